Context: an optimization exercise on an open-source flow, tuned for small area, a short achievable clock period and few clock cycles per item. The choices shown serve that exercise and are no tape-out recipe.
At most, simulation tests tie the RTL to the original design; equivalence was not proved.
The runs stand in the order in which they began. Some may have run side by side, so a run need not build on the results above it, and the first need not be the original design.
The series may have gaps, and a smaller design here may also do less where the tests do not look.
Function not checked in runs 2, 3, 10 and 11: the RTL went through the layout flow alone. The clock port is modelled as an ideal driver; clocking choices that lean on that would not hold on a real chip.

File: config.mk
export PLATFORM = sky130hd
export DESIGN_NAME = bd_quant
export DESIGN_NICKNAME = bd_quant
export VERILOG_FILES = /design/flow/design.v
export SDC_FILE = /design/flow/constraint.sdc
export NUM_CORES = 8
export LEC_CHECK = 0
export CAP_MARGIN = 20
export CORE_MARGIN = 2
export CORE_UTILIZATION = 40
export SLEW_MARGIN = 20
export SYNTH_MEMORY_MAX_BITS = 16384
File: constraint.sdc
create_clock -name core_clock -period 70.0 [get_ports {clk}]
set_input_delay 14.0000 -clock core_clock [delete_from_list [all_inputs] [get_ports {clk}]]
set_output_delay 14.0000 -clock core_clock [all_outputs]
set_load 0.01 [all_outputs]
File: design.v
module bd_quant (
    input  wire       clk,
    input  wire       rst,           
    input  wire       cmd_valid,
    output wire       cmd_ready,
    input  wire [3:0] cmd_alg,       
    input  wire [7:0] cmd_thresh,    
    input  wire [7:0] cmd_msize,     
    input  wire       cmd_inv,
    input  wire [7:0] cmd_width,     
    input  wire [7:0] cmd_height,    
    input  wire       pix_valid,
    output wire       pix_ready,
    input  wire [7:0] pix_r,
    input  wire [7:0] pix_g,
    input  wire [7:0] pix_b,
    output reg        out_valid,
    input  wire       out_ready,
    output reg        out_bit
);
    localparam MAXW = 240;
    localparam [3:0] A_FLAT = 4'd0, A_FS  = 4'd1, A_BAYER = 4'd2, A_ATK = 4'd3,
                     A_JAR  = 4'd4, A_STU = 4'd5, A_BUR   = 4'd6, A_SIE = 4'd7,
                     A_SIL  = 4'd8;
    reg        running;
    reg [3:0]  alg;
    reg [7:0]  thresh;
    reg [1:0]  nlog;         
    reg        inv;
    reg [7:0]  width;
    reg [7:0]  height;
    reg [7:0]  x;            
    reg [7:0]  y;
    wire is_ed = (alg != A_FLAT) && (alg != A_BAYER);
    assign cmd_ready = !running;
    wire [7:0] last_step = is_ed ? width + 8'd1 : width - 8'd1;
    wire       have_pix  = running && (x < width);
    wire       out_free  = !out_valid || out_ready;
    assign pix_ready = have_pix && out_free;
    wire       pix_fire  = pix_valid && pix_ready;
    wire       step      = pix_fire || (running && !have_pix);
    wire [17:0] lum = 18'd299 * pix_r + 18'd587 * pix_g + 18'd114 * pix_b;
    wire d_flat = lum > 18'd102000;
    function [5:0] bayer8;
        input [2:0] r, c;
        begin
            bayer8 = {b2(r[0], c[0]), b2(r[1], c[1]), b2(r[2], c[2])};
        end
    endfunction
    function [1:0] b2;
        input r, c;
        begin
            case ({r, c})
                2'b00: b2 = 2'd0;
                2'b01: b2 = 2'd2;
                2'b10: b2 = 2'd3;
                default: b2 = 2'd1;
            endcase
        end
    endfunction
    reg [5:0] bm;
    always @* begin
        case (nlog)
            2'd1:    bm = {4'd0, b2(y[0], x[0])};
            2'd2:    bm = {2'd0, b2(y[0], x[0]), b2(y[1], x[1])};
            default: bm = bayer8(y[2:0], x[2:0]);
        endcase
    end
    wire [26:0] bay_lhs = ({9'd0, lum} << (2 * nlog + 1)) + 27'd510000 * bm;
    wire [26:0] bay_rhs = (27'd3000 * thresh) << (2 * nlog);
    wire        d_bayer = bay_lhs >= bay_rhs;
    localparam WW = 22;      
    localparam MW = 20;      
    reg signed [MW-1:0] m1 [0:MAXW-1];
    reg signed [MW-1:0] m2 [0:MAXW-1];
    reg signed [WW-1:0] ra, rb;
    reg signed [WW-1:0] n1w [0:3];
    reg signed [WW-1:0] n2w [0:3];
    wire signed [WW-1:0] up = (y != 8'd0 && x < width) ? {{(WW-MW){m1[x][MW-1]}}, m1[x]} : {WW{1'b0}};
    wire signed [WW-1:0] w  = $signed({{(WW-18){1'b0}}, lum}) + up + ra;
    wire signed [WW-1:0] thr1000 = $signed({{(WW-18){1'b0}}, 18'd1000 * thresh});
    wire                 d_ed = w >= thr1000;
    wire signed [WW-1:0] e  = !have_pix ? {WW{1'b0}} :
                              d_ed ? w - $signed(22'd255000) : w;
    function signed [WW-1:0] share;
        input signed [WW-1:0] ev;
        input [3:0] n;
        input [2:0] k;
        input [4:0] q;
        reg signed [WW+3:0] p;
        reg signed [WW+3:0] s;
        reg [WW+2:0] mag;
        reg [WW+2:0] quo;
        begin
            p = ev * $signed({1'b0, n});
            s = p >>> k;
            if (s < 0) mag = -s + q - 1;
            else       mag = s;
            quo = mag / q;
            if (s < 0) share = -$signed(quo[WW-1:0]);
            else       share = quo[WW-1:0];
        end
    endfunction
    reg signed [WW-1:0] sh [0:11];
    integer i;
    always @* begin
        for (i = 0; i < 12; i = i + 1) sh[i] = {WW{1'b0}};
        case (alg)
            A_FS: begin                          
                sh[0] = share(e, 4'd7, 3'd4, 5'd1);
                sh[3] = share(e, 4'd3, 3'd4, 5'd1);
                sh[4] = share(e, 4'd5, 3'd4, 5'd1);
                sh[5] = share(e, 4'd1, 3'd4, 5'd1);
            end
            A_ATK: begin                         
                sh[0] = share(e, 4'd1, 3'd3, 5'd1);
                sh[1] = share(e, 4'd1, 3'd3, 5'd1);
                sh[3] = share(e, 4'd1, 3'd3, 5'd1);
                sh[4] = share(e, 4'd1, 3'd3, 5'd1);
                sh[5] = share(e, 4'd1, 3'd3, 5'd1);
                sh[9] = share(e, 4'd1, 3'd3, 5'd1);
            end
            A_JAR: begin                         
                sh[0]  = share(e, 4'd7, 3'd4, 5'd3);
                sh[1]  = share(e, 4'd5, 3'd4, 5'd3);
                sh[2]  = share(e, 4'd3, 3'd4, 5'd3);
                sh[3]  = share(e, 4'd5, 3'd4, 5'd3);
                sh[4]  = share(e, 4'd7, 3'd4, 5'd3);
                sh[5]  = share(e, 4'd5, 3'd4, 5'd3);
                sh[6]  = share(e, 4'd3, 3'd4, 5'd3);
                sh[7]  = share(e, 4'd1, 3'd4, 5'd3);
                sh[8]  = share(e, 4'd3, 3'd4, 5'd3);
                sh[9]  = share(e, 4'd5, 3'd4, 5'd3);
                sh[10] = share(e, 4'd3, 3'd4, 5'd3);
                sh[11] = share(e, 4'd1, 3'd4, 5'd3);
            end
            A_STU: begin                         
                sh[0]  = share(e, 4'd8, 3'd1, 5'd21);
                sh[1]  = share(e, 4'd4, 3'd1, 5'd21);
                sh[2]  = share(e, 4'd2, 3'd1, 5'd21);
                sh[3]  = share(e, 4'd4, 3'd1, 5'd21);
                sh[4]  = share(e, 4'd8, 3'd1, 5'd21);
                sh[5]  = share(e, 4'd4, 3'd1, 5'd21);
                sh[6]  = share(e, 4'd2, 3'd1, 5'd21);
                sh[7]  = share(e, 4'd1, 3'd1, 5'd21);
                sh[8]  = share(e, 4'd2, 3'd1, 5'd21);
                sh[9]  = share(e, 4'd4, 3'd1, 5'd21);
                sh[10] = share(e, 4'd2, 3'd1, 5'd21);
                sh[11] = share(e, 4'd1, 3'd1, 5'd21);
            end
            A_BUR: begin                         
                sh[0] = share(e, 4'd8, 3'd5, 5'd1);
                sh[1] = share(e, 4'd4, 3'd5, 5'd1);
                sh[2] = share(e, 4'd2, 3'd5, 5'd1);
                sh[3] = share(e, 4'd4, 3'd5, 5'd1);
                sh[4] = share(e, 4'd8, 3'd5, 5'd1);
                sh[5] = share(e, 4'd4, 3'd5, 5'd1);
                sh[6] = share(e, 4'd2, 3'd5, 5'd1);
            end
            A_SIE: begin                         
                sh[0]  = share(e, 4'd5, 3'd5, 5'd1);
                sh[1]  = share(e, 4'd3, 3'd5, 5'd1);
                sh[2]  = share(e, 4'd2, 3'd5, 5'd1);
                sh[3]  = share(e, 4'd4, 3'd5, 5'd1);
                sh[4]  = share(e, 4'd5, 3'd5, 5'd1);
                sh[5]  = share(e, 4'd4, 3'd5, 5'd1);
                sh[6]  = share(e, 4'd2, 3'd5, 5'd1);
                sh[8]  = share(e, 4'd2, 3'd5, 5'd1);
                sh[9]  = share(e, 4'd3, 3'd5, 5'd1);
                sh[10] = share(e, 4'd2, 3'd5, 5'd1);
            end
            A_SIL: begin                         
                sh[0] = share(e, 4'd2, 3'd2, 5'd1);
                sh[3] = share(e, 4'd1, 3'd2, 5'd1);
                sh[4] = share(e, 4'd1, 3'd2, 5'd1);
            end
            default: ;
        endcase
    end
    wire [7:0] wcol = x - 8'd2;
    wire       wr_col = (x >= 8'd2);
    wire signed [WW-1:0] m2_old = (y != 8'd0) ? {{(WW-MW){m2[wcol][MW-1]}}, m2[wcol]} : {WW{1'b0}};
    wire signed [WW-1:0] n1_done = n1w[0] + sh[2] + m2_old;
    wire signed [WW-1:0] n2_done = n2w[0] + sh[7];
    reg d;
    always @* begin
        case (alg)
            A_FLAT:  d = d_flat;
            A_BAYER: d = d_bayer;
            default: d = d_ed;
        endcase
    end
    always @(posedge clk) begin
        if (rst) begin
            running   <= 1'b0;
            out_valid <= 1'b0;
            out_bit   <= 1'b0;
            x         <= 8'd0;
            y         <= 8'd0;
            ra        <= {WW{1'b0}};
            rb        <= {WW{1'b0}};
            for (i = 0; i < 4; i = i + 1) begin
                n1w[i] <= {WW{1'b0}};
                n2w[i] <= {WW{1'b0}};
            end
        end else begin
            if (out_ready) out_valid <= 1'b0;
            if (pix_fire) begin
                out_valid <= 1'b1;
                out_bit   <= d ^ inv;
            end
            if (!running) begin
                if (cmd_valid) begin
                    running <= 1'b1;
                    alg     <= (cmd_alg > A_SIL) ? A_FLAT : cmd_alg;
                    thresh  <= cmd_thresh;
                    case (cmd_msize)
                        8'd2:    nlog <= 2'd1;
                        8'd8:    nlog <= 2'd3;
                        default: nlog <= 2'd2;
                    endcase
                    inv     <= cmd_inv;
                    width   <= cmd_width;
                    height  <= cmd_height;
                    x       <= 8'd0;
                    y       <= 8'd0;
                    ra      <= {WW{1'b0}};
                    rb      <= {WW{1'b0}};
                    for (i = 0; i < 4; i = i + 1) begin
                        n1w[i] <= {WW{1'b0}};
                        n2w[i] <= {WW{1'b0}};
                    end
                end
            end else if (step) begin
                if (is_ed) begin
                    if (wr_col) begin
                        m1[wcol] <= n1_done[MW-1:0];
                        m2[wcol] <= n2_done[MW-1:0];
                    end
                end
                if (x == last_step) begin
                    x  <= 8'd0;
                    y  <= y + 8'd1;
                    if (y == height - 8'd1) running <= 1'b0;
                    ra <= {WW{1'b0}};
                    rb <= {WW{1'b0}};
                    for (i = 0; i < 4; i = i + 1) begin
                        n1w[i] <= {WW{1'b0}};
                        n2w[i] <= {WW{1'b0}};
                    end
                end else begin
                    x      <= x + 8'd1;
                    ra     <= rb + sh[0];
                    rb     <= sh[1];
                    n1w[0] <= n1w[1] + sh[3];
                    n1w[1] <= n1w[2] + sh[4];
                    n1w[2] <= n1w[3] + sh[5];
                    n1w[3] <= sh[6];
                    n2w[0] <= n2w[1] + sh[8];
                    n2w[1] <= n2w[2] + sh[9];
                    n2w[2] <= n2w[3] + sh[10];
                    n2w[3] <= sh[11];
                end
            end
        end
    end
endmodule
File: run.sh
#!/bin/bash
# synth_recipe.tcl (not shown) runs the flow's synth.tcl, then flattens the netlist and writes it again
# the make line also repeats each setting of config.mk as NAME=value (left out here)
make -C /OpenROAD-flow-scripts/flow DESIGN_CONFIG=/design/flow/config.mk WORK_HOME=/design/flow/orfs CLKGATE_MAP_FILE= SYNTH_SCRIPT=/design/flow/synth_recipe.tcl finish
==> results of run 1 <==
-- final timing paths --
kind              cells past startpoint     start          end
hold reg to reg                       2     rb[0]        rb[0]
setup reg to reg                    116  register  m1[120][19]
setup / recovery                    133  pix_b[1]  m1[120][19]
hold / removal                        2     rb[0]        rb[0]
-- layer usage --
layer	wire length, um	part of all wire, %	global-route usage [%]	vias to the layer above
met3	136600	9.4	5.071	2404
met2	668600	46	39.91	13326
li1	-	-	-	103673
met4	76670	5.3	11.38	36
met1	571900	39	35.11	137583
met5	245	0.017	0	-
-- cell usage after synthesis, types with 54 or more instances --
master / count
a211oi_1: 132
a21o_1: 165
a21oi_1: 880
a22oi_1: 315
a31oi_1: 142
and2_1: 131
and3_1: 130
buf_1: 304
buf_2: 54
clkbuf_1: 830
dfxtp_1: 231
edfxtp_1: 9631
fa_1: 197
ha_1: 672
inv_1: 747
mux2_2: 76
mux2i_1: 258
mux4_2: 3018
nand2_1: 1051
nand2b_1: 109
nand3_1: 325
nand4_1: 105
nor2_1: 1394
nor2b_1: 65
nor3_1: 305
nor4_1: 81
o211ai_1: 128
o21a_1: 67
o21ai_0: 522
o21bai_1: 203
o221ai_1: 61
o22ai_1: 87
o31ai_1: 69
or2_2: 60
or3_1: 115
xnor2_1: 1036
xor2_1: 349
-- flip-flops by register name, summed over array words and instances, names as in the netlist, 2 cells and up, named ones only --
signal  flops
m2       4800
height      8
m1       4800
width       8
y           8
n1w        80
nlog        2
rb         22
x           8
n2w        80
thresh      8
ra         22
alg         4
-- per-stage QoR --
stage | util, % | cells
after global routing | 45.31 | 41562
after CTS | 45.27 | 41475
after floorplan | - | 25152
final | 45.32 | 41618
after global placement | 42.26 | 39611
after detailed placement | 42.27 | 39616
-- worst max-delay path: cells and delay by family --
kind                       cells  cell delay, ns
AOI/OAI and AO/OA             64           19.86
xor gates and xnor gates       8            2.90
adders and majority gates     18            7.08
buffers and inverters         18            3.04
muxes                          3            1.03
and+or+nand+nor               22            6.14
-- cell type report --
type	count	area share (%)
tap	14744	3.692
multi-input combinational	13254	28.57
sequential	9862	58.81
timing repair buffer	998	1.661
antenna	131	0.06560
clock buffer	1385	5.895
inverter	770	0.5879
clock inverter	474	0.7186
-- kinds of logic (layout without fill, tap and decap cells) --
family,Yosys count,after routing
simple gates,4090,4090
other cells,0,131
flops,9862,9862
buf+inv,2036,3627
xor+xnor,1404,1404
fa+ha+maj,906,906
mux,3366,3366
compound gates,3488,3488
-- layout by cell type (no fill, tap or decap), drive strengths merged, types with 197 or more instances in the layout --
| master | n |
|---|---|
| fa | 197 |
| nand2 | 1053 |
| o21ai | 580 |
| xor2 | 350 |
| edfxtp | 9631 |
| nand3 | 327 |
| mux4 | 3025 |
| mux2i | 262 |
| a22oi | 317 |
| o21bai | 203 |
| inv | 789 |
| nor2 | 1398 |
| xnor2 | 1043 |
| dfxtp | 231 |
| clkbuf | 1386 |
| a21oi | 893 |
| ha | 672 |
| nor3 | 312 |
| buf | 929 |
| clkinv | 382 |
==> flow_metrics.env, run 1 <==
export IMPL_synth_area_top_cells="edfxtp_1, mux4_2, xnor2_1"
export IMPL_place_congestion=0.9794
export IMPL_nFillCells=93708
export IMPL_fin_skew_ns=0.1149
export IMPL_synth_top_area_cell="edfxtp_1"
export IMPL_cts_tree="built"
export IMPL_drc=0
export IMPL_slowest_stage="a222oi_1"
export IMPL_async_flop_share_pct=0
export IMPL_cts_clk_slew_worst_paths_ns=0.06
export IMPL_setup_viol=0
export IMPL_synth_nets=26087
export IMPL_synth_xor_area_share_pct=2.832
export IMPL_grt_pass1_vias=249028
export IMPL_area_growth_pct=13.12
export IMPL_post_dp_cell_area_mm2=0.4661
export IMPL_synth_edff_count=9631
export IMPL_critPathLaunchType="input port"
export IMPL_cts_sink_count=9862
export IMPL_period_share_pct=76.60
export IMPL_synth_compound_area_share_pct=5.357
export IMPL_tightest_slew_ns=1.349
export IMPL_cts_inserted_buffers=1110
export IMPL_synthMuxAreaShare_pct=16.23
export IMPL_finalWorstSetupSlack_ns=16.38
export IMPL_wl_um=1454000
export IMPL_seq_area_frac_synth_pct=66.51
export IMPL_max_freq_mhz=18.65
export IMPL_criticalPathCategory="input port to register"
export IMPL_core_area_mm2=1.103
export IMPL_cp_max_fo=240
export IMPL_synth_adder_area_share_pct=2.880
export IMPL_drive_above_1_share_pct=22.75
export IMPL_synthCells=25152
export IMPL_relSlewSlack_pct=10.09
export IMPL_wl_per_cell_um=34.94
export IMPL_clk_latency_ns=1.25
export IMPL_io_pins=70
export IMPL_hold_buffers=0
export IMPL_cp_required_ns=70.81
export IMPL_synth_simple_area_share_pct=4.332
export IMPL_yosys_warnings=4
export IMPL_synth_top_area_share_pct=65.47
export IMPL_dieWidth_um=1055
export IMPL_final_cell_area_mm2=0.4997
export IMPL_avgSynthCellArea_um2=17.56
export IMPL_drt_antenna_violating_nets=0
export IMPL_antenna_found_initial=125
export IMPL_hold_viol=0
export IMPL_grt_pass1_wl_um=2004000
export IMPL_nets=26931
export IMPL_rsz0062_at_grt="no"
export IMPL_netlist_cell_type_count=165
export IMPL_fin_tns_setup_ns=0
export IMPL_port_buffers=69
export IMPL_cts_max_level=7
export IMPL_synth_comb_area_leader="multiplexers"
export IMPL_timing_hold_ws_ns=0.4669
export IMPL_grt_usage_pct=25.60
export IMPL_maxSlewViolCount=0
export IMPL_dr_pass1_iters=8
export IMPL_dieArea_mm2=1.113
export IMPL_reg2reg_slack_ns=28.14
export IMPL_end_kind="register"
export IMPL_start_util_pct=40.07
export IMPL_dp_hpwl_um=901900
export IMPL_drt_iter0_drc=35130
export IMPL_vias=257022
export IMPL_clock_path_buffers=6
export IMPL_status="complete, no violations"
export IMPL_cp_slowest_stage_delay_ns=0.82
export IMPL_layout_area_seq_mm2=0.2939
export IMPL_synthFlopType="edfxtp_1"
export IMPL_mappedNetlistArea_mm2=0.4418
export IMPL_ys_seq_elements=9862
export IMPL_cts_resized=0
export IMPL_hp_class="register to register"
export IMPL_max_cap_violations=0
export IMPL_cts_root_buf="clkbuf_16"
export IMPL_critPathArrivalTime_ns=54.43
export IMPL_grt_max_degree=241
export IMPL_core_rowCount=386
export IMPL_viasPerCell=6.176
export IMPL_postCtsSetupRepairBufs=0
export IMPL_overflow=0
export IMPL_pre_cts_ws_ns=15.62
export IMPL_min_period_ns=53.62
export IMPL_multi_input_area_mm2=0.1428
export IMPL_chipHeight_um=1055
Testbench counts, summed over its fixed seeds: cycles 61,816, items 61,440.
Power of run 1 is left out: the tool's default activity adds up to more than one toggle a clock period on the data nets, which glitch-free logic cannot reach.
==> run 2: changes to the inputs <==
==> design.v (replaced) <==
module bd_quant (
    input  wire       clk,
    input  wire       rst,           
    input  wire       cmd_valid,
    output wire       cmd_ready,
    input  wire [3:0] cmd_alg,       
    input  wire [7:0] cmd_thresh,    
    input  wire [7:0] cmd_msize,     
    input  wire       cmd_inv,
    input  wire [7:0] cmd_width,     
    input  wire [7:0] cmd_height,    
    input  wire       pix_valid,
    output wire       pix_ready,
    input  wire [7:0] pix_r,
    input  wire [7:0] pix_g,
    input  wire [7:0] pix_b,
    output wire       out_valid,
    input  wire       out_ready,
    output wire       out_bit
);
    localparam RING = 240;
    reg        busy;
    reg        is_ed, is_bay;
    reg        k_fs, k_atk, k_jjn, k_stu, k_bur, k_sie, k_sl;
    reg [7:0]  thresh;
    reg [1:0]  nlog;
    reg        inv;
    reg [7:0]  wm1, hm1;         
    assign cmd_ready = !busy;
    wire accept = cmd_valid && !busy;
    reg        pr;               
    reg        s0v;
    reg [7:0]  s0r, s0g, s0b;
    reg [7:0]  xp, yp;           
    reg        all_in;
    reg        first;            
    reg [7:0]  hc;               
    assign pix_ready = pr;
    wire pix_fire = pix_valid && pr;
    reg [1:0]  fc;
    reg        ov;
    reg [2:0]  fb;
    assign out_valid = ov;
    assign out_bit   = fb[0];
    wire pop = ov && out_ready;
    reg        ve, vw;
    wire       credit = ({1'b0, fc} + {2'b0, ve}) <= 3'd2;
    wire       slot   = !is_ed || first || (hc == xp);
    wire       take   = s0v && credit && slot;
    wire       x_last = (xp == wm1);
    wire       y_last = (yp == hm1);
    wire [7:0] xp_n = !take ? xp : (x_last ? 8'd0 : xp + 8'd1);
    wire [7:0] yp_n = !take ? yp : (x_last ? yp + 8'd1 : yp);
    wire [7:0] hc_n = (take && first) ? 8'd1 : (hc == RING - 1) ? 8'd0 : hc + 8'd1;
    wire       first_n = first && !take;
    wire       s0v_n = pix_fire || (s0v && !take);
    wire [2:0] fc_n  = {1'b0, fc} + {2'b0, ve} - {2'b0, pop};
    wire       credit_n = (fc_n + {2'b0, take}) <= 3'd2;
    wire       slot_n = !is_ed || first_n || (hc_n == xp_n);
    wire       all_in_n = all_in || (pix_fire && (xp_n == wm1) && (yp_n == hm1));
    reg  [18:0] ra1 [0:RING-1];      
    reg  [17:0] ra2 [0:RING-1];      
    wire [17:0] lum = 18'd299 * s0r + 18'd587 * s0g + 18'd114 * s0b;
    wire signed [19:0] up = (yp == 8'd0) ? 20'sd0 : {ra1[0][18], ra1[0]};
    wire signed [19:0] cval = $signed({2'b00, lum}) + up;
    function [1:0] b2;
        input r, c;
        begin
            case ({r, c})
                2'b00: b2 = 2'd0;
                2'b01: b2 = 2'd2;
                2'b10: b2 = 2'd3;
                default: b2 = 2'd1;
            endcase
        end
    endfunction
    reg [5:0] m6;    
    always @* begin
        case (nlog)
            2'd1:    m6 = {b2(yp[0], xp[0]), 4'd0};
            2'd2:    m6 = {b2(yp[0], xp[0]), b2(yp[1], xp[1]), 2'd0};
            default: m6 = {b2(yp[0], xp[0]), b2(yp[1], xp[1]), b2(yp[2], xp[2])};
        endcase
    end
    wire [17:0] boff = 18'd3984 * m6 + ((6'd3 * m6) >> 3);
    wire [17:0] k0   = 18'd1000 * thresh;
    wire [18:0] k15  = {1'b0, k0} + {2'b0, k0[17:1]};      
    wire        d_bay  = ({1'b0, lum} + {1'b0, boff}) >= k15;
    wire        d_flat = lum > 18'd102000;
    wire        d_fb   = is_bay ? d_bay : d_flat;
    reg signed [19:0] ce;
    reg        dfe, xg1e, xg2e, y0e, xle, lste;
    reg signed [16:0] q1, q2;        
    reg        [5:0]  r1, r2;
    function signed [18:0] share;
        input signed [16:0] q;
        input [5:0] r;
        input [3:0] n;
        input [2:0] kd;      
        reg [9:0] nr;
        reg [3:0] f;
        begin
            nr = n * r;
            case (kd)
                3'd0: f = nr[7:4];
                3'd1: f = nr[6:3];
                3'd2: f = nr / 48;
                3'd3: f = nr / 42;
                3'd4: f = nr[8:5];
                default: f = nr[5:2];
            endcase
            share = q * $signed({1'b0, n}) + $signed({15'd0, f});
        end
    endfunction
    wire [2:0] kd = k_fs ? 3'd0 : k_atk ? 3'd1 : k_jjn ? 3'd2 : k_stu ? 3'd3 :
                    (k_bur || k_sie) ? 3'd4 : 3'd5;
    wire [3:0] na = k_fs ? 4'd7 : k_atk ? 4'd1 : k_jjn ? 4'd7 : k_stu ? 4'd8 :
                    k_bur ? 4'd8 : k_sie ? 4'd5 : 4'd2;
    wire [3:0] nb = k_fs ? 4'd0 : k_atk ? 4'd1 : k_jjn ? 4'd5 : k_stu ? 4'd4 :
                    k_bur ? 4'd4 : k_sie ? 4'd3 : 4'd0;
    wire signed [18:0] sa = xg1e ? share(q1, r1, na, kd) : 19'sd0;
    wire signed [18:0] sb = xg2e ? share(q2, r2, nb, kd) : 19'sd0;
    wire signed [19:0] wv = ce + sa + sb;
    wire        d_ed = wv >= $signed({2'b00, k0});
    wire signed [18:0] ev = d_ed ? wv - 20'sd255000 : wv;
    wire signed [15:0] e16 = {ev[18], ev[18:4]};
    wire [15:0] uj = e16 + 16'sd16384 * 3;
    wire [32:0] pj = uj * 17'd43691;
    wire [14:0] qj = pj[31:17];
    wire [1:0]  r3 = uj[1:0] + qj[1:0];
    wire signed [18:0] e2 = {ev[18], ev[18:1]};
    wire [18:0] us = e2 + 19'sd172032;
    wire [42:0] ps = us * 24'd798916;
    wire [13:0] qs = ps[37:24];
    wire [4:0]  r21 = us[4:0] + 5'd11 * qs[4:0];
    reg signed [16:0] qn;
    reg        [5:0]  rn;
    always @* begin
        if (k_fs)       begin qn = {{2{ev[18]}}, ev[18:4]}; rn = {2'b0, ev[3:0]}; end
        else if (k_atk) begin qn = {ev[18], ev[18:3]};      rn = {3'b0, ev[2:0]}; end
        else if (k_jjn) begin qn = $signed({2'b0, qj}) - 17'sd16384; rn = {r3, ev[3:0]}; end
        else if (k_stu) begin qn = $signed({3'b0, qs}) - 17'sd8192;  rn = {r21, ev[0]}; end
        else if (k_bur || k_sie) begin qn = {{3{ev[18]}}, ev[18:5]}; rn = {1'b0, ev[4:0]}; end
        else            begin qn = ev[18:2];                rn = {4'b0, ev[1:0]}; end
    end
    wire dbit = (is_ed ? d_ed : dfe) ^ inv;
    reg        xg1w, xg2w, y0w, xlw, lstw;
    function [3:0] tw;
        input [3:0] t;       
        input fs, atk, jjn, stu, bur, sie;
        begin
            tw = 4'd0;
            case (t)
                4'd0: tw = (jjn) ? 4'd3 : (stu || bur || sie) ? 4'd2 : 4'd0;
                4'd1: tw = fs ? 4'd3 : atk ? 4'd1 : jjn ? 4'd5 : (stu || bur || sie) ? 4'd4 : 4'd1;
                4'd2: tw = fs ? 4'd5 : atk ? 4'd1 : jjn ? 4'd7 : (stu || bur) ? 4'd8 : sie ? 4'd5 : 4'd1;
                4'd3: tw = fs ? 4'd1 : atk ? 4'd1 : jjn ? 4'd5 : (stu || bur || sie) ? 4'd4 : 4'd0;
                4'd4: tw = (jjn) ? 4'd3 : (stu || bur || sie) ? 4'd2 : 4'd0;
                4'd5: tw = (jjn || stu) ? 4'd1 : 4'd0;
                4'd6: tw = jjn ? 4'd3 : (stu || sie) ? 4'd2 : 4'd0;
                4'd7: tw = atk ? 4'd1 : jjn ? 4'd5 : stu ? 4'd4 : sie ? 4'd3 : 4'd0;
                4'd8: tw = jjn ? 4'd3 : (stu || sie) ? 4'd2 : 4'd0;
                4'd9: tw = (jjn || stu) ? 4'd1 : 4'd0;
                default: tw = 4'd0;
            endcase
        end
    endfunction
    wire signed [18:0] s1m2 = share(q1, r1, tw(4'd0, k_fs, k_atk, k_jjn, k_stu, k_bur, k_sie), kd);
    wire signed [18:0] s1m1 = share(q1, r1, tw(4'd1, k_fs, k_atk, k_jjn, k_stu, k_bur, k_sie), kd);
    wire signed [18:0] s1z  = share(q1, r1, tw(4'd2, k_fs, k_atk, k_jjn, k_stu, k_bur, k_sie), kd);
    wire signed [18:0] s1p1 = share(q1, r1, tw(4'd3, k_fs, k_atk, k_jjn, k_stu, k_bur, k_sie), kd);
    wire signed [18:0] s1p2 = share(q1, r1, tw(4'd4, k_fs, k_atk, k_jjn, k_stu, k_bur, k_sie), kd);
    wire signed [18:0] s2m2 = share(q1, r1, tw(4'd5, k_fs, k_atk, k_jjn, k_stu, k_bur, k_sie), kd);
    wire signed [18:0] s2m1 = share(q1, r1, tw(4'd6, k_fs, k_atk, k_jjn, k_stu, k_bur, k_sie), kd);
    wire signed [18:0] s2z  = share(q1, r1, tw(4'd7, k_fs, k_atk, k_jjn, k_stu, k_bur, k_sie), kd);
    wire signed [18:0] s2p1 = share(q1, r1, tw(4'd8, k_fs, k_atk, k_jjn, k_stu, k_bur, k_sie), kd);
    wire signed [18:0] s2p2 = share(q1, r1, tw(4'd9, k_fs, k_atk, k_jjn, k_stu, k_bur, k_sie), kd);
    reg signed [18:0] p1a, p1b;
    reg signed [17:0] p2a, p2b;
    wire signed [18:0] a2z  = y0w ? 19'sd0 : {ra2[2][17], ra2[2]};
    wire [18:0] n1_x  = a2z + s1z + p1a;
    wire [17:0] n2_x  = s2z + p2a;
    wire [18:0] n1_m1 = ra1[3] + (vw && xg1w ? s1m1 : 19'sd0);
    wire [17:0] n2_m1 = ra2[3] + (vw && xg1w ? s2m1[17:0] : 18'sd0);
    wire [18:0] n1_m2 = ra1[4] + (vw && xg2w ? s1m2 : 19'sd0);
    wire [17:0] n2_m2 = ra2[4] + (vw && xg2w ? s2m2[17:0] : 18'sd0);
    integer i;
    always @(posedge clk) begin
        for (i = 1; i < RING; i = i + 1) begin
            ra1[i] <= ra1[i-1];
            ra2[i] <= ra2[i-1];
        end
        ra1[0] <= ra1[RING-1];
        ra2[0] <= ra2[RING-1];
        if (vw) begin
            ra1[3] <= n1_x;
            ra2[3] <= n2_x;
        end
        ra1[4] <= n1_m1;
        ra2[4] <= n2_m1;
        ra1[5] <= n1_m2;
        ra2[5] <= n2_m2;
    end
    always @(posedge clk) begin
        if (rst) begin
            busy   <= 1'b0;
            pr     <= 1'b0;
            s0v    <= 1'b0;
            ve     <= 1'b0;
            vw     <= 1'b0;
            fc     <= 2'd0;
            ov     <= 1'b0;
            all_in <= 1'b0;
            first  <= 1'b0;
            p1a    <= 19'sd0;
            p1b    <= 19'sd0;
            p2a    <= 18'sd0;
            p2b    <= 18'sd0;
        end else begin
            if (accept) begin
                busy   <= 1'b1;
                is_ed  <= (cmd_alg == 4'd1) || (cmd_alg >= 4'd3 && cmd_alg <= 4'd8);
                is_bay <= (cmd_alg == 4'd2);
                k_fs   <= (cmd_alg == 4'd1);
                k_atk  <= (cmd_alg == 4'd3);
                k_jjn  <= (cmd_alg == 4'd4);
                k_stu  <= (cmd_alg == 4'd5);
                k_bur  <= (cmd_alg == 4'd6);
                k_sie  <= (cmd_alg == 4'd7);
                k_sl   <= (cmd_alg == 4'd8);
                thresh <= cmd_thresh;
                case (cmd_msize)
                    8'd2:    nlog <= 2'd1;
                    8'd8:    nlog <= 2'd3;
                    default: nlog <= 2'd2;
                endcase
                inv    <= cmd_inv;
                wm1    <= cmd_width - 8'd1;
                hm1    <= cmd_height - 8'd1;
                xp     <= 8'd0;
                yp     <= 8'd0;
                all_in <= 1'b0;
                first  <= 1'b1;
                pr     <= 1'b1;
                p1a    <= 19'sd0;
                p1b    <= 19'sd0;
                p2a    <= 18'sd0;
                p2b    <= 18'sd0;
            end else begin
                xp     <= xp_n;
                yp     <= yp_n;
                first  <= first_n;
                all_in <= all_in_n;
                pr     <= busy && !all_in_n && (!s0v_n || (credit_n && slot_n));
                if (vw && lstw) busy <= 1'b0;
                if (vw) begin
                    if (xlw) begin
                        p1a <= 19'sd0;
                        p1b <= 19'sd0;
                        p2a <= 18'sd0;
                        p2b <= 18'sd0;
                    end else begin
                        p1a <= p1b + s1p1;
                        p1b <= s1p2;
                        p2a <= p2b + s2p1[17:0];
                        p2b <= s2p2[17:0];
                    end
                end
            end
            hc  <= hc_n;
            s0v <= s0v_n;
            ve  <= take;
            vw  <= ve;
            fc  <= fc_n[1:0];
            ov  <= (fc_n != 3'd0);
            if (pop) begin
                fb[0] <= fb[1];
                fb[1] <= fb[2];
            end
            if (ve) begin
                case (fc - {1'b0, pop})
                    2'd0: fb[0] <= dbit;
                    2'd1: fb[1] <= dbit;
                    default: fb[2] <= dbit;
                endcase
            end
        end
        if (pix_fire) begin
            s0r <= pix_r;
            s0g <= pix_g;
            s0b <= pix_b;
        end
        if (take) begin
            ce   <= cval;
            dfe  <= d_fb;
            xg1e <= (xp != 8'd0);
            xg2e <= (xp >= 8'd2);
            y0e  <= (yp == 8'd0);
            xle  <= x_last;
            lste <= x_last && y_last;
        end
        if (ve) begin
            q2   <= q1;
            r2   <= r1;
            q1   <= qn;
            r1   <= rn;
            xg1w <= xg1e;
            xg2w <= xg2e;
            y0w  <= y0e;
            xlw  <= xle;
            lstw <= lste;
        end
    end
endmodule
==> flow_metrics.env, run 2 <==
export IMPL_status="complete, no violations"
export IMPL_period_share_pct=38.51
export IMPL_end_kind="register"
export IMPL_path_delay_family="adder cells"
export IMPL_synthTopCellsByCount="dfxtp_1, inv_1, ha_1"
export IMPL_yosys_warnings=3
export IMPL_cts_resized=0
export IMPL_layout_common_cells="dfxtp_1, inv_1, ha_1"
export IMPL_critPathArrivalTime_ns=27.79
export IMPL_max_cap_violations=0
export IMPL_synth_top_area_share_pct=74.46
export IMPL_synthCells=16448
export IMPL_clock_path_buffers=4
export IMPL_cts_tree="built"
export IMPL_area_growth_pct=16.54
export IMPL_critPathLaunchType="register"
export IMPL_worst_r2r_endpoint="r1[5]"
export IMPL_viasPerCell=4.211
export IMPL_synth_simple_area_share_pct=4.270
export IMPL_core_rowCount=285
export IMPL_netlist_cell_type_count=111
export IMPL_avgSynthCellArea_um2=14.65
export IMPL_wl_per_cell_um=15.47
export IMPL_synth_nets=18256
export IMPL_whs_path_depth=0
export IMPL_fin_tns_setup_ns=0
export IMPL_cp_max_fo=42
export IMPL_synth_adder_area_share_pct=10.63
export IMPL_cts_inserted_buffers=812
export IMPL_layout_commonest_cell="dfxtp_1"
export IMPL_overflow=0
export IMPL_r2r_start="k_fs"
export IMPL_grt_max_degree=61
export IMPL_cts_root_buf="clkbuf_16"
export IMPL_top_register="ra1"
export IMPL_setup_viol=0
export IMPL_drc=0
export IMPL_chipHeight_um=780.2
export IMPL_dp_hpwl_um=265900
export IMPL_place_congestion=0.8289
export IMPL_async_flop_share_pct=0
export IMPL_min_period_ns=26.96
export IMPL_drt_iter0_drc=5177
export IMPL_clk_latency_ns=1.18
export IMPL_reg2reg_slack_ns=43.04
export IMPL_drive_above_1_share_pct=9.129
export IMPL_synth_xor_area_share_pct=1.961
export IMPL_core_area_mm2=0.6012
export IMPL_port_buffers=69
export IMPL_min_from="ra1[31][6]"
export IMPL_dieWidth_um=780.2
export IMPL_yosysMostFrequentCell="dfxtp_1"
export IMPL_nets=19050
export IMPL_dieArea_mm2=0.6087
export IMPL_drt_antenna_violating_nets=0
export IMPL_synth_compound_area_share_pct=3.901
export IMPL_seq_area_frac_synth_pct=76.49
export IMPL_path_buf_inv=13
export IMPL_fin_skew_ns=0.1637
export IMPL_postCtsSetupRepairBufs=0
export IMPL_grt_pass1_wl_um=636900
export IMPL_hold_buffers=0
export IMPL_hold_viol=0
export IMPL_synth_top_area_cell="dfxtp_1"
export IMPL_final_cells=25994
export IMPL_dp_cells=24464
export IMPL_cts_clk_slew_worst_paths_ns=0.07
export IMPL_rsz0062_at_grt="no"
export IMPL_final_core_util_pct=46.71
export IMPL_max_freq_mhz=37.10
export IMPL_antenna_found_initial=43
export IMPL_wl_um=402200
export IMPL_cts_sink_count=9127
export IMPL_grt_pass1_vias=111541
export IMPL_tightest_slew_ns=1.088
export IMPL_cp_required_ns=70.83
export IMPL_hp_class="register to register"
export IMPL_slowest_stage="mux2i_2"
export IMPL_start_util_pct=40.09
export IMPL_cp_slowest_stage_delay_ns=0.70
export IMPL_mappedNetlistArea_mm2=0.2410
export IMPL_r2r_cells=107
export IMPL_maxSlewViolCount=0
export IMPL_synthFlopType="dfxtp_1"
export IMPL_ys_seq_elements=9127
export IMPL_min_to="ra1[32][6]"
export IMPL_synth_comb_area_leader="adder cells"
export IMPL_grt_usage_pct=13.16
export IMPL_criticalPathCategory="register to register"
export IMPL_vias=109470
export IMPL_cts_max_level=6
export IMPL_top_regs="ra1 (4560), ra2 (4320), ce (20)"
export IMPL_largest_register_ffs=4560
export IMPL_dr_pass1_iters=6
export IMPL_relSlewSlack_pct=27.41
export IMPL_io_pins=70
export IMPL_cpMostUsedCell="ha_1"
export IMPL_synth_area_top_cells="dfxtp_1, ha_1, fa_1"
export IMPL_synthMuxAreaShare_pct=0.3655
export IMPL_synth_edff_count=163
-- run 2: metal layers --
layer	GRT usage, %	part of all wire, %	vias to the layer above
met1	18.77	49	52347
li1	-	-	54589
met3	2.340	4.5	711
met4	3.912	2.7	4
met5	0	0.0067	-
met2	20.46	43	1819
-- run 2: how the worst max path moves through the flow --
stage / start / to / slack, ns / cells past startpoint
after floorplan: k_jjn / r1[5] / 46.60 / 100
after global placement: k_fs / r1[5] / 42.29 / 106
after detailed placement: k_fs / r1[5] / 42.54 / 107
after CTS: k_fs / r1[5] / 42.44 / 107
after global routing: k_fs / r1[5] / 40.96 / 108
final: k_fs / r1[5] / 43.04 / 107
-- run 2: per-stage QoR --
step	cell area, um2	worst slack, ns	hold slack [ns]
after floorplan	241000	46.60	0.3096
after global placement	251900	42.29	0.3096
after detailed placement	251900	42.54	0.3121
after CTS	280800	42.44	0.1799
after global routing	280800	40.96	0.2083
final	280800	43.04	0.2030
-- run 2: cell type report --
| type | instances | area [um2] |
|---|---|---|
| clock inverters | 401 | 5743 |
| repair buffers | 175 | 1486 |
| fillers | 52306 | 320400 |
| well taps | 8036 | 10050 |
| multi-input cells | 5794 | 51010 |
| diodes | 15 | 37.54 |
| flip-flops and latches | 9127 | 184300 |
| inverters | 1332 | 5000 |
| clock buffers | 1114 | 23160 |
-- run 2: cell families after synthesis --
logic type                 count (synthesis)
AOI/OAI and AO/OA                       1438
xor gates and xnor gates                 530
adders and majority gates               1743
buffers and inverters                   1527
DFF                                     9127
muxes                                     82
other                                      1
and+or+nand+nor                         2000
-- run 2: worst register-to-register path, delay by kind of cell, from the launching register on --
family | cells | cell delay, ns
xor+xnor | 9 | 2.09
buf+inv | 13 | 2.60
mux | 5 | 1.69
flops | 1 | 0.33
compound gates | 32 | 6.25
fa+ha+maj | 25 | 9.76
simple gates | 23 | 3.97
Power of run 2 is left out for the same reason.
==> run 3: changes to the inputs <==
==> design.v (replaced) <==
module bq_csa #(parameter N = 8) (
    input  wire [N-1:0] a, b, c,
    output wire [N-1:0] s, co       
);
    assign s  = a ^ b ^ c;
    assign co = (a & b) | (a & c) | (b & c);
endmodule
module bq_rca #(parameter N = 8) (
    input  wire [N-1:0] a, b,
    input  wire         ci,
    output wire [N-1:0] s
);
    wire [N:0] c;
    assign c[0] = ci;
    genvar i;
    generate
        for (i = 0; i < N; i = i + 1) begin : g
            assign s[i]   = a[i] ^ b[i] ^ c[i];
            assign c[i+1] = (a[i] & b[i]) | (a[i] & c[i]) | (b[i] & c[i]);
        end
    endgenerate
endmodule
module bq_add3 #(parameter N = 8) (
    input  wire [N-1:0] a, b, c,
    output wire [N-1:0] s
);
    wire [N-1:0] ps, pc;
    bq_csa #(N) u_c (.a(a), .b(b), .c(c), .s(ps), .co(pc));
    bq_rca #(N) u_r (.a(ps), .b({pc[N-2:0], 1'b0}), .ci(1'b0), .s(s));
endmodule
module bq_div3 (
    input  wire [15:0] u,
    output wire [14:0] q,
    output wire [1:0]  r
);
    function [1:0] m3;
        input [1:0] a, b;
        begin
            case ({a, b})
                4'b0000: m3 = 2'd0; 4'b0001: m3 = 2'd1; 4'b0010: m3 = 2'd2;
                4'b0100: m3 = 2'd1; 4'b0101: m3 = 2'd2; 4'b0110: m3 = 2'd0;
                4'b1000: m3 = 2'd2; 4'b1001: m3 = 2'd0; 4'b1010: m3 = 2'd1;
                default: m3 = 2'bxx;
            endcase
        end
    endfunction
    wire [1:0] s0 [0:15];
    wire [1:0] s1 [0:15];
    wire [1:0] s2 [0:15];
    wire [1:0] s3 [0:15];
    wire [1:0] s4 [0:15];
    genvar i;
    generate
        for (i = 0; i < 16; i = i + 1) begin : g
            assign s0[i] = u[i] ? ((i % 2) ? 2'd2 : 2'd1) : 2'd0;
            assign s1[i] = (i + 1 < 16) ? m3(s0[i], s0[(i + 1) % 16]) : s0[i];
            assign s2[i] = (i + 2 < 16) ? m3(s1[i], s1[(i + 2) % 16]) : s1[i];
            assign s3[i] = (i + 4 < 16) ? m3(s2[i], s2[(i + 4) % 16]) : s2[i];
            assign s4[i] = (i + 8 < 16) ? m3(s3[i], s3[(i + 8) % 16]) : s3[i];
        end
        for (i = 0; i < 15; i = i + 1) begin : gq
            wire [1:0] rr = ((i + 1) % 2) ? {s4[i+1][0], s4[i+1][1]} : s4[i+1];
            assign q[i] = rr[1] | (rr[0] & u[i]);
        end
    endgenerate
    assign r = s4[0];
endmodule
module bd_quant (
    input  wire       clk,
    input  wire       rst,           
    input  wire       cmd_valid,
    output wire       cmd_ready,
    input  wire [3:0] cmd_alg,       
    input  wire [7:0] cmd_thresh,    
    input  wire [7:0] cmd_msize,     
    input  wire       cmd_inv,
    input  wire [7:0] cmd_width,     
    input  wire [7:0] cmd_height,    
    input  wire       pix_valid,
    output wire       pix_ready,
    input  wire [7:0] pix_r,
    input  wire [7:0] pix_g,
    input  wire [7:0] pix_b,
    output wire       out_valid,
    input  wire       out_ready,
    output wire       out_bit
);
    localparam RING = 240;
    reg        busy;
    reg        is_ed, is_bay;
    reg        k_fs, k_atk, k_jjn, k_stu, k_bur, k_sie, k_sl;
    reg [7:0]  thresh;
    reg [1:0]  nlog;
    reg        inv;
    reg [7:0]  wd, ht;           
    assign cmd_ready = !busy;
    wire accept = cmd_valid && !busy;
    wire k_b32 = k_bur || k_sie;
    reg        pr;               
    reg        s0v;
    reg [7:0]  s0r, s0g, s0b;
    reg [7:0]  xp, yp;           
    reg        all_in;
    reg        first;            
    reg [7:0]  hc;               
    assign pix_ready = pr;
    wire pix_fire = pix_valid && pr;
    reg [1:0]  fc;
    reg        ov;
    reg [2:0]  fb;
    assign out_valid = ov;
    assign out_bit   = fb[0];
    wire pop = ov && out_ready;
    reg        ve, vw;
    wire       credit = ({1'b0, fc} + {2'b0, ve}) <= 3'd2;
    wire       slot   = !is_ed || first || (hc == xp);
    wire       take   = s0v && credit && slot;
    wire [7:0] xp1 = xp + 8'd1;
    wire [7:0] yp1 = yp + 8'd1;
    wire       x_last = (xp1 == wd);
    wire       y_last = (yp1 == ht);
    wire [7:0] xp_n = !take ? xp : (x_last ? 8'd0 : xp1);
    wire [7:0] yp_n = !take ? yp : (x_last ? yp1 : yp);
    wire [7:0] hc_n = (take && first) ? 8'd1 : (hc == RING - 1) ? 8'd0 : hc + 8'd1;
    wire       first_n = first && !take;
    wire       s0v_n = pix_fire || (s0v && !take);
    wire [2:0] fc_n  = {1'b0, fc} + {2'b0, ve} - {2'b0, pop};
    wire       credit_n = (fc_n + {2'b0, take}) <= 3'd2;
    wire       slot_n = !is_ed || first_n || (hc_n == xp_n);
    wire       all_in_n = all_in || (pix_fire && (xp_n + 8'd1 == wd) && (yp_n + 8'd1 == ht));
    wire [12:0] t24;
    bq_rca #(13) u_t24 (.a({1'b0, thresh, 4'd0}), .b({2'b0, thresh, 3'd0}), .ci(1'b0), .s(t24));
    wire [17:0] k0;
    bq_rca #(18) u_k0 (.a({thresh, 10'd0}), .b(~{5'd0, t24}), .ci(1'b1), .s(k0));
    wire [18:0] k15;
    bq_rca #(19) u_k15 (.a({1'b0, k0}), .b({2'b0, k0[17:1]}), .ci(1'b0), .s(k15));
    reg signed [16:0] q1, q2;        
    reg        [5:0]  r1, r2;
    reg  [18:0] ra1 [0:RING-1];      
    reg  [17:0] ra2 [0:RING-1];      
    wire [16:0] qs = ve ? q1 : q2;
    wire [5:0]  rs = ve ? r1 : r2;
    wire        gb = is_ed && (xp >= 8'd2);
    reg  [19:0] rb1, rb2;
    reg  [2:0]  fbx;
    always @* begin
        rb1 = 20'd0;
        rb2 = 20'd0;
        fbx = 3'd0;
        if (k_atk)      rb1 = {{3{qs[16]}}, qs};                   
        else if (k_jjn) begin                                       
            rb1 = {{1{qs[16]}}, qs, 2'd0};
            rb2 = {{3{qs[16]}}, qs};
            fbx = (rs >= 6'd29) ? 3'd3 : (rs >= 6'd20) ? 3'd2 : (rs >= 6'd10) ? 3'd1 : 3'd0;
            if (rs >= 6'd39) fbx = 3'd4;
        end
        else if (k_stu) rb1 = {{1{qs[16]}}, qs, (rs >= 6'd32) ? 2'd3 : (rs >= 6'd21) ? 2'd2 : (rs >= 6'd11) ? 2'd1 : 2'd0};  
        else if (k_b32) begin
            if (k_bur)  rb1 = {{1{qs[16]}}, qs, rs[4:3]};           
            else begin                                              
                rb1 = {{2{qs[16]}}, qs, 1'b0};
                rb2 = {{3{qs[16]}}, qs};
                fbx = (rs >= 6'd22) ? 3'd2 : (rs >= 6'd11) ? 3'd1 : 3'd0;
            end
        end
        if (!gb) begin
            rb1 = 20'd0;
            rb2 = 20'd0;
            fbx = 3'd0;
        end
    end
    wire        gu = is_ed && (yp != 8'd0);
    wire [19:0] upv = gu ? {ra1[0][18], ra1[0]} : 20'd0;
    wire [19:0] rr = {12'd0, s0r}, gg = {12'd0, s0g}, bb = {12'd0, s0b};
    wire [19:0] l1s, l1c, l2s, l2c, l3s, l3c, l4s, l4c, l5s, l5c;
    bq_csa #(20) u_l1 (.a(rr << 8), .b(rr << 5), .c(rr << 3), .s(l1s), .co(l1c));
    bq_csa #(20) u_l2 (.a(rr << 1), .b(rr),      .c(gg << 9), .s(l2s), .co(l2c));
    bq_csa #(20) u_l3 (.a(gg << 6), .b(gg << 3), .c(gg << 1), .s(l3s), .co(l3c));
    bq_csa #(20) u_l4 (.a(gg),      .b(bb << 6), .c(bb << 5), .s(l4s), .co(l4c));
    bq_csa #(20) u_l5 (.a(bb << 4), .b(bb << 1), .c(upv),     .s(l5s), .co(l5c));
    wire [19:0] m1s, m1c, m2s, m2c, m3s, m3c, m4s, m4c;
    bq_csa #(20) u_m1 (.a(l1s), .b(l1c << 1), .c(l2s), .s(m1s), .co(m1c));
    bq_csa #(20) u_m2 (.a(l2c << 1), .b(l3s), .c(l3c << 1), .s(m2s), .co(m2c));
    bq_csa #(20) u_m3 (.a(l4s), .b(l4c << 1), .c(l5s), .s(m3s), .co(m3c));
    bq_csa #(20) u_m4 (.a(l5c << 1), .b(rb1), .c(rb2), .s(m4s), .co(m4c));
    wire [19:0] n1s, n1c, n2s, n2c, n3s, n3c;
    bq_csa #(20) u_n1 (.a(m1s), .b(m1c << 1), .c(m2s), .s(n1s), .co(n1c));
    bq_csa #(20) u_n2 (.a(m2c << 1), .b(m3s), .c(m3c << 1), .s(n2s), .co(n2c));
    bq_csa #(20) u_n3 (.a(m4s), .b(m4c << 1), .c({17'd0, fbx}), .s(n3s), .co(n3c));
    wire [19:0] o1s, o1c, o2s, o2c;
    bq_csa #(20) u_o1 (.a(n1s), .b(n1c << 1), .c(n2s), .s(o1s), .co(o1c));
    bq_csa #(20) u_o2 (.a(n2c << 1), .b(n3s), .c(n3c << 1), .s(o2s), .co(o2c));
    wire [19:0] p1s, p1c;
    bq_csa #(20) u_p1 (.a(o1s), .b(o1c << 1), .c(o2s), .s(p1s), .co(p1c));
    wire [19:0] p2s, p2c;
    bq_csa #(20) u_p2 (.a(p1s), .b(p1c << 1), .c(o2c << 1), .s(p2s), .co(p2c));
    wire [19:0] cval;
    bq_rca #(20) u_cv (.a(p2s), .b(p2c << 1), .ci(1'b0), .s(cval));
    function [1:0] b2;
        input r, c;
        begin
            case ({r, c})
                2'b00: b2 = 2'd0;
                2'b01: b2 = 2'd2;
                2'b10: b2 = 2'd3;
                default: b2 = 2'd1;
            endcase
        end
    endfunction
    reg [5:0] m6;
    always @* begin
        case (nlog)
            2'd1:    m6 = {b2(yp[0], xp[0]), 4'd0};
            2'd2:    m6 = {b2(yp[0], xp[0]), b2(yp[1], xp[1]), 2'd0};
            default: m6 = {b2(yp[0], xp[0]), b2(yp[1], xp[1]), b2(yp[2], xp[2])};
        endcase
    end
    reg [19:0] ce;
    reg [5:0]  m6e;
    reg        xg1e, xg2e, y0e, lste;
    reg [19:0] a1, a2;
    reg [2:0]  fa;
    wire [17:0] boff = 18'd3984 * m6e + ((6'd3 * m6e) >> 3);
    always @* begin
        a1 = 20'd0;
        a2 = 20'd0;
        fa = 3'd0;
        if (!is_ed) begin
            if (is_bay) a1 = {2'b0, boff};
        end else if (xg1e) begin
            if (k_fs || k_jjn) begin                                 
                a1 = {q1, 3'd0};
                a2 = ~{{3{q1[16]}}, q1};
                if (k_fs) fa = (({4'b0, r1[3:0]} * 8'd7) >> 4) + 3'd1;
                else      fa = ((r1 >= 6'd42) ? 3'd6 : (r1 >= 6'd35) ? 3'd5 : (r1 >= 6'd28) ? 3'd4 :
                                (r1 >= 6'd21) ? 3'd3 : (r1 >= 6'd14) ? 3'd2 : (r1 >= 6'd7) ? 3'd1 : 3'd0) + 3'd1;
            end
            else if (k_atk) a1 = {{3{q1[16]}}, q1};                  
            else if (k_stu) a1 = {q1[16], q1, (r1 >= 6'd37) ? 3'd7 : (r1 >= 6'd32) ? 3'd6 :
                                  (r1 >= 6'd27) ? 3'd5 : (r1 >= 6'd21) ? 3'd4 : (r1 >= 6'd16) ? 3'd3 :
                                  (r1 >= 6'd11) ? 3'd2 : (r1 >= 6'd6) ? 3'd1 : 3'd0};    
            else if (k_bur) a1 = {q1[16], q1, r1[4:2]};              
            else if (k_sie) begin                                    
                a1 = {{1{q1[16]}}, q1, 2'd0};
                a2 = {{3{q1[16]}}, q1};
                fa = ({3'b0, r1[4:0]} * 8'd5) >> 5;
            end
            else            a1 = {{2{q1[16]}}, q1, r1[1]};           
        end
    end
    wire [19:0] wcs, wcc;
    bq_csa #(20) u_w (.a(ce), .b(a1), .c(a2), .s(wcs), .co(wcc));
    wire signed [19:0] wv = wcs + {wcc[18:0], 1'b0} + {17'd0, fa};
    reg  [18:0] kx;      
    wire        dd = wv >= $signed({1'b0, kx});
    wire signed [18:0] ev = (dd && is_ed) ? wv - 20'sd255000 : wv;
    wire [15:0] uj = {1'b1, ~ev[18], ev[17:4]};
    wire [14:0] qj;
    wire [1:0]  r3;
    bq_div3 u_d3 (.u(uj), .q(qj), .r(r3));
    wire [18:0] us = {ev[18], ev[18:1]} + 19'd172032;
    wire [20:0] t3 = {2'b0, us} + {1'b0, us, 1'b0};
    wire [37:0] ps = ({t3, 18'd0} + {5'd0, t3, 12'd0}) + ({11'd0, t3, 6'd0} + {17'd0, us, 2'd0});
    wire [13:0] qsd = ps[37:24];
    wire [4:0]  r21 = us[4:0] + {qsd[4:0], 3'd0} + {qsd[3:0], 1'b0} + qsd[4:0];
    reg signed [16:0] qn;
    reg        [5:0]  rn;
    always @* begin
        if (k_fs)       begin qn = {{2{ev[18]}}, ev[18:4]};       rn = {2'b0, ev[3:0]}; end
        else if (k_atk) begin qn = {ev[18], ev[18:3]};            rn = {3'b0, ev[2:0]}; end
        else if (k_jjn) begin qn = {{3{~qj[14]}}, qj[13:0]};      rn = {r3, ev[3:0]}; end
        else if (k_stu) begin qn = {{4{~qsd[13]}}, qsd[12:0]};    rn = {r21, ev[0]}; end
        else if (k_b32) begin qn = {{3{ev[18]}}, ev[18:5]};       rn = {1'b0, ev[4:0]}; end
        else            begin qn = ev[18:2];                      rn = {4'b0, ev[1:0]}; end
    end
    wire dbit = dd ^ inv;
    reg        xg1w, xg2w, y0w, lstw;
    wire [17:0] qx = {q1[16], q1};
    wire        f2 = k_stu ? (r1 >= 6'd21) : r1[4];
    wire [1:0]  f4 = k_stu ? ((r1 >= 6'd32) ? 2'd3 : (r1 >= 6'd21) ? 2'd2 : (r1 >= 6'd11) ? 2'd1 : 2'd0) : r1[4:3];
    wire [2:0]  f8 = k_stu ? ((r1 >= 6'd37) ? 3'd7 : (r1 >= 6'd32) ? 3'd6 : (r1 >= 6'd27) ? 3'd5 :
                              (r1 >= 6'd21) ? 3'd4 : (r1 >= 6'd16) ? 3'd3 : (r1 >= 6'd11) ? 3'd2 :
                              (r1 >= 6'd6) ? 3'd1 : 3'd0) : r1[4:2];
    wire [1:0]  f3 = k_fs ? ((r1[3:0] >= 4'd11) ? 2'd2 : (r1[3:0] >= 4'd6) ? 2'd1 : 2'd0) :
                     k_jjn ? r1[5:4] :
                     ((r1[4:0] >= 5'd22) ? 2'd2 : (r1[4:0] >= 5'd11) ? 2'd1 : 2'd0);
    wire [2:0]  f5 = k_fs ? (({4'b0, r1[3:0]} * 8'd5) >> 4) :
                     k_jjn ? ((r1 >= 6'd39) ? 3'd4 : (r1 >= 6'd29) ? 3'd3 : (r1 >= 6'd20) ? 3'd2 : (r1 >= 6'd10) ? 3'd1 : 3'd0) :
                     (({3'b0, r1[4:0]} * 8'd5) >> 5);
    wire [2:0]  f7 = (r1 >= 6'd42) ? 3'd6 : (r1 >= 6'd35) ? 3'd5 : (r1 >= 6'd28) ? 3'd4 :
                     (r1 >= 6'd21) ? 3'd3 : (r1 >= 6'd14) ? 3'd2 : (r1 >= 6'd7) ? 3'd1 : 3'd0;
    wire [17:0] mq1 = qx;
    wire [17:0] mq2 = {qx[16:0], f2};
    wire [17:0] mq4 = {qx[15:0], f4};
    wire [17:0] mq8 = {qx[14:0], f8};
    wire [17:0] mq3, mq5, mq7;
    bq_add3 #(18) u_mq3 (.a({qx[16:0], 1'b0}), .b(qx), .c({16'd0, f3}), .s(mq3));
    bq_add3 #(18) u_mq5 (.a({qx[15:0], 2'd0}), .b(qx), .c({15'd0, f5}), .s(mq5));
    bq_add3 #(18) u_mq7 (.a({qx[14:0], 3'd0}), .b(~qx), .c({15'd0, f7} + 18'd1), .s(mq7));
    wire [17:0] ta = ({18{k_jjn}} & mq3) | ({18{k_stu || k_b32}} & mq2);
    wire [17:0] tb = ({18{k_fs}} & mq3) | ({18{k_atk || k_sl}} & mq1) | ({18{k_jjn}} & mq5) |
                     ({18{k_stu || k_b32}} & mq4);
    wire [17:0] tc = ({18{k_fs || k_sie}} & mq5) | ({18{k_atk || k_sl}} & mq1) | ({18{k_jjn}} & mq7) |
                     ({18{k_stu || k_bur}} & mq8);
    wire [17:0] td = ({18{k_fs || k_atk}} & mq1) | ({18{k_jjn}} & mq5) | ({18{k_stu || k_b32}} & mq4);
    wire [17:0] te = ({18{k_jjn || k_stu}} & mq1);
    wire [17:0] tf = ({18{k_jjn}} & mq3) | ({18{k_stu || k_sie}} & mq2);
    wire [17:0] tg = ({18{k_atk}} & mq1) | ({18{k_jjn}} & mq5) | ({18{k_stu}} & mq4) | ({18{k_sie}} & mq3);
    reg [18:0] p1a, p1b;
    reg [17:0] p2a, p2b;
    wire        g1 = vw && xg1w;
    wire        g2 = vw && xg2w;
    wire [18:0] a2z = y0w ? 19'd0 : {ra2[2][17], ra2[2]};
    wire [18:0] n1_x, n1_m1, n1_m2, p1a_n;
    wire [17:0] n2_x, n2_m1, n2_m2, p2a_n;
    wire [18:0] p1am = {19{xg1w}} & p1a;
    wire [17:0] p2am = {18{xg1w}} & p2a;
    wire [18:0] p1bm = {19{xg1w}} & p1b;
    wire [17:0] p2bm = {18{xg1w}} & p2b;
    bq_add3 #(19) u_n1x (.a(a2z), .b({tc[17], tc}), .c(p1am), .s(n1_x));
    bq_rca  #(18) u_n2x (.a(tg), .b(p2am), .ci(1'b0), .s(n2_x));
    bq_rca  #(19) u_n1a (.a(ra1[3]), .b({19{g1}} & {tb[17], tb}), .ci(1'b0), .s(n1_m1));
    bq_rca  #(18) u_n2a (.a(ra2[3]), .b({18{g1}} & tf), .ci(1'b0), .s(n2_m1));
    bq_rca  #(19) u_n1b (.a(ra1[4]), .b({19{g2}} & {ta[17], ta}), .ci(1'b0), .s(n1_m2));
    bq_rca  #(18) u_n2b (.a(ra2[4]), .b({18{g2}} & te), .ci(1'b0), .s(n2_m2));
    bq_rca  #(19) u_p1a (.a(p1bm), .b({td[17], td}), .ci(1'b0), .s(p1a_n));
    bq_rca  #(18) u_p2a (.a(p2bm), .b(tf), .ci(1'b0), .s(p2a_n));
    integer i;
    always @(posedge clk) begin
        for (i = 1; i < RING; i = i + 1) begin
            ra1[i] <= ra1[i-1];
            ra2[i] <= ra2[i-1];
        end
        ra1[0] <= ra1[RING-1];
        ra2[0] <= ra2[RING-1];
        if (vw) begin
            ra1[3] <= n1_x;
            ra2[3] <= n2_x;
        end
        ra1[4] <= n1_m1;
        ra2[4] <= n2_m1;
        ra1[5] <= n1_m2;
        ra2[5] <= n2_m2;
    end
    always @(posedge clk) begin
        if (!busy) begin
            is_ed  <= (cmd_alg == 4'd1) || (cmd_alg >= 4'd3 && cmd_alg <= 4'd8);
            is_bay <= (cmd_alg == 4'd2);
            k_fs   <= (cmd_alg == 4'd1);
            k_atk  <= (cmd_alg == 4'd3);
            k_jjn  <= (cmd_alg == 4'd4);
            k_stu  <= (cmd_alg == 4'd5);
            k_bur  <= (cmd_alg == 4'd6);
            k_sie  <= (cmd_alg == 4'd7);
            k_sl   <= (cmd_alg == 4'd8);
            thresh <= cmd_thresh;
            case (cmd_msize)
                8'd2:    nlog <= 2'd1;
                8'd8:    nlog <= 2'd3;
                default: nlog <= 2'd2;
            endcase
            inv    <= cmd_inv;
            wd     <= cmd_width;
            ht     <= cmd_height;
        end
        kx <= is_ed ? {1'b0, k0} : is_bay ? k15 : 19'd102001;
        if (!busy) begin
            xp     <= 8'd0;
            yp     <= 8'd0;
            all_in <= 1'b0;
            first  <= 1'b1;
        end else begin
            xp     <= xp_n;
            yp     <= yp_n;
            first  <= first_n;
            all_in <= all_in_n;
        end
        hc <= hc_n;
        if (rst) begin
            busy <= 1'b0;
            pr   <= 1'b0;
            s0v  <= 1'b0;
            ve   <= 1'b0;
            vw   <= 1'b0;
            fc   <= 2'd0;
            ov   <= 1'b0;
        end else begin
            if (accept)
                busy <= 1'b1;
            else if (vw && lstw)
                busy <= 1'b0;
            pr  <= accept || (busy && !all_in_n && (!s0v_n || (credit_n && slot_n)));
            s0v <= s0v_n;
            ve  <= take;
            vw  <= ve;
            fc  <= fc_n[1:0];
            ov  <= (fc_n != 3'd0);
        end
        if (pop) begin
            fb[0] <= fb[1];
            fb[1] <= fb[2];
        end
        if (ve) begin
            case (fc - {1'b0, pop})
                2'd0: fb[0] <= dbit;
                2'd1: fb[1] <= dbit;
                default: fb[2] <= dbit;
            endcase
        end
        if (vw) begin
            p1a <= p1a_n;
            p1b <= {ta[17], ta};
            p2a <= p2a_n;
            p2b <= te;
        end
        if (pr) begin
            s0r <= pix_r;
            s0g <= pix_g;
            s0b <= pix_b;
        end
        ce   <= cval;
        m6e  <= m6;
        xg1e <= (xp != 8'd0);
        xg2e <= (xp >= 8'd2);
        y0e  <= (yp == 8'd0);
        lste <= x_last && y_last;
        xg1w <= xg1e;
        xg2w <= xg2e;
        y0w  <= y0e;
        lstw <= lste;
        if (ve) begin
            q2   <= q1;
            r2   <= r1;
            q1   <= qn;
            r1   <= rn;
        end
    end
endmodule
--- a/config.mk
+++ b/config.mk
@@ -7,6 +7,9 @@
 export LEC_CHECK = 0
 export CAP_MARGIN = 20
 export CORE_MARGIN = 2
-export CORE_UTILIZATION = 40
+export CORE_UTILIZATION = 70
+export CTS_BUF_LIST = sky130_fd_sc_hd__clkbuf_4 sky130_fd_sc_hd__clkbuf_8 sky130_fd_sc_hd__clkbuf_16
+export CTS_CLUSTER_SIZE = 30
+export PLACE_DENSITY = 0.8
 export SLEW_MARGIN = 20
 export SYNTH_MEMORY_MAX_BITS = 16384
==> flow_metrics.env, run 3 <==
export IMPL_synth_edff_count=156
export IMPL_dp_hpwl_um=443900
export IMPL_synth_top_area_cell="dfxtp_1"
export IMPL_yosys_warnings=6
export IMPL_async_flop_share_pct=0
export IMPL_yosysMostFrequentCell="dfxtp_1"
export IMPL_synthFlopType="dfxtp_1"
export IMPL_status="stopped before the end"
export IMPL_avgSynthCellArea_um2=16.76
export IMPL_netlist_cell_type_count=107
export IMPL_core_rowCount=202
export IMPL_port_buffers=69
export IMPL_synthTopCellsByCount="dfxtp_1, inv_1, fa_1"
export IMPL_start_util_pct=70.52
export IMPL_synthCells=12762
export IMPL_seq_area_frac_synth_pct=86.35
export IMPL_synth_top_area_share_pct=84.16
export IMPL_chipHeight_um=556.8
export IMPL_ys_seq_elements=9147
export IMPL_synth_nets=13653
export IMPL_place_congestion=0.8904
export IMPL_lastStage="detailed placement (3_5_place_dp)"
export IMPL_dieWidth_um=556.8
export IMPL_stop_error="[ERROR DPL-0033] detailed placement checks failed during check placement."
export IMPL_io_pins=70
export IMPL_mappedNetlistArea_mm2=0.2139
export IMPL_synth_area_top_cells="dfxtp_1, fa_1, ha_1"
==> run 3: changes by cell type after synthesis, sizes merged, moves of 75 or more <==
| cell | change |
|---|---|
| nor2b | -97 |
| fa | -81 |
| xor2 | -85 |
| and2 | -316 |
| xnor2 | -237 |
| inv | -811 |
| ha | -836 |
| a21oi | -224 |
| o21ai | -158 |
| a21o | -75 |
| nor2 | -212 |
==> run 3: worst max path at each step <==
stage	from	endpoint	slack (ns)	cells past startpoint
2_1_floorplan	out_ready	pr	54.51	10
3_3_place_gp	m6e[2]	r1[5]	52.34	64
==> run 3: cells by family after synthesis <==
logic type,Yosys count,share of synthesized area (%)
XOR/XNOR,204,0.8927
buffers and inverters,689,1.219
flip-flops,9147,86.35
AO/OA/AOI/OAI,830,2.622
other,1,0.001753
multiplexers,74,0.3680
AND/OR/NAND/NOR,991,2.222
adder cells (fa/ha/maj),826,6.326
==> run 3: through the flow <==
stage	worst slack (ns)	hold WS, ns	std cells	area [um2]
2_1_floorplan	54.51	0.3096	12762	213900
3_3_place_gp	52.34	0.3095	16726	219600
==> run 4: changes to the inputs <==
--- a/design.v
+++ b/design.v
@@ -65,6 +65,36 @@
     endgenerate
     assign r = s4[0];
 endmodule
+module bq_div48 (
+    input  wire [18:0] ev,
+    output wire [14:0] q,
+    output wire [1:0]  r3
+);
+    wire [15:0] uj = {1'b1, ~ev[18], ev[17:4]};
+    bq_div3 u_d3 (.u(uj), .q(q), .r(r3));
+endmodule
+module bq_div42 (
+    input  wire [18:0] ev,
+    output wire [13:0] q,
+    output wire [4:0]  r21
+);
+    wire [17:0] eu = {~ev[18], ev[17:1]};
+    wire [23:0] pr1 = {eu, 5'd0}, pr2 = {1'b0, eu, 4'd0}, pr3 = {6'd0, eu[17:1]},
+                pr4 = {7'd0, eu[17:2]}, pr5 = {12'd0, eu[17:7]}, pr6 = {13'd0, eu[17:8]},
+                pr7 = {17'd0, eu[17:12]}, pr8 = 24'h1e79ed;
+    wire [23:0] sa1, ca1, sa2, ca2, sb1, cb1, sb2, cb2, sc1, cc1, sd1, cd1;
+    bq_csa #(24) u_s1 (.a(pr1), .b(pr2), .c(pr3), .s(sa1), .co(ca1));
+    bq_csa #(24) u_s2 (.a(pr4), .b(pr5), .c(pr6), .s(sa2), .co(ca2));
+    bq_csa #(24) u_s3 (.a(sa1), .b({ca1[22:0], 1'b0}), .c(sa2), .s(sb1), .co(cb1));
+    bq_csa #(24) u_s4 (.a({ca2[22:0], 1'b0}), .b(pr7), .c(pr8), .s(sb2), .co(cb2));
+    bq_csa #(24) u_s5 (.a(sb1), .b({cb1[22:0], 1'b0}), .c(sb2), .s(sc1), .co(cc1));
+    bq_csa #(24) u_s6 (.a(sc1), .b({cc1[22:0], 1'b0}), .c({cb2[22:0], 1'b0}), .s(sd1), .co(cd1));
+    wire [23:0] ps = sd1 + {cd1[22:0], 1'b0};
+    wire [8:0]  f9 = ps[9:1];
+    wire [13:0] f21 = {f9, 4'd0} + {2'd0, f9, 2'd0} + {4'd0, f9};
+    assign q   = ps[23:10];
+    assign r21 = f21[13:9];
+endmodule
 module bd_quant (
     input  wire       clk,
     input  wire       rst,           
@@ -151,16 +181,15 @@
         else if (k_jjn) begin                                       
             rb1 = {{1{qs[16]}}, qs, 2'd0};
             rb2 = {{3{qs[16]}}, qs};
-            fbx = (rs >= 6'd29) ? 3'd3 : (rs >= 6'd20) ? 3'd2 : (rs >= 6'd10) ? 3'd1 : 3'd0;
-            if (rs >= 6'd39) fbx = 3'd4;
+            fbx = f5_48(rs);
         end
-        else if (k_stu) rb1 = {{1{qs[16]}}, qs, (rs >= 6'd32) ? 2'd3 : (rs >= 6'd21) ? 2'd2 : (rs >= 6'd11) ? 2'd1 : 2'd0};  
+        else if (k_stu) rb1 = {{1{qs[16]}}, qs, f4_42(rs)};         
         else if (k_b32) begin
             if (k_bur)  rb1 = {{1{qs[16]}}, qs, rs[4:3]};           
             else begin                                              
                 rb1 = {{2{qs[16]}}, qs, 1'b0};
                 rb2 = {{3{qs[16]}}, qs};
-                fbx = (rs >= 6'd22) ? 3'd2 : (rs >= 6'd11) ? 3'd1 : 3'd0;
+                fbx = {1'b0, f3_32(rs[4:0])};
             end
         end
         if (!gb) begin
@@ -215,54 +244,57 @@
             default: m6 = {b2(yp[0], xp[0]), b2(yp[1], xp[1]), b2(yp[2], xp[2])};
         endcase
     end
+    wire [17:0] boff = 18'd3984 * m6 + ((6'd3 * m6) >> 3);
     reg [19:0] ce;
-    reg [5:0]  m6e;
+    reg [17:0] boffe;
     reg        xg1e, xg2e, y0e, lste;
+    reg  [18:0] kx;      
+    function [2:0] f7_16;   input [3:0] r; f7_16 = (r >= 14) ? 6 : (r >= 12) ? 5 : (r >= 10) ? 4 : (r >= 7) ? 3 : (r >= 5) ? 2 : (r >= 3) ? 1 : 0; endfunction
+    function [2:0] f5_16;   input [3:0] r; f5_16 = (r >= 13) ? 4 : (r >= 10) ? 3 : (r >= 7) ? 2 : (r >= 4) ? 1 : 0; endfunction
+    function [1:0] f3_16;   input [3:0] r; f3_16 = (r >= 11) ? 2 : (r >= 6) ? 1 : 0; endfunction
+    function [2:0] f5_32;   input [4:0] r; f5_32 = (r >= 26) ? 4 : (r >= 20) ? 3 : (r >= 13) ? 2 : (r >= 7) ? 1 : 0; endfunction
+    function [1:0] f3_32;   input [4:0] r; f3_32 = (r >= 22) ? 2 : (r >= 11) ? 1 : 0; endfunction
+    function [2:0] f7_48;   input [5:0] r; f7_48 = (r >= 42) ? 6 : (r >= 35) ? 5 : (r >= 28) ? 4 : (r >= 21) ? 3 : (r >= 14) ? 2 : (r >= 7) ? 1 : 0; endfunction
+    function [2:0] f5_48;   input [5:0] r; f5_48 = (r >= 39) ? 4 : (r >= 29) ? 3 : (r >= 20) ? 2 : (r >= 10) ? 1 : 0; endfunction
+    function [2:0] f8_42;   input [5:0] r; f8_42 = (r >= 37) ? 7 : (r >= 32) ? 6 : (r >= 27) ? 5 : (r >= 21) ? 4 : (r >= 16) ? 3 : (r >= 11) ? 2 : (r >= 6) ? 1 : 0; endfunction
+    function [1:0] f4_42;   input [5:0] r; f4_42 = (r >= 32) ? 3 : (r >= 21) ? 2 : (r >= 11) ? 1 : 0; endfunction
     reg [19:0] a1, a2;
     reg [2:0]  fa;
-    wire [17:0] boff = 18'd3984 * m6e + ((6'd3 * m6e) >> 3);
     always @* begin
         a1 = 20'd0;
         a2 = 20'd0;
         fa = 3'd0;
         if (!is_ed) begin
-            if (is_bay) a1 = {2'b0, boff};
+            if (is_bay) a1 = {2'b0, boffe};
         end else if (xg1e) begin
             if (k_fs || k_jjn) begin                                 
                 a1 = {q1, 3'd0};
                 a2 = ~{{3{q1[16]}}, q1};
-                if (k_fs) fa = (({4'b0, r1[3:0]} * 8'd7) >> 4) + 3'd1;
-                else      fa = ((r1 >= 6'd42) ? 3'd6 : (r1 >= 6'd35) ? 3'd5 : (r1 >= 6'd28) ? 3'd4 :
-                                (r1 >= 6'd21) ? 3'd3 : (r1 >= 6'd14) ? 3'd2 : (r1 >= 6'd7) ? 3'd1 : 3'd0) + 3'd1;
+                fa = (k_fs ? f7_16(r1[3:0]) : f7_48(r1)) + 3'd1;
             end
             else if (k_atk) a1 = {{3{q1[16]}}, q1};                  
-            else if (k_stu) a1 = {q1[16], q1, (r1 >= 6'd37) ? 3'd7 : (r1 >= 6'd32) ? 3'd6 :
-                                  (r1 >= 6'd27) ? 3'd5 : (r1 >= 6'd21) ? 3'd4 : (r1 >= 6'd16) ? 3'd3 :
-                                  (r1 >= 6'd11) ? 3'd2 : (r1 >= 6'd6) ? 3'd1 : 3'd0};    
+            else if (k_stu) a1 = {q1[16], q1, f8_42(r1)};            
             else if (k_bur) a1 = {q1[16], q1, r1[4:2]};              
             else if (k_sie) begin                                    
                 a1 = {{1{q1[16]}}, q1, 2'd0};
                 a2 = {{3{q1[16]}}, q1};
-                fa = ({3'b0, r1[4:0]} * 8'd5) >> 5;
+                fa = f5_32(r1[4:0]);
             end
             else            a1 = {{2{q1[16]}}, q1, r1[1]};           
         end
     end
-    wire [19:0] wcs, wcc;
-    bq_csa #(20) u_w (.a(ce), .b(a1), .c(a2), .s(wcs), .co(wcc));
-    wire signed [19:0] wv = wcs + {wcc[18:0], 1'b0} + {17'd0, fa};
-    reg  [18:0] kx;      
+    wire [19:0] w1s, w1c, w2s, w2c;
+    bq_csa #(20) u_w1 (.a(ce), .b(a1), .c(a2), .s(w1s), .co(w1c));
+    bq_csa #(20) u_w2 (.a(w1s), .b({w1c[18:0], 1'b0}), .c({17'd0, fa}), .s(w2s), .co(w2c));
+    wire signed [19:0] wv = w2s + {w2c[18:0], 1'b0};
     wire        dd = wv >= $signed({1'b0, kx});
     wire signed [18:0] ev = (dd && is_ed) ? wv - 20'sd255000 : wv;
-    wire [15:0] uj = {1'b1, ~ev[18], ev[17:4]};
     wire [14:0] qj;
     wire [1:0]  r3;
-    bq_div3 u_d3 (.u(uj), .q(qj), .r(r3));
-    wire [18:0] us = {ev[18], ev[18:1]} + 19'd172032;
-    wire [20:0] t3 = {2'b0, us} + {1'b0, us, 1'b0};
-    wire [37:0] ps = ({t3, 18'd0} + {5'd0, t3, 12'd0}) + ({11'd0, t3, 6'd0} + {17'd0, us, 2'd0});
-    wire [13:0] qsd = ps[37:24];
-    wire [4:0]  r21 = us[4:0] + {qsd[4:0], 3'd0} + {qsd[3:0], 1'b0} + qsd[4:0];
+    wire [13:0] qsd;
+    wire [4:0]  r21;
+    bq_div48 u_d48 (.ev(ev), .q(qj), .r3(r3));
+    bq_div42 u_d42 (.ev(ev), .q(qsd), .r21(r21));
     reg signed [16:0] qn;
     reg        [5:0]  rn;
     always @* begin
@@ -277,18 +309,11 @@
     reg        xg1w, xg2w, y0w, lstw;
     wire [17:0] qx = {q1[16], q1};
     wire        f2 = k_stu ? (r1 >= 6'd21) : r1[4];
-    wire [1:0]  f4 = k_stu ? ((r1 >= 6'd32) ? 2'd3 : (r1 >= 6'd21) ? 2'd2 : (r1 >= 6'd11) ? 2'd1 : 2'd0) : r1[4:3];
-    wire [2:0]  f8 = k_stu ? ((r1 >= 6'd37) ? 3'd7 : (r1 >= 6'd32) ? 3'd6 : (r1 >= 6'd27) ? 3'd5 :
-                              (r1 >= 6'd21) ? 3'd4 : (r1 >= 6'd16) ? 3'd3 : (r1 >= 6'd11) ? 3'd2 :
-                              (r1 >= 6'd6) ? 3'd1 : 3'd0) : r1[4:2];
-    wire [1:0]  f3 = k_fs ? ((r1[3:0] >= 4'd11) ? 2'd2 : (r1[3:0] >= 4'd6) ? 2'd1 : 2'd0) :
-                     k_jjn ? r1[5:4] :
-                     ((r1[4:0] >= 5'd22) ? 2'd2 : (r1[4:0] >= 5'd11) ? 2'd1 : 2'd0);
-    wire [2:0]  f5 = k_fs ? (({4'b0, r1[3:0]} * 8'd5) >> 4) :
-                     k_jjn ? ((r1 >= 6'd39) ? 3'd4 : (r1 >= 6'd29) ? 3'd3 : (r1 >= 6'd20) ? 3'd2 : (r1 >= 6'd10) ? 3'd1 : 3'd0) :
-                     (({3'b0, r1[4:0]} * 8'd5) >> 5);
-    wire [2:0]  f7 = (r1 >= 6'd42) ? 3'd6 : (r1 >= 6'd35) ? 3'd5 : (r1 >= 6'd28) ? 3'd4 :
-                     (r1 >= 6'd21) ? 3'd3 : (r1 >= 6'd14) ? 3'd2 : (r1 >= 6'd7) ? 3'd1 : 3'd0;
+    wire [1:0]  f4 = k_stu ? f4_42(r1) : r1[4:3];
+    wire [2:0]  f8 = k_stu ? f8_42(r1) : r1[4:2];
+    wire [1:0]  f3 = k_fs ? f3_16(r1[3:0]) : k_jjn ? r1[5:4] : f3_32(r1[4:0]);
+    wire [2:0]  f5 = k_fs ? f5_16(r1[3:0]) : k_jjn ? f5_48(r1) : f5_32(r1[4:0]);
+    wire [2:0]  f7 = f7_48(r1);
     wire [17:0] mq1 = qx;
     wire [17:0] mq2 = {qx[16:0], f2};
     wire [17:0] mq4 = {qx[15:0], f4};
@@ -419,7 +444,7 @@
             s0b <= pix_b;
         end
         ce   <= cval;
-        m6e  <= m6;
+        boffe <= boff;
         xg1e <= (xp != 8'd0);
         xg2e <= (xp >= 8'd2);
         y0e  <= (yp == 8'd0);
==> config.mk (replaced) <==
export PLATFORM = sky130hd
export DESIGN_NAME = bd_quant
export DESIGN_NICKNAME = bd_quant
export VERILOG_FILES = /design/flow/design.v
export SDC_FILE = /design/flow/constraint.sdc
export NUM_CORES = 8
export LEC_CHECK = 0
export ABC_AREA = 1
export CAP_MARGIN = 20
export CORE_MARGIN = 2
export CORE_UTILIZATION = 60
export CTS_BUF_LIST = sky130_fd_sc_hd__clkbuf_8 sky130_fd_sc_hd__clkbuf_16
export CTS_CLUSTER_DIAMETER = 80
export CTS_CLUSTER_SIZE = 24
export SLEW_MARGIN = 20
export SYNTH_MEMORY_MAX_BITS = 16384
==> flow_metrics.env, run 4 <==
export IMPL_dieWidth_um=600.6
export IMPL_wl_um=314500
export IMPL_avgSynthCellArea_um2=16.17
export IMPL_largest_register_ffs=4560
export IMPL_drt_antenna_violating_nets=0
export IMPL_async_flop_share_pct=0
export IMPL_critPathLaunchType="register"
export IMPL_criticalPathCategory="register to primary output"
export IMPL_synth_area_top_cells="dfxtp_1, fa_1, ha_1"
export IMPL_grt_pass1_wl_um=497800
export IMPL_cts_clk_slew_worst_paths_ns=0.09
export IMPL_nets=14554
export IMPL_path_cells="buf_4 -> clkdlybuf4s50_1"
export IMPL_start_util_pct=60.14
export IMPL_hold_viol=0
export IMPL_min_period_ns=16.33
export IMPL_drt_iter0_drc=4729
export IMPL_area_growth_pct=8.697
export IMPL_cts_sink_count=9159
export IMPL_layout_common_cells="dfxtp_1, nand2_1, inv_1"
export IMPL_clk_latency_ns=0.96
export IMPL_status="complete, no violations"
export IMPL_clock_path_buffers=4
export IMPL_synthTopCellsByCount="dfxtp_1, nand2_1, inv_1"
export IMPL_final_cell_area_mm2=0.2321
export IMPL_viasPerCell=4.492
export IMPL_io_pins=70
export IMPL_period_share_pct=23.33
export IMPL_seq_area_frac_synth_pct=86.59
export IMPL_tightest_slew_ns=1.137
export IMPL_fin_skew_ns=0.05234
export IMPL_setup_viol=0
export IMPL_overflow=0
export IMPL_cts_root_buf="clkbuf_16"
export IMPL_synth_nets=14103
export IMPL_layout_area_seq_mm2=0.1849
export IMPL_maxSlewViolCount=0
export IMPL_hp_class="register to register"
export IMPL_grt_pass1_vias=86233
export IMPL_synth_edff_count=156
export IMPL_synth_top_area_share_pct=84.39
export IMPL_slowest_stage="clkdlybuf4s50_1"
export IMPL_dieArea_mm2=0.3607
export IMPL_cp_slowest_stage_delay_ns=0.65
export IMPL_netlist_cell_type_count=73
export IMPL_ys_seq_elements=9159
export IMPL_port_buffers=69
export IMPL_core_rowCount=219
export IMPL_yosysMostFrequentCell="dfxtp_1"
export IMPL_top_regs="ra1 (4560), ra2 (4320), ce (20)"
export IMPL_multi_input_area_mm2=0.02492
export IMPL_path_delay_family="buffers and inverters"
export IMPL_synthCells=13211
export IMPL_post_dp_cell_area_mm2=0.2202
export IMPL_vias=83014
export IMPL_yosys_warnings=6
export IMPL_chipHeight_um=600.6
export IMPL_relSlewSlack_pct=23.98
export IMPL_antenna_found_initial=3
export IMPL_dp_hpwl_um=192900
export IMPL_cp_max_fo=26
export IMPL_cp_required_ns=56.00
export IMPL_rsz0062_at_grt="no"
export IMPL_mappedNetlistArea_mm2=0.2136
export IMPL_cts_resized=0
export IMPL_cts_tree="built"
export IMPL_core_area_mm2=0.3551
export IMPL_place_congestion=0.8726
export IMPL_critPathArrivalTime_ns=2.33
export IMPL_fin_tns_setup_ns=0
export IMPL_drive_above_1_share_pct=4.700
export IMPL_postCtsSetupRepairBufs=0
export IMPL_cts_max_level=5
export IMPL_max_freq_mhz=61.23
export IMPL_synth_top_area_cell="dfxtp_1"
export IMPL_synthFlopType="dfxtp_1"
export IMPL_hold_buffers=0
export IMPL_grt_max_degree=59
export IMPL_end_kind="primary output"
export IMPL_dr_pass1_iters=5
export IMPL_wl_per_cell_um=17.02
export IMPL_max_cap_violations=0
export IMPL_top_register="ra1"
export IMPL_drc=0
export IMPL_cts_inserted_buffers=436
export IMPL_nFillCells=24333
export IMPL_layout_commonest_cell="dfxtp_1"
export IMPL_path_buf_inv=2
export IMPL_grt_usage_pct=17.54
run 4: cells by family (layout without fill, tap and decap cells):
group	Yosys count	in the layout	share of synthesized area [%]
AOI/OAI and AO/OA	636	636	1.811
DFF	9159	9159	86.59
buffers and inverters	991	1504	1.762
adders and majority gates	826	826	6.396
and+or+nand+nor	1444	1444	2.790
xor gates and xnor gates	151	151	0.6398
muxes	3	3	0.01406
other	1	5	0.001756
run 4: per-layer routing:
metal	track usage, %	wire length [um]	vias up	share of wire [%]
met3	2.311	11390	531	3.6
met4	4.625	8023	0	2.6
met2	26.22	132900	1224	42
met5	0	0	-	0
li1	-	-	41568	-
met1	27.10	162200	39691	52
run 4: through the flow:
step / std cells / hold WS (ns) / util (%) / worst slack (ns)
CTS: 18475 / 0.2966 / 65.37 / 53.52
global placement: 17975 / 0.3095 / 62.01 / 53.61
global route: 18476 / 0.3039 / 65.37 / 53.53
floorplan: 13211 / 0.3096 / - / 54.25
detailed placement: 17975 / 0.3121 / 62.01 / 53.84
finish: 18479 / 0.3038 / 65.37 / 53.67
run 4: layout make-up:
cell class	count	area share, %
Clock buffer	441	4.754
Sequential cell	9159	79.66
Multi-Input combinational cell	3061	10.73
Clock inverter	59	0.3735
Antenna cell	4	0.004312
Timing Repair Buffer	132	0.5013
Tap cell	4751	2.561
Inverter	872	1.412
run 4: final timing paths:
check                                     to  cells past startpoint          from  slack, ns
worst max-delay path               pix_ready                      2            pr      53.67
worst max register to register         r1[4]                     63         k_sie      55.25
worst min register to register  ra2[106][13]                      0  ra2[105][13]       0.30
worst min-delay path            ra2[106][13]                      0  ra2[105][13]       0.30
Testbench counts for the RTL of run 4, summed over its fixed seeds: cycles 61,568, items 61,440.
Power of run 4 is left out for the same reason.
==> run 5: changes to the inputs <==
==> flow/run.sh (new file) <==
#!/bin/bash
# Layout flow: the standard ORFS flow (standard.sh), with the standard
# synthesis unchanged and these extra ORFS settings for the layout:
#  - the port buffers are plain buffers (buf_4) instead of the default delay cell;
#  - timing repair aims at the period the design can reach (about 15.5 ns)
#    rather than at the 70 ns clock, so the loop and port paths get sized.
# Each step's full output goes to a log file of its own in this folder.
set -uo pipefail
bash standard.sh synth > synth.log 2>&1 || { tail -20 synth.log; exit 1; }
bash standard.sh \
    "BUFFER_PORTS_ARGS=-buffer_cell sky130_fd_sc_hd__buf_4" \
    SETUP_SLACK_MARGIN=54.5 \
    finish > layout.log 2>&1 || { tail -20 layout.log; exit 1; }
==> standard.sh (new file) <==
#!/bin/bash
# synth_recipe.tcl (not shown) runs the flow's synth.tcl, then flattens the netlist and writes it again
# the make line also repeats each setting of config.mk as NAME=value (left out here)
make -C /OpenROAD-flow-scripts/flow DESIGN_CONFIG=/design/flow/config.mk WORK_HOME=/design/flow/orfs CLKGATE_MAP_FILE= SYNTH_SCRIPT=/design/flow/synth_recipe.tcl "${@:-finish}"
removed: run.sh
==> flow_metrics.env, run 5 <==
export IMPL_r2r_start="k_sie"
export IMPL_overflow=0
export IMPL_criticalPathCategory="register to primary output"
export IMPL_async_flop_share_pct=0
export IMPL_synth_area_top_cells="dfxtp_1, fa_1, ha_1"
export IMPL_hold_viol=0
export IMPL_layout_common_cells="dfxtp_1, nand2_1, inv_1"
export IMPL_max_freq_mhz=64.18
export IMPL_drt_iter0_drc=4713
export IMPL_wl_per_cell_um=16.76
export IMPL_dieArea_mm2=0.3607
export IMPL_hold_buffers=0
export IMPL_grt_max_degree=69
export IMPL_clk_latency_ns=0.97
export IMPL_nets=14551
export IMPL_yosys_warnings=6
export IMPL_synth_nets=14103
export IMPL_synthTopCellsByCount="dfxtp_1, nand2_1, inv_1"
export IMPL_fin_tns_setup_ns=0
export IMPL_viasPerCell=4.476
export IMPL_maxSlewViolCount=0
export IMPL_cts_inserted_buffers=433
export IMPL_chipHeight_um=600.6
export IMPL_critPathLaunchType="register"
export IMPL_netlist_cell_type_count=73
export IMPL_antenna_found_initial=10
export IMPL_cts_tree="built"
export IMPL_max_cap_violations=0
export IMPL_synth_edff_count=156
export IMPL_largest_register_ffs=4560
export IMPL_cts_sink_count=9159
export IMPL_io_pins=70
export IMPL_seq_area_frac_synth_pct=86.59
export IMPL_top_register="ra1"
export IMPL_cts_max_level=5
export IMPL_end_kind="primary output"
export IMPL_tightest_slew_ns=1.060
export IMPL_vias=82706
export IMPL_dr_pass1_iters=6
export IMPL_layout_area_seq_mm2=0.1849
export IMPL_layout_commonest_cell="dfxtp_1"
export IMPL_min_period_ns=15.58
export IMPL_core_rowCount=219
export IMPL_mappedNetlistArea_mm2=0.2136
export IMPL_synth_top_area_share_pct=84.39
export IMPL_drive_above_1_share_pct=5.196
export IMPL_critPathArrivalTime_ns=1.58
export IMPL_whs_path_depth=0
export IMPL_clock_path_buffers=4
export IMPL_core_area_mm2=0.3551
export IMPL_period_share_pct=22.26
export IMPL_synthFlopType="dfxtp_1"
export IMPL_dieWidth_um=600.6
export IMPL_port_buffers=69
export IMPL_cts_root_buf="clkbuf_16"
export IMPL_min_to="ra1[38][15]"
export IMPL_relSlewSlack_pct=29.37
export IMPL_grt_pass1_vias=85568
export IMPL_drt_antenna_violating_nets=0
export IMPL_synth_top_area_cell="dfxtp_1"
export IMPL_avgSynthCellArea_um2=16.17
export IMPL_multi_input_area_mm2=0.02491
export IMPL_fin_skew_ns=0.05896
export IMPL_top_regs="ra1 (4560), ra2 (4320), ce (20)"
export IMPL_nFillCells=24444
export IMPL_synthCells=13211
export IMPL_setup_viol=0
export IMPL_cp_required_ns=56.00
export IMPL_status="complete, no violations"
export IMPL_cts_clk_slew_worst_paths_ns=0.09
export IMPL_grt_usage_pct=17.26
export IMPL_area_growth_pct=8.649
export IMPL_ys_seq_elements=9159
export IMPL_hp_class="register to register"
export IMPL_rsz0062_at_grt="yes"
export IMPL_drc=0
export IMPL_yosysMostFrequentCell="dfxtp_1"
export IMPL_worst_r2r_endpoint="r1[4]"
export IMPL_cp_max_fo=2
export IMPL_grt_pass1_wl_um=492400
export IMPL_min_from="ra1[37][15]"
export IMPL_r2r_cells=65
export IMPL_place_congestion=0.8560
export IMPL_reg2reg_slack_ns=55.73
export IMPL_start_util_pct=60.14
export IMPL_wl_um=309700
export IMPL_dp_hpwl_um=188500
-- run 5: logic make-up after synthesis --
kind of cell    share of synthesized area, %
xor+xnor                              0.6398
other cells                         0.001756
compound gates                         1.811
mux                                  0.01406
fa+ha+maj                              6.396
simple gates                           2.790
buf+inv                                1.762
flops                                  86.59
-- run 5: routing by layer --
metal / wire, um / vias to the layer above / track usage, %
met4: 8653 / 2 / 4.852
li1: - / 41546 / -
met5: 8 / - / 0
met1: 160400 / 39365 / 26.86
met2: 128800 / 1254 / 25.45
met3: 11820 / 539 / 2.278
-- run 5: area by class of cell --
type,count,share of cell area (%)
diodes,6,0.006471
clock buffers,437,4.713
clock inverters,60,0.4039
inverters,872,1.414
multi-input cells,3061,10.74
flip-flops and latches,9159,79.70
well taps,4751,2.562
repair buffers,132,0.4659
-- run 5: metrics by stage --
step | utilization, % | hold WS, ns | cell area, um2 | setup slack [ns] | std cells
final | 65.34 | 0.2928 | 232000 | 54.42 | 18478
after detailed placement | 61.96 | 0.3121 | 220000 | 54.11 | 17969
after global placement | 61.95 | 0.3095 | 220000 | 53.98 | 17969
after CTS | 65.34 | 0.2824 | 232000 | 54.31 | 18472
after floorplan | - | 0.3096 | 213600 | 54.52 | 13211
after global routing | 65.34 | 0.2873 | 232000 | 54.33 | 18474
-- run 5: how the worst max path moves through the flow --
stage,from,cells after the start,endpoint,slack (ns)
final,busy,3,cmd_ready,54.42
after global routing,busy,3,cmd_ready,54.33
after CTS,busy,3,cmd_ready,54.31
after detailed placement,out_ready,15,pr,54.11
after global placement,out_ready,15,pr,53.98
after floorplan,out_ready,14,pr,54.52
-- run 5: worst max-delay path, cell delays in order, from the launching register on --
cell	delay [ns]
dfxtp_4	0.37
inv_4	0.04
buf_12	0.11
buf_6	0.11
-- run 5: timing repair --
action / in CTS / in global routing
resized for setup: 13 / 2
endpoints found under the setup margin: 4 / 3
gates cloned: 2 / 0
setup buffers: 4 / 0
Power of run 5 is left out for the same reason.
==> run 6: changes to the inputs <==
--- a/config.mk
+++ b/config.mk
@@ -9,8 +9,8 @@
 export CAP_MARGIN = 20
 export CORE_MARGIN = 2
 export CORE_UTILIZATION = 60
-export CTS_BUF_LIST = sky130_fd_sc_hd__clkbuf_8 sky130_fd_sc_hd__clkbuf_16
+export CTS_BUF_LIST = sky130_fd_sc_hd__clkbuf_16
 export CTS_CLUSTER_DIAMETER = 80
-export CTS_CLUSTER_SIZE = 24
+export CTS_CLUSTER_SIZE = 32
 export SLEW_MARGIN = 20
 export SYNTH_MEMORY_MAX_BITS = 16384
==> flow_metrics.env, run 6 <==
export IMPL_path_cells="inv_4 -> buf_12 -> buf_6"
export IMPL_reg2reg_slack_ns=55.73
export IMPL_cp_max_fo=2
export IMPL_largest_register_ffs=4560
export IMPL_end_kind="primary output"
export IMPL_fin_skew_ns=0.05328
export IMPL_ys_seq_elements=9159
export IMPL_core_rowCount=219
export IMPL_layout_common_cells="dfxtp_1, nand2_1, inv_1"
export IMPL_hp_class="register to register"
export IMPL_overflow=0
export IMPL_yosys_warnings=6
export IMPL_critPathLaunchType="register"
export IMPL_max_cap_violations=0
export IMPL_tightest_slew_ns=1.041
export IMPL_synthFlopType="dfxtp_1"
export IMPL_synth_top_area_cell="dfxtp_1"
export IMPL_wl_per_cell_um=16.59
export IMPL_chipHeight_um=600.6
export IMPL_post_dp_cell_area_mm2=0.2200
export IMPL_setup_viol=0
export IMPL_cts_root_buf="clkbuf_16"
export IMPL_synth_area_top_cells="dfxtp_1, fa_1, ha_1"
export IMPL_yosysMostFrequentCell="dfxtp_1"
export IMPL_core_area_mm2=0.3551
export IMPL_criticalPathCategory="register to primary output"
export IMPL_synth_edff_count=156
export IMPL_grt_pass1_vias=83529
export IMPL_cp_slowest_stage_delay_ns=0.37
export IMPL_top_regs="ra1 (4560), ra2 (4320), ce (20)"
export IMPL_drt_iter0_drc=4623
export IMPL_min_period_ns=15.57
export IMPL_clk_latency_ns=0.94
export IMPL_multi_input_area_mm2=0.02491
export IMPL_grt_pass1_wl_um=483200
export IMPL_slowest_stage="dfxtp_4"
export IMPL_final_cell_area_mm2=0.2298
export IMPL_netlist_cell_type_count=73
export IMPL_mappedNetlistArea_mm2=0.2136
export IMPL_fin_tns_setup_ns=0
export IMPL_wl_um=304900
export IMPL_cts_sink_count=9159
export IMPL_status="complete, no violations"
export IMPL_viasPerCell=4.453
export IMPL_synth_nets=14103
export IMPL_drc=0
export IMPL_pre_cts_ws_ns=54.11
export IMPL_clock_path_buffers=4
export IMPL_layout_area_seq_mm2=0.1849
export IMPL_area_growth_pct=7.581
export IMPL_layout_commonest_cell="dfxtp_1"
export IMPL_cts_max_level=5
export IMPL_finalWorstSetupSlack_ns=54.43
export IMPL_antenna_found_initial=9
export IMPL_cts_clk_slew_worst_paths_ns=0.11
export IMPL_dp_hpwl_um=188500
export IMPL_rsz0062_at_grt="yes"
export IMPL_hold_viol=0
export IMPL_critPathArrivalTime_ns=1.57
export IMPL_maxSlewViolCount=0
export IMPL_synthTopCellsByCount="dfxtp_1, nand2_1, inv_1"
export IMPL_drt_antenna_violating_nets=0
export IMPL_drive_above_1_share_pct=4.557
export IMPL_synthCells=13211
export IMPL_dr_pass1_iters=6
export IMPL_top_register="ra1"
export IMPL_synth_top_area_share_pct=84.39
export IMPL_cts_inserted_buffers=340
export IMPL_async_flop_share_pct=0
export IMPL_period_share_pct=22.25
export IMPL_avgSynthCellArea_um2=16.17
export IMPL_dieWidth_um=600.6
export IMPL_relSlewSlack_pct=30.63
export IMPL_start_util_pct=60.14
export IMPL_nFillCells=24780
export IMPL_nets=14458
export IMPL_vias=81857
export IMPL_dieArea_mm2=0.3607
export IMPL_port_buffers=69
export IMPL_grt_usage_pct=16.94
export IMPL_grt_max_degree=69
export IMPL_io_pins=70
export IMPL_place_congestion=0.8560
export IMPL_cp_required_ns=56.00
export IMPL_max_freq_mhz=64.22
export IMPL_cts_tree="built"
export IMPL_seq_area_frac_synth_pct=86.59
run 6: changes by cell type in the layout (fill, tap and decap cells not counted), sizes merged:
cell	change
clkbuf	-93
inv	-4
clkinv	+2
diode	-2
bufinv	-1
clkinvlp	+1
run 6: cells by family after synthesis:
logic type | synth area share [%]
AO/OA/AOI/OAI | 1.811
XOR/XNOR | 0.6398
adder cells (fa/ha/maj) | 6.396
buffers and inverters | 1.762
flip-flops | 86.59
multiplexers | 0.01406
other | 0.001756
AND/OR/NAND/NOR | 2.790
run 6: worst paths after layout:
path                                  start     endpoint  cells after the start
worst max-delay path                   busy    cmd_ready                      3
worst max register to register        k_sie        r1[4]                     65
worst min-delay path            ra2[114][7]  ra2[115][7]                      0
worst min register to register  ra2[114][7]  ra2[115][7]                      0
run 6: per-layer routing:
layer  global-route usage (%)  share of wire (%)  vias to the layer above
met5                        0             0.0062                        -
met4                    4.509                2.6                        4
met3                    2.133                3.4                      470
met2                    24.88                 41                     1122
met1                    26.63                 53                    38941
li1                         -                  -                    41320
run 6: final cells by class:
| type | count | share of cell area, % |
|---|---|---|
| inverters | 872 | 1.428 |
| multi-input cells | 3061 | 10.84 |
| clock inverters | 58 | 0.4302 |
| diodes | 4 | 0.004357 |
| clock buffers | 344 | 3.747 |
| flip-flops and latches | 9159 | 80.49 |
| well taps | 4751 | 2.587 |
| repair buffers | 132 | 0.4705 |
run 6: repair_timing:
item	4_1_cts	5_1_grt
gates cloned	2	0
setup endpoints to repair	4	2
setup buffers	4	0
hold buffers	0	0
gates resized for setup	13	2
run 6: through the flow:
step / util, % / cells / hold WS (ns)
after CTS: 64.70 / 18377 / 0.2824
after detailed placement: 61.96 / 17969 / 0.3121
final: 64.70 / 18381 / 0.2874
after global routing: 64.70 / 18379 / 0.2899
after floorplan: - / 13211 / 0.3096
after global placement: 61.95 / 17969 / 0.3095
run 6: critical path, delay by kind of cell, from the launching register on:
kind | cells | cell delay (ns)
buffers and inverters | 3 | 0.26
flip-flops | 1 | 0.37
Power of run 6 is left out for the same reason.
==> run 7: changes to the inputs <==
--- a/config.mk
+++ b/config.mk
@@ -9,8 +9,8 @@
 export CAP_MARGIN = 20
 export CORE_MARGIN = 2
 export CORE_UTILIZATION = 60
-export CTS_BUF_LIST = sky130_fd_sc_hd__clkbuf_16
-export CTS_CLUSTER_DIAMETER = 80
-export CTS_CLUSTER_SIZE = 32
+export CTS_BUF_LIST = sky130_fd_sc_hd__clkbuf_8
+export CTS_CLUSTER_DIAMETER = 60
+export CTS_CLUSTER_SIZE = 20
 export SLEW_MARGIN = 20
 export SYNTH_MEMORY_MAX_BITS = 16384
==> flow_metrics.env, run 7 <==
export IMPL_core_area_mm2=0.3551
export IMPL_async_flop_share_pct=0
export IMPL_seq_area_frac_synth_pct=86.59
export IMPL_final_cell_area_mm2=0.2291
export IMPL_max_cap_violations=0
export IMPL_setup_viol=0
export IMPL_cts_root_buf="clkbuf_8"
export IMPL_endpoint="cmd_ready"
export IMPL_critPathArrivalTime_ns=1.78
export IMPL_dp_cells=17969
export IMPL_synthCells=13211
export IMPL_mappedNetlistArea_mm2=0.2136
export IMPL_wl_per_cell_um=16.31
export IMPL_fin_tns_setup_ns=0
export IMPL_start_util_pct=60.14
export IMPL_yosys_warnings=6
export IMPL_cp_required_ns=56.00
export IMPL_cp_max_fo=2
export IMPL_critPathLaunchType="register"
export IMPL_grt_pass1_wl_um=483600
export IMPL_synth_top_area_cell="dfxtp_1"
export IMPL_nFillCells=24984
export IMPL_grt_max_degree=69
export IMPL_top_regs="ra1 (4560), ra2 (4320), ce (20)"
export IMPL_drt_iter0_drc=4188
export IMPL_dieWidth_um=600.6
export IMPL_fin_skew_ns=0.08276
export IMPL_cts_max_level=6
export IMPL_top_register="ra1"
export IMPL_netlist_cell_type_count=73
export IMPL_core_rowCount=219
export IMPL_end_kind="primary output"
export IMPL_max_freq_mhz=63.36
export IMPL_criticalPathCategory="register to primary output"
export IMPL_avgSynthCellArea_um2=16.17
export IMPL_layout_area_seq_mm2=0.1849
export IMPL_clock_path_buffers=4
export IMPL_vias=83057
export IMPL_drive_above_1_share_pct=6.371
export IMPL_synth_nets=14103
export IMPL_area_growth_pct=7.267
export IMPL_cts_inserted_buffers=556
export IMPL_cts_clk_slew_worst_paths_ns=0.11
export IMPL_worst_r2r_endpoint="r1[4]"
export IMPL_hold_viol=0
export IMPL_largest_register_ffs=4560
export IMPL_startpoint="busy"
export IMPL_min_period_ns=15.78
export IMPL_layout_commonest_cell="dfxtp_1"
export IMPL_clk_latency_ns=1.16
export IMPL_layout_common_cells="dfxtp_1, nand2_1, inv_1"
export IMPL_dp_hpwl_um=188500
export IMPL_place_congestion=0.8560
export IMPL_io_pins=70
export IMPL_synth_top_area_share_pct=84.39
export IMPL_r2r_cells=64
export IMPL_synthTopCellsByCount="dfxtp_1, nand2_1, inv_1"
export IMPL_port_buffers=69
export IMPL_final_core_util_pct=64.51
export IMPL_cts_tree="built"
export IMPL_nets=14674
export IMPL_maxSlewViolCount=0
export IMPL_drc=0
export IMPL_viasPerCell=4.454
export IMPL_status="complete, no violations"
export IMPL_hp_class="register to register"
export IMPL_period_share_pct=22.55
export IMPL_ys_seq_elements=9159
export IMPL_synthFlopType="dfxtp_1"
export IMPL_relSlewSlack_pct=30.28
export IMPL_antenna_found_initial=12
export IMPL_dieArea_mm2=0.3607
export IMPL_r2r_start="k_bur"
export IMPL_overflow=0
export IMPL_drt_antenna_violating_nets=0
export IMPL_chipHeight_um=600.6
export IMPL_grt_pass1_vias=85325
export IMPL_tightest_slew_ns=1.044
export IMPL_post_dp_cell_area_mm2=0.2200
export IMPL_cts_sink_count=9159
export IMPL_synth_edff_count=156
export IMPL_yosysMostFrequentCell="dfxtp_1"
export IMPL_dr_pass1_iters=6
export IMPL_reg2reg_slack_ns=55.52
export IMPL_multi_input_area_mm2=0.02491
export IMPL_final_cells=18648
export IMPL_wl_um=304100
export IMPL_rsz0062_at_grt="yes"
export IMPL_synth_area_top_cells="dfxtp_1, fa_1, ha_1"
export IMPL_grt_usage_pct=16.90
## run 7: cell counts after synthesis
No cell type changed its count.
## run 7: cell type report
type | count | share of cell area [%]
Tap cell | 4751 | 2.595
Inverter | 872 | 1.432
Clock buffer | 562 | 3.376
Multi-Input combinational cell | 3061 | 10.87
Sequential cell | 9159 | 80.73
Antenna cell | 6 | 0.006554
Timing Repair Buffer | 132 | 0.4719
Clock inverter | 105 | 0.5178
## run 7: worst min-delay path by stage
stage / cells past startpoint / endpoint / start / slack (ns)
floorplan: 0 / lstw / lste / 0.31
global placement: 0 / ra2[73][7] / ra2[72][7] / 0.31
detailed placement: 0 / ra1[134][4] / ra1[133][4] / 0.31
CTS: 0 / ra1[30][9] / ra1[29][9] / 0.26
global route: 0 / ra1[30][9] / ra1[29][9] / 0.27
finish: 0 / ra1[235][8] / ra1[234][8] / 0.28
## run 7: per-stage QoR
step                      setup slack (ns)  hold slack (ns)
final                                54.22           0.2799
after global routing                 54.12           0.2689
after CTS                            54.06           0.2644
after detailed placement             54.11           0.3121
after global placement               53.98           0.3095
after floorplan                      54.52           0.3096
## run 7: worst max-delay path: stages, from the launching register on
cell	delay (ns)
dfxtp_4	0.38
inv_6	0.04
buf_12	0.12
buf_6	0.11
## run 7: metal layers
layer	global-route usage, %	vias up	wire (um)
met5	0	-	8
met4	5.204	2	8522
met3	2.797	567	12370
met2	24.29	1309	124000
met1	26.30	39441	159200
li1	-	41738	-
## run 7: cells by family (layout without fill, tap and decap cells)
kind of cell / count (synthesis) / after routing / synth area share (%)
flops: 9159 / 9159 / 86.59
compound gates: 636 / 636 / 1.811
simple gates: 1444 / 1444 / 2.790
xor+xnor: 151 / 151 / 0.6398
buf+inv: 991 / 1671 / 1.762
fa+ha+maj: 826 / 826 / 6.396
mux: 3 / 3 / 0.01406
other cells: 1 / 7 / 0.001756
## run 7: timing repair
item	CTS	global route
endpoints found under the setup margin	4	4
setup buffers	4	0
resized for setup	14	0
hold buffers	0	0
cloned	2	0
hold endpoints to repair	0	0
Power of run 7 is left out for the same reason.
==> run 8: changes to the inputs <==
--- a/design.v
+++ b/design.v
@@ -123,7 +123,8 @@
     reg [1:0]  nlog;
     reg        inv;
     reg [7:0]  wd, ht;           
-    assign cmd_ready = !busy;
+    reg        crdy;             
+    assign cmd_ready = crdy;
     wire accept = cmd_valid && !busy;
     wire k_b32 = k_bur || k_sie;
     reg        pr;               
@@ -140,8 +141,9 @@
     reg [2:0]  fb;
     assign out_valid = ov;
     assign out_bit   = fb[0];
-    wire pop = ov && out_ready;
-    reg        ve, vw;
+    wire fne = (fc != 2'd0);     
+    wire pop = fne && out_ready;
+    reg        ve;
     wire       credit = ({1'b0, fc} + {2'b0, ve}) <= 3'd2;
     wire       slot   = !is_ed || first || (hc == xp);
     wire       take   = s0v && credit && slot;
@@ -153,11 +155,21 @@
     wire [7:0] yp_n = !take ? yp : (x_last ? yp1 : yp);
     wire [7:0] hc_n = (take && first) ? 8'd1 : (hc == RING - 1) ? 8'd0 : hc + 8'd1;
     wire       first_n = first && !take;
-    wire       s0v_n = pix_fire || (s0v && !take);
-    wire [2:0] fc_n  = {1'b0, fc} + {2'b0, ve} - {2'b0, pop};
-    wire       credit_n = (fc_n + {2'b0, take}) <= 3'd2;
+    wire       s0keep = s0v && !take;
+    wire       s0v_n = pix_fire || s0keep;
+    wire [2:0] fc_k  = {1'b0, fc} + {2'b0, ve};         
+    wire [2:0] fc_n  = fc_k - {2'b0, pop};
     wire       slot_n = !is_ed || first_n || (hc_n == xp_n);
-    wire       all_in_n = all_in || (pix_fire && (xp_n + 8'd1 == wd) && (yp_n + 8'd1 == ht));
+    wire       lastpos_n = (xp_n + 8'd1 == wd) && (yp_n + 8'd1 == ht);
+    wire       all_in_n = all_in || (pix_fire && lastpos_n);
+    wire       cr_np = (fc_k + {2'b0, take}) <= 3'd2;    
+    wire       cr_p  = (fc_k + {2'b0, take}) <= 3'd3;    
+    wire       a1n = !all_in && !lastpos_n && cr_np && slot_n;     
+    wire       a1p = !all_in && !lastpos_n && cr_p  && slot_n;
+    wire       a0n = !all_in && (!s0keep || (cr_np && slot_n));    
+    wire       a0p = !all_in && (!s0keep || (cr_p  && slot_n));
+    wire       pr_busy = pix_fire ? (pop ? a1p : a1n) : (pop ? a0p : a0n);
+    wire       pr_n = busy ? pr_busy : cmd_valid;
     wire [12:0] t24;
     bq_rca #(13) u_t24 (.a({1'b0, thresh, 4'd0}), .b({2'b0, thresh, 3'd0}), .ci(1'b0), .s(t24));
     wire [17:0] k0;
@@ -199,7 +211,12 @@
         end
     end
     wire        gu = is_ed && (yp != 8'd0);
-    wire [19:0] upv = gu ? {ra1[0][18], ra1[0]} : 20'd0;
+    wire [5:0]  m6;
+    wire [7:0]  m6x3 = {2'b0, m6} + {1'b0, m6, 1'b0};
+    wire [19:0] upv = is_bay ? {2'b0, m6, 12'd0} : gu ? {ra1[0][18], ra1[0]} : 20'd0;
+    wire [19:0] rb1m = is_bay ? {10'd0, m6, 4'd0} : rb1;
+    wire [19:0] rb2m = is_bay ? ~{7'd0, m6, 7'd0} : rb2;
+    wire [4:0]  fbm = is_bay ? m6x3[7:3] + 5'd1 : {2'b0, fbx};
     wire [19:0] rr = {12'd0, s0r}, gg = {12'd0, s0g}, bb = {12'd0, s0b};
     wire [19:0] l1s, l1c, l2s, l2c, l3s, l3c, l4s, l4c, l5s, l5c;
     bq_csa #(20) u_l1 (.a(rr << 8), .b(rr << 5), .c(rr << 3), .s(l1s), .co(l1c));
@@ -211,11 +228,11 @@
     bq_csa #(20) u_m1 (.a(l1s), .b(l1c << 1), .c(l2s), .s(m1s), .co(m1c));
     bq_csa #(20) u_m2 (.a(l2c << 1), .b(l3s), .c(l3c << 1), .s(m2s), .co(m2c));
     bq_csa #(20) u_m3 (.a(l4s), .b(l4c << 1), .c(l5s), .s(m3s), .co(m3c));
-    bq_csa #(20) u_m4 (.a(l5c << 1), .b(rb1), .c(rb2), .s(m4s), .co(m4c));
+    bq_csa #(20) u_m4 (.a(l5c << 1), .b(rb1m), .c(rb2m), .s(m4s), .co(m4c));
     wire [19:0] n1s, n1c, n2s, n2c, n3s, n3c;
     bq_csa #(20) u_n1 (.a(m1s), .b(m1c << 1), .c(m2s), .s(n1s), .co(n1c));
     bq_csa #(20) u_n2 (.a(m2c << 1), .b(m3s), .c(m3c << 1), .s(n2s), .co(n2c));
-    bq_csa #(20) u_n3 (.a(m4s), .b(m4c << 1), .c({17'd0, fbx}), .s(n3s), .co(n3c));
+    bq_csa #(20) u_n3 (.a(m4s), .b(m4c << 1), .c({15'd0, fbm}), .s(n3s), .co(n3c));
     wire [19:0] o1s, o1c, o2s, o2c;
     bq_csa #(20) u_o1 (.a(n1s), .b(n1c << 1), .c(n2s), .s(o1s), .co(o1c));
     bq_csa #(20) u_o2 (.a(n2c << 1), .b(n3s), .c(n3c << 1), .s(o2s), .co(o2c));
@@ -236,18 +253,17 @@
             endcase
         end
     endfunction
-    reg [5:0] m6;
+    reg [5:0] m6r;
     always @* begin
         case (nlog)
-            2'd1:    m6 = {b2(yp[0], xp[0]), 4'd0};
-            2'd2:    m6 = {b2(yp[0], xp[0]), b2(yp[1], xp[1]), 2'd0};
-            default: m6 = {b2(yp[0], xp[0]), b2(yp[1], xp[1]), b2(yp[2], xp[2])};
+            2'd1:    m6r = {b2(yp[0], xp[0]), 4'd0};
+            2'd2:    m6r = {b2(yp[0], xp[0]), b2(yp[1], xp[1]), 2'd0};
+            default: m6r = {b2(yp[0], xp[0]), b2(yp[1], xp[1]), b2(yp[2], xp[2])};
         endcase
     end
-    wire [17:0] boff = 18'd3984 * m6 + ((6'd3 * m6) >> 3);
+    assign m6 = m6r;
     reg [19:0] ce;
-    reg [17:0] boffe;
-    reg        xg1e, xg2e, y0e, lste;
+    reg        xg1e, xg2e, xg3e, xg4e, y0e, xle, lste;
     reg  [18:0] kx;      
     function [2:0] f7_16;   input [3:0] r; f7_16 = (r >= 14) ? 6 : (r >= 12) ? 5 : (r >= 10) ? 4 : (r >= 7) ? 3 : (r >= 5) ? 2 : (r >= 3) ? 1 : 0; endfunction
     function [2:0] f5_16;   input [3:0] r; f5_16 = (r >= 13) ? 4 : (r >= 10) ? 3 : (r >= 7) ? 2 : (r >= 4) ? 1 : 0; endfunction
@@ -264,9 +280,7 @@
         a1 = 20'd0;
         a2 = 20'd0;
         fa = 3'd0;
-        if (!is_ed) begin
-            if (is_bay) a1 = {2'b0, boffe};
-        end else if (xg1e) begin
+        if (is_ed && xg1e) begin
             if (k_fs || k_jjn) begin                                 
                 a1 = {q1, 3'd0};
                 a2 = ~{{3{q1[16]}}, q1};
@@ -306,14 +320,26 @@
         else            begin qn = ev[18:2];                      rn = {4'b0, ev[1:0]}; end
     end
     wire dbit = dd ^ inv;
-    reg        xg1w, xg2w, y0w, lstw;
-    wire [17:0] qx = {q1[16], q1};
-    wire        f2 = k_stu ? (r1 >= 6'd21) : r1[4];
-    wire [1:0]  f4 = k_stu ? f4_42(r1) : r1[4:3];
-    wire [2:0]  f8 = k_stu ? f8_42(r1) : r1[4:2];
-    wire [1:0]  f3 = k_fs ? f3_16(r1[3:0]) : k_jjn ? r1[5:4] : f3_32(r1[4:0]);
-    wire [2:0]  f5 = k_fs ? f5_16(r1[3:0]) : k_jjn ? f5_48(r1) : f5_32(r1[4:0]);
-    wire [2:0]  f7 = f7_48(r1);
+    reg        tav, tag1, tag2, tag3, tal;   
+    reg        t1v, t1g4, t1g5, t1q2, t1l;   
+    wire       t2v  = tav && tag1;   
+    wire       t2g4 = tag2;
+    wire       t2g5 = tag3;
+    wire       ev_r = ve && xg2e;    
+    wire       en2 = ev_r || t2v;
+    wire       en3 = ev_r || t2v || t1v;
+    wire       en4 = (ve && xg3e) || (t2v && t2g4) || (t1v && t1g4);
+    wire       en5 = (ve && xg4e) || (t2v && t2g5) || (t1v && t1g5);
+    wire        sq1 = t1v && !t1q2;
+    wire [16:0] qw = sq1 ? q1 : q2;
+    wire [5:0]  rw = sq1 ? r1 : r2;
+    wire [17:0] qx = {qw[16], qw};
+    wire        f2 = k_stu ? (rw >= 6'd21) : rw[4];
+    wire [1:0]  f4 = k_stu ? f4_42(rw) : rw[4:3];
+    wire [2:0]  f8 = k_stu ? f8_42(rw) : rw[4:2];
+    wire [1:0]  f3 = k_fs ? f3_16(rw[3:0]) : k_jjn ? rw[5:4] : f3_32(rw[4:0]);
+    wire [2:0]  f5 = k_fs ? f5_16(rw[3:0]) : k_jjn ? f5_48(rw) : f5_32(rw[4:0]);
+    wire [2:0]  f7 = f7_48(rw);
     wire [17:0] mq1 = qx;
     wire [17:0] mq2 = {qx[16:0], f2};
     wire [17:0] mq4 = {qx[15:0], f4};
@@ -323,33 +349,27 @@
     bq_add3 #(18) u_mq5 (.a({qx[15:0], 2'd0}), .b(qx), .c({15'd0, f5}), .s(mq5));
     bq_add3 #(18) u_mq7 (.a({qx[14:0], 3'd0}), .b(~qx), .c({15'd0, f7} + 18'd1), .s(mq7));
     wire [17:0] ta = ({18{k_jjn}} & mq3) | ({18{k_stu || k_b32}} & mq2);
-    wire [17:0] tb = ({18{k_fs}} & mq3) | ({18{k_atk || k_sl}} & mq1) | ({18{k_jjn}} & mq5) |
-                     ({18{k_stu || k_b32}} & mq4);
-    wire [17:0] tc = ({18{k_fs || k_sie}} & mq5) | ({18{k_atk || k_sl}} & mq1) | ({18{k_jjn}} & mq7) |
-                     ({18{k_stu || k_bur}} & mq8);
-    wire [17:0] td = ({18{k_fs || k_atk}} & mq1) | ({18{k_jjn}} & mq5) | ({18{k_stu || k_b32}} & mq4);
     wire [17:0] te = ({18{k_jjn || k_stu}} & mq1);
     wire [17:0] tf = ({18{k_jjn}} & mq3) | ({18{k_stu || k_sie}} & mq2);
-    wire [17:0] tg = ({18{k_atk}} & mq1) | ({18{k_jjn}} & mq5) | ({18{k_stu}} & mq4) | ({18{k_sie}} & mq3);
-    reg [18:0] p1a, p1b;
-    reg [17:0] p2a, p2b;
-    wire        g1 = vw && xg1w;
-    wire        g2 = vw && xg2w;
-    wire [18:0] a2z = y0w ? 19'd0 : {ra2[2][17], ra2[2]};
-    wire [18:0] n1_x, n1_m1, n1_m2, p1a_n;
-    wire [17:0] n2_x, n2_m1, n2_m2, p2a_n;
-    wire [18:0] p1am = {19{xg1w}} & p1a;
-    wire [17:0] p2am = {18{xg1w}} & p2a;
-    wire [18:0] p1bm = {19{xg1w}} & p1b;
-    wire [17:0] p2bm = {18{xg1w}} & p2b;
-    bq_add3 #(19) u_n1x (.a(a2z), .b({tc[17], tc}), .c(p1am), .s(n1_x));
-    bq_rca  #(18) u_n2x (.a(tg), .b(p2am), .ci(1'b0), .s(n2_x));
-    bq_rca  #(19) u_n1a (.a(ra1[3]), .b({19{g1}} & {tb[17], tb}), .ci(1'b0), .s(n1_m1));
-    bq_rca  #(18) u_n2a (.a(ra2[3]), .b({18{g1}} & tf), .ci(1'b0), .s(n2_m1));
-    bq_rca  #(19) u_n1b (.a(ra1[4]), .b({19{g2}} & {ta[17], ta}), .ci(1'b0), .s(n1_m2));
-    bq_rca  #(18) u_n2b (.a(ra2[4]), .b({18{g2}} & te), .ci(1'b0), .s(n2_m2));
-    bq_rca  #(19) u_p1a (.a(p1bm), .b({td[17], td}), .ci(1'b0), .s(p1a_n));
-    bq_rca  #(18) u_p2a (.a(p2bm), .b(tf), .ci(1'b0), .s(p2a_n));
+    wire [17:0] tb = ({18{en4 && k_fs}} & mq3) | ({18{en4 && (k_atk || k_sl)}} & mq1) | ({18{en4 && k_jjn}} & mq5) |
+                     ({18{en4 && (k_stu || k_b32)}} & mq4);
+    wire [17:0] tc = ({18{en3 && (k_fs || k_sie)}} & mq5) | ({18{en3 && (k_atk || k_sl)}} & mq1) | ({18{en3 && k_jjn}} & mq7) |
+                     ({18{en3 && (k_stu || k_bur)}} & mq8);
+    wire [17:0] td = ({18{en2 && (k_fs || k_atk)}} & mq1) | ({18{en2 && k_jjn}} & mq5) | ({18{en2 && (k_stu || k_b32)}} & mq4);
+    wire [17:0] tg = ({18{en3 && k_atk}} & mq1) | ({18{en3 && k_jjn}} & mq5) | ({18{en3 && k_stu}} & mq4) | ({18{en3 && k_sie}} & mq3);
+    wire [18:0] a2z = y0e ? 19'd0 : {ra2[1][17], ra2[1]};
+    wire [18:0] n1_1, n1_2, n1_3, n1_4, n1_5;
+    wire [17:0] n2_1, n2_2, n2_3, n2_4, n2_5;
+    bq_rca #(19) u_n11 (.a(a2z),    .b({19{ev_r}} & {ta[17], ta}), .ci(1'b0), .s(n1_1));
+    assign n2_1 = {18{ev_r}} & te;
+    bq_rca #(19) u_n12 (.a(ra1[2]), .b({td[17], td}), .ci(1'b0), .s(n1_2));
+    bq_rca #(18) u_n22 (.a(ra2[2]), .b({18{en2}} & tf), .ci(1'b0), .s(n2_2));
+    bq_rca #(19) u_n13 (.a(ra1[3]), .b({tc[17], tc}), .ci(1'b0), .s(n1_3));
+    bq_rca #(18) u_n23 (.a(ra2[3]), .b(tg), .ci(1'b0), .s(n2_3));
+    bq_rca #(19) u_n14 (.a(ra1[4]), .b({tb[17], tb}), .ci(1'b0), .s(n1_4));
+    bq_rca #(18) u_n24 (.a(ra2[4]), .b({18{en4}} & tf), .ci(1'b0), .s(n2_4));
+    bq_rca #(19) u_n15 (.a(ra1[5]), .b({19{en5}} & {ta[17], ta}), .ci(1'b0), .s(n1_5));
+    bq_rca #(18) u_n25 (.a(ra2[5]), .b({18{en5}} & te), .ci(1'b0), .s(n2_5));
     integer i;
     always @(posedge clk) begin
         for (i = 1; i < RING; i = i + 1) begin
@@ -358,14 +378,18 @@
         end
         ra1[0] <= ra1[RING-1];
         ra2[0] <= ra2[RING-1];
-        if (vw) begin
-            ra1[3] <= n1_x;
-            ra2[3] <= n2_x;
-        end
-        ra1[4] <= n1_m1;
-        ra2[4] <= n2_m1;
-        ra1[5] <= n1_m2;
-        ra2[5] <= n2_m2;
+        if (ve) begin
+            ra1[2] <= n1_1;
+            ra2[2] <= n2_1;
+        end
+        ra1[3] <= n1_2;
+        ra2[3] <= n2_2;
+        ra1[4] <= n1_3;
+        ra2[4] <= n2_3;
+        ra1[5] <= n1_4;
+        ra2[5] <= n2_4;
+        ra1[6] <= n1_5;
+        ra2[6] <= n2_5;
     end
     always @(posedge clk) begin
         if (!busy) begin
@@ -402,22 +426,26 @@
         end
         hc <= hc_n;
         if (rst) begin
+            crdy <= 1'b1;
             busy <= 1'b0;
             pr   <= 1'b0;
             s0v  <= 1'b0;
             ve   <= 1'b0;
-            vw   <= 1'b0;
+            tav  <= 1'b0;
+            t1v  <= 1'b0;
             fc   <= 2'd0;
             ov   <= 1'b0;
         end else begin
             if (accept)
                 busy <= 1'b1;
-            else if (vw && lstw)
+            else if (t1v && t1l)
                 busy <= 1'b0;
-            pr  <= accept || (busy && !all_in_n && (!s0v_n || (credit_n && slot_n)));
+            crdy <= (crdy && !cmd_valid) || (!crdy && t1v && t1l);
+            pr  <= pr_n;
             s0v <= s0v_n;
             ve  <= take;
-            vw  <= ve;
+            tav <= ve && xle;
+            t1v <= tav;
             fc  <= fc_n[1:0];
             ov  <= (fc_n != 3'd0);
         end
@@ -432,27 +460,27 @@
                 default: fb[2] <= dbit;
             endcase
         end
-        if (vw) begin
-            p1a <= p1a_n;
-            p1b <= {ta[17], ta};
-            p2a <= p2a_n;
-            p2b <= te;
-        end
-        if (pr) begin
+        if (!s0v || take) begin
             s0r <= pix_r;
             s0g <= pix_g;
             s0b <= pix_b;
         end
         ce   <= cval;
-        boffe <= boff;
         xg1e <= (xp != 8'd0);
         xg2e <= (xp >= 8'd2);
+        xg3e <= (xp >= 8'd3);
+        xg4e <= (xp >= 8'd4);
         y0e  <= (yp == 8'd0);
+        xle  <= x_last;
         lste <= x_last && y_last;
-        xg1w <= xg1e;
-        xg2w <= xg2e;
-        y0w  <= y0e;
-        lstw <= lste;
+        tag1 <= xg1e;
+        tag2 <= xg2e;
+        tag3 <= xg3e;
+        tal  <= lste;
+        t1g4 <= tag1;
+        t1g5 <= tag2;
+        t1q2 <= ve;
+        t1l  <= tal;
         if (ve) begin
             q2   <= q1;
             r2   <= r1;
--- a/config.mk
+++ b/config.mk
@@ -9,8 +9,8 @@
 export CAP_MARGIN = 20
 export CORE_MARGIN = 2
 export CORE_UTILIZATION = 60
-export CTS_BUF_LIST = sky130_fd_sc_hd__clkbuf_8
+export CTS_BUF_LIST = sky130_fd_sc_hd__clkbuf_16
 export CTS_CLUSTER_DIAMETER = 60
-export CTS_CLUSTER_SIZE = 20
+export CTS_CLUSTER_SIZE = 24
 export SLEW_MARGIN = 20
 export SYNTH_MEMORY_MAX_BITS = 16384
==> flow_metrics.env, run 8 <==
export IMPL_dr_pass1_iters=6
export IMPL_period_share_pct=21.99
export IMPL_status="complete, no violations"
export IMPL_relSlewSlack_pct=24.75
export IMPL_whs_path_depth=0
export IMPL_path_cells="buf_6"
export IMPL_post_dp_cell_area_mm2=0.2180
export IMPL_pre_cts_ws_ns=54.48
export IMPL_fin_skew_ns=0.07643
export IMPL_path_buf_inv=1
export IMPL_hold_viol=0
export IMPL_rsz0062_at_grt="no"
export IMPL_wl_per_cell_um=17.42
export IMPL_layout_commonest_cell="dfxtp_1"
export IMPL_ys_seq_elements=9078
export IMPL_drc=0
export IMPL_max_cap_violations=0
export IMPL_synthTopCellsByCount="dfxtp_1, inv_1, nand2_1"
export IMPL_cts_max_level=5
export IMPL_maxSlewViolCount=0
export IMPL_path_delay_family="flip-flops"
export IMPL_cts_sink_count=9078
export IMPL_synthCells=13178
export IMPL_netlist_cell_type_count=75
export IMPL_seq_area_frac_synth_pct=86.30
export IMPL_yosysMostFrequentCell="dfxtp_1"
export IMPL_cts_root_buf="clkbuf_16"
export IMPL_cp_max_fo=2
export IMPL_core_area_mm2=0.3519
export IMPL_drt_antenna_violating_nets=0
export IMPL_async_flop_share_pct=0
export IMPL_finalWorstSetupSlack_ns=54.61
export IMPL_final_cells=18385
export IMPL_r2r_start="is_ed"
export IMPL_grt_max_degree=58
export IMPL_synth_edff_count=84
export IMPL_multi_input_area_mm2=0.02497
export IMPL_drt_iter0_drc=4802
export IMPL_setup_viol=0
export IMPL_cts_clk_slew_worst_paths_ns=0.09
export IMPL_end_kind="primary output"
export IMPL_postCtsSetupRepairBufs=0
export IMPL_synth_top_area_share_pct=85.11
export IMPL_grt_pass1_wl_um=506400
export IMPL_synthFlopType="dfxtp_1"
export IMPL_critPathArrivalTime_ns=1.39
export IMPL_clk_latency_ns=0.97
export IMPL_wl_um=320200
export IMPL_viasPerCell=4.529
export IMPL_yosys_warnings=6
export IMPL_cts_inserted_buffers=448
export IMPL_avgSynthCellArea_um2=16.05
export IMPL_nets=14526
export IMPL_dieArea_mm2=0.3574
export IMPL_vias=83273
export IMPL_max_freq_mhz=64.97
export IMPL_core_rowCount=218
export IMPL_worst_r2r_endpoint="r1[4]"
export IMPL_tightest_slew_ns=1.100
export IMPL_io_pins=70
export IMPL_r2r_cells=64
export IMPL_hp_class="register to register"
export IMPL_grt_pass1_vias=88172
export IMPL_synth_area_top_cells="dfxtp_1, fa_1, ha_1"
export IMPL_port_buffers=69
export IMPL_dieWidth_um=597.8
export IMPL_critPathLaunchType="register"
export IMPL_start_util_pct=60.12
export IMPL_cp_required_ns=56.00
export IMPL_min_from="ra1[116][15]"
export IMPL_synth_top_area_cell="dfxtp_1"
export IMPL_layout_common_cells="dfxtp_1, inv_1, nand2_1"
export IMPL_largest_register_ffs=4560
export IMPL_min_period_ns=15.39
export IMPL_chipHeight_um=597.8
export IMPL_grt_usage_pct=18.14
export IMPL_min_to="ra1[117][15]"
export IMPL_place_congestion=0.8564
export IMPL_area_growth_pct=9.062
export IMPL_synth_nets=14042
export IMPL_mappedNetlistArea_mm2=0.2116
export IMPL_criticalPathCategory="register to primary output"
export IMPL_clock_path_buffers=4
export IMPL_dp_cells=17832
export IMPL_final_cell_area_mm2=0.2307
export IMPL_top_regs="ra1 (4560), ra2 (4320), ce (20)"
export IMPL_top_register="ra1"
export IMPL_layout_area_seq_mm2=0.1826
export IMPL_overflow=0
export IMPL_reg2reg_slack_ns=55.88
export IMPL_cts_tree="built"
export IMPL_slowest_stage="dfxtp_2"
export IMPL_dp_hpwl_um=193000
export IMPL_cp_slowest_stage_delay_ns=0.33
export IMPL_drive_above_1_share_pct=5.837
export IMPL_nFillCells=23790
export IMPL_antenna_found_initial=9
export IMPL_fin_tns_setup_ns=0
==> run 8: cell count changes after synthesis, moves of 15 or more <==
cell      delta
edfxtp_1    -72
nand3_1     +33
a221oi_1    +28
clkbuf_1    -20
o21ai_0     +25
inv_1      +102
xor2_1      -17
ha_1        -21
o32ai_1     +15
o22ai_1     +71
nand2_1    -143
a21oi_1     -24
o21ai_1     +16
==> run 8: per-layer routing <==
metal / vias up / routed length (um) / GRT usage (%)
met1: 39729 / 158200 / 26.74
met4: 0 / 8634 / 5.082
met5: - / 0 / 0
met3: 555 / 12650 / 2.661
met2: 1327 / 140800 / 28.16
li1: 41662 / - / -
==> run 8: worst register-to-register path, delay by kind of cell, from the launching register on <==
kind / cells / cell delay, ns
and+or+nand+nor: 22 / 3.10
xor gates and xnor gates: 1 / 0.37
AOI/OAI and AO/OA: 15 / 2.77
DFF: 1 / 0.34
adders and majority gates: 12 / 4.87
buffers and inverters: 14 / 2.40
==> run 8: how the worst max path moves through the flow <==
stage	startpoint	end	slack, ns	cells past startpoint
2_1_floorplan	out_ready	ov	54.82	7
3_3_place_gp	out_ready	ov	54.42	8
3_5_place_dp	out_ready	ov	54.48	8
4_1_cts	pr	pix_ready	54.51	1
5_1_grt	is_ed	r1[4]	54.52	64
6_report	fb[0]	out_bit	54.61	1
==> run 8: repair_timing <==
action                                  in CTS  in global routing
hold endpoints to repair                     0                  0
hold buffers                                 0                  0
gates resized for setup                      6                  2
endpoints found under the setup margin       3                  3
==> run 8: logic make-up after synthesis <==
| logic type | synth area share, % |
|---|---|
| AO/OA/AOI/OAI | 2.158 |
| XOR/XNOR | 0.5796 |
| adder cells (fa/ha/maj) | 6.267 |
| buffers and inverters | 1.939 |
| flip-flops | 86.30 |
| other | 0.001773 |
| AND/OR/NAND/NOR | 2.752 |
==> run 8: layout make-up <==
type / count / area share, %
well taps: 4620 / 2.505
diodes: 7 / 0.007592
multi-input cells: 3027 / 10.82
flip-flops and latches: 9078 / 79.13
clock inverters: 97 / 0.6253
clock buffers: 449 / 4.870
inverters: 969 / 1.580
repair buffers: 138 / 0.4539
==> run 8: metrics by stage <==
stage	util (%)	hold WS (ns)
2_1_floorplan	-	0.3096
3_3_place_gp	61.96	0.3095
3_5_place_dp	61.96	0.3121
4_1_cts	65.56	0.3050
5_1_grt	65.57	0.3040
6_report	65.57	0.3057
Testbench counts for the RTL of run 8, summed over its fixed seeds: cycles 61,592, items 61,440.
Power of run 8 is left out for the same reason.
==> run 9: changes to the inputs <==
--- a/config.mk
+++ b/config.mk
@@ -8,9 +8,10 @@
 export ABC_AREA = 1
 export CAP_MARGIN = 20
 export CORE_MARGIN = 2
-export CORE_UTILIZATION = 60
+export CORE_UTILIZATION = 66
 export CTS_BUF_LIST = sky130_fd_sc_hd__clkbuf_16
 export CTS_CLUSTER_DIAMETER = 60
 export CTS_CLUSTER_SIZE = 24
+export PLACE_DENSITY = 0.72
 export SLEW_MARGIN = 20
 export SYNTH_MEMORY_MAX_BITS = 16384
==> flow_metrics.env, run 9 <==
export IMPL_chipHeight_um=570.2
export IMPL_stop_error="[ERROR DPL-0033] detailed placement checks failed during check placement."
export IMPL_synth_area_top_cells="dfxtp_1, fa_1, ha_1"
export IMPL_port_buffers=69
export IMPL_avgSynthCellArea_um2=16.05
export IMPL_postCtsSetupRepairBufs=0
export IMPL_mappedNetlistArea_mm2=0.2116
export IMPL_seq_area_frac_synth_pct=86.30
export IMPL_ys_seq_elements=9078
export IMPL_async_flop_share_pct=0
export IMPL_yosys_warnings=6
export IMPL_clock_path_buffers=4
export IMPL_status="stopped before the end"
export IMPL_synthCells=13178
export IMPL_hold_buffers=0
export IMPL_pre_cts_ws_ns=54.53
export IMPL_synthTopCellsByCount="dfxtp_1, inv_1, nand2_1"
export IMPL_dieWidth_um=570.2
export IMPL_yosysMostFrequentCell="dfxtp_1"
export IMPL_io_pins=70
export IMPL_cts_resized=2
export IMPL_lastStage="clock tree synthesis (4_1_cts)"
export IMPL_synthFlopType="dfxtp_1"
export IMPL_synth_edff_count=84
export IMPL_core_rowCount=207
export IMPL_place_congestion=0.8736
export IMPL_cts_root_buf="clkbuf_16"
export IMPL_cts_inserted_buffers=445
export IMPL_cts_sink_count=9078
export IMPL_synth_top_area_share_pct=85.11
export IMPL_cts_max_level=5
export IMPL_start_util_pct=66.41
export IMPL_synth_top_area_cell="dfxtp_1"
export IMPL_netlist_cell_type_count=75
export IMPL_dp_hpwl_um=299000
export IMPL_synth_nets=14042
run 9: cell counts after synthesis:
Identical to the previous run, type by type.
run 9: worst max path at each step:
| stage | slack [ns] | cells past startpoint | start | to |
|---|---|---|---|---|
| detailed placement | 54.53 | 8 | out_ready | ov |
| global placement | 54.47 | 8 | out_ready | ov |
| floorplan | 54.82 | 7 | out_ready | ov |
run 9: cell families after synthesis:
family	synth area share [%]
DFF	86.30
and+or+nand+nor	2.752
buffers and inverters	1.939
adders and majority gates	6.267
AOI/OAI and AO/OA	2.158
xor gates and xnor gates	0.5796
other	0.001773
run 9: through the flow:
step | std cells | area [um2]
floorplan | 13178 | 211600
global placement | 17406 | 217500
detailed placement | 17406 | 217500
==> run 10: changes to the inputs <==
--- a/design.v
+++ b/design.v
@@ -44,26 +44,27 @@
             endcase
         end
     endfunction
-    wire [1:0] s0 [0:15];
-    wire [1:0] s1 [0:15];
-    wire [1:0] s2 [0:15];
-    wire [1:0] s3 [0:15];
-    wire [1:0] s4 [0:15];
-    genvar i;
+    wire [1:0] d  [0:7];     
+    wire [1:0] s1 [0:7];     
+    wire [1:0] s2 [0:7];     
+    wire [1:0] s3 [0:8];     
+    wire [1:0] ro [0:7];     
+    genvar k, i;
     generate
-        for (i = 0; i < 16; i = i + 1) begin : g
-            assign s0[i] = u[i] ? ((i % 2) ? 2'd2 : 2'd1) : 2'd0;
-            assign s1[i] = (i + 1 < 16) ? m3(s0[i], s0[(i + 1) % 16]) : s0[i];
-            assign s2[i] = (i + 2 < 16) ? m3(s1[i], s1[(i + 2) % 16]) : s1[i];
-            assign s3[i] = (i + 4 < 16) ? m3(s2[i], s2[(i + 4) % 16]) : s2[i];
-            assign s4[i] = (i + 8 < 16) ? m3(s3[i], s3[(i + 8) % 16]) : s3[i];
+        for (k = 0; k < 8; k = k + 1) begin : g
+            assign d[k]  = (u[2*k+1:2*k] == 2'd3) ? 2'd0 : u[2*k+1:2*k];
+            assign s1[k] = (k + 1 < 8) ? m3(d[k], d[(k + 1) % 8]) : d[k];
+            assign s2[k] = (k + 2 < 8) ? m3(s1[k], s1[(k + 2) % 8]) : s1[k];
+            assign s3[k] = (k + 4 < 8) ? m3(s2[k], s2[(k + 4) % 8]) : s2[k];
+            assign ro[k] = m3({s3[k+1][0], s3[k+1][1]}, {1'b0, u[2*k+1]});
         end
+        assign s3[8] = 2'd0;
         for (i = 0; i < 15; i = i + 1) begin : gq
-            wire [1:0] rr = ((i + 1) % 2) ? {s4[i+1][0], s4[i+1][1]} : s4[i+1];
+            wire [1:0] rr = ((i + 1) % 2) ? ro[i/2] : s3[(i+1)/2];
             assign q[i] = rr[1] | (rr[0] & u[i]);
         end
     endgenerate
-    assign r = s4[0];
+    assign r = s3[0];
 endmodule
 module bq_div48 (
     input  wire [18:0] ev,
@@ -217,12 +218,15 @@
     wire [19:0] rb1m = is_bay ? {10'd0, m6, 4'd0} : rb1;
     wire [19:0] rb2m = is_bay ? ~{7'd0, m6, 7'd0} : rb2;
     wire [4:0]  fbm = is_bay ? m6x3[7:3] + 5'd1 : {2'b0, fbx};
-    wire [19:0] rr = {12'd0, s0r}, gg = {12'd0, s0g}, bb = {12'd0, s0b};
+    wire [9:0]  lv, ls;
+    bq_rca #(10) u_lv (.a({2'b0, s0r}), .b({1'b0, s0g, 1'b0}), .ci(1'b0), .s(lv));
+    bq_rca #(10) u_ls (.a({2'b0, s0r}), .b({2'b0, s0g}), .ci(1'b0), .s(ls));
+    wire [19:0] vv = {10'd0, lv}, ss = {10'd0, ls}, bb = {12'd0, s0b};
     wire [19:0] l1s, l1c, l2s, l2c, l3s, l3c, l4s, l4c, l5s, l5c;
-    bq_csa #(20) u_l1 (.a(rr << 8), .b(rr << 5), .c(rr << 3), .s(l1s), .co(l1c));
-    bq_csa #(20) u_l2 (.a(rr << 1), .b(rr),      .c(gg << 9), .s(l2s), .co(l2c));
-    bq_csa #(20) u_l3 (.a(gg << 6), .b(gg << 3), .c(gg << 1), .s(l3s), .co(l3c));
-    bq_csa #(20) u_l4 (.a(gg),      .b(bb << 6), .c(bb << 5), .s(l4s), .co(l4c));
+    bq_csa #(20) u_l1 (.a(vv << 8), .b(vv << 5), .c(ss << 3), .s(l1s), .co(l1c));
+    bq_csa #(20) u_l2 (.a(ss << 1), .b(ss),      .c(20'd0),   .s(l2s), .co(l2c));
+    bq_csa #(20) u_l3 (.a(20'd0),   .b(20'd0),   .c(20'd0),   .s(l3s), .co(l3c));
+    bq_csa #(20) u_l4 (.a(20'd0),   .b(bb << 6), .c(bb << 5), .s(l4s), .co(l4c));
     bq_csa #(20) u_l5 (.a(bb << 4), .b(bb << 1), .c(upv),     .s(l5s), .co(l5c));
     wire [19:0] m1s, m1c, m2s, m2c, m3s, m3c, m4s, m4c;
     bq_csa #(20) u_m1 (.a(l1s), .b(l1c << 1), .c(l2s), .s(m1s), .co(m1c));
@@ -345,9 +349,11 @@
     wire [17:0] mq4 = {qx[15:0], f4};
     wire [17:0] mq8 = {qx[14:0], f8};
     wire [17:0] mq3, mq5, mq7;
-    bq_add3 #(18) u_mq3 (.a({qx[16:0], 1'b0}), .b(qx), .c({16'd0, f3}), .s(mq3));
+    wire [1:0]  f3p = f3 + 2'd1;
+    wire [2:0]  f7p = f7 + 3'd1;
+    bq_rca  #(18) u_mq3 (.a({qx[15:0], f3p}), .b(~qx), .ci(1'b0), .s(mq3));
     bq_add3 #(18) u_mq5 (.a({qx[15:0], 2'd0}), .b(qx), .c({15'd0, f5}), .s(mq5));
-    bq_add3 #(18) u_mq7 (.a({qx[14:0], 3'd0}), .b(~qx), .c({15'd0, f7} + 18'd1), .s(mq7));
+    bq_rca  #(18) u_mq7 (.a({qx[14:0], f7p}), .b(~qx), .ci(1'b0), .s(mq7));
     wire [17:0] ta = ({18{k_jjn}} & mq3) | ({18{k_stu || k_b32}} & mq2);
     wire [17:0] te = ({18{k_jjn || k_stu}} & mq1);
     wire [17:0] tf = ({18{k_jjn}} & mq3) | ({18{k_stu || k_sie}} & mq2);
==> flow/run.sh (replaced) <==
#!/bin/bash
# Layout flow: the standard ORFS flow (standard.sh), with the standard
# synthesis unchanged and these extra ORFS settings for the layout:
#  - the port buffers are plain buffers (buf_4) instead of the default delay cell;
#  - timing repair aims at the period the design can reach (about 15.5 ns)
#    rather than at the 70 ns clock, so the loop and port paths get sized;
#  - clock tree: clusters of at most 30 sinks, no dummy loads, wide clock wires
# Each step's full output goes to a log file of its own in this folder.
set -uo pipefail
bash standard.sh synth > synth.log 2>&1 || { tail -20 synth.log; exit 1; }
bash standard.sh \
    "BUFFER_PORTS_ARGS=-buffer_cell sky130_fd_sc_hd__buf_4" \
    SETUP_SLACK_MARGIN=54.5 \
    "CTS_ARGS=-sink_clustering_enable -repair_clock_nets -sink_clustering_size 30 -sink_clustering_max_diameter 70 -buf_list sky130_fd_sc_hd__clkbuf_16 -dont_use_dummy_load -apply_ndr full" \
    finish > layout.log 2>&1 || { tail -20 layout.log; exit 1; }
--- a/config.mk
+++ b/config.mk
@@ -8,10 +8,9 @@
 export ABC_AREA = 1
 export CAP_MARGIN = 20
 export CORE_MARGIN = 2
-export CORE_UTILIZATION = 66
+export CORE_UTILIZATION = 60
 export CTS_BUF_LIST = sky130_fd_sc_hd__clkbuf_16
 export CTS_CLUSTER_DIAMETER = 60
 export CTS_CLUSTER_SIZE = 24
-export PLACE_DENSITY = 0.72
 export SLEW_MARGIN = 20
 export SYNTH_MEMORY_MAX_BITS = 16384
==> flow_metrics.env, run 10 <==
export IMPL_reg2reg_slack_ns=55.66
export IMPL_end_kind="primary output"
export IMPL_synth_compound_area_share_pct=2.207
export IMPL_drc=0
export IMPL_top_regs="ra1 (4560), ra2 (4320), ce (20)"
export IMPL_io_pins=70
export IMPL_area_growth_pct=7.410
export IMPL_path_cells="buf_4"
export IMPL_r2r_start="k_fs"
export IMPL_critPathLaunchType="register"
export IMPL_synth_adder_area_share_pct=5.934
export IMPL_dr_pass1_iters=6
export IMPL_antenna_found_initial=17
export IMPL_cts_inserted_buffers=366
export IMPL_hp_class="register to register"
export IMPL_cp_max_fo=3
export IMPL_hold_viol=0
export IMPL_status="complete, no violations"
export IMPL_relSlewSlack_pct=23.93
export IMPL_path_buf_inv=1
export IMPL_cts_max_level=5
export IMPL_setup_viol=0
export IMPL_period_share_pct=21.94
export IMPL_overflow=0
export IMPL_min_period_ns=15.36
export IMPL_dieArea_mm2=0.3547
export IMPL_layout_common_cells="dfxtp_1, inv_1, nand2_1"
export IMPL_worst_r2r_endpoint="r1[4]"
export IMPL_synth_simple_area_share_pct=2.410
export IMPL_hold_buffers=0
export IMPL_max_cap_violations=0
export IMPL_synth_xor_area_share_pct=0.5894
export IMPL_tightest_slew_ns=1.129
export IMPL_drive_above_1_share_pct=4.445
export IMPL_nets=14177
export IMPL_clk_latency_ns=0.96
export IMPL_synth_nets=13783
export IMPL_wl_per_cell_um=18.71
export IMPL_seq_area_frac_synth_pct=86.96
export IMPL_max_freq_mhz=65.12
export IMPL_vias=81522
export IMPL_synthCells=12971
export IMPL_wl_um=336100
export IMPL_clock_path_buffers=4
export IMPL_avgSynthCellArea_um2=16.19
export IMPL_core_area_mm2=0.3489
export IMPL_synthFlopType="dfxtp_1"
export IMPL_synthMuxAreaShare_pct=0
export IMPL_cp_slowest_stage_delay_ns=0.35
export IMPL_cts_resized=0
export IMPL_rsz0062_at_grt="no"
export IMPL_grt_pass1_vias=87252
export IMPL_cts_root_buf="clkbuf_16"
export IMPL_chipHeight_um=595.5
export IMPL_layout_commonest_cell="dfxtp_1"
export IMPL_criticalPathCategory="register to primary output"
export IMPL_maxSlewViolCount=0
export IMPL_final_cells=17964
export IMPL_fin_tns_setup_ns=0
export IMPL_synth_area_top_cells="dfxtp_1, fa_1, ha_1"
export IMPL_r2r_cells=60
export IMPL_largest_register_ffs=4560
export IMPL_path_delay_family="flip-flops"
export IMPL_ys_seq_elements=9078
export IMPL_drt_iter0_drc=4556
export IMPL_dp_hpwl_um=206000
export IMPL_dp_cells=17596
export IMPL_cts_tree="built"
export IMPL_cp_required_ns=56.00
export IMPL_min_to="ra1[27][18]"
export IMPL_synth_top_area_share_pct=85.76
export IMPL_viasPerCell=4.538
export IMPL_slowest_stage="dfxtp_1"
export IMPL_place_congestion=0.8393
export IMPL_grt_pass1_wl_um=521000
export IMPL_cts_sink_count=9078
export IMPL_min_from="ra1[26][18]"
export IMPL_top_register="ra1"
export IMPL_synthTopCellsByCount="dfxtp_1, inv_1, nand2_1"
export IMPL_synth_comb_area_leader="adder cells"
export IMPL_core_rowCount=217
export IMPL_grt_max_degree=60
export IMPL_dieWidth_um=595.5
export IMPL_yosysMostFrequentCell="dfxtp_1"
export IMPL_drt_antenna_violating_nets=0
export IMPL_critPathArrivalTime_ns=1.36
export IMPL_whs_path_depth=0
export IMPL_synth_edff_count=84
export IMPL_synth_top_area_cell="dfxtp_1"
export IMPL_mappedNetlistArea_mm2=0.2099
export IMPL_postCtsSetupRepairBufs=0
export IMPL_async_flop_share_pct=0
export IMPL_grt_usage_pct=19.34
export IMPL_port_buffers=69
export IMPL_cts_clk_slew_worst_paths_ns=0.09
export IMPL_fin_skew_ns=0.1418
export IMPL_start_util_pct=60.17
export IMPL_netlist_cell_type_count=70
export IMPL_yosys_warnings=6
[run 10: area by class of cell]
cell class	instances	area [um2]
Fill cell	23370	123400
Multi-Input combinational cell	2842	23470
Tap cell	4599	5754
Antenna cell	2	5.005
Clock buffer	366	9159
Timing Repair Buffer	131	983.4
Sequential cell	9078	182600
Inverter	946	3551
[run 10: worst max-delay path by stage]
stage	startpoint	end	slack [ns]	cells past startpoint
5_1_grt	k_fs	r1[4]	54.51	60
6_report	crdy	cmd_ready	54.64	1
3_5_place_dp	pix_valid	pr	54.42	12
3_3_place_gp	pix_valid	pr	54.36	12
4_1_cts	crdy	cmd_ready	54.55	1
2_1_floorplan	pix_valid	pr	54.82	11
[run 10: metrics by stage]
step	cell area [um2]	utilization (%)	setup WS, ns	hold slack (ns)
floorplan	209900	-	54.82	0.3096
global placement	216300	62.00	54.36	0.3095
detailed placement	216300	62.00	54.42	0.3121
CTS	225500	64.63	54.55	0.2641
global route	225500	64.63	54.51	0.2617
finish	225500	64.63	54.64	0.2624
[run 10: cells by family (layout without fill, tap and decap cells)]
| family | count (synthesis) | count (layout) |
|---|---|---|
| flip-flops | 9078 | 9078 |
| AND/OR/NAND/NOR | 1212 | 1212 |
| buffers and inverters | 1051 | 1443 |
| AO/OA/AOI/OAI | 747 | 747 |
| adder cells (fa/ha/maj) | 746 | 746 |
| XOR/XNOR | 137 | 137 |
| other | 0 | 2 |
[run 10: per-layer routing]
metal  share of wire (%)  track usage (%)  vias to the layer above
met5                   0                0                        -
met4                 1.8            4.818                        0
met3                 3.3            2.954                      373
met2                  47            31.66                      998
met1                  48            27.23                    39474
li1                    -                -                    40677
Power of run 10 is left out for the same reason.
==> run 11: changes to the inputs <==
==> flow/run.sh (replaced) <==
#!/bin/bash
# Layout flow: the standard ORFS flow (standard.sh), with the standard
# synthesis unchanged and these extra ORFS settings for the layout:
#  - the port buffers are plain buffers (buf_4) instead of the default delay cell;
#  - timing repair aims at the period the design can reach (about 15.5 ns)
#    rather than at the 70 ns clock, so the loop and port paths get sized;
#  - clock tree: clusters of at most 28 sinks, no dummy loads
# Each step's full output goes to a log file of its own in this folder.
set -uo pipefail
bash standard.sh synth > synth.log 2>&1 || { tail -20 synth.log; exit 1; }
bash standard.sh \
    "BUFFER_PORTS_ARGS=-buffer_cell sky130_fd_sc_hd__buf_4" \
    SETUP_SLACK_MARGIN=54.5 \
    "CTS_ARGS=-sink_clustering_enable -repair_clock_nets -sink_clustering_size 28 -sink_clustering_max_diameter 60 -buf_list sky130_fd_sc_hd__clkbuf_16 -dont_use_dummy_load" \
    finish > layout.log 2>&1 || { tail -20 layout.log; exit 1; }
==> flow_metrics.env, run 11 <==
export IMPL_synth_area_top_cells="dfxtp_1, fa_1, ha_1"
export IMPL_synth_edff_count=84
export IMPL_chipHeight_um=595.5
export IMPL_cp_required_ns=56.00
export IMPL_dp_hpwl_um=206000
export IMPL_final_cells=18013
export IMPL_hold_viol=0
export IMPL_met3_usage_pct=2.551
export IMPL_use_met2_pct=32.74
export IMPL_synth_top_area_cell="dfxtp_1"
export IMPL_grt_usage_pct=19.50
export IMPL_top_register="ra1"
export IMPL_cts_inserted_buffers=413
export IMPL_wl_um=341900
export IMPL_yosys_warnings=6
export IMPL_max_cap_violations=0
export IMPL_dp_cells=17596
export IMPL_dr_pass1_iters=6
export IMPL_setup_viol=0
export IMPL_criticalPathCategory="register to primary output"
export IMPL_top_regs="ra1 (4560), ra2 (4320), ce (20)"
export IMPL_cts_max_level=5
export IMPL_io_pins=70
export IMPL_grt_pass1_vias=88572
export IMPL_place_congestion=0.8393
export IMPL_fin_tns_setup_ns=0
export IMPL_max_freq_mhz=65.13
export IMPL_rsz0062_at_grt="no"
export IMPL_synth_nets=13783
export IMPL_path_buf_inv=1
export IMPL_antenna_found_initial=15
export IMPL_mappedNetlistArea_mm2=0.2099
export IMPL_relSlewSlack_pct=34.73
export IMPL_fin_skew_ns=0.1545
export IMPL_async_flop_share_pct=0
export IMPL_grt_max_degree=60
export IMPL_drc=0
export IMPL_seq_area_frac_synth_pct=86.96
export IMPL_min_period_ns=15.35
export IMPL_cts_tree="built"
export IMPL_area_growth_pct=7.976
export IMPL_cp_max_fo=2
export IMPL_viasPerCell=4.557
export IMPL_netlist_cell_type_count=70
export IMPL_critPathLaunchType="register"
export IMPL_timing_hold_ws_ns=0.1977
export IMPL_synthFlopType="dfxtp_1"
export IMPL_synthCells=12971
export IMPL_dieWidth_um=595.5
export IMPL_cts_root_buf="clkbuf_16"
export IMPL_status="complete, no violations"
export IMPL_cts_sink_count=9078
export IMPL_period_share_pct=21.93
export IMPL_vias=82094
export IMPL_path_delay_family="flip-flops"
export IMPL_cts_clk_slew_worst_paths_ns=0.10
export IMPL_synthTopCellsByCount="dfxtp_1, inv_1, nand2_1"
export IMPL_drive_above_1_share_pct=4.787
export IMPL_core_rowCount=217
export IMPL_ys_seq_elements=9078
export IMPL_final_core_util_pct=64.97
export IMPL_grt_pass1_wl_um=531600
export IMPL_drt_iter0_drc=4291
export IMPL_critPathArrivalTime_ns=1.35
export IMPL_wl_per_cell_um=18.98
export IMPL_port_buffers=69
export IMPL_path_cells="buf_4"
export IMPL_start_util_pct=60.17
export IMPL_hold_buffers=0
export IMPL_cp_slowest_stage_delay_ns=0.33
export IMPL_synth_top_area_share_pct=85.76
export IMPL_drt_antenna_violating_nets=0
export IMPL_hp_class="register to register"
export IMPL_slowest_stage="dfxtp_1"
export IMPL_core_area_mm2=0.3489
export IMPL_maxSlewViolCount=0
export IMPL_avgSynthCellArea_um2=16.19
export IMPL_overflow=0
export IMPL_nets=14224
export IMPL_largest_register_ffs=4560
export IMPL_tightest_slew_ns=0.9701
export IMPL_dieArea_mm2=0.3547
export IMPL_grt_met1_usage_pct=27.51
export IMPL_grt_busiest_layer="met2"
export IMPL_end_kind="primary output"
export IMPL_layout_commonest_cell="dfxtp_1"
export IMPL_yosysMostFrequentCell="dfxtp_1"
export IMPL_clock_path_buffers=4
export IMPL_layout_common_cells="dfxtp_1, inv_1, nand2_1"
export IMPL_clk_latency_ns=0.97
[run 11: final timing paths]
| check | startpoint | end | slack, ns | cells past startpoint |
|---|---|---|---|---|
| setup / recovery | pr | pix_ready | 54.65 | 1 |
| hold / removal | ra2[148][17] | ra2[149][17] | 0.20 | 0 |
| setup reg to reg | k_fs | r1[4] | 55.65 | 60 |
| hold reg to reg | ra2[148][17] | ra2[149][17] | 0.20 | 0 |
[run 11: logic make-up (layout without fill, tap and decap cells)]
family | after synthesis | after routing | share of synthesized area, %
AOI/OAI and AO/OA | 747 | 747 | 2.207
other | 0 | 4 | 0
DFF | 9078 | 9078 | 86.96
buffers and inverters | 1051 | 1490 | 1.896
and+or+nand+nor | 1212 | 1212 | 2.410
adders and majority gates | 746 | 746 | 5.934
xor gates and xnor gates | 137 | 137 | 0.5894
[run 11: timing repair]
| action | CTS | global route |
|---|---|---|
| hold endpoints to repair | 0 | 0 |
| setup endpoints to repair | 0 | 1 |
| resized for setup | 0 | 2 |
| setup buffers | 0 | 0 |
[run 11: final cells by class]
class | count | area (um2)
flip-flops and latches | 9078 | 182600
repair buffers | 131 | 983.4
clock buffers | 413 | 10330
well taps | 4599 | 5754
diodes | 4 | 10.01
inverters | 946 | 3551
fillers | 23111 | 122200
multi-input cells | 2842 | 23480
[run 11: stage by stage]
step / instance area, um2 / worst slack, ns
2_1_floorplan: 209900 / 54.82
3_3_place_gp: 216300 / 54.36
3_5_place_dp: 216300 / 54.42
4_1_cts: 226700 / 54.54
5_1_grt: 226700 / 54.53
6_report: 226700 / 54.65
[run 11: routing by layer]
| layer | share of wire (%) | up-vias |
|---|---|---|
| li1 | - | 40776 |
| met3 | 3.4 | 383 |
| met5 | 0 | - |
| met1 | 47 | 39825 |
| met4 | 1.8 | 0 |
| met2 | 48 | 1110 |
[run 11: worst reg2reg max path, delay by kind of cell, from the launching register on]
kind | cells | cell delay [ns]
adders and majority gates | 12 | 5.04
and+or+nand+nor | 24 | 2.78
buffers and inverters | 11 | 2.09
AOI/OAI and AO/OA | 10 | 1.90
xor gates and xnor gates | 3 | 1.79
DFF | 1 | 0.37
Power of run 11 is left out for the same reason.
==> run 12: changes to the inputs <==
--- a/design.v
+++ b/design.v
@@ -324,8 +324,8 @@
         else            begin qn = ev[18:2];                      rn = {4'b0, ev[1:0]}; end
     end
     wire dbit = dd ^ inv;
-    reg        tav, tag1, tag2, tag3, tal;   
-    reg        t1v, t1g4, t1g5, t1q2, t1l;   
+    reg        tav, tag1, tag2, tag3;    
+    reg        t1v, t1g4, t1g5, t1q2;    
     wire       t2v  = tav && tag1;   
     wire       t2g4 = tag2;
     wire       t2g5 = tag3;
@@ -444,9 +444,9 @@
         end else begin
             if (accept)
                 busy <= 1'b1;
-            else if (t1v && t1l)
+            else if (ve && lste)
                 busy <= 1'b0;
-            crdy <= (crdy && !cmd_valid) || (!crdy && t1v && t1l);
+            crdy <= (crdy && !cmd_valid) || (!crdy && ve && lste);
             pr  <= pr_n;
             s0v <= s0v_n;
             ve  <= take;
@@ -482,11 +482,9 @@
         tag1 <= xg1e;
         tag2 <= xg2e;
         tag3 <= xg3e;
-        tal  <= lste;
         t1g4 <= tag1;
         t1g5 <= tag2;
         t1q2 <= ve;
-        t1l  <= tal;
         if (ve) begin
             q2   <= q1;
             r2   <= r1;
==> flow/run.sh (replaced) <==
#!/bin/bash
# Layout flow: the standard ORFS flow (standard.sh), with the standard
# synthesis unchanged and these extra ORFS settings for the layout:
#  - the port buffers are plain buffers (buf_4) instead of the default delay cell;
#  - timing repair aims at the period the design can reach (about 15.5 ns)
#    rather than at the 70 ns clock, so the loop and port paths get sized;
#  - clock tree: clusters of at most 20 sinks with clkbuf_8, no dummy loads, wide clock wires
# Each step's full output goes to a log file of its own in this folder.
set -uo pipefail
bash standard.sh synth > synth.log 2>&1 || { tail -20 synth.log; exit 1; }
bash standard.sh \
    "BUFFER_PORTS_ARGS=-buffer_cell sky130_fd_sc_hd__buf_4" \
    SETUP_SLACK_MARGIN=54.5 \
    "CTS_ARGS=-sink_clustering_enable -repair_clock_nets -sink_clustering_size 20 -sink_clustering_max_diameter 60 -buf_list sky130_fd_sc_hd__clkbuf_8 -dont_use_dummy_load -apply_ndr full" \
    finish > layout.log 2>&1 || { tail -20 layout.log; exit 1; }
==> flow_metrics.env, run 12 <==
export IMPL_synth_top_area_cell="dfxtp_1"
export IMPL_dieArea_mm2=0.3544
export IMPL_chipHeight_um=595.3
export IMPL_status="complete, no violations"
export IMPL_end_kind="primary output"
export IMPL_max_freq_mhz=64.37
export IMPL_hp_class="register to register"
export IMPL_cp_required_ns=56.00
export IMPL_relSlewSlack_pct=25.40
export IMPL_tightest_slew_ns=1.111
export IMPL_yosysMostFrequentCell="dfxtp_1"
export IMPL_dr_pass1_iters=6
export IMPL_path_buf_inv=1
export IMPL_critPathLaunchType="register"
export IMPL_seq_area_frac_synth_pct=87.00
export IMPL_synth_nets=13774
export IMPL_critPathArrivalTime_ns=1.53
export IMPL_top_register="ra1"
export IMPL_grt_usage_pct=18.55
export IMPL_synth_top_area_share_pct=85.80
export IMPL_area_growth_pct=6.694
export IMPL_maxSlewViolCount=0
export IMPL_dieWidth_um=595.3
export IMPL_yosys_warnings=6
export IMPL_layout_common_cells="dfxtp_1, inv_1, nand2_1"
export IMPL_largest_register_ffs=4560
export IMPL_drc=0
export IMPL_ys_seq_elements=9076
export IMPL_path_cells="buf_6"
export IMPL_port_buffers=69
export IMPL_io_pins=70
export IMPL_vias=81766
export IMPL_core_rowCount=217
export IMPL_wl_um=320000
export IMPL_cp_max_fo=2
export IMPL_criticalPathCategory="register to primary output"
export IMPL_top_regs="ra1 (4560), ra2 (4320), ce (20)"
export IMPL_fin_skew_ns=0.1369
export IMPL_cts_clk_slew_worst_paths_ns=0.10
export IMPL_cts_tree="built"
export IMPL_min_period_ns=15.53
export IMPL_cts_root_buf="clkbuf_8"
export IMPL_cts_sink_count=9076
export IMPL_path_delay_family="flip-flops"
export IMPL_cts_max_level=6
export IMPL_dp_hpwl_um=207900
export IMPL_synth_edff_count=84
export IMPL_fin_tns_setup_ns=0
export IMPL_core_area_mm2=0.3486
export IMPL_overflow=0
export IMPL_antenna_found_initial=16
export IMPL_netlist_cell_type_count=64
export IMPL_place_congestion=0.8483
export IMPL_drive_above_1_share_pct=5.760
export IMPL_drt_iter0_drc=4398
export IMPL_async_flop_share_pct=0
export IMPL_grt_max_degree=55
export IMPL_clock_path_buffers=4
export IMPL_synthCells=12962
export IMPL_nets=14356
export IMPL_synthFlopType="dfxtp_1"
export IMPL_avgSynthCellArea_um2=16.19
export IMPL_slowest_stage="dfxtp_2"
export IMPL_synth_area_top_cells="dfxtp_1, fa_1, ha_1"
export IMPL_wl_per_cell_um=17.64
export IMPL_drt_antenna_violating_nets=0
export IMPL_setup_viol=0
export IMPL_period_share_pct=22.19
export IMPL_layout_commonest_cell="dfxtp_1"
export IMPL_start_util_pct=60.18
export IMPL_synthTopCellsByCount="dfxtp_1, inv_1, nand2_1"
export IMPL_max_cap_violations=0
export IMPL_grt_pass1_vias=86429
export IMPL_rsz0062_at_grt="yes"
export IMPL_hold_viol=0
export IMPL_viasPerCell=4.507
export IMPL_mappedNetlistArea_mm2=0.2098
export IMPL_cp_slowest_stage_delay_ns=0.34
export IMPL_clk_latency_ns=1.15
export IMPL_grt_pass1_wl_um=499000
export IMPL_cts_inserted_buffers=552
run 12: cell families (layout without fill, tap and decap cells):
group / after synthesis / after routing / share of synthesized area, %
buf+inv: 1069 / 1649 / 1.927
mux: 1 / 1 / 0.004771
simple gates: 1204 / 1204 / 2.393
fa+ha+maj: 746 / 746 / 5.937
flops: 9076 / 9076 / 87.00
compound gates: 732 / 732 / 2.168
xor+xnor: 134 / 134 / 0.5666
other cells: 0 / 3 / 0
run 12: metal layers:
metal	wire (um)	global-route usage, %
met1	155400	26.14
met4	8640	6.787
met5	19	0
met3	13050	3.799
met2	142900	28.62
run 12: through the flow:
stage	instances	hold WS, ns	utilization, %	setup WS, ns	instance area [um2]
floorplan	12962	0.3096	-	54.90	209800
global placement	17588	0.3095	62.02	54.48	216200
detailed placement	17588	0.3121	62.02	54.58	216200
CTS	18141	0.2483	64.21	54.28	223800
global route	18142	0.2396	64.21	54.35	223800
finish	18144	0.2442	64.21	54.47	223800
run 12: final timing paths:
check | from | to | slack, ns | cells past startpoint
setup / recovery | pr | pix_ready | 54.47 | 1
hold / removal | ra1[91][11] | ra1[92][11] | 0.24 | 0
setup reg to reg | k_jjn | r1[4] | 56.01 | 66
hold reg to reg | ra1[91][11] | ra1[92][11] | 0.24 | 0
run 12: layout make-up:
type	instances	area [um2]
Antenna cell	3	7.507
Clock buffer	552	7597
Fill cell	23901	124800
Inverter	961	3607
Multi-Input combinational cell	2817	23300
Sequential cell	9076	182500
Tap cell	4599	5754
Timing Repair Buffer	136	1036
run 12: what timing repair did:
| item | 4_1_cts | 5_1_grt |
|---|---|---|
| hold buffers | 0 | 0 |
| setup buffers | 1 | 0 |
| gates resized for setup | 8 | 0 |
| endpoints found under the setup margin | 4 | 4 |
Testbench counts for the RTL of run 12, summed over its fixed seeds: cycles 61,544, items 61,440.
Power of run 12 is left out for the same reason.
==> run 13: changes to the inputs <==
==> flow/run.sh (replaced) <==
#!/bin/bash
# Layout flow: the standard ORFS flow (standard.sh), with the standard
# synthesis unchanged and these extra ORFS settings for the layout:
#  - the port buffers are plain buffers (buf_4) instead of the default delay cell;
#  - timing repair aims at the period the design can reach (about 15.5 ns)
#    rather than at the 70 ns clock, so the loop and port paths get sized;
#  - clock tree: clusters of at most 36 sinks, no dummy loads, wide clock wires
# Each step's full output goes to a log file of its own in this folder.
set -uo pipefail
bash standard.sh synth > synth.log 2>&1 || { tail -20 synth.log; exit 1; }
bash standard.sh \
    "BUFFER_PORTS_ARGS=-buffer_cell sky130_fd_sc_hd__buf_4" \
    SETUP_SLACK_MARGIN=54.5 \
    "CTS_ARGS=-sink_clustering_enable -repair_clock_nets -sink_clustering_size 36 -sink_clustering_max_diameter 80 -buf_list sky130_fd_sc_hd__clkbuf_16 -dont_use_dummy_load -apply_ndr full" \
    finish > layout.log 2>&1 || { tail -20 layout.log; exit 1; }
==> flow_metrics.env, run 13 <==
export IMPL_synthCells=12962
export IMPL_period_share_pct=21.92
export IMPL_antenna_found_initial=18
export IMPL_pre_cts_ws_ns=54.58
export IMPL_grt_pass1_wl_um=506600
export IMPL_end_kind="primary output"
export IMPL_clock_path_buffers=4
export IMPL_status="complete, no violations"
export IMPL_cts_resized=0
export IMPL_netlist_cell_type_count=64
export IMPL_overflow=0
export IMPL_viasPerCell=4.513
export IMPL_max_cap_violations=0
export IMPL_cp_slowest_stage_delay_ns=0.35
export IMPL_layout_common_cells="dfxtp_1, inv_1, nand2_1"
export IMPL_synthTopCellsByCount="dfxtp_1, inv_1, nand2_1"
export IMPL_hold_viol=0
export IMPL_dieWidth_um=595.3
export IMPL_dp_hpwl_um=207900
export IMPL_vias=80804
export IMPL_maxSlewViolCount=0
export IMPL_wl_per_cell_um=18.37
export IMPL_nets=14118
export IMPL_slowest_stage="dfxtp_1"
export IMPL_grt_max_degree=55
export IMPL_drc=0
export IMPL_core_rowCount=217
export IMPL_relSlewSlack_pct=25.93
export IMPL_hp_class="register to register"
export IMPL_synth_top_area_share_pct=85.80
export IMPL_path_delay_family="flip-flops"
export IMPL_drt_iter0_drc=4747
export IMPL_layout_commonest_cell="dfxtp_1"
export IMPL_synth_area_top_cells="dfxtp_1, fa_1, ha_1"
export IMPL_drive_above_1_share_pct=4.044
export IMPL_largest_register_ffs=4560
export IMPL_path_cells="buf_4"
export IMPL_wl_met2_um=150700
export IMPL_async_flop_share_pct=0
export IMPL_port_buffers=69
export IMPL_fin_tns_setup_ns=0
export IMPL_tightest_slew_ns=1.104
export IMPL_cts_tree="built"
export IMPL_place_congestion=0.8483
export IMPL_route_met3_wl_um=11370
export IMPL_rsz0062_at_grt="no"
export IMPL_final_core_util_pct=64.28
export IMPL_yosysMostFrequentCell="dfxtp_1"
export IMPL_synth_edff_count=84
export IMPL_top_regs="ra1 (4560), ra2 (4320), ce (20)"
export IMPL_criticalPathCategory="register to primary output"
export IMPL_dp_cells=17588
export IMPL_grt_pass1_vias=85413
export IMPL_top_layer_used="met5"
export IMPL_final_cells=17906
export IMPL_core_area_mm2=0.3486
export IMPL_io_pins=70
export IMPL_synth_nets=13774
export IMPL_dr_pass1_iters=6
export IMPL_clk_latency_ns=0.94
export IMPL_cts_max_level=5
export IMPL_chipHeight_um=595.3
export IMPL_cts_sink_count=9076
export IMPL_yosys_warnings=6
export IMPL_max_freq_mhz=65.17
export IMPL_ys_seq_elements=9076
export IMPL_setup_viol=0
export IMPL_top_register="ra1"
export IMPL_wl_met1_um=159700
export IMPL_cts_clk_slew_worst_paths_ns=0.12
export IMPL_mappedNetlistArea_mm2=0.2098
export IMPL_seq_area_frac_synth_pct=87.00
export IMPL_synthFlopType="dfxtp_1"
export IMPL_cts_inserted_buffers=315
export IMPL_fin_skew_ns=0.1218
export IMPL_start_util_pct=60.18
export IMPL_grt_usage_pct=18.80
export IMPL_cp_max_fo=3
export IMPL_finalWorstSetupSlack_ns=54.65
export IMPL_wl_um=328900
export IMPL_avgSynthCellArea_um2=16.19
export IMPL_hold_buffers=0
export IMPL_postCtsSetupRepairBufs=0
export IMPL_min_period_ns=15.35
export IMPL_synth_top_area_cell="dfxtp_1"
export IMPL_area_growth_pct=6.817
export IMPL_dieArea_mm2=0.3544
export IMPL_cts_root_buf="clkbuf_16"
export IMPL_drt_antenna_violating_nets=0
export IMPL_critPathLaunchType="register"
export IMPL_cp_required_ns=56.00
export IMPL_critPathArrivalTime_ns=1.35
export IMPL_path_buf_inv=1
==> run 13: cell count changes in the layout (fill, tap and decap cells not counted) <==
cell and change:
dfxtp_1 +4, clkbuf_16 +315, buf_6 -4, dfxtp_2 -4, buf_4 +3, clkbuf_8 -552
==> run 13: cell type report <==
type / instances / area [um2]
Sequential cell: 9076 / 182500
Fill cell: 23813 / 124500
Multi-Input combinational cell: 2817 / 23300
Clock buffer: 315 / 7883
Tap cell: 4599 / 5754
Inverter: 961 / 3607
Timing Repair Buffer: 135 / 1013
Antenna cell: 3 / 7.507
==> run 13: worst reg2reg max path: cells and delay by family (launching register included) <==
family	cells	cell delay, ns
flops	1	0.41
simple gates	30	3.36
buf+inv	12	2.34
xor+xnor	2	0.48
fa+ha+maj	12	5.32
compound gates	10	1.95
==> run 13: final timing paths <==
path                       end  slack (ns)         start  cells past startpoint
hold / removal    ra1[104][18]        0.26  ra1[103][18]                      0
setup reg to reg         r1[4]       55.95         k_jjn                     66
setup / recovery     cmd_ready       54.65          crdy                      1
hold reg to reg   ra1[104][18]        0.26  ra1[103][18]                      0
==> run 13: through the flow <==
| step | instance area, um2 | hold slack [ns] |
|---|---|---|
| 2_1_floorplan | 209800 | 0.3096 |
| 3_3_place_gp | 216200 | 0.3095 |
| 3_5_place_dp | 216200 | 0.3121 |
| 4_1_cts | 224100 | 0.2514 |
| 5_1_grt | 224100 | 0.2617 |
| 6_report | 224100 | 0.2601 |
==> run 13: kinds of logic after synthesis <==
| kind of cell | Yosys count | share of synthesized area, % |
|---|---|---|
| DFF | 9076 | 87.00 |
| and+or+nand+nor | 1204 | 2.393 |
| buffers and inverters | 1069 | 1.927 |
| adders and majority gates | 746 | 5.937 |
| AOI/OAI and AO/OA | 732 | 2.168 |
| xor gates and xnor gates | 134 | 0.5666 |
| muxes | 1 | 0.004771 |
==> run 13: per-layer routing <==
layer,GRT usage [%],vias up
li1,-,40539
met1,26.76,38795
met2,30.07,1048
met3,2.962,418
met4,5.341,4
met5,0,-
Power of run 13 is left out for the same reason.
==> run 14: changes to the inputs <==
--- a/design.v
+++ b/design.v
@@ -226,8 +226,8 @@
     bq_csa #(20) u_l1 (.a(vv << 8), .b(vv << 5), .c(ss << 3), .s(l1s), .co(l1c));
     bq_csa #(20) u_l2 (.a(ss << 1), .b(ss),      .c(20'd0),   .s(l2s), .co(l2c));
     bq_csa #(20) u_l3 (.a(20'd0),   .b(20'd0),   .c(20'd0),   .s(l3s), .co(l3c));
-    bq_csa #(20) u_l4 (.a(20'd0),   .b(bb << 6), .c(bb << 5), .s(l4s), .co(l4c));
-    bq_csa #(20) u_l5 (.a(bb << 4), .b(bb << 1), .c(upv),     .s(l5s), .co(l5c));
+    bq_csa #(20) u_l4 (.a(20'd0),   .b(bb << 7), .c(~(bb << 4)), .s(l4s), .co(l4c));
+    bq_csa #(20) u_l5 (.a(20'd0),   .b(bb << 1), .c(upv),     .s(l5s), .co(l5c));
     wire [19:0] m1s, m1c, m2s, m2c, m3s, m3c, m4s, m4c;
     bq_csa #(20) u_m1 (.a(l1s), .b(l1c << 1), .c(l2s), .s(m1s), .co(m1c));
     bq_csa #(20) u_m2 (.a(l2c << 1), .b(l3s), .c(l3c << 1), .s(m2s), .co(m2c));
@@ -245,7 +245,7 @@
     wire [19:0] p2s, p2c;
     bq_csa #(20) u_p2 (.a(p1s), .b(p1c << 1), .c(o2c << 1), .s(p2s), .co(p2c));
     wire [19:0] cval;
-    bq_rca #(20) u_cv (.a(p2s), .b(p2c << 1), .ci(1'b0), .s(cval));
+    bq_rca #(20) u_cv (.a(p2s), .b(p2c << 1), .ci(1'b1), .s(cval));
     function [1:0] b2;
         input r, c;
         begin
@@ -444,9 +444,9 @@
         end else begin
             if (accept)
                 busy <= 1'b1;
-            else if (ve && lste)
+            else if (take && x_last && y_last)
                 busy <= 1'b0;
-            crdy <= (crdy && !cmd_valid) || (!crdy && ve && lste);
+            crdy <= (crdy && !cmd_valid) || (!crdy && take && x_last && y_last);
             pr  <= pr_n;
             s0v <= s0v_n;
             ve  <= take;
==> flow_metrics.env, run 14 <==
export IMPL_ys_seq_elements=9075
export IMPL_synth_compound_area_share_pct=2.092
export IMPL_clock_path_buffers=4
export IMPL_vias=81304
export IMPL_layout_common_cells="dfxtp_1, inv_1, nand2_1"
export IMPL_maxSlewViolCount=0
export IMPL_largest_register_ffs=4560
export IMPL_critPathArrivalTime_ns=1.37
export IMPL_layout_commonest_cell="dfxtp_1"
export IMPL_avgSynthCellArea_um2=16.16
export IMPL_place_congestion=0.8521
export IMPL_grt_pass1_vias=86368
export IMPL_critPathLaunchType="register"
export IMPL_wl_um=342700
export IMPL_drt_iter0_drc=4671
export IMPL_min_period_ns=15.37
export IMPL_slowest_stage="dfxtp_1"
export IMPL_core_rowCount=217
export IMPL_synthCells=12994
export IMPL_synth_simple_area_share_pct=2.441
export IMPL_cp_required_ns=56.00
export IMPL_path_delay_family="flip-flops"
export IMPL_final_cell_area_mm2=0.2243
export IMPL_fin_tns_setup_ns=0
export IMPL_drc=0
export IMPL_max_freq_mhz=65.08
export IMPL_dieWidth_um=595.6
export IMPL_cts_root_buf="clkbuf_16"
export IMPL_antenna_found_initial=14
export IMPL_netlist_cell_type_count=65
export IMPL_synth_comb_area_leader="adder cells"
export IMPL_synth_area_top_cells="dfxtp_1, fa_1, ha_1"
export IMPL_synth_top_area_cell="dfxtp_1"
export IMPL_seq_area_frac_synth_pct=86.92
export IMPL_dr_pass1_iters=8
export IMPL_synthMuxAreaShare_pct=0.004767
export IMPL_synth_xor_area_share_pct=0.4761
export IMPL_synthTopCellsByCount="dfxtp_1, inv_1, nand2_1"
export IMPL_rsz0062_at_grt="no"
export IMPL_io_pins=70
export IMPL_max_cap_violations=0
export IMPL_grt_usage_pct=19.67
export IMPL_post_dp_cell_area_mm2=0.2164
export IMPL_core_area_mm2=0.3489
export IMPL_top_regs="ra1 (4560), ra2 (4320), ce (20)"
export IMPL_async_flop_share_pct=0
export IMPL_period_share_pct=21.95
export IMPL_cts_tree="built"
export IMPL_hp_class="register to register"
export IMPL_viasPerCell=4.528
export IMPL_cts_sink_count=9075
export IMPL_mappedNetlistArea_mm2=0.2100
export IMPL_nets=14180
export IMPL_status="complete, no violations"
export IMPL_relSlewSlack_pct=32.94
export IMPL_nFillCells=23409
export IMPL_dieArea_mm2=0.3547
export IMPL_wl_per_cell_um=19.08
export IMPL_yosys_warnings=6
export IMPL_synthFlopType="dfxtp_1"
export IMPL_hold_buffers=0
export IMPL_criticalPathCategory="register to primary output"
export IMPL_dp_hpwl_um=213300
export IMPL_cp_max_fo=3
export IMPL_grt_pass1_wl_um=526500
export IMPL_end_kind="primary output"
export IMPL_yosysMostFrequentCell="dfxtp_1"
export IMPL_cts_clk_slew_worst_paths_ns=0.12
export IMPL_area_growth_pct=6.808
export IMPL_port_buffers=69
export IMPL_top_register="ra1"
export IMPL_path_buf_inv=1
export IMPL_synth_nets=13823
export IMPL_clk_latency_ns=0.93
export IMPL_hold_viol=0
export IMPL_drive_above_1_share_pct=4.098
export IMPL_final_core_util_pct=64.28
export IMPL_grt_max_degree=59
export IMPL_cp_slowest_stage_delay_ns=0.36
export IMPL_cts_inserted_buffers=310
export IMPL_fin_skew_ns=0.1185
export IMPL_synth_adder_area_share_pct=6.091
export IMPL_tightest_slew_ns=1.006
export IMPL_path_cells="buf_4"
export IMPL_cts_max_level=5
export IMPL_setup_viol=0
export IMPL_chipHeight_um=595.6
export IMPL_synth_top_area_share_pct=85.72
export IMPL_overflow=0
export IMPL_drt_antenna_violating_nets=0
export IMPL_synth_edff_count=84
export IMPL_start_util_pct=60.19
## run 14: kinds of logic (layout without fill, tap and decap cells)
group | after synthesis | after routing
fa+ha+maj | 763 | 763
mux | 1 | 1
buf+inv | 1098 | 1453
other cells | 0 | 9
simple gates | 1225 | 1225
flops | 9075 | 9075
xor+xnor | 109 | 109
compound gates | 723 | 723
## run 14: cell type report
| class | instances | area (um2) | share of cell area (%) |
|---|---|---|---|
| flip-flops and latches | 9075 | 182500 | 81.38 |
| multi-input cells | 2821 | 23410 | 10.44 |
| repair buffers | 138 | 1036 | 0.4619 |
| inverters | 1005 | 3779 | 1.685 |
| diodes | 9 | 22.52 | 0.01004 |
| well taps | 4599 | 5754 | 2.566 |
| clock buffers | 310 | 7757 | 3.459 |
## run 14: timing repair
| action | 4_1_cts | 5_1_grt |
|---|---|---|
| setup buffers | 0 | 7 |
| endpoints found under the hold margin | 0 | 0 |
| resized for setup | 2 | 4 |
| setup endpoints to repair | 3 | 3 |
## run 14: worst paths after layout
path / from / to / slack (ns) / cells after the start
worst max-delay path: pr / pix_ready / 54.63 / 1
worst min register to register: ra1[37][16] / ra1[38][16] / 0.25 / 0
worst max register to register: k_fs / r1[4] / 56.02 / 61
worst min-delay path: ra1[37][16] / ra1[38][16] / 0.25 / 0
## run 14: metrics by stage
step,hold WS (ns),std cells,setup WS (ns)
floorplan,0.3096,12994,54.93
global placement,0.3095,17631,54.25
detailed placement,0.3121,17631,54.24
CTS,0.2443,17941,54.52
global route,0.2465,17950,54.54
finish,0.2521,17957,54.63
## run 14: per-layer routing
metal	track usage [%]	vias up	part of all wire, %
met1	28.10	39279	48
met3	2.983	446	3.1
met4	5.359	4	2.4
met2	31.53	1007	46
li1	-	40568	-
met5	0	-	0.0067
## run 14: worst reg2reg max path: cells and delay by family, from the launching register on
kind,cells,cell delay [ns]
adders and majority gates,12,5.35
and+or+nand+nor,22,2.93
AOI/OAI and AO/OA,13,2.75
buffers and inverters,12,1.82
xor gates and xnor gates,2,0.54
DFF,1,0.38
Testbench counts for the RTL of run 14, summed over its fixed seeds: cycles 61,520, items 61,440.
Power of run 14 is left out for the same reason.
==> run 15: changes to the inputs <==
--- a/config.mk
+++ b/config.mk
@@ -6,11 +6,11 @@
 export NUM_CORES = 8
 export LEC_CHECK = 0
 export ABC_AREA = 1
-export CAP_MARGIN = 20
+export CAP_MARGIN = 0
 export CORE_MARGIN = 2
 export CORE_UTILIZATION = 60
 export CTS_BUF_LIST = sky130_fd_sc_hd__clkbuf_16
 export CTS_CLUSTER_DIAMETER = 60
 export CTS_CLUSTER_SIZE = 24
-export SLEW_MARGIN = 20
+export SLEW_MARGIN = 0
 export SYNTH_MEMORY_MAX_BITS = 16384
==> flow_metrics.env, run 15 <==
export IMPL_cp_required_ns=56.00
export IMPL_largest_register_ffs=4560
export IMPL_synth_area_top_cells="dfxtp_1, fa_1, ha_1"
export IMPL_fin_tns_setup_ns=0
export IMPL_drt_antenna_violating_nets=0
export IMPL_dr_pass1_iters=7
export IMPL_io_pins=70
export IMPL_drc=0
export IMPL_async_flop_share_pct=0
export IMPL_dp_hpwl_um=213300
export IMPL_synthFlopType="dfxtp_1"
export IMPL_synth_nets=13823
export IMPL_antenna_found_initial=14
export IMPL_slowest_stage="dfxtp_1"
export IMPL_core_rowCount=217
export IMPL_setup_viol=0
export IMPL_hold_buffers=0
export IMPL_max_cap_violations=0
export IMPL_yosys_warnings=6
export IMPL_grt_usage_pct=19.67
export IMPL_end_kind="primary output"
export IMPL_hold_viol=0
export IMPL_seq_area_frac_synth_pct=86.92
export IMPL_synth_top_area_share_pct=85.72
export IMPL_core_area_mm2=0.3489
export IMPL_yosysMostFrequentCell="dfxtp_1"
export IMPL_synth_edff_count=84
export IMPL_status="complete, no violations"
export IMPL_layout_common_cells="dfxtp_1, inv_1, nand2_1"
export IMPL_chipHeight_um=595.6
export IMPL_path_cells="buf_4"
export IMPL_criticalPathCategory="register to primary output"
export IMPL_nets=14180
export IMPL_cts_max_level=5
export IMPL_place_congestion=0.8521
export IMPL_grt_pass1_wl_um=526500
export IMPL_start_util_pct=60.19
export IMPL_relSlewSlack_pct=15.45
export IMPL_cts_sink_count=9075
export IMPL_dieArea_mm2=0.3547
export IMPL_grt_busiest_layer="met2"
export IMPL_wl_um=342600
export IMPL_tightest_slew_ns=1.255
export IMPL_wl_per_cell_um=19.08
export IMPL_synthCells=12994
export IMPL_synthTopCellsByCount="dfxtp_1, inv_1, nand2_1"
export IMPL_cp_slowest_stage_delay_ns=0.36
export IMPL_fin_skew_ns=0.1185
export IMPL_netlist_cell_type_count=65
export IMPL_viasPerCell=4.528
export IMPL_synth_top_area_cell="dfxtp_1"
export IMPL_met3_usage_pct=2.983
export IMPL_drt_iter0_drc=4676
export IMPL_maxSlewViolCount=0
export IMPL_path_buf_inv=1
export IMPL_port_buffers=69
export IMPL_cp_depth=1
export IMPL_startpoint="pr"
export IMPL_r2r_start="k_fs"
export IMPL_cp_max_fo=3
export IMPL_overflow=0
export IMPL_cts_clk_slew_worst_paths_ns=0.12
export IMPL_r2r_cells=61
export IMPL_cts_tree="built"
export IMPL_grt_met1_usage_pct=28.10
export IMPL_hp_class="register to register"
export IMPL_layout_commonest_cell="dfxtp_1"
export IMPL_clk_latency_ns=0.93
export IMPL_max_freq_mhz=65.08
export IMPL_top_regs="ra1 (4560), ra2 (4320), ce (20)"
export IMPL_avgSynthCellArea_um2=16.16
export IMPL_area_growth_pct=6.807
export IMPL_endpoint="pix_ready"
export IMPL_grt_max_degree=59
export IMPL_grt_pass1_vias=86368
export IMPL_min_from="ra1[37][16]"
export IMPL_cts_root_buf="clkbuf_16"
export IMPL_cts_inserted_buffers=310
export IMPL_rsz0062_at_grt="no"
export IMPL_use_met2_pct=31.53
export IMPL_path_delay_family="flip-flops"
export IMPL_vias=81316
export IMPL_critPathArrivalTime_ns=1.37
export IMPL_reg2reg_slack_ns=56.03
export IMPL_ys_seq_elements=9075
export IMPL_period_share_pct=21.95
export IMPL_dieWidth_um=595.6
export IMPL_mappedNetlistArea_mm2=0.2100
export IMPL_drive_above_1_share_pct=4.090
export IMPL_min_period_ns=15.37
export IMPL_top_register="ra1"
export IMPL_worst_r2r_endpoint="r1[4]"
export IMPL_clock_path_buffers=4
export IMPL_critPathLaunchType="register"
## run 15: cell counts after synthesis
No cell type changed its count.
## run 15: routing by layer
layer,part of all wire [%],vias up,wire (um)
met5,0.0067,-,23
met4,2.5,4,8454
met3,3.1,452,10470
met2,46,1004,157700
met1,48,39287,165900
li1,-,40569,-
## run 15: final cells by class
| class | instances | area (um2) |
|---|---|---|
| multi-input combinational | 2821 | 23410 |
| inverter | 1005 | 3779 |
| tap | 4599 | 5754 |
| clock buffer | 310 | 7757 |
| antenna | 9 | 22.52 |
| fill | 23408 | 124600 |
| timing repair buffer | 138 | 1036 |
| sequential | 9075 | 182500 |
## run 15: cells by family (layout without fill, tap and decap cells)
logic type / Yosys count / in the layout / share of synthesized area (%)
other: 0 / 9 / 0
AOI/OAI and AO/OA: 723 / 723 / 2.092
DFF: 9075 / 9075 / 86.92
buffers and inverters: 1098 / 1453 / 1.975
xor gates and xnor gates: 109 / 109 / 0.4761
and+or+nand+nor: 1225 / 1225 / 2.441
muxes: 1 / 1 / 0.004767
adders and majority gates: 763 / 763 / 6.091
## run 15: what timing repair did
| action | in CTS | in global routing |
|---|---|---|
| setup buffers | 0 | 7 |
| pin swaps | 0 | 0 |
| endpoints found under the setup margin | 3 | 3 |
| resized for setup | 2 | 4 |
## run 15: how the worst min path moves through the flow
stage | end | slack, ns | depth (start not counted)
CTS | ra1[38][16] | 0.24 | 0
finish | ra1[38][16] | 0.25 | 0
floorplan | ra1[0][0] | 0.31 | 0
global placement | ra2[44][2] | 0.31 | 0
detailed placement | ra1[104][17] | 0.31 | 0
global route | ra1[38][16] | 0.25 | 0
## run 15: stage by stage
step                      std cells  hold slack [ns]  util (%)  setup slack [ns]  area (um2)
final                         17957           0.2517     64.28             54.63      224300
after floorplan               12994           0.3096         -             54.93      210000
after global placement        17631           0.3095     62.03             54.25      216400
after detailed placement      17631           0.3121     62.03             54.24      216400
after global routing          17950           0.2465     64.28             54.54      224300
after CTS                     17941           0.2443     64.26             54.52      224200
Power of run 15 is left out for the same reason.

[separate check: timing with driven ports]
No port has a modelled driver above. Below, the same layouts with a new extraction and two added sets of constraints.
Step 1 assumes that a clkbuf_16 drives the clock port and a buf_2 every other input.
Step 2 moves the port delays by t, midway between the first and last clock arrival at a register: inputs arrive t later, outputs are due t later. That takes back most of the time a late clock gives input paths.
a / b / c = no drivers / after step 1 / after step 2; a / b = the first two.
run	shift t [ns]	setup WS [ns]	worst data-port slew with drivers (ns)
run 1	1.348	16.379 / 16.506 / 15.158	0.16
run 2	1.220	43.043 / 43.043 / 43.043	0.20
run 4	1.040	53.669 / 53.564 / 53.820	0.05
run 5	1.039	54.419 / 54.315 / 54.054	0.05
run 6	1.024	54.428 / 54.324 / 54.053	0.05
run 7	1.221	54.218 / 54.118 / 54.088	0.05
run 8	1.042	54.608 / 54.503 / 54.509	0.05
run 10	0.996	54.644 / 54.535 / 54.394	0.04
run 11	1.004	54.646 / 54.537 / 54.389	0.04
run 12	1.185	54.465 / 54.366 / 54.541	0.04
run 13	1.001	54.655 / 54.550 / 54.538	0.04
run 14	0.995	54.634 / 54.525 / 54.577	0.10
run 15	0.994	54.635 / 54.526 / 54.576	0.10
After both steps every run listed still meets setup and hold. The setup slack of run 1, which loses most, moves by +0.127 ns with the drivers and by -1.221 ns with both steps.
